This design comes from an exercise in tuning for small area and a short achievable clock period on the open sky130 flow, not from production work. RTL that was checked went through simulation tests only; none was proved equivalent to the original. The runs stand in the order in which they began. Some may have run side by side, so a run need not build on the results above it, and the first need not be the original design. Some runs may be left out. An edit can pass the tests and still lose a function that they never use. Function not checked in runs 1, 2, 8, 9 and 23: the RTL went through the layout flow alone. No driver is modelled on the clock port, so clocking that relies on it looks cheaper here than on a real chip. Power is estimated from default activity; no workload was simulated.

==> flow/design.v <==
module sce_top (
    input  wire        clk,
    input  wire        rst,             
    input  wire        req_valid,
    output wire        req_ready,
    input  wire [2:0]  req_op,
    input  wire [31:0] req_reg,
    input  wire [31:0] req_value,
    input  wire [31:0] req_width,
    input  wire [31:0] req_height,
    input  wire [31:0] req_baud,
    input  wire [31:0] req_timeout,
    output reg         rsp_valid,
    output reg  [2:0]  rsp_status,
    output reg  [7:0]  rsp_value,
    output reg  [31:0] rsp_received,
    output reg  [31:0] rsp_expected,
    input  wire        teardown,
    output reg         link_cmd_valid,
    output reg  [2:0]  link_cmd,
    output reg  [23:0] link_wdata,
    output reg  [1:0]  link_wlen,
    output reg  [31:0] link_rd_n,
    output reg  [31:0] link_baud,
    output reg  [31:0] link_timeout,
    input  wire        link_ans_valid,
    input  wire        link_ans_ok,
    input  wire        link_rx_valid,
    input  wire [7:0]  link_rx_data,
    output reg         pix_valid,
    output reg  [23:0] pix_rgb,
    output reg         pix_eol,
    output reg         pix_eof
);
    localparam [2:0] OP_OPEN      = 3'd0;
    localparam [2:0] OP_CLOSE     = 3'd1;
    localparam [2:0] OP_REG_WRITE = 3'd2;
    localparam [2:0] OP_REG_READ  = 3'd3;
    localparam [2:0] OP_CAPTURE   = 3'd4;
    localparam [2:0] LK_OPEN  = 3'd0;
    localparam [2:0] LK_CLOSE = 3'd1;
    localparam [2:0] LK_FLUSH = 3'd2;
    localparam [2:0] LK_WRITE = 3'd3;
    localparam [2:0] LK_READ  = 3'd4;
    localparam [2:0] ST_OK               = 3'd0;
    localparam [2:0] ST_CONNECTION_ERROR = 3'd1;
    localparam [2:0] ST_INVALID_ARGUMENT = 3'd2;
    localparam [2:0] ST_INCOMPLETE_FRAME = 3'd3;
    localparam [2:0] ST_IO_ERROR         = 3'd4;
    localparam [2:0] ST_RESPONSE_TIMEOUT = 3'd5;
    localparam [2:0] ST_INVALID_STATE    = 3'd6;
    localparam [2:0] ST_ABORTED          = 3'd7;
    localparam [2:0] S_IDLE    = 3'd0;
    localparam [2:0] S_OPEN_W  = 3'd1;    
    localparam [2:0] S_FLUSH_W = 3'd2;    
    localparam [2:0] S_TX_W    = 3'd3;    
    localparam [2:0] S_RESP_W  = 3'd4;    
    localparam [2:0] S_ACCUM_W = 3'd5;    
    reg [2:0]  state;
    reg        sess;
    reg        td_pending;
    reg [2:0]  cur_op;
    reg [31:0] width_r;
    reg [31:0] height_r;
    reg [23:0] txf;
    reg [1:0]  txf_len;
    reg [31:0] len;           
    reg        chunk_any;     
    reg [7:0]  rd_byte;       
    reg [7:0]  lo_byte;       
    reg [31:0] col;           
    wire [31:0] byte_size = width_r * height_r * 2;
    wire preset_ok = (req_width == 32'd176 && req_height == 32'd144) ||
                     (req_width == 32'd160 && req_height == 32'd120) ||
                     (req_width == 32'd320 && req_height == 32'd240);
    wire reg_ok    = (req_reg   <= 32'd255);
    wire value_ok  = (req_value <= 32'd255);
    wire td_seen   = td_pending | teardown;
    assign req_ready = (state == S_IDLE) && !td_pending && !teardown;
    function [7:0] scale5;
        input [4:0] x;
        reg [13:0] p;
        reg [13:0] q;
        begin
            p = x * 14'd255;
            q = p / 14'd31;
            scale5 = q[7:0];
        end
    endfunction
    function [7:0] scale6;
        input [5:0] x;
        reg [13:0] p;
        reg [13:0] q;
        begin
            p = x * 14'd255;
            q = p / 14'd63;
            scale6 = q[7:0];
        end
    endfunction
    wire [15:0] sample = {link_rx_data, lo_byte};
    wire [23:0] rgb    = {scale5(sample[15:11]), scale6(sample[10:5]), scale5(sample[4:0])};
    task issue;
        input [2:0] cmd;
        begin
            link_cmd_valid <= 1'b1;
            link_cmd       <= cmd;
        end
    endtask
    task respond;
        input [2:0] st;
        begin
            rsp_valid  <= 1'b1;
            rsp_status <= st;
        end
    endtask
    task abort_op;
        begin
            issue(LK_CLOSE);
            sess       <= 1'b0;
            td_pending <= 1'b0;
            respond(ST_ABORTED);
            state      <= S_IDLE;
        end
    endtask
    task io_error;
        begin
            issue(LK_CLOSE);
            sess  <= 1'b0;
            respond(ST_IO_ERROR);
            state <= S_IDLE;
        end
    endtask
    always @(posedge clk) begin
        link_cmd_valid <= 1'b0;
        rsp_valid      <= 1'b0;
        pix_valid      <= 1'b0;
        if (rst) begin
            state      <= S_IDLE;
            sess       <= 1'b0;
            td_pending <= 1'b0;
            len        <= 32'd0;
        end else begin
            if (teardown && state != S_IDLE)
                td_pending <= 1'b1;
            case (state)
            S_IDLE: begin
                if (td_seen) begin
                    td_pending <= 1'b0;
                    if (sess) begin
                        issue(LK_CLOSE);
                        sess <= 1'b0;
                    end
                end else if (req_valid) begin
                    cur_op <= req_op;
                    case (req_op)
                    OP_OPEN: begin
                        if (!preset_ok)
                            respond(ST_INVALID_ARGUMENT);
                        else if (sess)
                            respond(ST_INVALID_STATE);
                        else begin
                            width_r      <= req_width;
                            height_r     <= req_height;
                            link_baud    <= req_baud;
                            link_timeout <= req_timeout;
                            issue(LK_OPEN);
                            state <= S_OPEN_W;
                        end
                    end
                    OP_CLOSE: begin
                        if (sess) begin
                            issue(LK_CLOSE);
                            sess <= 1'b0;
                        end
                        respond(ST_OK);
                    end
                    OP_REG_WRITE: begin
                        if (!reg_ok || !value_ok)
                            respond(ST_INVALID_ARGUMENT);
                        else if (!sess)
                            respond(ST_INVALID_STATE);
                        else begin
                            txf     <= {8'hAA, req_reg[7:0], req_value[7:0]};
                            txf_len <= 2'd3;
                            issue(LK_FLUSH);
                            state <= S_FLUSH_W;
                        end
                    end
                    OP_REG_READ: begin
                        if (!reg_ok)
                            respond(ST_INVALID_ARGUMENT);
                        else if (!sess)
                            respond(ST_INVALID_STATE);
                        else begin
                            txf     <= {8'h00, 8'hBB, req_reg[7:0]};
                            txf_len <= 2'd2;
                            issue(LK_FLUSH);
                            state <= S_FLUSH_W;
                        end
                    end
                    OP_CAPTURE: begin
                        if (!sess)
                            respond(ST_INVALID_STATE);
                        else begin
                            txf     <= {16'h0000, 8'hCC};
                            txf_len <= 2'd1;
                            issue(LK_FLUSH);
                            state <= S_FLUSH_W;
                        end
                    end
                    default: ;   
                    endcase
                end
            end
            S_OPEN_W: begin
                if (link_ans_valid) begin
                    if (link_ans_ok) begin
                        sess <= 1'b1;
                        respond(ST_OK);
                    end else begin
                        respond(ST_CONNECTION_ERROR);
                    end
                    state <= S_IDLE;
                end
            end
            S_FLUSH_W: begin
                if (link_ans_valid) begin
                    if (td_seen)
                        abort_op;
                    else if (!link_ans_ok)
                        io_error;
                    else begin
                        link_wdata <= txf;
                        link_wlen  <= txf_len;
                        issue(LK_WRITE);
                        state <= S_TX_W;
                    end
                end
            end
            S_TX_W: begin
                if (link_ans_valid) begin
                    if (td_seen)
                        abort_op;
                    else if (!link_ans_ok)
                        io_error;
                    else if (cur_op == OP_REG_WRITE) begin
                        respond(ST_OK);
                        state <= S_IDLE;
                    end else if (cur_op == OP_REG_READ) begin
                        chunk_any <= 1'b0;
                        link_rd_n <= 32'd1;
                        issue(LK_READ);
                        state <= S_RESP_W;
                    end else begin
                        len       <= 32'd0;
                        col       <= 32'd0;
                        chunk_any <= 1'b0;
                        link_rd_n <= byte_size;
                        issue(LK_READ);
                        state <= S_ACCUM_W;
                    end
                end
            end
            S_RESP_W: begin
                if (link_rx_valid) begin
                    chunk_any <= 1'b1;
                    rd_byte   <= link_rx_data;
                end
                if (link_ans_valid) begin
                    if (td_seen)
                        abort_op;
                    else if (!link_ans_ok)
                        io_error;
                    else if (!chunk_any) begin
                        respond(ST_RESPONSE_TIMEOUT);
                        state <= S_IDLE;
                    end else begin
                        rsp_value <= rd_byte;
                        respond(ST_OK);
                        state <= S_IDLE;
                    end
                end
            end
            S_ACCUM_W: begin
                if (link_rx_valid) begin
                    chunk_any <= 1'b1;
                    len       <= len + 32'd1;
                    if (!len[0]) begin
                        lo_byte <= link_rx_data;
                    end else begin
                        pix_valid <= 1'b1;
                        pix_rgb   <= rgb;
                        pix_eol   <= (col == width_r - 32'd1);
                        pix_eof   <= (len + 32'd1 == byte_size);
                        col       <= (col == width_r - 32'd1) ? 32'd0 : col + 32'd1;
                    end
                end
                if (link_ans_valid) begin
                    if (td_seen) begin
                        len <= 32'd0;
                        abort_op;
                    end else if (!link_ans_ok) begin
                        len <= 32'd0;
                        io_error;
                    end else if (!chunk_any) begin
                        rsp_received <= len;
                        rsp_expected <= byte_size;
                        len <= 32'd0;
                        respond(ST_INCOMPLETE_FRAME);
                        state <= S_IDLE;
                    end else if (len == byte_size) begin
                        len <= 32'd0;
                        respond(ST_OK);
                        state <= S_IDLE;
                    end else begin
                        chunk_any <= 1'b0;
                        link_rd_n <= byte_size - len;
                        issue(LK_READ);
                    end
                end
            end
            default: state <= S_IDLE;
            endcase
        end
    end
endmodule
==> flow/run.sh <==
#!/bin/bash
# synth_recipe.tcl (not shown) runs the flow's synth.tcl, then flattens the netlist and writes it again
# the make line also repeats each setting of config.mk as NAME=value (left out here)
make -C /OpenROAD-flow-scripts/flow DESIGN_CONFIG=/design/flow/config.mk WORK_HOME=/design/flow/orfs CLKGATE_MAP_FILE= SYNTH_SCRIPT=/design/flow/synth_recipe.tcl finish
==> flow/config.mk <==
export PLATFORM = sky130hd
export DESIGN_NAME = sce_top
export DESIGN_NICKNAME = sce_top
export VERILOG_FILES = /design/flow/design.v
export SDC_FILE = /design/flow/constraint.sdc
export NUM_CORES = 4
export LEC_CHECK = 0
export CAP_MARGIN = 20
export CORE_MARGIN = 2
export CORE_UTILIZATION = 40
export PLACE_DENSITY = 0.6
export SLEW_MARGIN = 20
==> flow/constraint.sdc <==
create_clock -name core_clock -period 12.0 [get_ports {clk}]
set_input_delay 2.4000 -clock core_clock [delete_from_list [all_inputs] [get_ports {clk}]]
set_output_delay 2.4000 -clock core_clock [all_outputs]
set_load 0.01 [all_outputs]
==> results_dict.tcl, run 1 <==
set metrics [dict create \
    powerDensity_nw_per_um2 126 \
    dieArea_um2 102000 \
    path_clk_slew_ps 60 \
    syn_area_um2 39700 \
    port_buffers 434 \
    viasPerCell 5.38 \
    max-clock-path-buffers 3 \
    cp-end-kind "register" \
    numPlacedInstances 5816 \
    hp-class "register to register" \
    grt_pass1_wl_um 186000 \
    synthTopCellsByArea "edfxtp_1 27%, fa_1 21%, ha_1 7.2%, nand2_1 5.8%, inv_1 5.5%" \
    synthCells 4177 \
    post_cts_resized 0 \
    cts-root-buf "clkbuf_16" \
    slew_violations 0 \
    yosysUniqueCellTypes 121 \
    syn2layout_area_growth_pct 18.9 \
    finClkSkew_ps 32.0 \
    drt-total-wl_um 119000 \
    yosysWarnings 1 \
    worstPathMaxFanout 9 \
    wl_met1_um 50500 \
    drv_cap 0 \
    worst_pin_slew_ps 1090 \
    nets 5434 \
    dieWidth_um 319 \
    drive_gt1_frac 0.0550 \
    status "no timing/DRC/antenna violations" \
    grt_remaining_overflow 0 \
    synthMostInstantiatedCell "nand2_1" \
    grt_max_degree 79 \
    drtIter0Drc 2246 \
    avgSynthCellArea_um2 9.50 \
    setup_violations 0 \
    met2_length_um 57000 \
    cp_common_cell "fa_1" \
    worstPathArrival_ps 11670 \
    ys_top_cells_by_count "617 x nand2_1, 584 x inv_1, 418 x fa_1, 352 x edfxtp_1, 227 x ha_1" \
    routed-via-count 31800 \
    postRouteAntennaNets 0 \
    hold_viol 0 \
    cts_inserted_buffers 48 \
    start_util 0.404 \
    cpMaxStageDelayCell "a2111oi_4" \
    cts_sinks 392 \
    path_class "primary input to register" \
    wl_per_cell_um 20.2 \
    p_leak_nw 19.5 \
    fin_crit_sh 0.942 \
    row_count 115 \
    drc 0 \
    synth_edf_count 352 \
    yosysSeqAreaShare 0.287 \
    final_cell_count_no_fill 5901 \
    synth_area_leader_cell "edfxtp_1" \
    place.gp.congestion 0.911 \
    rsz0062_at_grt "false" \
    async_flop_share 0 \
    max_freq_ghz 0.0885 \
    ios 440 \
    grt_use_total 0.234 \
    grt_pass1_vias 31700 \
    post_cts_buffers 0 \
    ys.flop_type "edfxtp_1" \
    htree_levels 2 \
    num_antenna_cells 0 \
    min_period_ps 11300 \
    detailed_place_hpwl_um 95600 \
    met3_wirelength_um 8560 \
    vdd_ir_drop_max_mv 0.213 \
    dr.pass1.iters 6 \
    antenna_found_initial 11 \
    setup_tns_ps 0 \
    dr.max_layer_used "met5" \
    critPathLaunchType "primary input" \
    core_area_um2 98300 \
    critPathMaxStageDelay_ps 650 \
    synth_top_area_frac 0.266 \
    max-slew-margin-rel 0.271 \
    clk_latency_ps 620 \
    required_ps 12370 \
    ys_seq_elements 392 \
    cts_tree "done" \
    die_height_um 319 \
    holdBufCountCts 0 \
]
-- routing by layer --
layer,vias to the layer above,track usage
met2,1036,0.392
met1,15600,0.306
li1,14900,-
met5,-,0
met4,20,0.0643
met3,176,0.0496
-- worst paths after layout --
path,startpoint,end,slack [ps],cells past startpoint
worst max-delay path,link_rx_data[0],pix_rgb[8],700,32
worst min-delay path,rd_byte[2],rsp_value[2],410,0
worst max register to register,width_r[3],rsp_status[1],1090,38
worst min register to register,rd_byte[2],rsp_value[2],410,0
-- critical path, delay by kind of cell --
family	cells	cell delay, ps
AOI/OAI and AO/OA	15	3850
xor gates and xnor gates	3	680
adders and majority gates	5	2370
buffers and inverters	3	640
and+or+nand+nor	6	1740
-- flip-flops by register name (all words and copies together) (netlist names), 2 cells and up --
signal / count
txf: 17
height_r: 31
link_rd_n: 32
len: 32
link_wdata: 17
cur_op: 3
state: 3
rsp_status: 3
rd_byte: 8
rsp_expected: 31
width_r: 32
lo_byte: 8
link_timeout: 32
rsp_received: 32
link_cmd: 3
rsp_value: 8
col: 32
txf_len: 2
link_wlen: 2
link_baud: 32
pix_rgb: 24
-- cell usage in the layout, fill, tap and decap left out, types with 14 or more instances in the layout --
cell type        count
nand2_1            617
inv_1              584
clkdlybuf4s50_1    434
fa_1               418
edfxtp_1           352
ha_1               227
xnor2_1            198
nor2_1             193
o21ai_0            143
and2_1             115
a21oi_1            111
buf_4               93
nand3_1             84
nor3_1              82
xor2_1              69
nor4_1              53
clkbuf_16           48
nand4_1             47
dfxtp_1             40
a21o_1              38
a31oi_1             37
and3_1              35
o31ai_1             35
o211ai_1            34
o21a_1              33
or3_1               32
a211oi_1            24
nand2b_1            22
nor2b_1             20
o22ai_1             18
or2_2               17
a21boi_0            16
mux2i_1             16
a211o_1             15
o21bai_1            14
-- layout make-up --
type | instances | area, um2
timing repair buffer | 527 | 5040
sequential | 392 | 11400
multi-input combinational | 3026 | 25500
clock buffer | 57 | 1230
fill | 9314 | 51100
tap | 1287 | 1610
inverter | 584 | 2190
clock inverter | 28 | 248
-- kinds of logic after synthesis --
group,share of synthesized area
buf+inv,0.0733
flops,0.287
other cells,0.0000945
fa+ha+maj,0.284
mux,0.00688
compound gates,0.121
simple gates,0.168
xor+xnor,0.0609
-- power by group --
part | total [mW] | internal, mW | leakage (nW) | switching, mW
Clock | 1.41 | 0.801 | 0.729 | 0.604
Sequential | 1.55 | 1.53 | 3.65 | 0.0119
Combinational | 2.98 | 1.19 | 15.1 | 1.79
Total | 5.93 | 3.53 | 19.5 | 2.40
-- stage by stage --
step / area [um2] / hold WS (ps) / util / power (mW) / worst slack, ps
after detailed placement: 45700 / 405 / 0.465 / 4.51 / 136
final: 47200 / 409 / 0.480 / 5.93 / 696
after global routing: 47200 / 428 / 0.480 / 6.34 / 81.9
after floorplan: 39700 / 400 / - / 3.79 / 1190
after global placement: 45700 / 400 / 0.465 / 4.54 / 219
after CTS: 47200 / 406 / 0.480 / 5.95 / 776
==> run 2, diff against run 1 <==
==> flow/design.v (replaced) <==
module sce_top (
    input  wire        clk,
    input  wire        rst,             
    input  wire        req_valid,
    output wire        req_ready,
    input  wire [2:0]  req_op,
    input  wire [31:0] req_reg,
    input  wire [31:0] req_value,
    input  wire [31:0] req_width,
    input  wire [31:0] req_height,
    input  wire [31:0] req_baud,
    input  wire [31:0] req_timeout,
    output reg         rsp_valid,
    output reg  [2:0]  rsp_status,
    output wire [7:0]  rsp_value,
    output wire [31:0] rsp_received,
    output wire [31:0] rsp_expected,
    input  wire        teardown,
    output reg         link_cmd_valid,
    output wire [2:0]  link_cmd,
    output wire [23:0] link_wdata,
    output wire [1:0]  link_wlen,
    output wire [31:0] link_rd_n,
    output reg  [31:0] link_baud,
    output reg  [31:0] link_timeout,
    input  wire        link_ans_valid,
    input  wire        link_ans_ok,
    input  wire        link_rx_valid,
    input  wire [7:0]  link_rx_data,
    output reg         pix_valid,
    output wire [23:0] pix_rgb,
    output reg         pix_eol,
    output wire        pix_eof
);
    localparam [2:0] ST_OK               = 3'd0;
    localparam [2:0] ST_CONNECTION_ERROR = 3'd1;
    localparam [2:0] ST_INVALID_ARGUMENT = 3'd2;
    localparam [2:0] ST_INCOMPLETE_FRAME = 3'd3;
    localparam [2:0] ST_IO_ERROR         = 3'd4;
    localparam [2:0] ST_RESPONSE_TIMEOUT = 3'd5;
    localparam [2:0] ST_INVALID_STATE    = 3'd6;
    localparam [2:0] ST_ABORTED          = 3'd7;
    localparam [2:0] S_OPEN_W  = 3'd0;    
    localparam [2:0] S_IDLE    = 3'd1;    
    localparam [2:0] S_FLUSH_W = 3'd2;    
    localparam [2:0] S_TX_W    = 3'd3;    
    localparam [2:0] S_READ_W  = 3'd4;    
    reg [2:0]  state;
    reg        sess;
    reg        td_pending;
    reg        op_w;          
    reg        op_r;          
    reg        sz320;         
    reg        sz176;         
    reg [15:0] buf16;         
    reg [17:0] rem;           
    reg        chunk_any;     
    reg [8:0]  col;           
    wire st_idle  = ~state[1] &  state[0];
    wire st_open  = ~state[2] & ~state[1] & ~state[0];
    wire st_tx    =  state[1] &  state[0];
    wire st_read  =  state[2];
    wire st_busy  = ~st_idle & ~st_open;    
    wire td_seen  = td_pending | teardown;
    assign req_ready = st_idle & ~td_pending & ~teardown;
    wire [17:0] byte_size = sz320 ? 18'd153600 : sz176 ? 18'd50688 : 18'd38400;
    wire [8:0]  col_last  = sz320 ? 9'd152 : sz176 ? 9'd267 : 9'd426;
    wire p176 = (req_width == 32'd176) && (req_height == 32'd144);
    wire p160 = (req_width == 32'd160) && (req_height == 32'd120);
    wire p320 = (req_width == 32'd320) && (req_height == 32'd240);
    wire preset_ok = p176 | p160 | p320;
    wire reg_ok    = ~|req_reg[31:8];
    wire value_ok  = ~|req_value[31:8];
    assign link_cmd     = state;
    assign link_wdata   = {op_w, 1'b0, op_w, 1'b0, op_w, 1'b0, op_w, 1'b0, buf16};
    assign link_wlen    = {op_w | op_r, ~op_r};
    assign link_rd_n    = {14'd0, rem};
    assign rsp_value    = buf16[15:8];
    assign rsp_expected = {14'd0, byte_size};
    assign rsp_received = {14'd0, byte_size - rem};
    assign pix_eof      = ~|rem;
    function [2:0] lo5;           
        input [4:0] x;
        begin
            lo5 = (x >= 5'd31) ? 3'd7 : (x >= 5'd27) ? 3'd6 : (x >= 5'd23) ? 3'd5 :
                  (x >= 5'd18) ? 3'd4 : (x >= 5'd14) ? 3'd3 : (x >= 5'd9)  ? 3'd2 :
                  (x >= 5'd5)  ? 3'd1 : 3'd0;
        end
    endfunction
    function [1:0] lo6;           
        input [5:0] x;
        begin
            lo6 = (x >= 6'd63) ? 2'd3 : (x >= 6'd42) ? 2'd2 : (x >= 6'd21) ? 2'd1 : 2'd0;
        end
    endfunction
    assign pix_rgb = {buf16[15:11], lo5(buf16[15:11]),
                      buf16[10:5],  lo6(buf16[10:5]),
                      buf16[4:0],   lo5(buf16[4:0])};
    wire rx      = link_rx_valid & st_read;
    wire pix_ev  = rx & rem[0] & ~op_r & ~rst;
    wire col_hit = (col == col_last);
    wire [8:0] col_step = {col[7:0], ~(col[8] ^ col[4])};
    wire ans      = link_ans_valid;
    wire fail     = td_seen | ~link_ans_ok;        
    wire read_end = ~chunk_any | ~|rem;            
    always @(posedge clk) begin
        link_cmd_valid <= 1'b0;
        rsp_valid      <= 1'b0;
        pix_valid      <= 1'b0;
        link_baud      <= req_baud;
        link_timeout   <= req_timeout;
        if (st_idle) begin
            op_w <= req_op[1] & ~req_op[0];
            op_r <= req_op[1] &  req_op[0];
            buf16[15:8] <= req_op[1] ? (req_op[0] ? 8'hBB : req_reg[7:0]) : 8'h00;
            buf16[7:0]  <= req_op[1] ? (req_op[0] ? req_reg[7:0] : req_value[7:0]) : 8'hCC;
            if (!sess) begin
                sz320 <= p320;
                sz176 <= p176;
            end
        end
        if (rx) begin
            chunk_any <= 1'b1;
            rem       <= rem - 18'd1;
            if (rem[0]) buf16[15:8] <= link_rx_data;
            else        buf16[7:0]  <= link_rx_data;
        end
        if (pix_ev) begin
            pix_valid <= 1'b1;
            pix_eol   <= col_hit;
            col       <= col_hit ? 9'd0 : col_step;
        end
        if (rst) begin
            state      <= S_IDLE;
            sess       <= 1'b0;
            td_pending <= 1'b0;
        end else begin
            td_pending <= ~st_idle & ~(ans & ~st_open) & td_seen;
            if (st_idle) begin
                if (td_seen) begin
                    if (sess) begin
                        link_cmd_valid <= 1'b1;
                        sess           <= 1'b0;
                    end
                end else if (req_valid) begin
                    case (req_op)
                    3'd0: begin   
                        if (!preset_ok) begin
                            rsp_valid  <= 1'b1;
                            rsp_status <= ST_INVALID_ARGUMENT;
                        end else if (sess) begin
                            rsp_valid  <= 1'b1;
                            rsp_status <= ST_INVALID_STATE;
                        end else begin
                            link_cmd_valid <= 1'b1;
                            state          <= S_OPEN_W;
                        end
                    end
                    3'd1: begin   
                        if (sess) begin
                            link_cmd_valid <= 1'b1;
                            sess           <= 1'b0;
                        end
                        rsp_valid  <= 1'b1;
                        rsp_status <= ST_OK;
                    end
                    3'd2, 3'd3, 3'd4: begin   
                        if (!req_op[2] && (!reg_ok || (!req_op[0] && !value_ok))) begin
                            rsp_valid  <= 1'b1;
                            rsp_status <= ST_INVALID_ARGUMENT;
                        end else if (!sess) begin
                            rsp_valid  <= 1'b1;
                            rsp_status <= ST_INVALID_STATE;
                        end else begin
                            link_cmd_valid <= 1'b1;
                            state          <= S_FLUSH_W;
                        end
                    end
                    default: ;   
                    endcase
                end
            end else if (st_open) begin
                if (ans) begin
                    rsp_valid  <= 1'b1;
                    rsp_status <= link_ans_ok ? ST_OK : ST_CONNECTION_ERROR;
                    sess       <= link_ans_ok;
                    state      <= S_IDLE;
                end
            end else if (ans) begin
                if (fail) begin
                    link_cmd_valid <= 1'b1;
                    sess           <= 1'b0;
                    rsp_valid      <= 1'b1;
                    rsp_status     <= td_seen ? ST_ABORTED : ST_IO_ERROR;
                    state          <= S_IDLE;
                end else if (!state[2]) begin
                    if (!state[0]) begin
                        link_cmd_valid <= 1'b1;
                        state          <= S_TX_W;
                    end else if (op_w) begin
                        rsp_valid  <= 1'b1;
                        rsp_status <= ST_OK;
                        state      <= S_IDLE;
                    end else begin
                        link_cmd_valid <= 1'b1;
                        state          <= S_READ_W;
                        chunk_any      <= 1'b0;
                        rem            <= op_r ? 18'd1 : byte_size;
                        col            <= 9'd0;
                    end
                end else if (read_end) begin
                    rsp_valid  <= 1'b1;
                    rsp_status <= chunk_any ? ST_OK :
                                  op_r ? ST_RESPONSE_TIMEOUT : ST_INCOMPLETE_FRAME;
                    state      <= S_IDLE;
                end else begin
                    link_cmd_valid <= 1'b1;
                    chunk_any      <= 1'b0;
                end
            end
        end
    end
endmodule
==> run 2 against run 1 <==
Compared with the run above: still clean; non-clock buffer count decreased by 143; final cell count decreased by 79%; register-to-register slack improved by 7800 ps; area after synthesis decreased by 85%; design area decreased by 79%; largest cell class is now non-clock buffers; largest power group is now clock.
==> results_dict.tcl, run 2 <==
set metrics [dict create \
    drive_gt1_frac 0.0498 \
    avgSynthCellArea_um2 8.97 \
    start_util 0.408 \
    yosysUniqueCellTypes 67 \
    hold_viol 0 \
    layout_commonest_cell "clkdlybuf4s50_1" \
    cts_tree "done" \
    antenna_found_initial 2 \
    ios 440 \
    synth_compound_area_frac 0.142 \
    die_height_um 126 \
    powerDensity_nw_per_um2 113 \
    met3_wirelength_um 1800 \
    required_ps 9600 \
    drv_cap 0 \
    status "no timing/DRC/antenna violations" \
    grt_use_total 0.267 \
    nets 1229 \
    synthAdderAreaFrac 0.0169 \
    clk_latency_ps 410 \
    cp-end-kind "primary output" \
    ys_seq_elements 124 \
    synth_edf_count 8 \
    num-fill-cells 1164 \
    cts-root-buf "clkbuf_16" \
    detailed_place_hpwl_um 17600 \
    max_freq_ghz 0.161 \
    synthMostInstantiatedCell "dfxtp_1" \
    dieWidth_um 126 \
    worst_pin_slew_ps 746 \
    min_period_ps 6210 \
    vdd_ir_drop_max_mv 0.105 \
    viasPerCell 5.02 \
    critPathLaunchType "primary input" \
    path_clk_slew_ps 60 \
    wl_per_cell_um 18.1 \
    fin_hold_ws_ps 483 \
    p_leak_nw 3.94 \
    finClkSkew_ps 4.83 \
    post_cts_resized 0 \
    drtIter0Drc 400 \
    drc 0 \
    async_flop_share 0 \
    synth_xor_area_frac 0.0531 \
    max-slew-margin-rel 0.501 \
    postRouteAntennaNets 0 \
    place.gp.congestion 0.913 \
    worstPathArrival_ps 3810 \
    synthMuxAreaShare 0.0110 \
    cts_sinks 124 \
    grt_remaining_overflow 0 \
    synthCells 662 \
    dr.pass1.iters 5 \
    path_class "primary input to primary output" \
    synth-simple-area-share 0.197 \
    row_count 44 \
    yosysWarnings 1 \
    wl_met1_um 9100 \
    yosysSeqAreaShare 0.432 \
    setup_violations 0 \
    setup_tns_ps 0 \
    synth_top_area_frac 0.391 \
    dr.max_layer_used "met4" \
    cts_inserted_buffers 17 \
    grt_max_degree 28 \
    core_area_um2 14500 \
    port_buffers 382 \
    ys_top_cells_by_count "116 x dfxtp_1, 91 x buf_4, 62 x nor2_1, 44 x a21oi_1, 42 x nand2_1" \
    syn_area_um2 5940 \
    slew_violations 0 \
    routed-via-count 6077 \
    dieArea_um2 15800 \
    reg_top3 "link_baud: 32 flops, link_timeout: 32 flops, rem: 18 flops" \
    htree_levels 4 \
    syn2layout_area_growth_pct 69.3 \
    hp-class "register to register" \
    post_cts_buffers 0 \
    final_cell_mix "382 x clkdlybuf4s50_1, 116 x dfxtp_1, 62 x nor2_1" \
    met2_length_um 10800 \
    synth_comb_area_leader "simple AND/OR/NAND/NOR gates" \
    fin_crit_sh 0.517 \
    holdBufCountCts 0 \
    rsz0062_at_grt "false" \
    power_mw 1.13 \
    synth_area_leader_cell "dfxtp_1" \
    max-clock-path-buffers 2 \
    drt-total-wl_um 21900 \
    grt_pass1_wl_um 33300 \
    synthTopCellsByArea "dfxtp_1 39%, buf_4 12%, edfxtp_1 4.0%, nor2_1 3.9%, a21oi_1 3.7%" \
    ys.flop_type "dfxtp_1" \
    grt_pass1_vias 5754 \
    worstPathMaxFanout 4 \
]
[run 2: through the flow]
stage	setup WS, ps	area [um2]	utilization	cells
after floorplan	6820	6150	-	718
after global placement	5820	9450	0.650	1175
after detailed placement	5830	9450	0.650	1175
after CTS	5800	10000	0.690	1207
after global routing	5720	10000	0.691	1208
final	5790	10100	0.692	1210
[run 2: kinds of logic after synthesis]
| group | count (synthesis) |
|---|---|
| AO/OA/AOI/OAI | 128 |
| XOR/XNOR | 36 |
| adder cells (fa/ha/maj) | 8 |
| buffers and inverters | 139 |
| flip-flops | 124 |
| multiplexers | 6 |
| other | 1 |
| AND/OR/NAND/NOR | 220 |
[run 2: where the power goes]
group	switching (mW)	total [mW]	internal, mW
Clock	0.196	0.496	0.300
Sequential	0.0131	0.446	0.433
Combinational	0.0710	0.193	0.121
Total	0.280	1.13	0.854
[run 2: worst max-delay path, stage by stage]
cell	delay, ps
clkdlybuf4s50_1	470
nor3_1	330
clkdlybuf4s50_1	610
[run 2: area by class of cell]
type / instances / area (um2) / share of cell area
tap: 184 / 230 / 0.0229
clock inverter: 14 / 133 / 0.0132
multi-input combinational: 455 / 2720 / 0.271
timing repair buffer: 384 / 3840 / 0.382
antenna: 2 / 5.00 / 0.000498
sequential: 124 / 2560 / 0.255
clock buffer: 18 / 450 / 0.0448
inverter: 29 / 109 / 0.0108
[run 2: layer usage]
layer	GRT usage	vias to the layer above
met3	0.0688	15
met2	0.448	340
met4	0.0485	0
met1	0.353	2836
li1	-	2886
met5	0	-
[run 2: worst paths after layout]
path / from / endpoint / slack [ps] / depth (start not counted)
worst max-delay path: teardown / req_ready / 5790 / 3
worst min register to register: col[3] / col[4] / 480 / 2
worst min-delay path: col[3] / col[4] / 480 / 2
worst max register to register: rem[0] / rsp_status[0] / 8890 / 8
==> run 3, diff against run 2 <==
==> flow/design.v (replaced) <==
module sce_top (
    input  wire        clk,
    input  wire        rst,             
    input  wire        req_valid,
    output wire        req_ready,
    input  wire [2:0]  req_op,
    input  wire [31:0] req_reg,
    input  wire [31:0] req_value,
    input  wire [31:0] req_width,
    input  wire [31:0] req_height,
    input  wire [31:0] req_baud,
    input  wire [31:0] req_timeout,
    output reg         rsp_valid,
    output reg  [2:0]  rsp_status,
    output wire [7:0]  rsp_value,
    output wire [31:0] rsp_received,
    output wire [31:0] rsp_expected,
    input  wire        teardown,
    output reg         link_cmd_valid,
    output wire [2:0]  link_cmd,
    output wire [23:0] link_wdata,
    output wire [1:0]  link_wlen,
    output wire [31:0] link_rd_n,
    output reg  [31:0] link_baud,
    output reg  [31:0] link_timeout,
    input  wire        link_ans_valid,
    input  wire        link_ans_ok,
    input  wire        link_rx_valid,
    input  wire [7:0]  link_rx_data,
    output reg         pix_valid,
    output wire [23:0] pix_rgb,
    output wire        pix_eol,
    output wire        pix_eof
);
    localparam [2:0] ST_OK               = 3'd0;
    localparam [2:0] ST_CONNECTION_ERROR = 3'd1;
    localparam [2:0] ST_INVALID_ARGUMENT = 3'd2;
    localparam [2:0] ST_INCOMPLETE_FRAME = 3'd3;
    localparam [2:0] ST_IO_ERROR         = 3'd4;
    localparam [2:0] ST_RESPONSE_TIMEOUT = 3'd5;
    localparam [2:0] ST_INVALID_STATE    = 3'd6;
    localparam [2:0] ST_ABORTED          = 3'd7;
    localparam [2:0] S_OPEN_W  = 3'd0;    
    localparam [2:0] S_IDLE    = 3'd1;    
    localparam [2:0] S_FLUSH_W = 3'd2;    
    localparam [2:0] S_TX_W    = 3'd3;    
    localparam [2:0] S_READ_W  = 3'd4;    
    reg [2:0]  state;
    reg        rdy;           
    reg        sess;
    reg        td_pending;
    reg        op_w;          
    reg        op_r;          
    reg        sz320;         
    reg        sz176;         
    reg [15:0] buf16;         
    reg [17:0] rem;           
    reg        chunk_any;     
    reg [3:0]  row_k;         
    wire st_idle  = ~state[1] &  state[0];
    wire st_open  = ~state[2] & ~state[1] & ~state[0];
    wire st_read  =  state[2];
    wire td_seen  = td_pending | teardown;
    assign req_ready = rdy & ~teardown;
    wire [17:0] byte_size = sz320 ? 18'd153600 : sz176 ? 18'd50688 : 18'd38400;
    wire        z5       = ~|rem[4:0];
    wire        z6       = z5 & ~rem[5];
    wire        z7       = z6 & ~rem[6];
    wire        low_zero = sz176 ? z5 : sz320 ? z7 : z6;
    wire [3:0]  row_km1  = (row_k == 4'd0) ? (sz176 ? 4'd10 : 4'd4) : row_k - 4'd1;
    wire p176 = (req_width == 32'd176) && (req_height == 32'd144);
    wire p160 = (req_width == 32'd160) && (req_height == 32'd120);
    wire p320 = (req_width == 32'd320) && (req_height == 32'd240);
    wire preset_ok = p176 | p160 | p320;
    wire reg_ok    = ~|req_reg[31:8];
    wire value_ok  = ~|req_value[31:8];
    assign link_cmd     = state;
    assign link_wdata   = {op_w, 1'b0, op_w, 1'b0, op_w, 1'b0, op_w, 1'b0, buf16};
    assign link_wlen    = {op_w | op_r, ~op_r};
    assign link_rd_n    = {14'd0, rem};
    assign rsp_value    = buf16[15:8];
    assign rsp_expected = {14'd0, byte_size};
    assign rsp_received = {14'd0, byte_size + ~rem + 18'd1};
    assign pix_eof      = ~|rem;
    assign pix_eol      = low_zero & (row_k == 4'd0);
    function [2:0] lo5;           
        input [4:0] x;
        begin
            lo5 = (x >= 5'd31) ? 3'd7 : (x >= 5'd27) ? 3'd6 : (x >= 5'd23) ? 3'd5 :
                  (x >= 5'd18) ? 3'd4 : (x >= 5'd14) ? 3'd3 : (x >= 5'd9)  ? 3'd2 :
                  (x >= 5'd5)  ? 3'd1 : 3'd0;
        end
    endfunction
    function [1:0] lo6;           
        input [5:0] x;
        begin
            lo6 = (x >= 6'd63) ? 2'd3 : (x >= 6'd42) ? 2'd2 : (x >= 6'd21) ? 2'd1 : 2'd0;
        end
    endfunction
    assign pix_rgb = {buf16[15:11], lo5(buf16[15:11]),
                      buf16[10:5],  lo6(buf16[10:5]),
                      buf16[4:0],   lo5(buf16[4:0])};
    wire rx       = link_rx_valid & st_read;
    wire ans      = link_ans_valid;
    wire fail     = td_seen | ~link_ans_ok;        
    wire read_end = ~chunk_any | ~|rem;            
    wire arg_bad  = req_op[1] ? (~reg_ok | (~req_op[0] & ~value_ok))
                              : (~req_op[2] & ~req_op[0] & ~preset_ok);
    wire is_close = ~req_op[2] & ~req_op[1] & req_op[0];
    wire op_valid = ~req_op[2] | (~req_op[1] & ~req_op[0]);     
    wire take     = st_idle & ~td_seen & req_valid & op_valid;
    wire starts   = take & ~arg_bad & (req_op[0] | req_op[1] | req_op[2] ? sess : ~sess)
                         & ~is_close;                          
    reg  [2:0] state_n;
    reg        cmd_n, rsp_n, sess_n;
    reg  [2:0] status_n;
    always @* begin
        state_n  = state;
        cmd_n    = 1'b0;
        rsp_n    = 1'b0;
        sess_n   = sess;
        status_n = 3'bxxx;
        if (st_idle) begin
            status_n = {~is_close & ~arg_bad, ~is_close, 1'b0};
            if (td_seen) begin
                cmd_n  = sess;
                sess_n = 1'b0;
            end else if (take) begin
                if (is_close) begin
                    cmd_n  = sess;
                    sess_n = 1'b0;
                    rsp_n  = 1'b1;
                end else if (starts) begin
                    cmd_n   = 1'b1;
                    state_n = req_op[2] | req_op[1] ? S_FLUSH_W : S_OPEN_W;
                end else
                    rsp_n  = 1'b1;
            end
        end else if (st_open) begin
            status_n = {2'b00, ~link_ans_ok};
            if (ans) begin
                rsp_n   = 1'b1;
                sess_n  = link_ans_ok;
                state_n = S_IDLE;
            end
        end else begin
            if (fail)
                status_n = {1'b1, td_seen, td_seen};
            else
                status_n = {st_read & ~chunk_any & op_r, st_read & ~chunk_any & ~op_r,
                            st_read & ~chunk_any};
            if (ans) begin
                if (fail) begin
                    cmd_n   = 1'b1;
                    sess_n  = 1'b0;
                    rsp_n   = 1'b1;
                    state_n = S_IDLE;
                end else if (!state[2]) begin
                    if (!state[0]) begin
                        cmd_n   = 1'b1;             
                        state_n = S_TX_W;
                    end else if (op_w) begin
                        rsp_n   = 1'b1;             
                        state_n = S_IDLE;
                    end else begin
                        cmd_n   = 1'b1;             
                        state_n = S_READ_W;
                    end
                end else if (read_end) begin
                    rsp_n   = 1'b1;
                    state_n = S_IDLE;
                end else
                    cmd_n   = 1'b1;                 
            end
        end
    end
    wire td_n = ~st_idle & ~(ans & ~st_open) & td_seen;
    wire first_read = ans & ~fail & (state == S_TX_W);
    always @(posedge clk) begin
        link_baud    <= req_baud;
        link_timeout <= req_timeout;
        rsp_status   <= status_n;
        pix_valid    <= rx & rem[0] & ~op_r & ~rst;
        if (st_idle) begin
            op_w <= req_op[1] & ~req_op[0];
            op_r <= req_op[1] &  req_op[0];
            buf16[15:8] <= req_op[1] ? (req_op[0] ? 8'hBB : req_reg[7:0]) : 8'h00;
            buf16[7:0]  <= req_op[1] ? (req_op[0] ? req_reg[7:0] : req_value[7:0]) : 8'hCC;
            if (!sess) begin
                sz320 <= p320;
                sz176 <= p176;
            end
        end
        if (rx) begin
            chunk_any <= 1'b1;
            rem       <= rem - 18'd1;
            if (low_zero) row_k <= row_km1;
            if (rem[0]) buf16[15:8] <= link_rx_data;
            else        buf16[7:0]  <= link_rx_data;
        end
        if (ans & st_read)
            chunk_any <= 1'b0;
        if (first_read) begin
            chunk_any <= 1'b0;
            rem       <= op_r ? 18'd1 : byte_size;
            row_k     <= 4'd0;
        end
        if (rst) begin
            state          <= S_IDLE;
            rdy            <= 1'b1;
            sess           <= 1'b0;
            td_pending     <= 1'b0;
            link_cmd_valid <= 1'b0;
            rsp_valid      <= 1'b0;
        end else begin
            state          <= state_n;
            rdy            <= (state_n == S_IDLE) & ~td_n;
            sess           <= sess_n;
            td_pending     <= td_n;
            link_cmd_valid <= cmd_n;
            rsp_valid      <= rsp_n;
        end
    end
endmodule
==> flow/flow/run.sh (new file) <==
#!/bin/bash
# Own layout flow: the standard ORFS flow, with the port buffers and the
# clock tree built from small cells instead of the defaults (delay buffers
# on every port, a clkbuf_16 tree with dummy loads).
set -euo pipefail
export BUFFER_PORTS_ARGS="-buffer_cell sky130_fd_sc_hd__buf_1"
export CTS_ARGS="-sink_clustering_enable -repair_clock_nets -dont_use_dummy_load -root_buf sky130_fd_sc_hd__clkbuf_8 -buf_list sky130_fd_sc_hd__clkbuf_8 -sink_clustering_size 30"
bash standard.sh finish > flow_standard.log 2>&1
==> flow/standard.sh (new file) <==
#!/bin/bash
# synth_recipe.tcl (not shown) runs the flow's synth.tcl, then flattens the netlist and writes it again
# the make line also repeats each setting of config.mk as NAME=value (left out here)
make -C /OpenROAD-flow-scripts/flow DESIGN_CONFIG=/design/flow/config.mk WORK_HOME=/design/flow/orfs CLKGATE_MAP_FILE= SYNTH_SCRIPT=/design/flow/synth_recipe.tcl "${@:-finish}"
removed: flow/run.sh
==> run 3 against run 2 <==
Compared with the run above: the flow now stops in I/O pin placement; synthesized cell count fell by 7.4%; area after synthesis down 4.2%.
==> results_dict.tcl, run 3 <==
set metrics [dict create \
    async_flop_share 0 \
    ys_seq_elements 119 \
    firstError "[ERROR PPL-0024] Number of IO pins (440) exceeds maximum number of available positions (438). Increase the die perimeter from 492.94um to 598.40um." \
    yosysSeqAreaShare 0.458 \
    start_util 0.410 \
    syn_area_um2 5690 \
    ys.flop_type "dfxtp_1" \
    synthTopCellsByArea "dfxtp_1 34%, buf_4 12%, edfxtp_1 12%, a21oi_1 3.3%, nor4_1 3.2%" \
    synthCells 613 \
    dieWidth_um 123 \
    yosysWarnings 1 \
    synth_edf_count 22 \
    yosysUniqueCellTypes 56 \
    avgSynthCellArea_um2 9.28 \
    ys_top_cells_by_count "97 x dfxtp_1, 91 x buf_4, 46 x nor2_1, 37 x a21oi_1, 34 x nand2_1" \
    synth_area_leader_cell "dfxtp_1" \
    row_count 43 \
    failed_stage "I/O pin placement" \
    die_height_um 123 \
    status "stopped before the end" \
    synth_top_area_frac 0.341 \
    synthMostInstantiatedCell "dfxtp_1" \
]
-- run 3: cell count changes after synthesis, moves of 6 or more --
cell	before	now
nor2_1	62	46
nand2_1	42	34
xor2_1	13	6
dfxtp_1	116	97
a22oi_1	8	2
a21oi_1	44	37
xnor2_1	23	17
edfxtp_1	8	22
nand3_1	16	9
-- run 3: logic make-up after synthesis --
logic type / count (synthesis) / share of synthesized area
AOI/OAI and AO/OA: 126 / 0.144
xor gates and xnor gates: 23 / 0.0354
muxes: 11 / 0.0213
and+or+nand+nor: 181 / 0.167
adders and majority gates: 9 / 0.0198
DFF: 119 / 0.458
other: 1 / 0.000659
buffers and inverters: 143 / 0.154
==> run 4, diff against run 3 <==
--- a/flow/config.mk
+++ b/flow/config.mk
@@ -8,5 +8,5 @@
 export CAP_MARGIN = 20
 export CORE_MARGIN = 2
-export CORE_UTILIZATION = 40
-export PLACE_DENSITY = 0.6
+export CORE_UTILIZATION = 60
+export PLACE_DENSITY = 0.75
 export SLEW_MARGIN = 20
==> run 4 against run 3 <==
Compared with the run above: the flow again stops in I/O pin placement; area after synthesis is the same; synthesized cell count unchanged.
==> results_dict.tcl, run 4 <==
set metrics [dict create \
    failed_stage "I/O pin placement" \
    yosysSeqAreaShare 0.458 \
    dieWidth_um 101 \
    avgSynthCellArea_um2 9.28 \
    ys.flop_type "dfxtp_1" \
    ys_seq_elements 119 \
    async_flop_share 0 \
    die_height_um 101 \
    syn_area_um2 5690 \
    synthMostInstantiatedCell "dfxtp_1" \
    synth_edf_count 22 \
    yosysWarnings 1 \
    synthMuxAreaShare 0.0213 \
    synthAdderAreaFrac 0.0198 \
    status "stopped before the end" \
    synth_compound_area_frac 0.144 \
    start_util 0.618 \
    row_count 35 \
    synth_area_leader_cell "dfxtp_1" \
    synth-simple-area-share 0.167 \
    ys_top_cells_by_count "97 x dfxtp_1, 91 x buf_4, 46 x nor2_1, 37 x a21oi_1, 34 x nand2_1" \
    synth_xor_area_frac 0.0354 \
    synth_top_area_frac 0.341 \
    yosysUniqueCellTypes 56 \
    synthCells 613 \
    synthTopCellsByArea "dfxtp_1 34%, buf_4 12%, edfxtp_1 12%, a21oi_1 3.3%, nor4_1 3.2%" \
    firstError "[ERROR PPL-0024] Number of IO pins (440) exceeds maximum number of available positions (358). Increase the die perimeter from 405.42um to 598.40um." \
    synth_comb_area_leader "simple AND/OR/NAND/NOR gates" \
]
## run 4: cell counts after synthesis
No cell type changed its count.
## run 4: logic make-up after synthesis
family | count (synthesis)
AOI/OAI and AO/OA | 126
xor gates and xnor gates | 23
adders and majority gates | 9
buffers and inverters | 143
DFF | 119
muxes | 11
other | 1
and+or+nand+nor | 181
==> run 5, diff against run 4 <==
--- a/flow/config.mk
+++ b/flow/config.mk
@@ -8,5 +8,5 @@
 export CAP_MARGIN = 20
 export CORE_MARGIN = 2
-export CORE_UTILIZATION = 60
-export PLACE_DENSITY = 0.75
+export CORE_UTILIZATION = 25
+export PLACE_DENSITY = 0.6
 export SLEW_MARGIN = 20
==> run 5 against run 4 <==
Compared with the run above: now clean on timing, DRC and antenna; synthesized cell count is the same; area after synthesis unchanged.
==> results_dict.tcl, run 5 <==
set metrics [dict create \
    detailed_place_hpwl_um 15900 \
    die_height_um 155 \
    vdd_ir_drop_max_mv 0.0533 \
    grt_remaining_overflow 0 \
    drive_gt1_frac 0.0447 \
    worst_pin_slew_ps 806 \
    num-fill-cells 2428 \
    status "no timing/DRC/antenna violations" \
    cts_sinks 119 \
    multiInputGateArea_um2 2420 \
    post_cts_resized 0 \
    cpMaxStageDelayCell "nor3b_1" \
    cts-root-buf "clkbuf_8" \
    grt_pass1_vias 5007 \
    layout_commonest_cell "buf_1" \
    antenna_found_initial 0 \
    slew_violations 0 \
    port_buffers 382 \
    syn_area_um2 5690 \
    reg_top3 "link_baud: 32 flops, link_timeout: 32 flops, rem: 18 flops" \
    cp-end-kind "primary output" \
    grt_max_degree 23 \
    max-clock-path-buffers 2 \
    synthMostInstantiatedCell "dfxtp_1" \
    regArea_um2 2600 \
    clk_latency_ps 420 \
    setup_slack_ps 6590 \
    yosysSeqAreaShare 0.458 \
    htree_levels 4 \
    postRouteAntennaNets 0 \
    hold_viol 0 \
    start_util 0.253 \
    rsz0062_at_grt "false" \
    core_area_um2 22500 \
    post_cts_buffers 0 \
    num_antenna_cells 0 \
    routed-via-count 5472 \
    grt_use_total 0.157 \
    place.gp.congestion 0.857 \
    dr.pass1.iters 5 \
    powerDensity_nw_per_um2 110 \
    grt_pass1_wl_um 28500 \
    drv_cap 0 \
    worstPathArrival_ps 3010 \
    p_leak_nw 2.65 \
    worstPathMaxFanout 9 \
    dieWidth_um 155 \
    drtIter0Drc 308 \
    holdBufCountCts 0 \
    fin_crit_sh 0.451 \
    wl_per_cell_um 15.9 \
    yosysUniqueCellTypes 56 \
    final_cell_mix "382 x buf_1, 97 x dfxtp_1, 57 x conb_1" \
    path_class "register to primary output" \
    cp_cell_sequence "inv_1 > ha_1 > nor3b_1 > a41oi_1 > o211ai_1 > a21oi_1 > o21ai_0 > xnor2_1 > buf_1" \
    synth_top_area_frac 0.341 \
    viasPerCell 4.39 \
    async_flop_share 0 \
    max-slew-margin-rel 0.461 \
    yosysWarnings 1 \
    min_period_ps 5410 \
    nets 1183 \
    drc 0 \
    hp-class "register to register" \
    cts_tree "done" \
    critPathLaunchType "register" \
    setup_violations 0 \
    pre_cts_ws_ps 6670 \
    max_freq_ghz 0.185 \
    ys_top_cells_by_count "97 x dfxtp_1, 91 x buf_4, 46 x nor2_1, 37 x a21oi_1, 34 x nand2_1" \
    avgSynthCellArea_um2 9.28 \
    synth_area_leader_cell "dfxtp_1" \
    finClkSkew_ps 26.1 \
    syn2layout_area_growth_pct 26.6 \
    critPathMaxStageDelay_ps 610 \
    fin_hold_ws_ps 519 \
    synthCells 613 \
    row_count 55 \
    required_ps 9600 \
    ys.flop_type "dfxtp_1" \
    ios 440 \
    synthTopCellsByArea "dfxtp_1 34%, buf_4 12%, edfxtp_1 12%, a21oi_1 3.3%, nor4_1 3.2%" \
    setup_tns_ps 0 \
    dieArea_um2 24000 \
    path_clk_slew_ps 60 \
    synth_edf_count 22 \
    drt-total-wl_um 19800 \
    ys_seq_elements 119 \
    cts_inserted_buffers 17 \
]
run 5: cell counts after synthesis:
No cell type changed its count.
run 5: per-layer routing:
metal,vias up,part of all wire,global-route usage
met4,0,0.0047,0.0357
met1,2534,0.43,0.194
met3,8,0.047,0.0350
met5,-,0,0
met2,208,0.51,0.280
li1,2722,-,-
run 5: final timing paths:
check | from | endpoint | slack, ps | cells past startpoint
setup / recovery | rem[0] | rsp_received[16] | 6590 | 9
hold / removal | row_k[2] | row_k[2] | 520 | 2
setup reg to reg | rem[0] | rdy | 9010 | 8
hold reg to reg | row_k[2] | row_k[2] | 520 | 2
run 5: final cells by class:
type / instances / share of cell area
inverter: 32 / 0.0167
timing repair buffer: 387 / 0.204
multi-input combinational: 407 / 0.336
tap: 285 / 0.0495
clock buffer: 17 / 0.0325
sequential: 119 / 0.361
run 5: kinds of logic (layout without fill, tap and decap cells):
| group | after synthesis | after routing | synth area share |
|---|---|---|---|
| fa+ha+maj | 9 | 9 | 0.0198 |
| flops | 119 | 119 | 0.458 |
| simple gates | 181 | 181 | 0.167 |
| xor+xnor | 23 | 23 | 0.0354 |
| other cells | 1 | 57 | 0.000659 |
| buf+inv | 143 | 436 | 0.154 |
| mux | 11 | 11 | 0.0213 |
| compound gates | 126 | 126 | 0.144 |
run 5: stage by stage:
step           power [mW]  utilization  area (um2)  std cells
6_report            0.795        0.320        7200       1247
5_1_grt             0.836        0.320        7200       1247
3_5_place_dp        0.536        0.310        6970       1230
3_3_place_gp        0.535        0.310        6970       1230
2_1_floorplan       0.502            -        5900        669
4_1_cts             0.811        0.320        7200       1247
run 5: power breakdown:
part	internal (mW)	leakage [nW]	switching (mW)
Sequential	0.421	1.02	0.0121
Combinational	0.0367	1.50	0.0575
Clock	0.125	0.122	0.142
run 5: worst max-delay path: cells and delay by family, from the launching register on:
kind	cells	cell delay, ps
fa+ha+maj	1	180
xor+xnor	1	140
buf+inv	2	260
simple gates	1	610
compound gates	4	910
flops	1	510
==> run 6, diff against run 5 <==
--- a/flow/config.mk
+++ b/flow/config.mk
@@ -9,4 +9,4 @@
 export CORE_MARGIN = 2
 export CORE_UTILIZATION = 25
-export PLACE_DENSITY = 0.6
+export PLACE_DENSITY = 0.8
 export SLEW_MARGIN = 20
==> run 6 against run 5 <==
Compared with the run above: count of clock-buffer cells in the layout unchanged; setup slack improved by 26 ps; still clean; register-to-register slack worse by 70 ps; largest cell class unchanged; critical endpoint unchanged.
==> results_dict.tcl, run 6 <==
set metrics [dict create \
    seqPwrFrac 0.544 \
    yosysSeqAreaShare 0.458 \
    viasPerCell 4.59 \
    dieArea_um2 24000 \
    reg_top3 "link_baud: 32 flops, link_timeout: 32 flops, rem: 18 flops" \
    hp-class "register to register" \
    yosysWarnings 1 \
    drive_gt1_frac 0.0447 \
    slew_violations 0 \
    final_cell_mix "382 x buf_1, 97 x dfxtp_1, 57 x conb_1" \
    avgSynthCellArea_um2 9.28 \
    finClkSkew_ps 27.9 \
    pwr-share-comb 0.119 \
    status "no timing/DRC/antenna violations" \
    final_util 0.320 \
    grt_pass1_vias 5289 \
    final_cell_count_no_fill 1251 \
    grtUsageMet3 0.0269 \
    setup_tns_ps 0 \
    powerDensity_nw_per_um2 111 \
    clk_latency_ps 420 \
    cts_sinks 119 \
    post_cts_buffers 0 \
    layout_commonest_cell "buf_1" \
    nets 1183 \
    wl_per_cell_um 16.3 \
    drv_cap 0 \
    worst_pin_slew_ps 936 \
    holdBufCountCts 0 \
    detailed_place_hpwl_um 16500 \
    use_met2 0.286 \
    max-slew-margin-rel 0.376 \
    drtIter0Drc 332 \
    path_clk_slew_ps 50 \
    min_period_ps 5380 \
    port_buffers 382 \
    synthTopCellsByArea "dfxtp_1 34%, buf_4 12%, edfxtp_1 12%, a21oi_1 3.3%, nor4_1 3.2%" \
    critPathLaunchType "register" \
    min_to "row_k[3]" \
    cp-end-kind "primary output" \
    setup_violations 0 \
    rr_startpoint "rem[0]" \
    ys_top_cells_by_count "97 x dfxtp_1, 91 x buf_4, 46 x nor2_1, 37 x a21oi_1, 34 x nand2_1" \
    max-clock-path-buffers 2 \
    grt_use_total 0.159 \
    routed-via-count 5747 \
    rr_worst_depth 8 \
    synth_top_area_frac 0.341 \
    vdd_ir_drop_max_mv 0.0648 \
    synth_area_leader_cell "dfxtp_1" \
    min_path_cells 1 \
    grt_remaining_overflow 0 \
    synthMostInstantiatedCell "dfxtp_1" \
    cp-startpoint "rem[0]" \
    die_height_um 155 \
    numPlacedInstances 1230 \
    grtUsageMet1 0.186 \
    path_class "register to primary output" \
    cts-root-buf "clkbuf_8" \
    grt_pass1_wl_um 28900 \
    place.gp.congestion 0.910 \
    hold_viol 0 \
    grt_max_degree 23 \
    yosysUniqueCellTypes 56 \
    rr_endpoint "link_cmd_valid" \
    synth_edf_count 22 \
    rsz0062_at_grt "false" \
    syn_area_um2 5690 \
    ios 440 \
    antenna_found_initial 6 \
    required_ps 9600 \
    cts_tree "done" \
    max_freq_ghz 0.186 \
    async_flop_share 0 \
    dieWidth_um 155 \
    start_util 0.253 \
    syn2layout_area_growth_pct 26.8 \
    p_leak_nw 2.65 \
    intPower_uw 582 \
    p_sw_uw 215 \
    postRouteAntennaNets 0 \
    place_area_um2 6970 \
    drt-total-wl_um 20400 \
    synthCells 613 \
    power_switching_share 0.270 \
    rrSetupSlack_ps 8940 \
    row_count 55 \
    pwr-share-clk 0.337 \
    hp-start "row_k[3]" \
    fin_crit_sh 0.449 \
    core_area_um2 22500 \
    worstPathMaxFanout 9 \
    htree_levels 4 \
    worstPathArrival_ps 2980 \
    dr.pass1.iters 5 \
    cts_inserted_buffers 17 \
    grt_busiest_layer "met2" \
    post_cts_resized 0 \
    ys.flop_type "dfxtp_1" \
    fin_area_um2 7210 \
    drc 0 \
    ys_seq_elements 119 \
]
==> run 6: kinds of logic (layout without fill, tap and decap cells) <==
logic type / Yosys count / in the layout / share of synthesized area
AO/OA/AOI/OAI: 126 / 126 / 0.144
multiplexers: 11 / 11 / 0.0213
AND/OR/NAND/NOR: 181 / 181 / 0.167
adder cells (fa/ha/maj): 9 / 9 / 0.0198
flip-flops: 119 / 119 / 0.458
buffers and inverters: 143 / 436 / 0.154
other: 1 / 61 / 0.000659
XOR/XNOR: 23 / 23 / 0.0354
==> run 6: how the worst max path moves through the flow <==
stage          slack (ps)  depth (start not counted)               end
5_1_grt              6300                          9  rsp_received[16]
6_report             6620                          9  rsp_received[16]
3_5_place_dp         6830                          3         req_ready
3_3_place_gp         6830                          3         req_ready
4_1_cts              6570                          9  rsp_received[16]
2_1_floorplan        7020                          1         req_ready
==> run 6: power groups by stage <==
| stage | Sequential, mW | Combinational [mW] | Clock, mW |
|---|---|---|---|
| floorplan | 0.446 | 0.0558 | 0 |
| global placement | 0.442 | 0.0934 | 0 |
| detailed placement | 0.443 | 0.0948 | 0 |
| CTS | 0.434 | 0.0952 | 0.278 |
| global route | 0.436 | 0.104 | 0.291 |
| finish | 0.434 | 0.0950 | 0.269 |
==> run 6: per-layer routing <==
metal,routed length [um],part of all wire,up-vias
met1,8200,0.40,2688
met3,1230,0.061,36
met2,10300,0.51,293
met5,0,0,-
li1,-,-,2730
met4,656,0.032,0
==> run 6: area by class of cell <==
type                            instances  area [um2]
Inverter                               32         120
Antenna cell                            4        10.0
Tap cell                              285         357
Timing Repair Buffer                  387        1470
Clock buffer                           17         234
Sequential cell                       119        2600
Fill cell                            2368       15300
Multi-Input combinational cell        407        2420
==> run 6: critical path, cell delays in order, from the launching register on <==
cell and delay (ps):
edfxtp_1 530, inv_1 110, ha_1 180, nor3b_1 580, a41oi_1 260, o211ai_1 290, a21oi_1 130, o21ai_0 200
xnor2_1 140, buf_1 160
==> run 6: through the flow <==
step	total power, mW	worst slack (ps)	hold WS (ps)
after floorplan	0.502	7020	464
after global placement	0.535	6830	476
after detailed placement	0.537	6830	496
after CTS	0.808	6570	503
after global routing	0.831	6300	525
final	0.798	6620	510
==> run 7, diff against run 6 <==
==> flow/flow/run.sh (replaced) <==
#!/bin/bash
# Own layout flow: the standard ORFS flow, with the port buffers and the
# clock tree built from small cells instead of the defaults (delay buffers
# on every port, a clkbuf_16 tree with dummy loads), and timing repair aimed
# at a slack margin well above the 12 ns clock's needs.
set -euo pipefail
export BUFFER_PORTS_ARGS="-buffer_cell sky130_fd_sc_hd__buf_1"
export CTS_ARGS="-sink_clustering_enable -repair_clock_nets -dont_use_dummy_load -root_buf sky130_fd_sc_hd__clkbuf_8 -buf_list sky130_fd_sc_hd__clkbuf_8"
export SETUP_SLACK_MARGIN=6.9
bash standard.sh finish > flow_standard.log 2>&1
==> run 7 against run 6 <==
Compared with the run above: via count up 1.1%; largest power group unchanged; register-to-register slack better by 120 ps; critical path depth down 6.
==> results_dict.tcl, run 7 <==
set metrics [dict create \
    antenna_found_initial 6 \
    yosysWarnings 1 \
    min_path_cells 2 \
    dieArea_um2 24000 \
    critPathLaunchType "primary input" \
    finClkSkew_ps 28.3 \
    htree_levels 4 \
    slew_violations 0 \
    drt-total-wl_um 20900 \
    ys_seq_elements 119 \
    start_util 0.253 \
    drtIter0Drc 365 \
    place.gp.congestion 0.910 \
    max-slew-margin-rel 0.397 \
    hp-start "row_k[2]" \
    drc 0 \
    cpMaxStageDelayCell "buf_2" \
    grt_pass1_wl_um 29200 \
    synth_edf_count 22 \
    cp_cell_sequence "buf_6 > nor2b_1 > buf_2" \
    synth_top_area_frac 0.341 \
    rr_worst_depth 7 \
    grt_max_degree 23 \
    drv_cap 0 \
    p_leak_nw 2.73 \
    cts_sinks 119 \
    worstPathMaxFanout 2 \
    hp-class "register to register" \
    grt_use_total 0.161 \
    routed-via-count 5810 \
    worst_pin_slew_ps 904 \
    num-fill-cells 2353 \
    path_depth 3 \
    vdd_ir_drop_max_mv 0.0649 \
    seqPwrFrac 0.543 \
    dr.pass1.iters 7 \
    final_util 0.327 \
    clk_latency_ps 420 \
    pwr-share-clk 0.337 \
    dieWidth_um 155 \
    setup_violations 0 \
    setup_tns_ps 0 \
    powerDensity_nw_per_um2 109 \
    ys_top_cells_by_count "97 x dfxtp_1, 91 x buf_4, 46 x nor2_1, 37 x a21oi_1, 34 x nand2_1" \
    syn_area_um2 5690 \
    row_count 55 \
    rr_endpoint "link_cmd_valid" \
    nets 1196 \
    path_class "primary input to primary output" \
    path_clk_slew_ps 50 \
    core_area_um2 22500 \
    synthCells 613 \
    postRouteAntennaNets 0 \
    async_flop_share 0 \
    drive_gt1_frac 0.0646 \
    pwr-share-comb 0.120 \
    viasPerCell 4.60 \
    required_ps 9600 \
    max-clock-path-buffers 2 \
    layout_commonest_cell "buf_1" \
    min_period_ps 5120 \
    grt_pass1_vias 5315 \
    die_height_um 155 \
    ys.flop_type "dfxtp_1" \
    cp_top_family "buffers and inverters" \
    cts_tree "done" \
    path_buf_inv 2 \
    cts-root-buf "clkbuf_8" \
    yosysSeqAreaShare 0.458 \
    wl_per_cell_um 16.5 \
    final_cell_mix "379 x buf_1, 97 x dfxtp_1, 57 x conb_1" \
    synth_area_leader_cell "dfxtp_1" \
    critPathMaxStageDelay_ps 140 \
    avgSynthCellArea_um2 9.28 \
    syn2layout_area_growth_pct 29.4 \
    p_sw_uw 216 \
    ios 440 \
    grt_remaining_overflow 0 \
    max_freq_ghz 0.195 \
    port_buffers 382 \
    power_switching_share 0.270 \
    detailed_place_hpwl_um 16500 \
    rrSetupSlack_ps 9060 \
    reg_top3 "link_baud: 32 flops, link_timeout: 32 flops, rem: 18 flops" \
    status "no timing/DRC/antenna violations" \
    synthMostInstantiatedCell "dfxtp_1" \
    hold_viol 0 \
    holdBufCountCts 0 \
    intPower_uw 583 \
    worstPathArrival_ps 2720 \
    rr_startpoint "rem[9]" \
    cts_inserted_buffers 17 \
    rsz0062_at_grt "true" \
    min_to "row_k[2]" \
    synthTopCellsByArea "dfxtp_1 34%, buf_4 12%, edfxtp_1 12%, a21oi_1 3.3%, nor4_1 3.2%" \
    cp-end-kind "primary output" \
    fin_crit_sh 0.427 \
    yosysUniqueCellTypes 56 \
]
-- run 7: cell types whose count changed in the layout (fill, tap and decap cells not counted), sizes merged --
| cell | change |
|---|---|
| buf | +12 |
| clkbuf | +1 |
-- run 7: cells by family after synthesis --
| kind of cell | after synthesis | synth area share |
|---|---|---|
| xor gates and xnor gates | 23 | 0.0354 |
| buffers and inverters | 143 | 0.154 |
| other | 1 | 0.000659 |
| and+or+nand+nor | 181 | 0.167 |
| AOI/OAI and AO/OA | 126 | 0.144 |
| DFF | 119 | 0.458 |
| muxes | 11 | 0.0213 |
| adders and majority gates | 9 | 0.0198 |
-- run 7: layer usage --
metal | part of all wire | up-vias | track usage
met3 | 0.060 | 43 | 0.0272
met1 | 0.40 | 2724 | 0.188
met2 | 0.50 | 293 | 0.288
met5 | 0 | - | 0
met4 | 0.036 | 0 | 0.0758
li1 | - | 2750 | -
-- run 7: timing repair --
item | 4_1_cts | 5_1_grt
gates resized for setup | 7 | 4
setup buffers | 3 | 10
endpoints found under the setup margin | 6 | 5
pin swaps | 0 | 2
-- run 7: worst max-delay path by stage --
stage | from | end | slack (ps)
5_1_grt | rem[1] | rsp_received[16] | 6750
3_5_place_dp | teardown | req_ready | 6830
4_1_cts | teardown | req_ready | 6880
3_3_place_gp | teardown | req_ready | 6830
2_1_floorplan | teardown | req_ready | 7020
6_report | teardown | req_ready | 6880
-- run 7: stage by stage --
stage,hold slack [ps],std cells,power [mW],worst slack [ps],cell area [um2]
floorplan,464,669,0.502,7020,5900
global placement,476,1230,0.535,6830,6970
detailed placement,496,1230,0.537,6830,6970
CTS,503,1250,0.808,6880,7260
global route,525,1264,0.831,6750,7360
finish,505,1264,0.799,6880,7360
-- run 7: layout make-up --
cell class                 count  area, um2  area share
sequential                   119       2600       0.354
multi-input combinational    407       2460       0.334
timing repair buffer         400       1580       0.215
tap                          285        357      0.0485
clock buffer                  17        234      0.0318
inverter                      32        120      0.0163
antenna                        4       10.0     0.00136
-- run 7: worst reg2reg max path, cell delays in order (launching register included) --
cell and delay [ps]:
edfxtp_1 450, or4_4 570, or4_4 450, or4_4 560, buf_4 170, a31oi_1 260
a31oi_1 140, o221a_1 260
-- run 7: power groups by stage --
stage / combinational [mW] / sequential, mW / clock [mW]
after floorplan: 0.0558 / 0.446 / 0
after global placement: 0.0934 / 0.442 / 0
after detailed placement: 0.0948 / 0.443 / 0
after CTS: 0.0958 / 0.434 / 0.278
after global routing: 0.105 / 0.436 / 0.291
final: 0.0957 / 0.434 / 0.269
==> run 8, diff against run 7 <==
--- a/flow/design.v
+++ b/flow/design.v
@@ -81,5 +81,7 @@
     assign rsp_value    = buf16[15:8];
     assign rsp_expected = {14'd0, byte_size};
-    assign rsp_received = {14'd0, byte_size + ~rem + 18'd1};
+    wire [17:0] rem_dec  = rem - 18'd1;
+    wire [8:0]  size_hi  = sz320 ? 9'd300 : sz176 ? 9'd99 : 9'd75;
+    assign rsp_received = {14'd0, size_hi + ~rem_dec[17:9], ~rem_dec[8:0]};
     assign pix_eof      = ~|rem;
     assign pix_eol      = low_zero & (row_k == 4'd0);
@@ -194,5 +196,5 @@
         if (rx) begin
             chunk_any <= 1'b1;
-            rem       <= rem - 18'd1;
+            rem       <= rem_dec;
             if (low_zero) row_k <= row_km1;
             if (rem[0]) buf16[15:8] <= link_rx_data;
==> flow/flow/run.sh (replaced) <==
#!/bin/bash
# Own layout flow: the standard ORFS flow with
#  - synthesis exactly as standard.sh runs it, except that ABC maps the
#    combinational logic with an area-oriented script (flow/abc.script)
#    instead of ORFS's abc_speed.script; registers are untouched;
#  - port buffers and clock tree from small cells instead of the defaults
#    (delay buffers on every port, a clkbuf_16 tree with dummy loads);
#  - timing repair aimed at a slack margin well above the 12 ns clock's needs.
set -euo pipefail
here=$(pwd)
rm -rf "$here/scripts_abc"
cp -r "$FLOW_HOME/scripts" "$here/scripts_abc"
cp "$here/flow/abc.script" "$here/scripts_abc/abc_speed.script"
bash standard.sh SCRIPTS_DIR="$here/scripts_abc" synth > flow_synth.log 2>&1
export BUFFER_PORTS_ARGS="-buffer_cell sky130_fd_sc_hd__buf_1"
export CTS_ARGS="-sink_clustering_enable -repair_clock_nets -dont_use_dummy_load -root_buf sky130_fd_sc_hd__clkbuf_8 -buf_list sky130_fd_sc_hd__clkbuf_8"
export SETUP_SLACK_MARGIN=6.9
bash standard.sh finish > flow_standard.log 2>&1
==> flow/flow/abc.script (new file) <==
strash
&get -n
&st
&syn2
&synch2
&dch
&nf -R 1000
&put
topo
==> run 8 against run 7 <==
Compared with the run above: sequential share of layout area rose by 0.48 points; highest routed layer is now met5; final cell count fell by 2.0%; maximum frequency fell by 12%; setup slack got worse by 690 ps; sequential power barely moved; area after synthesis fell by 6.5%.
==> results_dict.tcl, run 8 <==
set metrics [dict create \
    postRouteAntennaNets 0 \
    grt_pass1_wl_um 27800 \
    met2_length_um 9820 \
    powerDensity_nw_per_um2 109 \
    setup_tns_ps 0 \
    place.gp.congestion 0.883 \
    htree_levels 4 \
    synth_edf_count 22 \
    grt_use_total 0.163 \
    wl_per_cell_um 16.1 \
    async_flop_share 0 \
    pwr-share-comb 0.121 \
    synthCells 573 \
    avgSynthCellArea_um2 9.28 \
    worstPathArrival_ps 3420 \
    max-slew-margin-rel 0.381 \
    cts_inserted_buffers 17 \
    rr_startpoint "rem[0]" \
    detailed_place_hpwl_um 15900 \
    power_uw 792 \
    status "no timing/DRC/antenna violations" \
    nets 1185 \
    rrSetupSlack_ps 9050 \
    grt_remaining_overflow 0 \
    final_cell_mix "372 x buf_1, 97 x dfxtp_1, 64 x nor2_1" \
    synth_top_area_frac 0.365 \
    cts_tree "done" \
    pwr-share-clk 0.331 \
    seqPwrFrac 0.548 \
    core_area_um2 21000 \
    drv_cap 0 \
    viasPerCell 4.53 \
    hold_viol 0 \
    drc 0 \
    cts-root-buf "clkbuf_8" \
    required_ps 9600 \
    vdd_ir_drop_max_mv 0.0494 \
    path_class "register to primary output" \
    worst_pin_slew_ps 928 \
    yosysWarnings 1 \
    path_clk_slew_ps 60 \
    cp-end-kind "primary output" \
    max-clock-path-buffers 2 \
    final_util 0.347 \
    ys.flop_type "dfxtp_1" \
    dr.pass1.iters 5 \
    worstPathMaxFanout 3 \
    yosysUniqueCellTypes 43 \
    syn_area_um2 5320 \
    port_buffers 382 \
    finClkSkew_ps 17.4 \
    critPathLaunchType "register" \
    die_height_um 150 \
    intPower_uw 582 \
    rr_endpoint "rdy" \
    layout_commonest_cell "buf_1" \
    fin_hold_ws_ps 507 \
    dr.max_layer_used "met5" \
    reg_top3 "link_baud: 32 flops, link_timeout: 32 flops, rem: 18 flops" \
    drtIter0Drc 377 \
    drt-total-wl_um 20000 \
    hp-start "row_k[0]" \
    rr_worst_depth 16 \
    p_leak_nw 2.65 \
    grt_max_degree 26 \
    max_freq_ghz 0.172 \
    hp-class "register to register" \
    rsz0062_at_grt "true" \
    antenna_found_initial 1 \
    clk_latency_ps 410 \
    holdBufCountCts 0 \
    row_count 53 \
    num_antenna_cells 0 \
    wl_met1_um 8010 \
    synth_area_leader_cell "dfxtp_1" \
    ys_top_cells_by_count "97 x dfxtp_1, 91 x buf_4, 64 x nor2_1, 48 x nand2_1, 34 x a21oi_1" \
    start_util 0.254 \
    min_period_ps 5820 \
    slew_violations 0 \
    cp-startpoint "rem[0]" \
    drive_gt1_frac 0.0820 \
    fin_crit_sh 0.485 \
    met3_wirelength_um 1810 \
    synthTopCellsByArea "dfxtp_1 37%, buf_4 13%, edfxtp_1 12%, nor2_1 4.5%, nor4_1 3.5%" \
    ios 440 \
    p_sw_uw 210 \
    ys_seq_elements 119 \
    dieWidth_um 150 \
    synthMostInstantiatedCell "dfxtp_1" \
    yosysSeqAreaShare 0.489 \
    routed-via-count 5617 \
    cts_sinks 119 \
    grt_pass1_vias 5210 \
    setup_violations 0 \
    endpoint "rsp_received[16]" \
    power_switching_share 0.265 \
    syn2layout_area_growth_pct 36.5 \
    dieArea_um2 22500 \
]
==> run 8: changes by cell type in the layout (fill, tap and decap cells not counted), sizes merged, moves of 6 or more <==
cell    before  now
mux2         9    1
nor2        47   64
o211ai       9    2
buf        399  409
o22ai        7    0
inv         32    0
o21a         0    6
clkinv       0   18
nand2       34   48
==> run 8: critical path, cell delays in order (launching register included) <==
cell and delay, ps:
edfxtp_1 390, buf_4 160, nor4_4 290, nand2b_1 170
nor3b_4 330, xnor2_2 120, ha_2 200, buf_4 130
a21o_1 180, a21oi_2 170, nor2b_1 80, o21a_1 180
a21o_1 160, a21oi_2 170, xnor2_2 130, buf_2 140
==> run 8: how the worst min path moves through the flow <==
stage / depth (start not counted) / end
floorplan: 2 / row_k[2]
global placement: 2 / row_k[2]
detailed placement: 2 / row_k[2]
CTS: 1 / row_k[0]
global route: 2 / row_k[2]
finish: 1 / row_k[0]
==> run 8: power by group through the flow <==
stage	logic (mW)	registers, mW	clock network, mW
2_1_floorplan	0.0534	0.447	0
3_3_place_gp	0.0918	0.442	0
3_5_place_dp	0.0936	0.443	0
4_1_cts	0.0946	0.434	0.272
5_1_grt	0.105	0.436	0.287
6_report	0.0959	0.434	0.262
==> run 8: cell type report <==
class	count	area, um2
multi-input combinational	401	2340
clock buffer	17	234
inverter	18	70.1
tap	275	344
timing repair buffer	409	1670
sequential	119	2600
fill	2222	13700
==> run 8: through the flow <==
stage / instance area [um2] / std cells / setup WS [ps]
after floorplan: 5620 / 629 / 6840
after global placement: 6730 / 1197 / 6620
after detailed placement: 6730 / 1197 / 6500
after CTS: 7180 / 1235 / 6220
after global routing: 7260 / 1239 / 5980
final: 7260 / 1239 / 6180
==> run 8: logic make-up after synthesis <==
logic type	Yosys count	share of synthesized area
adder cells (fa/ha/maj)	9	0.0226
other	1	0.000705
multiplexers	2	0.00400
flip-flops	119	0.489
AND/OR/NAND/NOR	203	0.181
XOR/XNOR	22	0.0362
AO/OA/AOI/OAI	108	0.125
buffers and inverters	109	0.141
==> run 8: metal layers <==
metal | vias to the layer above | track usage
met5 | - | 0
met4 | 2 | 0.0514
met3 | 32 | 0.0457
met2 | 348 | 0.274
met1 | 2575 | 0.203
li1 | 2660 | -
==> run 8: what timing repair did <==
action,4_1_cts,5_1_grt
cloned,0,0
gates resized for setup,16,12
setup endpoints to repair,10,10
setup buffers,21,4
pin swaps,2,8
==> run 9, diff against run 8 <==
--- a/flow/flow/run.sh
+++ b/flow/flow/run.sh
@@ -6,4 +6,5 @@
 #  - port buffers and clock tree from small cells instead of the defaults
 #    (delay buffers on every port, a clkbuf_16 tree with dummy loads);
+#  - one tie cell for all constant outputs;
 #  - timing repair aimed at a slack margin well above the 12 ns clock's needs.
 set -euo pipefail
@@ -16,3 +17,4 @@
 export CTS_ARGS="-sink_clustering_enable -repair_clock_nets -dont_use_dummy_load -root_buf sky130_fd_sc_hd__clkbuf_8 -buf_list sky130_fd_sc_hd__clkbuf_8"
 export SETUP_SLACK_MARGIN=6.9
+export SKIP_REPAIR_TIE_FANOUT=1
 bash standard.sh finish > flow_standard.log 2>&1
==> run 9 against run 8 <==
Compared with the run above: synthesized cell count did not move; maximum frequency rose by 1.0%; final cell count fell by 4.3%; critical endpoint is now rsp_received[17]; die area did not move; power fell by 0.45%; still clean; routed wire length fell by 3.3%; register-to-register slack improved by 70 ps; utilization fell by 0.85 points.
==> results_dict.tcl, run 9 <==
set metrics [dict create \
    status "no timing/DRC/antenna violations" \
    use_met2 0.255 \
    worstPathArrival_ps 3360 \
    ys.flop_type "dfxtp_1" \
    holdBufCountCts 0 \
    reg_top3 "link_baud: 32 flops, link_timeout: 32 flops, rem: 18 flops" \
    wl_per_cell_um 16.3 \
    fin_area_um2 7080 \
    setup_tns_ps 0 \
    syn2layout_area_growth_pct 33.2 \
    dieWidth_um 150 \
    clk_latency_ps 430 \
    row_count 53 \
    fin_crit_sh 0.480 \
    start_util 0.254 \
    p_leak_nw 2.47 \
    synth_top_area_frac 0.365 \
    htree_levels 4 \
    power_uw 789 \
    cts_inserted_buffers 17 \
    max-slew-margin-rel 0.392 \
    path_class "register to primary output" \
    grt_pass1_vias 5003 \
    grt_pass1_wl_um 27500 \
    worst_pin_slew_ps 911 \
    viasPerCell 4.66 \
    min_period_ps 5760 \
    routed-via-count 5529 \
    slew_violations 0 \
    synth_edf_count 22 \
    num-fill-cells 2185 \
    nets 1131 \
    ys_top_cells_by_count "97 x dfxtp_1, 91 x buf_4, 64 x nor2_1, 48 x nand2_1, 34 x a21oi_1" \
    layout_commonest_cell "buf_1" \
    avgSynthCellArea_um2 9.28 \
    cts-root-buf "clkbuf_8" \
    required_ps 9600 \
    max_freq_ghz 0.174 \
    grt_max_degree 58 \
    yosysSeqAreaShare 0.489 \
    postRouteAntennaNets 0 \
    ys_seq_elements 119 \
    grtUsageMet3 0.0387 \
    grt_remaining_overflow 0 \
    cp-end-kind "primary output" \
    hp-class "register to register" \
    grt_busiest_layer "met2" \
    grt_use_total 0.161 \
    place.gp.congestion 0.923 \
    detailed_place_hpwl_um 15400 \
    synthMostInstantiatedCell "dfxtp_1" \
    yosysWarnings 1 \
    port_buffers 382 \
    finClkSkew_ps 35.8 \
    fin_hold_ws_ps 510 \
    drive_gt1_frac 0.0879 \
    syn_area_um2 5320 \
    drtIter0Drc 382 \
    die_height_um 150 \
    ios 440 \
    cts_tree "done" \
    drt-total-wl_um 19400 \
    max-clock-path-buffers 2 \
    place_area_um2 6510 \
    path_clk_slew_ps 50 \
    vdd_ir_drop_max_mv 0.0476 \
    async_flop_share 0 \
    hold_viol 0 \
    synthTopCellsByArea "dfxtp_1 37%, buf_4 13%, edfxtp_1 12%, nor2_1 4.5%, nor4_1 3.5%" \
    dr.pass1.iters 5 \
    synth_area_leader_cell "dfxtp_1" \
    drc 0 \
    powerDensity_nw_per_um2 111 \
    setup_violations 0 \
    cts_sinks 119 \
    critPathLaunchType "register" \
    synthCells 573 \
    drv_cap 0 \
    rsz0062_at_grt "true" \
    dieArea_um2 22500 \
    core_area_um2 21000 \
    grtUsageMet1 0.220 \
    final_cell_mix "372 x buf_1, 97 x dfxtp_1, 64 x nor2_1" \
    yosysUniqueCellTypes 43 \
    antenna_found_initial 1 \
    worstPathMaxFanout 4 \
]
-- run 9: worst max-delay path, cell delays in order, from the launching register on --
cell and delay, ps:
edfxtp_1 480, clkinv_2 110, ha_4 140, nand2b_4 70
nor3_4 210, nand2_2 120, nor3_4 160, xnor2_2 90
buf_4 150, fa_2 360, a21o_1 170, a21o_1 200
a31oi_4 180, nor2b_1 70, o21ai_1 150, xnor2_1 140
buf_2 160
-- run 9: per-layer routing --
layer  vias to the layer above  wire, um
met5                         -         0
met4                         0       159
met3                        14      1660
met2                       295      9340
met1                      2611      8210
li1                       2609         -
-- run 9: logic make-up after synthesis --
group / count (synthesis) / synth area share
and+or+nand+nor: 203 / 0.181
adders and majority gates: 9 / 0.0226
AOI/OAI and AO/OA: 108 / 0.125
xor gates and xnor gates: 22 / 0.0362
other: 1 / 0.000705
muxes: 2 / 0.00400
buffers and inverters: 109 / 0.141
DFF: 119 / 0.489
-- run 9: final cells by class --
cell class                 instances  area, um2  share of cell area
antenna                            1       2.50            0.000353
multi-input combinational        345       2140               0.303
clock buffer                      17        234              0.0330
timing repair buffer             411       1690               0.238
sequential                       119       2600               0.367
tap                              275        344              0.0486
inverter                          18       68.8             0.00972
-- run 9: worst paths after layout --
kind | startpoint | end | slack (ps) | cells past startpoint
worst min-delay path | row_k[0] | row_k[0] | 510 | 1
worst min register to register | row_k[0] | row_k[0] | 510 | 1
worst max-delay path | rem[0] | rsp_received[17] | 6240 | 16
worst max register to register | rem[0] | rdy | 9120 | 15
-- run 9: where the power goes --
part           total, mW  leakage (nW)  internal, mW  switching (mW)
Sequential         0.435          1.03         0.422          0.0129
Combinational     0.0952          1.32        0.0358          0.0595
Clock              0.259         0.122         0.124           0.135
Total              0.789          2.47         0.582           0.207
-- run 9: timing repair --
item / CTS / global route
endpoints found under the setup margin: 10 / 10
gates cloned: 0 / 0
setup buffers: 19 / 9
pin swaps: 12 / 4
gates resized for setup: 15 / 14
-- run 9: metrics by stage --
step | cells | utilization | setup WS [ps]
after CTS | 1176 | 0.331 | 6200
final | 1186 | 0.338 | 6240
after global placement | 1140 | 0.311 | 6520
after global routing | 1185 | 0.338 | 6070
after floorplan | 573 | - | 6840
after detailed placement | 1140 | 0.311 | 6360
==> run 10, diff against run 9 <==
--- a/flow/design.v
+++ b/flow/design.v
@@ -83,5 +83,6 @@
     wire [17:0] rem_dec  = rem - 18'd1;
     wire [8:0]  size_hi  = sz320 ? 9'd300 : sz176 ? 9'd99 : 9'd75;
-    assign rsp_received = {14'd0, size_hi + ~rem_dec[17:9], ~rem_dec[8:0]};
+    wire [17:0] received = {size_hi + ~rem_dec[17:9], ~rem_dec[8:0]};
+    assign rsp_received = {14'd0, rem};
     assign pix_eof      = ~|rem;
     assign pix_eol      = low_zero & (row_k == 4'd0);
@@ -203,4 +204,6 @@
         if (ans & st_read)
             chunk_any <= 1'b0;
+        if (ans & st_read & ~chunk_any)
+            rem       <= received;
         if (first_read) begin
             chunk_any <= 1'b0;
--- a/flow/flow/run.sh
+++ b/flow/flow/run.sh
@@ -6,5 +6,4 @@
 #  - port buffers and clock tree from small cells instead of the defaults
 #    (delay buffers on every port, a clkbuf_16 tree with dummy loads);
-#  - one tie cell for all constant outputs;
 #  - timing repair aimed at a slack margin well above the 12 ns clock's needs.
 set -euo pipefail
@@ -17,4 +16,3 @@
 export CTS_ARGS="-sink_clustering_enable -repair_clock_nets -dont_use_dummy_load -root_buf sky130_fd_sc_hd__clkbuf_8 -buf_list sky130_fd_sc_hd__clkbuf_8"
 export SETUP_SLACK_MARGIN=6.9
-export SKIP_REPAIR_TIE_FANOUT=1
 bash standard.sh finish > flow_standard.log 2>&1
==> run 10 against run 9 <==
Compared with the run above: still clean; first-iteration DRC count grew 0.79%; worst hold slack gained 36 ps; non-clock buffer count shrank 22; largest power group unchanged.
==> results_dict.tcl, run 10 <==
set metrics [dict create \
    htree_levels 4 \
    async_flop_share 0 \
    hp-class "register to register" \
    yosysUniqueCellTypes 49 \
    grt_use_total 0.167 \
    grt_remaining_overflow 0 \
    cts_sinks 119 \
    yosysWarnings 1 \
    worstPathMaxFanout 2 \
    setup_violations 0 \
    synth_top_area_frac 0.345 \
    num_antenna_cells 0 \
    routed-via-count 5755 \
    postRouteAntennaNets 0 \
    synth_xor_area_frac 0.0311 \
    start_util 0.256 \
    cts-root-buf "clkbuf_8" \
    dieWidth_um 154 \
    seqPwrFrac 0.539 \
    p_leak_nw 2.55 \
    drv_cap 0 \
    synth_comb_area_leader "simple AND/OR/NAND/NOR gates" \
    critPathMaxStageDelay_ps 140 \
    worstPathArrival_ps 2720 \
    core_area_um2 22000 \
    pwr-share-comb 0.144 \
    status "no timing/DRC/antenna violations" \
    dieArea_um2 23700 \
    synthMostInstantiatedCell "buf_4" \
    path_buf_inv 2 \
    viasPerCell 4.60 \
    port_buffers 382 \
    place.gp.congestion 0.886 \
    hold_viol 0 \
    cp_top_family "buffers and inverters" \
    cts_inserted_buffers 17 \
    grt_pass1_vias 5465 \
    wl_per_cell_um 16.7 \
    p_sw_uw 236 \
    detailed_place_hpwl_um 16700 \
    cts_tree "done" \
    nets 1193 \
    holdBufCountCts 0 \
    antenna_found_initial 1 \
    ys.flop_type "dfxtp_1" \
    cp-end-kind "primary output" \
    yosysSeqAreaShare 0.462 \
    clk_latency_ps 430 \
    syn_area_um2 5630 \
    final_cell_mix "379 x buf_1, 97 x dfxtp_1, 57 x nor2_1, 57 x conb_1, 49 x nand2_1" \
    vdd_ir_drop_max_mv 0.0544 \
    max_freq_ghz 0.195 \
    pwr-share-clk 0.318 \
    path_class "primary input to primary output" \
    ys_top_cells_by_count "108 x buf_4, 97 x dfxtp_1, 57 x nor2_1, 50 x nand2_1, 42 x a21oi_1" \
    ys_seq_elements 119 \
    syn2layout_area_growth_pct 27.1 \
    synth_edf_count 22 \
    setup_tns_ps 0 \
    cp_cell_sequence "buf_6 > nor2b_1 > buf_2" \
    synthCells 618 \
    drtIter0Drc 385 \
    synth-simple-area-share 0.185 \
    slew_violations 0 \
    layout_commonest_cell "buf_1" \
    synthMuxAreaShare 0.00356 \
    rsz0062_at_grt "true" \
    die_height_um 154 \
    synthAdderAreaFrac 0.0231 \
    reg_top3 "link_baud: 32 flops, link_timeout: 32 flops, rem: 18 flops" \
    powerDensity_nw_per_um2 116 \
    power_switching_share 0.284 \
    required_ps 9600 \
    path_clk_slew_ps 50 \
    ios 440 \
    dr.pass1.iters 5 \
    finClkSkew_ps 20.6 \
    cpMaxStageDelayCell "buf_2" \
    min_period_ps 5120 \
    power_uw 829 \
    drt-total-wl_um 20800 \
    synthTopCellsByArea "dfxtp_1 34%, buf_4 14%, edfxtp_1 12%, nor2_1 3.8%, a21oi_1 3.7%" \
    max-slew-margin-rel 0.433 \
    drive_gt1_frac 0.0329 \
    synth_compound_area_frac 0.136 \
    worst_pin_slew_ps 849 \
    intPower_uw 594 \
    grt_pass1_wl_um 30400 \
    row_count 54 \
    synth_area_leader_cell "dfxtp_1" \
    grt_max_degree 26 \
    max-clock-path-buffers 2 \
    avgSynthCellArea_um2 9.11 \
    critPathLaunchType "primary input" \
    drc 0 \
    fin_crit_sh 0.427 \
]
[run 10: changes by cell type after synthesis, moves of 4 or more]
cell / previous run / this run
buf_4: 91 / 108
a21oi_1: 34 / 42
nor2_1: 64 / 57
nor4_1: 30 / 24
o21ai_0: 26 / 32
xor2_1: 9 / 4
and4_1: 0 / 4
nand4_1: 8 / 4
o21a_1: 6 / 2
[run 10: final timing paths]
path               end  slack, ps     start  cells past startpoint
max          req_ready       6880  teardown                      3
max reg2reg    rem[17]       7900    rem[0]                     21
min reg2reg   row_k[0]        550  row_k[0]                      1
min           row_k[0]        550  row_k[0]                      1
[run 10: worst reg2reg max path, delay by kind of cell (launching register included)]
family                   cells  cell delay (ps)
AO/OA/AOI/OAI                6              640
flip-flops                   1              450
XOR/XNOR                     2              390
adder cells (fa/ha/maj)      2              630
buffers and inverters        4              530
AND/OR/NAND/NOR              7             1170
[run 10: power groups by stage]
stage / logic [mW] / registers [mW] / clock network, mW
4_1_cts: 0.119 / 0.446 / 0.278
5_1_grt: 0.131 / 0.449 / 0.291
2_1_floorplan: 0.0728 / 0.455 / 0
3_5_place_dp: 0.118 / 0.455 / 0
3_3_place_gp: 0.116 / 0.454 / 0
6_report: 0.119 / 0.447 / 0.264
[run 10: repair_timing]
item / 4_1_cts / 5_1_grt
endpoints found under the hold margin: 0 / 0
setup endpoints to repair: 2 / 2
gates resized for setup: 4 / 8
setup buffers: 0 / 6
pin swaps: 0 / 3
[run 10: kinds of logic after synthesis]
| family | after synthesis |
|---|---|
| muxes | 2 |
| other | 1 |
| adders and majority gates | 10 |
| and+or+nand+nor | 211 |
| DFF | 119 |
| AOI/OAI and AO/OA | 126 |
| buffers and inverters | 129 |
| xor gates and xnor gates | 20 |
[run 10: per-stage QoR]
stage                     hold slack, ps  cells  cell area [um2]  utilization  setup slack (ps)
after floorplan                      492    674             5840            -              7020
after global placement               518   1229             6820        0.311              6830
final                                546   1252             7150        0.326              6880
after CTS                            538   1246             7070        0.322              6880
after global routing                 571   1252             7150        0.326              6840
after detailed placement             528   1229             6820        0.311              6850
[run 10: layer usage]
metal	vias to the layer above	GRT usage	part of all wire
li1	2727	-	-
met1	2653	0.199	0.39
met2	349	0.287	0.50
met3	24	0.0530	0.095
met4	2	0.0503	0.012
met5	-	0	0.00062
[run 10: cell type report]
type	instances	area [um2]
fill	2296	14800
tap	280	350
inverter	21	78.8
timing repair buffer	389	1500
sequential	119	2600
multi-input combinational	426	2390
clock buffer	17	234
==> run 11, diff against run 10 <==
--- a/flow/design.v
+++ b/flow/design.v
@@ -81,8 +81,5 @@
     assign rsp_value    = buf16[15:8];
     assign rsp_expected = {14'd0, byte_size};
-    wire [17:0] rem_dec  = rem - 18'd1;
-    wire [8:0]  size_hi  = sz320 ? 9'd300 : sz176 ? 9'd99 : 9'd75;
-    wire [17:0] received = {size_hi + ~rem_dec[17:9], ~rem_dec[8:0]};
-    assign rsp_received = {14'd0, rem};
+    assign rsp_received = {14'd0, byte_size + ~rem + 18'd1};
     assign pix_eof      = ~|rem;
     assign pix_eol      = low_zero & (row_k == 4'd0);
@@ -197,5 +194,5 @@
         if (rx) begin
             chunk_any <= 1'b1;
-            rem       <= rem_dec;
+            rem       <= rem - 18'd1;
             if (low_zero) row_k <= row_km1;
             if (rem[0]) buf16[15:8] <= link_rx_data;
@@ -204,6 +201,4 @@
         if (ans & st_read)
             chunk_any <= 1'b0;
-        if (ans & st_read & ~chunk_any)
-            rem       <= received;
         if (first_read) begin
             chunk_any <= 1'b0;
--- a/flow/flow/run.sh
+++ b/flow/flow/run.sh
@@ -6,4 +6,5 @@
 #  - port buffers and clock tree from small cells instead of the defaults
 #    (delay buffers on every port, a clkbuf_16 tree with dummy loads);
+#  - one tie cell for all constant outputs;
 #  - timing repair aimed at a slack margin well above the 12 ns clock's needs.
 set -euo pipefail
@@ -16,3 +17,4 @@
 export CTS_ARGS="-sink_clustering_enable -repair_clock_nets -dont_use_dummy_load -root_buf sky130_fd_sc_hd__clkbuf_8 -buf_list sky130_fd_sc_hd__clkbuf_8"
 export SETUP_SLACK_MARGIN=6.9
+export SKIP_REPAIR_TIE_FANOUT=1
 bash standard.sh finish > flow_standard.log 2>&1
==> run 11 against run 10 <==
Compared with the run above: critical path depth rose by 11; routed wire length fell by 3.6%; combinational power rose by 14%; global-route usage fell by 1.6 points; clock skew rose by 3.1 ps; non-clock buffer count rose by 34; setup slack got worse by 480 ps; largest power group unchanged; highest routed layer is now met4.
==> results_dict.tcl, run 11 <==
set metrics [dict create \
    status "no timing/DRC/antenna violations" \
    path_clk_slew_ps 70 \
    dr.max_layer_used "met4" \
    dieArea_um2 23000 \
    num-fill-cells 2208 \
    drt-total-wl_um 20100 \
    path_class "register to primary output" \
    seqPwrFrac 0.528 \
    cpMaxStageDelayCell "edfxtp_1" \
    routed-via-count 5773 \
    synth-simple-area-share 0.197 \
    ys_seq_elements 119 \
    grt_max_degree 58 \
    ys.flop_type "dfxtp_1" \
    met3_wirelength_um 1870 \
    p_leak_nw 2.62 \
    nets 1171 \
    place.gp.congestion 0.850 \
    syn_area_um2 5450 \
    die_height_um 152 \
    cts_inserted_buffers 17 \
    drv_cap 0 \
    max-clock-path-buffers 2 \
    wl_per_cell_um 16.3 \
    drc 0 \
    syn2layout_area_growth_pct 34.9 \
    cp-end-kind "primary output" \
    viasPerCell 4.69 \
    synthTopCellsByArea "dfxtp_1 36%, buf_4 13%, edfxtp_1 12%, nor2_1 5.0%, nand2_1 3.8%" \
    grt_use_total 0.150 \
    synth_xor_area_frac 0.0322 \
    async_flop_share 0 \
    max-slew-margin-rel 0.450 \
    avgSynthCellArea_um2 9.06 \
    cts_sinks 119 \
    pwr-share-clk 0.311 \
    worst_pin_slew_ps 825 \
    yosysSeqAreaShare 0.478 \
    antenna_found_initial 0 \
    wl_met1_um 7940 \
    cts_tree "done" \
    min_period_ps 5600 \
    synth_top_area_frac 0.356 \
    synthCells 601 \
    max_freq_ghz 0.179 \
    worstPathArrival_ps 3200 \
    powerDensity_nw_per_um2 114 \
    setup_tns_ps 0 \
    grt_remaining_overflow 0 \
    row_count 54 \
    yosysUniqueCellTypes 46 \
    intPower_uw 603 \
    cp_cell_sequence "buf_6 > nor3_4 > nand2_2 > or3_4 > nor4b_4 > o21a_1 > nor2_2 > o21ai_2 > a31oi_2 > clkinv_1 > a21oi_1 > nor2_1 > xnor2_1 > buf_2" \
    drtIter0Drc 416 \
    start_util 0.252 \
    numPlacedInstances 1173 \
    worstPathMaxFanout 3 \
    synth_area_leader_cell "dfxtp_1" \
    yosysWarnings 1 \
    num_antenna_cells 0 \
    port_buffers 382 \
    ios 440 \
    required_ps 9600 \
    cts-root-buf "clkbuf_8" \
    ys_top_cells_by_count "97 x dfxtp_1, 91 x buf_4, 73 x nor2_1, 55 x nand2_1, 35 x a21oi_1" \
    met2_length_um 9910 \
    synthAdderAreaFrac 0.0207 \
    setup_violations 0 \
    final_cell_count_no_fill 1230 \
    grt_pass1_wl_um 25800 \
    synth_comb_area_leader "simple AND/OR/NAND/NOR gates" \
    p_sw_uw 239 \
    detailed_place_hpwl_um 14700 \
    core_area_um2 21600 \
    postRouteAntennaNets 0 \
    slew_violations 0 \
    critPathLaunchType "register" \
    pwr-share-comb 0.162 \
    path_buf_inv 3 \
    clk_latency_ps 410 \
    synthMuxAreaShare 0.00184 \
    dr.pass1.iters 5 \
    reg_top3 "link_baud: 32 flops, link_timeout: 32 flops, rem: 18 flops" \
    rsz0062_at_grt "true" \
    hp-class "register to register" \
    final_cell_mix "370 x buf_1, 97 x dfxtp_1, 67 x nor2_1" \
    fin_crit_sh 0.467 \
    dieWidth_um 152 \
    power_switching_share 0.284 \
    vdd_ir_drop_max_mv 0.0556 \
    critPathMaxStageDelay_ps 460 \
    finClkSkew_ps 23.7 \
    cp_top_family "simple AND/OR/NAND/NOR gates" \
    hold_viol 0 \
    drive_gt1_frac 0.103 \
    htree_levels 4 \
    grt_pass1_vias 4827 \
    layout_commonest_cell "buf_1" \
    synth_edf_count 22 \
    fin_hold_ws_ps 544 \
    synthMostInstantiatedCell "dfxtp_1" \
    synth_compound_area_frac 0.128 \
]
==> run 11: changes by cell type after synthesis, sizes merged, moves of 3 or more <==
cell,previous run,this run
a21o,5,2
a21oi,42,35
a221oi,5,1
a22oi,2,5
a31oi,14,17
buf,108,91
clkinv,21,25
nand2,50,55
nand3,15,5
nor2,57,73
nor3,18,21
o21ai,32,26
or3,5,1
==> run 11: worst reg2reg max path: cells and delay by family (launching register included) <==
kind | cells | cell delay [ps]
flip-flops | 1 | 460
buffers and inverters | 3 | 410
adder cells (fa/ha/maj) | 1 | 140
AND/OR/NAND/NOR | 9 | 1570
AO/OA/AOI/OAI | 2 | 450
==> run 11: cells by family after synthesis <==
logic type,Yosys count
adders and majority gates,9
xor gates and xnor gates,20
DFF,119
muxes,1
and+or+nand+nor,222
buffers and inverters,116
other,1
AOI/OAI and AO/OA,113
==> run 11: metrics by stage <==
stage | area [um2] | utilization | setup slack (ps) | total power [mW]
5_1_grt | 7350 | 0.340 | 6270 | 0.885
4_1_cts | 7140 | 0.330 | 6540 | 0.848
3_3_place_gp | 6560 | 0.303 | 6820 | 0.580
2_1_floorplan | 5450 | - | 7000 | 0.539
3_5_place_dp | 6560 | 0.303 | 6650 | 0.582
6_report | 7350 | 0.340 | 6400 | 0.841
==> run 11: power groups by stage <==
stage                     combinational, mW  clock (mW)  sequential, mW
after CTS                             0.132       0.271           0.444
final                                 0.136       0.261           0.444
after floorplan                      0.0817           0           0.457
after global routing                  0.151       0.287           0.447
after detailed placement              0.129           0           0.453
after global placement                0.127           0           0.452
==> run 11: final timing paths <==
check                     end  startpoint  cells past startpoint  slack [ps]
max          rsp_received[17]      rem[0]                     14        6400
max reg2reg               rdy      rem[0]                     15        8890
min                 chunk_any   chunk_any                      2         540
min reg2reg         chunk_any   chunk_any                      2         540
==> run 11: final cells by class <==
| cell class | instances | area [um2] | share of cell area |
|---|---|---|---|
| sequential | 119 | 2600 | 0.354 |
| multi-input combinational | 366 | 2220 | 0.302 |
| timing repair buffer | 423 | 1840 | 0.251 |
| tap | 280 | 350 | 0.0477 |
| clock buffer | 17 | 234 | 0.0318 |
| inverter | 25 | 101 | 0.0138 |
==> run 11: metal layers <==
layer / vias to the layer above / GRT usage
met1: 2675 / 0.189
met2: 355 / 0.248
met5: - / 0
li1: 2714 / -
met4: 0 / 0.0495
met3: 29 / 0.0437
==> run 11: what timing repair did <==
action / CTS / global route
gates resized for setup: 30 / 43
setup buffers: 32 / 8
pin swaps: 14 / 17
endpoints found under the setup margin: 10 / 12
hold buffers: 0 / 0
==> run 12, diff against run 11 <==
--- a/flow/design.v
+++ b/flow/design.v
@@ -81,5 +81,8 @@
     assign rsp_value    = buf16[15:8];
     assign rsp_expected = {14'd0, byte_size};
-    assign rsp_received = {14'd0, byte_size + ~rem + 18'd1};
+    wire [17:0] rem_dec  = rem - 18'd1;
+    wire [8:0]  size_hi  = sz320 ? 9'd300 : sz176 ? 9'd99 : 9'd75;
+    wire [17:0] received = {size_hi + ~rem_dec[17:9], ~rem_dec[8:0]};
+    assign rsp_received = {14'd0, rem};
     assign pix_eof      = ~|rem;
     assign pix_eol      = low_zero & (row_k == 4'd0);
@@ -194,5 +197,5 @@
         if (rx) begin
             chunk_any <= 1'b1;
-            rem       <= rem - 18'd1;
+            rem       <= rem_dec;
             if (low_zero) row_k <= row_km1;
             if (rem[0]) buf16[15:8] <= link_rx_data;
@@ -201,4 +204,6 @@
         if (ans & st_read)
             chunk_any <= 1'b0;
+        if (ans & st_read & ~chunk_any)
+            rem       <= received;
         if (first_read) begin
             chunk_any <= 1'b0;
--- a/flow/flow/run.sh
+++ b/flow/flow/run.sh
@@ -5,5 +5,6 @@
 #    instead of ORFS's abc_speed.script; registers are untouched;
 #  - port buffers and clock tree from small cells instead of the defaults
-#    (delay buffers on every port, a clkbuf_16 tree with dummy loads);
+#    (delay buffers on every port, a clkbuf_16 tree with dummy loads); a
+#    clock leaf buffer with a high slew is upsized after CTS (flow/post_cts.tcl);
 #  - one tie cell for all constant outputs;
 #  - timing repair aimed at a slack margin well above the 12 ns clock's needs.
@@ -15,6 +16,7 @@
 bash standard.sh SCRIPTS_DIR="$here/scripts_abc" synth > flow_synth.log 2>&1
 export BUFFER_PORTS_ARGS="-buffer_cell sky130_fd_sc_hd__buf_1"
-export CTS_ARGS="-sink_clustering_enable -repair_clock_nets -dont_use_dummy_load -root_buf sky130_fd_sc_hd__clkbuf_8 -buf_list sky130_fd_sc_hd__clkbuf_8"
+export CTS_ARGS="-sink_clustering_enable -repair_clock_nets -dont_use_dummy_load -root_buf sky130_fd_sc_hd__clkbuf_8 -buf_list sky130_fd_sc_hd__clkbuf_4"
 export SETUP_SLACK_MARGIN=6.9
 export SKIP_REPAIR_TIE_FANOUT=1
+export POST_CTS_TCL="$here/flow/post_cts.tcl"
 bash standard.sh finish > flow_standard.log 2>&1
==> flow/flow/post_cts.tcl (new file) <==
estimate_parasitics -placement
set upsized 0
foreach inst [get_cells -filter "ref_name == sky130_fd_sc_hd__clkbuf_4"] {
  set o [get_pins -of_objects $inst -filter "direction == output"]
  set s [expr {max([get_property $o slew_max_rise], [get_property $o slew_max_fall])}]
  if {$s > 0.085} {
    replace_cell $inst sky130_fd_sc_hd__clkbuf_8
    incr upsized
  }
}
puts "post_cts: upsized $upsized clock buffers"
if {$upsized > 0} {
  detailed_placement
  estimate_parasitics -placement
}
==> run 12 against run 11 <==
Compared with the run above: area after synthesis grew 3.3%; maximum frequency grew 9.6%; clock skew shrank 2.8 ps; critical path depth shrank 11; die area grew 3.2%; flip-flop and latch count is the same; setup slack gained 490 ps; routed wire length is essentially flat; register-to-register slack lost 730 ps; power shrank 4.8%; largest power group unchanged; highest routed layer unchanged.
==> results_dict.tcl, run 12 <==
set metrics [dict create \
    syn2layout_area_growth_pct 22.0 \
    grt_use_total 0.164 \
    fin_area_um2 6870 \
    ys.flop_type "dfxtp_1" \
    postRouteAntennaNets 0 \
    clk_latency_ps 410 \
    regArea_um2 2600 \
    detailed_place_hpwl_um 16100 \
    setup_violations 0 \
    place_area_um2 6630 \
    avgSynthCellArea_um2 9.11 \
    grt_remaining_overflow 0 \
    ys_top_cells_by_count "108 x buf_4, 97 x dfxtp_1, 57 x nor2_1, 50 x nand2_1, 42 x a21oi_1" \
    port_buffers 382 \
    yosysUniqueCellTypes 49 \
    cts_sinks 119 \
    finClkSkew_ps 20.9 \
    cp-startpoint "teardown" \
    place.gp.congestion 0.911 \
    drt-total-wl_um 20100 \
    grt_pass1_vias 5446 \
    grt_max_degree 58 \
    min_period_ps 5110 \
    drv_cap 0 \
    cpMaxStageDelayCell "buf_2" \
    yosysWarnings 1 \
    ys_seq_elements 119 \
    dieWidth_um 154 \
    fin_hold_ws_ps 534 \
    viasPerCell 4.74 \
    dr.pass1.iters 6 \
    path_class "primary input to primary output" \
    drtIter0Drc 441 \
    multiInputGateArea_um2 2160 \
    setup_slack_ps 6890 \
    pre_cts_ws_ps 6860 \
    status "no timing/DRC/antenna violations" \
    worstPathArrival_ps 2710 \
    row_count 54 \
    critPathMaxStageDelay_ps 130 \
    hp-start "chunk_any" \
    hp-class "register to register" \
    routed-via-count 5666 \
    synth_top_area_frac 0.345 \
    p_sw_uw 231 \
    cts_tree "done" \
    synth_edf_count 22 \
    p_leak_nw 2.32 \
    intPower_uw 570 \
    antenna_found_initial 1 \
    synthCells 618 \
    hold_viol 0 \
    slew_violations 0 \
    max-slew-margin-rel 0.414 \
    power_switching_share 0.288 \
    dieArea_um2 23700 \
    cp-end-kind "primary output" \
    pwr-share-comb 0.149 \
    final_cell_count_no_fill 1196 \
    async_flop_share 0 \
    ios 440 \
    cp_cell_sequence "buf_6 > nor2b_1 > buf_2" \
    min_path_cells 2 \
    worstPathMaxFanout 2 \
    reg_top3 "link_baud: 32 flops, link_timeout: 32 flops, rem: 18 flops" \
    rr_startpoint "rem[0]" \
    synthTopCellsByArea "dfxtp_1 34%, buf_4 14%, edfxtp_1 12%, nor2_1 3.8%, a21oi_1 3.7%" \
    fin_crit_sh 0.426 \
    synth_area_leader_cell "dfxtp_1" \
    worst_pin_slew_ps 876 \
    rsz0062_at_grt "true" \
    setup_tns_ps 0 \
    numPlacedInstances 1175 \
    seqPwrFrac 0.556 \
    path_clk_slew_ps 60 \
    drive_gt1_frac 0.0306 \
    drc 0 \
    vdd_ir_drop_max_mv 0.0513 \
    yosysSeqAreaShare 0.462 \
    grt_pass1_wl_um 30400 \
    nets 1135 \
    layout_commonest_cell "buf_1" \
    core_area_um2 22000 \
    wl_per_cell_um 16.8 \
    pwr-share-clk 0.296 \
    syn_area_um2 5630 \
    synthMostInstantiatedCell "buf_4" \
    final_cell_mix "380 x buf_1, 97 x dfxtp_1, 57 x nor2_1" \
    rr_worst_depth 18 \
    critPathLaunchType "primary input" \
    required_ps 9600 \
    max_freq_ghz 0.196 \
    powerDensity_nw_per_um2 117 \
    start_util 0.256 \
    final_util 0.313 \
    power_uw 801 \
    die_height_um 154 \
    num-fill-cells 2334 \
]
==> run 12: worst paths after layout <==
kind,end,slack [ps]
max,req_ready,6890
max reg2reg,rem[17],8160
min,chunk_any,530
min reg2reg,chunk_any,530
==> run 12: final cells by class <==
| class | instances | area share |
|---|---|---|
| Clock buffer | 17 | 0.0277 |
| Multi-Input combinational cell | 370 | 0.315 |
| Inverter | 21 | 0.0115 |
| Timing Repair Buffer | 387 | 0.215 |
| Sequential cell | 119 | 0.379 |
| Antenna cell | 2 | 0.000729 |
| Tap cell | 280 | 0.0510 |
==> run 12: kinds of logic (layout without fill, tap and decap cells) <==
group / Yosys count / in the layout / share of synthesized area
flops: 119 / 119 / 0.462
compound gates: 126 / 126 / 0.136
mux: 2 / 2 / 0.00356
other cells: 1 / 3 / 0.000666
fa+ha+maj: 10 / 10 / 0.0231
buf+inv: 129 / 425 / 0.158
simple gates: 211 / 211 / 0.185
xor+xnor: 20 / 20 / 0.0311
==> run 12: critical path: cells and delay by family <==
kind | cells | cell delay, ps
buffers and inverters | 2 | 220
and+or+nand+nor | 1 | 90
==> run 12: metal layers <==
| layer | vias up | wire length (um) | global-route usage |
|---|---|---|---|
| met5 | - | 0 | 0 |
| met4 | 0 | 520 | 0.0685 |
| met3 | 34 | 1590 | 0.0318 |
| met2 | 306 | 9950 | 0.281 |
| met1 | 2659 | 8040 | 0.203 |
| li1 | 2667 | - | - |
==> run 12: power groups by stage <==
stage,logic (mW),registers [mW],clock network (mW)
floorplan,0.0728,0.455,0
global placement,0.117,0.453,0
detailed placement,0.118,0.453,0
global route,0.131,0.447,0.260
finish,0.119,0.445,0.237
==> run 13, diff against run 12 <==
==> flow/flow/run.sh (replaced) <==
#!/bin/bash
# Own layout flow: the standard ORFS flow with
#  - synthesis exactly as standard.sh runs it, except that ABC maps the
#    combinational logic with an area-oriented script (flow/abc.script)
#    instead of ORFS's abc_speed.script; registers are untouched;
#  - port buffers and clock tree from small cells instead of the defaults
#    (delay buffers on every port, a clkbuf_16 tree with dummy loads);
#  - one tie cell for all constant outputs;
#  - timing repair aimed at a slack margin well above the 12 ns clock's needs.
set -euo pipefail
here=$(pwd)
rm -rf "$here/scripts_abc"
cp -r "$FLOW_HOME/scripts" "$here/scripts_abc"
cp "$here/flow/abc.script" "$here/scripts_abc/abc_speed.script"
bash standard.sh SCRIPTS_DIR="$here/scripts_abc" synth > flow_synth.log 2>&1
export BUFFER_PORTS_ARGS="-buffer_cell sky130_fd_sc_hd__buf_1"
export CTS_ARGS="-sink_clustering_enable -repair_clock_nets -dont_use_dummy_load -root_buf sky130_fd_sc_hd__clkbuf_8 -buf_list sky130_fd_sc_hd__clkbuf_8"
export SETUP_SLACK_MARGIN=6.9
export SKIP_REPAIR_TIE_FANOUT=1
bash standard.sh finish > flow_standard.log 2>&1
removed: flow/flow/post_cts.tcl
==> run 13 against run 12 <==
Compared with the run above: largest cell class unchanged; still clean on timing, DRC and antenna; non-clock buffer count is the same; critical endpoint unchanged; global-route usage is essentially flat; setup slack is the same.
==> results_dict.tcl, run 13 <==
set metrics [dict create \
    yosysUniqueCellTypes 49 \
    ys_top_cells_by_count "108 x buf_4, 97 x dfxtp_1, 57 x nor2_1, 50 x nand2_1, 42 x a21oi_1" \
    rr_startpoint "rem[0]" \
    power_switching_share 0.283 \
    pwr-share-comb 0.144 \
    cpMaxStageDelayCell "buf_2" \
    max-clock-path-buffers 2 \
    worst_pin_slew_ps 893 \
    drtIter0Drc 428 \
    path_depth 3 \
    cts_sinks 119 \
    hp-class "register to register" \
    row_count 54 \
    critPathMaxStageDelay_ps 130 \
    power_uw 829 \
    antenna_found_initial 1 \
    drt-total-wl_um 20100 \
    hold_viol 0 \
    rr_worst_depth 18 \
    layout_commonest_cell "buf_1" \
    start_util 0.256 \
    drive_gt1_frac 0.0306 \
    fin_crit_sh 0.426 \
    seqPwrFrac 0.537 \
    synthTopCellsByArea "dfxtp_1 34%, buf_4 14%, edfxtp_1 12%, nor2_1 3.8%, a21oi_1 3.7%" \
    syn_area_um2 5630 \
    drv_cap 0 \
    max-slew-margin-rel 0.403 \
    grt_pass1_vias 5448 \
    htree_levels 4 \
    drc 0 \
    dieArea_um2 23700 \
    grt_max_degree 58 \
    setup_violations 0 \
    final_util 0.315 \
    cp-startpoint "teardown" \
    slew_violations 0 \
    p_leak_nw 2.34 \
    wl_per_cell_um 16.8 \
    dieWidth_um 154 \
    grt_pass1_wl_um 30500 \
    clk_latency_ps 420 \
    path_clk_slew_ps 70 \
    grt_use_total 0.165 \
    p_sw_uw 234 \
    syn2layout_area_growth_pct 23.0 \
    endpoint "req_ready" \
    yosysWarnings 1 \
    cts_inserted_buffers 17 \
    critPathLaunchType "primary input" \
    synth_top_area_frac 0.345 \
    intPower_uw 594 \
    synth_area_leader_cell "dfxtp_1" \
    min_period_ps 5110 \
    cp_top_family "buffers and inverters" \
    worstPathMaxFanout 2 \
    die_height_um 154 \
    worstPathArrival_ps 2710 \
    nets 1135 \
    port_buffers 382 \
    path_buf_inv 2 \
    required_ps 9600 \
    synthCells 618 \
    yosysSeqAreaShare 0.462 \
    rsz0062_at_grt "true" \
    cts_tree "done" \
    cp_cell_sequence "buf_6 > nor2b_1 > buf_2" \
    postRouteAntennaNets 0 \
    viasPerCell 4.75 \
    finClkSkew_ps 22.3 \
    ios 440 \
    routed-via-count 5678 \
    ys_seq_elements 119 \
    powerDensity_nw_per_um2 120 \
    avgSynthCellArea_um2 9.11 \
    pwr-share-clk 0.319 \
    rrSetupSlack_ps 8170 \
    grt_remaining_overflow 0 \
    rr_endpoint "rem[17]" \
    cp-end-kind "primary output" \
    reg_top3 "link_baud: 32 flops, link_timeout: 32 flops, rem: 18 flops" \
    final_cell_mix "380 x buf_1, 97 x dfxtp_1, 57 x nor2_1" \
    status "no timing/DRC/antenna violations" \
    synthMostInstantiatedCell "buf_4" \
    cts-root-buf "clkbuf_8" \
    place.gp.congestion 0.911 \
    synth_edf_count 22 \
    path_class "primary input to primary output" \
    detailed_place_hpwl_um 16100 \
    dr.pass1.iters 6 \
    async_flop_share 0 \
    setup_tns_ps 0 \
    vdd_ir_drop_max_mv 0.0520 \
    max_freq_ghz 0.196 \
    core_area_um2 22000 \
    ys.flop_type "dfxtp_1" \
]
run 13: cell counts after synthesis:
No cell type changed its count.
run 13: kinds of logic (layout without fill, tap and decap cells):
family	Yosys count	count (layout)	synth area share
XOR/XNOR	20	20	0.0311
AO/OA/AOI/OAI	126	126	0.136
buffers and inverters	129	425	0.158
AND/OR/NAND/NOR	211	211	0.185
multiplexers	2	2	0.00356
other	1	3	0.000666
flip-flops	119	119	0.462
adder cells (fa/ha/maj)	10	10	0.0231
run 13: power by group through the flow:
stage	Combinational (mW)	Sequential, mW	Clock, mW
after floorplan	0.0728	0.455	0
after global placement	0.117	0.453	0
after detailed placement	0.118	0.453	0
after CTS	0.119	0.445	0.275
after global routing	0.131	0.447	0.289
final	0.119	0.445	0.264
run 13: worst min-delay path, stage by stage, from the launching register on:
cell	delay, ps
dfxtp_1	320
a21oi_1	120
a211oi_1	50
run 13: how the worst min path moves through the flow:
stage | from | endpoint | cells after the start
after detailed placement | chunk_any | chunk_any | 2
after global placement | row_k[0] | row_k[0] | 1
final | chunk_any | chunk_any | 2
after floorplan | row_k[0] | row_k[0] | 1
after global routing | chunk_any | chunk_any | 2
after CTS | chunk_any | chunk_any | 2
run 13: final cells by class:
class | count | area, um2
Clock buffer | 17 | 234
Inverter | 21 | 78.8
Sequential cell | 119 | 2600
Tap cell | 280 | 350
Multi-Input combinational cell | 370 | 2170
Timing Repair Buffer | 387 | 1480
Fill cell | 2326 | 15000
Antenna cell | 2 | 5.00
run 13: stage by stage:
stage	cell area [um2]	std cells	hold WS, ps	setup WS (ps)
3_5_place_dp	6630	1175	527	6860
2_1_floorplan	5630	618	492	7020
4_1_cts	6890	1194	534	6890
6_report	6920	1196	535	6890
5_1_grt	6920	1195	586	6860
3_3_place_gp	6630	1175	515	6850
run 13: metal layers:
layer | track usage | vias to the layer above | share of wire
met1 | 0.203 | 2676 | 0.40
met4 | 0.0685 | 0 | 0.026
met3 | 0.0335 | 29 | 0.073
met2 | 0.281 | 302 | 0.50
met5 | 0 | - | 0
li1 | - | 2671 | -
run 13: what timing repair did:
item / 4_1_cts / 5_1_grt
endpoints found under the setup margin: 2 / 2
setup buffers: 2 / 0
hold buffers: 0 / 0
gates resized for setup: 3 / 6
==> run 14, diff against run 13 <==
--- a/flow/design.v
+++ b/flow/design.v
@@ -78,6 +78,6 @@
     assign link_wdata   = {op_w, 1'b0, op_w, 1'b0, op_w, 1'b0, op_w, 1'b0, buf16};
     assign link_wlen    = {op_w | op_r, ~op_r};
-    assign link_rd_n    = {14'd0, rem};
-    assign rsp_value    = buf16[15:8];
+    assign link_rd_n    = {14'd0, rem[17:1], rem[0] | op_r};
+    assign rsp_value    = buf16[7:0];
     assign rsp_expected = {14'd0, byte_size};
     wire [17:0] rem_dec  = rem - 18'd1;
@@ -107,5 +107,5 @@
     wire ans      = link_ans_valid;
     wire fail     = td_seen | ~link_ans_ok;        
-    wire read_end = ~chunk_any | ~|rem;            
+    wire read_end = ~chunk_any | op_r | ~|rem;     
     wire arg_bad  = req_op[1] ? (~reg_ok | (~req_op[0] & ~value_ok))
                               : (~req_op[2] & ~req_op[0] & ~preset_ok);
@@ -179,5 +179,5 @@
     end
     wire td_n = ~st_idle & ~(ans & ~st_open) & td_seen;
-    wire first_read = ans & ~fail & (state == S_TX_W);
+    wire first_read = ans & ~fail & state[1] & state[0];
     always @(posedge clk) begin
         link_baud    <= req_baud;
@@ -202,13 +202,12 @@
             else        buf16[7:0]  <= link_rx_data;
         end
-        if (ans & st_read)
+        if (ans)
             chunk_any <= 1'b0;
-        if (ans & st_read & ~chunk_any)
+        if (~state[2] & state[1] & ~state[0])
+            rem       <= 18'd0;
+        if ((first_read & ~op_r) | (ans & st_read & ~chunk_any))
             rem       <= received;
-        if (first_read) begin
-            chunk_any <= 1'b0;
-            rem       <= op_r ? 18'd1 : byte_size;
+        if (first_read)
             row_k     <= 4'd0;
-        end
         if (rst) begin
             state          <= S_IDLE;
--- a/flow/flow/run.sh
+++ b/flow/flow/run.sh
@@ -5,5 +5,6 @@
 #    instead of ORFS's abc_speed.script; registers are untouched;
 #  - port buffers and clock tree from small cells instead of the defaults
-#    (delay buffers on every port, a clkbuf_16 tree with dummy loads);
+#    (delay buffers on every port, a clkbuf_16 tree with dummy loads); a
+#    clock leaf buffer with a high slew is upsized after CTS (flow/post_cts.tcl);
 #  - one tie cell for all constant outputs;
 #  - timing repair aimed at a slack margin well above the 12 ns clock's needs.
@@ -15,6 +16,7 @@
 bash standard.sh SCRIPTS_DIR="$here/scripts_abc" synth > flow_synth.log 2>&1
 export BUFFER_PORTS_ARGS="-buffer_cell sky130_fd_sc_hd__buf_1"
-export CTS_ARGS="-sink_clustering_enable -repair_clock_nets -dont_use_dummy_load -root_buf sky130_fd_sc_hd__clkbuf_8 -buf_list sky130_fd_sc_hd__clkbuf_8"
+export CTS_ARGS="-sink_clustering_enable -repair_clock_nets -dont_use_dummy_load -root_buf sky130_fd_sc_hd__clkbuf_8 -buf_list sky130_fd_sc_hd__clkbuf_4"
 export SETUP_SLACK_MARGIN=6.9
 export SKIP_REPAIR_TIE_FANOUT=1
+export POST_CTS_TCL="$here/flow/post_cts.tcl"
 bash standard.sh finish > flow_standard.log 2>&1
==> flow/flow/abc.script (replaced) <==
strash
&get -n
&st
&syn4
&dch
&nf -R 1000
&put
topo
==> flow/flow/post_cts.tcl (new file) <==
estimate_parasitics -placement
set upsized 0
foreach inst [get_cells -filter "ref_name == sky130_fd_sc_hd__clkbuf_4"] {
  set o [get_pins -of_objects $inst -filter "direction == output"]
  set s [expr {max([get_property $o slew_max_rise], [get_property $o slew_max_fall])}]
  if {$s > 0.085} {
    replace_cell $inst sky130_fd_sc_hd__clkbuf_8
    incr upsized
  }
}
puts "post_cts: upsized $upsized clock buffers"
if {$upsized > 0} {
  detailed_placement
  estimate_parasitics -placement
}
==> run 14 against run 13 <==
Compared with the run above: still clean; utilization shrank 0.32 points; final cell count shrank 2.7%; setup slack lost 7.8 ps; synthesized cell count shrank 5.3%; worst hold slack lost 19 ps.
==> results_dict.tcl, run 14 <==
set metrics [dict create \
    required_ps 9600 \
    dieArea_um2 23300 \
    ys.flop_type "dfxtp_1" \
    setup_violations 0 \
    start_util 0.254 \
    max-slew-margin-rel 0.458 \
    wl_per_cell_um 16.1 \
    worstPathMaxFanout 2 \
    grt_use_total 0.153 \
    powerDensity_nw_per_um2 114 \
    antenna_found_initial 2 \
    grt_max_degree 58 \
    yosysSeqAreaShare 0.471 \
    worst_pin_slew_ps 810 \
    detailed_place_hpwl_um 15000 \
    ys_top_cells_by_count "107 x buf_4, 97 x dfxtp_1, 56 x nor2_1, 34 x nand2_1, 26 x nor4_1" \
    yosysUniqueCellTypes 47 \
    clk_latency_ps 420 \
    avgSynthCellArea_um2 9.44 \
    port_buffers 382 \
    nets 1104 \
    die_height_um 153 \
    slew_violations 0 \
    worstPathArrival_ps 2710 \
    hold_viol 0 \
    critPathMaxStageDelay_ps 130 \
    drt-total-wl_um 18700 \
    routed-via-count 5348 \
    cts_tree "done" \
    synthCells 585 \
    drv_cap 0 \
    fin_crit_sh 0.426 \
    drtIter0Drc 267 \
    status "no timing/DRC/antenna violations" \
    cpMaxStageDelayCell "buf_2" \
    min_period_ps 5110 \
    grt_pass1_vias 5041 \
    cts_sinks 119 \
    grt_remaining_overflow 0 \
    synthMostInstantiatedCell "buf_4" \
    final_cell_mix "380 x buf_1, 97 x dfxtp_1, 56 x nor2_1" \
    path_class "primary input to primary output" \
    viasPerCell 4.59 \
    vdd_ir_drop_max_mv 0.0719 \
    place.gp.congestion 0.936 \
    setup_tns_ps 0 \
    finClkSkew_ps 25.0 \
    drive_gt1_frac 0.0351 \
    syn2layout_area_growth_pct 22.9 \
    dr.pass1.iters 5 \
    path_clk_slew_ps 70 \
    cp_cell_sequence "buf_8 > nor2b_1 > buf_2" \
    syn_area_um2 5520 \
    postRouteAntennaNets 0 \
    num-fill-cells 2300 \
    dieWidth_um 153 \
    row_count 54 \
    max_freq_ghz 0.196 \
    drc 0 \
    rsz0062_at_grt "true" \
    p_leak_nw 2.33 \
    ys_seq_elements 119 \
    final_cell_count_no_fill 1164 \
    rrSetupSlack_ps 8090 \
    layout_commonest_cell "buf_1" \
    hp-class "register to register" \
    ios 440 \
    fin_hold_ws_ps 516 \
    synth_edf_count 22 \
    critPathLaunchType "primary input" \
    synthTopCellsByArea "dfxtp_1 35%, buf_4 15%, edfxtp_1 12%, nor2_1 3.8%, nor4_1 2.9%" \
    numPlacedInstances 1142 \
    synth_top_area_frac 0.352 \
    synth_area_leader_cell "dfxtp_1" \
    async_flop_share 0 \
    reg_top3 "link_baud: 32 flops, link_timeout: 32 flops, rem: 18 flops" \
    cp-end-kind "primary output" \
    grt_pass1_wl_um 28000 \
    core_area_um2 21800 \
    yosysWarnings 1 \
    final_util 0.312 \
    power_uw 776 \
]
[run 14: cell count changes in the layout (fill, tap and decap cells not counted), sizes merged, moves of 6 or more]
cell and delta:
a22oi +8, o22ai +17, a31oi -10, o21ai -10
xor2 +6, clkinv -6, mux2i +9, a21oi -17
nand2 -16
[run 14: per-stage QoR]
step                cell area [um2]  setup slack [ps]
floorplan                      5520              7020
global placement               6520              6780
detailed placement             6520              6710
global route                   6790              6820
finish                         6790              6890
[run 14: cells by family (layout without fill, tap and decap cells)]
logic type      count (synthesis)  after routing  share of synthesized area
flops                         119            119                      0.471
compound gates                104            104                      0.117
buf+inv                       122            420                      0.156
xor+xnor                       21             21                     0.0333
fa+ha+maj                       9              9                     0.0217
mux                            11             11                     0.0199
other cells                     1              2                   0.000679
simple gates                  198            198                      0.180
[run 14: metal layers]
metal  GRT usage  wire length (um)
met4      0.0454               272
met5           0                 0
met3      0.0427              1320
met1       0.175              7440
met2       0.279              9680
[run 14: power breakdown]
group	total (mW)	switching, mW	internal (mW)
registers	0.435	0.0128	0.422
logic	0.0970	0.0595	0.0375
clock network	0.244	0.140	0.104
[run 14: area by class of cell]
type                            instances  area (um2)  area share
Antenna cell                            1        2.50    0.000369
Clock buffer                           17         196      0.0289
Multi-Input combinational cell        344        2090       0.308
Timing Repair Buffer                  388        1490       0.220
Sequential cell                       119        2600       0.383
Inverter                               15        57.6     0.00848
Tap cell                              280         350      0.0516
[run 14: final timing paths]
path | start | end | depth (start not counted)
worst max register to register | rem[0] | rem[16] | 17
worst min-delay path | chunk_any | chunk_any | 2
worst max-delay path | teardown | req_ready | 3
worst min register to register | chunk_any | chunk_any | 2
[run 14: critical path: cells and delay by family]
family / cells / cell delay, ps
buffers and inverters: 2 / 220
and+or+nand+nor: 1 / 90
==> run 15, diff against run 14 <==
--- a/flow/design.v
+++ b/flow/design.v
@@ -78,6 +78,6 @@
     assign link_wdata   = {op_w, 1'b0, op_w, 1'b0, op_w, 1'b0, op_w, 1'b0, buf16};
     assign link_wlen    = {op_w | op_r, ~op_r};
-    assign link_rd_n    = {14'd0, rem[17:1], rem[0] | op_r};
-    assign rsp_value    = buf16[7:0];
+    assign link_rd_n    = {14'd0, rem};
+    assign rsp_value    = buf16[15:8];
     assign rsp_expected = {14'd0, byte_size};
     wire [17:0] rem_dec  = rem - 18'd1;
@@ -107,5 +107,5 @@
     wire ans      = link_ans_valid;
     wire fail     = td_seen | ~link_ans_ok;        
-    wire read_end = ~chunk_any | op_r | ~|rem;     
+    wire read_end = ~chunk_any | ~|rem;            
     wire arg_bad  = req_op[1] ? (~reg_ok | (~req_op[0] & ~value_ok))
                               : (~req_op[2] & ~req_op[0] & ~preset_ok);
@@ -204,10 +204,10 @@
         if (ans)
             chunk_any <= 1'b0;
-        if (~state[2] & state[1] & ~state[0])
-            rem       <= 18'd0;
-        if ((first_read & ~op_r) | (ans & st_read & ~chunk_any))
+        if (ans & st_read & ~chunk_any)
             rem       <= received;
-        if (first_read)
+        if (first_read) begin
+            rem       <= op_r ? 18'd1 : byte_size;
             row_k     <= 4'd0;
+        end
         if (rst) begin
             state          <= S_IDLE;
==> flow/flow/abc.script (replaced) <==
strash
&get -n
&st
&syn4
&synch2
&dch
&nf -R 1000
&put
topo
==> run 15 against run 14 <==
Compared with the run above: critical endpoint unchanged; sequential share of layout area barely moved; setup slack gained 8.6 ps; count of clock-buffer cells in the layout did not move; via count is 3.7% higher; critical path depth did not move; design area is 0.11% higher; first-iteration DRC count up 34%; synthesized cell count is 2.7% higher; largest cell class unchanged; utilization is 0.062 points lower; flip-flop and latch count unchanged; register-to-register slack improved by 170 ps; clock skew increased by 0.94 ps.
==> results_dict.tcl, run 15 <==
set metrics [dict create \
    synth_edf_count 22 \
    drt-total-wl_um 20000 \
    grt_remaining_overflow 0 \
    rr_endpoint "rem[17]" \
    nets 1117 \
    p_leak_nw 2.23 \
    status "no timing/DRC/antenna violations" \
    postRouteAntennaNets 0 \
    yosysWarnings 1 \
    power_switching_share 0.280 \
    dieArea_um2 23500 \
    antenna_found_initial 3 \
    start_util 0.255 \
    ys_top_cells_by_count "108 x buf_4, 97 x dfxtp_1, 52 x nand2_1, 47 x nor2_1, 38 x o21ai_0" \
    fin_crit_sh 0.425 \
    min_period_ps 5110 \
    rr_startpoint "rem[0]" \
    required_ps 9600 \
    path_class "primary input to primary output" \
    drv_cap 0 \
    powerDensity_nw_per_um2 115 \
    synth_top_area_frac 0.349 \
    drive_gt1_frac 0.0290 \
    min_path_cells 2 \
    clk_latency_ps 420 \
    ys.flop_type "dfxtp_1" \
    row_count 54 \
    worst_pin_slew_ps 803 \
    yosysUniqueCellTypes 46 \
    rsz0062_at_grt "true" \
    yosysSeqAreaShare 0.467 \
    cts_tree "done" \
    worstPathMaxFanout 2 \
    core_area_um2 21800 \
    worstPathArrival_ps 2710 \
    final_cell_count_no_fill 1178 \
    grt_pass1_wl_um 29300 \
    drtIter0Drc 358 \
    avgSynthCellArea_um2 9.27 \
    cp_cell_sequence "buf_6 > nor2b_1 > buf_2" \
    hold_viol 0 \
    die_height_um 153 \
    synthMostInstantiatedCell "buf_4" \
    layout_commonest_cell "buf_1" \
    setup_tns_ps 0 \
    hp-class "register to register" \
    intPower_uw 562 \
    rr_worst_depth 18 \
    critPathLaunchType "primary input" \
    port_buffers 382 \
    setup_violations 0 \
    hp-start "chunk_any" \
    drc 0 \
    ys_seq_elements 119 \
    grt_max_degree 58 \
    min_to "chunk_any" \
    cp_top_family "buffers and inverters" \
    rrSetupSlack_ps 8260 \
    max-slew-margin-rel 0.463 \
    syn_area_um2 5570 \
    dieWidth_um 153 \
    cp-end-kind "primary output" \
    finClkSkew_ps 26.0 \
    synthCells 601 \
    routed-via-count 5547 \
    max_freq_ghz 0.196 \
    grt_use_total 0.162 \
    wl_per_cell_um 16.9 \
    critPathMaxStageDelay_ps 130 \
    slew_violations 0 \
    place.gp.congestion 0.941 \
    pwr-share-comb 0.132 \
    reg_top3 "link_baud: 32 flops, link_timeout: 32 flops, rem: 18 flops" \
    seqPwrFrac 0.560 \
    final_cell_mix "380 x buf_1, 97 x dfxtp_1, 52 x nand2_1" \
    p_sw_uw 218 \
    ios 440 \
    pwr-share-clk 0.308 \
    dr.pass1.iters 5 \
    synth_area_leader_cell "dfxtp_1" \
    async_flop_share 0 \
    viasPerCell 4.71 \
    cts_sinks 119 \
    cpMaxStageDelayCell "buf_2" \
    syn2layout_area_growth_pct 22.0 \
    path_buf_inv 2 \
    vdd_ir_drop_max_mv 0.0528 \
    synthTopCellsByArea "dfxtp_1 35%, buf_4 15%, edfxtp_1 12%, nand2_1 3.5%, o21ai_0 3.4%" \
    grt_pass1_vias 5253 \
    numPlacedInstances 1157 \
    path_clk_slew_ps 70 \
    detailed_place_hpwl_um 16300 \
]
-- run 15: logic make-up after synthesis --
| kind of cell | after synthesis | synth area share |
|---|---|---|
| buffers and inverters | 122 | 0.155 |
| XOR/XNOR | 24 | 0.0377 |
| flip-flops | 119 | 0.467 |
| AO/OA/AOI/OAI | 117 | 0.127 |
| AND/OR/NAND/NOR | 208 | 0.190 |
| other | 1 | 0.000673 |
| adder cells (fa/ha/maj) | 10 | 0.0234 |
-- run 15: worst max-delay path by stage --
stage,startpoint,endpoint,cells after the start
floorplan,teardown,req_ready,1
global placement,req_height[9],rdy,11
detailed placement,req_height[9],rdy,11
global route,teardown,req_ready,3
finish,teardown,req_ready,3
-- run 15: power groups by stage --
stage / clock (mW) / combinational (mW) / sequential [mW]
5_1_grt: 0.261 / 0.113 / 0.439
2_1_floorplan: 0 / 0.0613 / 0.449
3_5_place_dp: 0 / 0.102 / 0.446
6_report: 0.241 / 0.103 / 0.437
3_3_place_gp: 0 / 0.100 / 0.445
-- run 15: per-stage QoR --
stage | hold slack, ps | worst slack (ps) | instance area (um2) | power, mW | util
final | 511 | 6890 | 6800 | 0.781 | 0.311
after global routing | 551 | 6870 | 6800 | 0.814 | 0.311
after detailed placement | 498 | 6660 | 6560 | 0.548 | 0.301
after global placement | 480 | 6670 | 6560 | 0.546 | 0.301
after floorplan | 459 | 7020 | 5570 | 0.511 | -
-- run 15: routing by layer --
metal  share of wire  GRT usage
met2            0.51      0.288
met4           0.021     0.0489
met5         0.00085          0
met3           0.082     0.0388
met1            0.39      0.193
-- run 15: layout make-up --
type                    count  area, um2
fillers                  2335      15000
flip-flops and latches    119       2600
multi-input cells         360       2120
repair buffers            386       1470
well taps                 280        350
clock buffers              17        190
inverters                  14       52.6
diodes                      2       5.00
-- run 15: worst reg2reg max path: cells and delay by family, from the launching register on --
| kind | cells | cell delay (ps) |
|---|---|---|
| and+or+nand+nor | 6 | 1190 |
| adders and majority gates | 2 | 630 |
| AOI/OAI and AO/OA | 6 | 630 |
| DFF | 1 | 390 |
| xor gates and xnor gates | 2 | 370 |
| buffers and inverters | 2 | 260 |
==> run 16, diff against run 15 <==
--- a/flow/design.v
+++ b/flow/design.v
@@ -78,6 +78,6 @@
     assign link_wdata   = {op_w, 1'b0, op_w, 1'b0, op_w, 1'b0, op_w, 1'b0, buf16};
     assign link_wlen    = {op_w | op_r, ~op_r};
-    assign link_rd_n    = {14'd0, rem};
-    assign rsp_value    = buf16[15:8];
+    assign link_rd_n    = {14'd0, rem[17:1], rem[0] | op_r};
+    assign rsp_value    = buf16[7:0];
     assign rsp_expected = {14'd0, byte_size};
     wire [17:0] rem_dec  = rem - 18'd1;
@@ -107,5 +107,5 @@
     wire ans      = link_ans_valid;
     wire fail     = td_seen | ~link_ans_ok;        
-    wire read_end = ~chunk_any | ~|rem;            
+    wire read_end = ~chunk_any | op_r | ~|rem;     
     wire arg_bad  = req_op[1] ? (~reg_ok | (~req_op[0] & ~value_ok))
                               : (~req_op[2] & ~req_op[0] & ~preset_ok);
@@ -204,10 +204,10 @@
         if (ans)
             chunk_any <= 1'b0;
-        if (ans & st_read & ~chunk_any)
+        if (~state[2] & state[1] & ~state[0])
+            rem       <= 18'd0;
+        if ((first_read & ~op_r) | (ans & st_read & ~chunk_any))
             rem       <= received;
-        if (first_read) begin
-            rem       <= op_r ? 18'd1 : byte_size;
+        if (first_read)
             row_k     <= 4'd0;
-        end
         if (rst) begin
             state          <= S_IDLE;
==> flow/flow/abc.script (replaced) <==
strash
&get -n
&st
&syn4
&dch
&nf -R 1000
&put
topo
--- a/flow/flow/post_cts.tcl
+++ b/flow/flow/post_cts.tcl
@@ -4,5 +4,5 @@
   set o [get_pins -of_objects $inst -filter "direction == output"]
   set s [expr {max([get_property $o slew_max_rise], [get_property $o slew_max_fall])}]
-  if {$s > 0.085} {
+  if {$s > 0.100} {
     replace_cell $inst sky130_fd_sc_hd__clkbuf_8
     incr upsized
--- a/flow/config.mk
+++ b/flow/config.mk
@@ -9,4 +9,4 @@
 export CORE_MARGIN = 2
 export CORE_UTILIZATION = 25
-export PLACE_DENSITY = 0.8
+export PLACE_DENSITY = 0.65
 export SLEW_MARGIN = 20
==> run 16 against run 15 <==
Compared with the run above: setup slack got worse by 11 ps; sequential power about the same; flip-flop and latch count unchanged; utilization decreased by 0.087 points; maximum frequency shrank 0.21%; highest routed layer is now met4.
==> results_dict.tcl, run 16 <==
set metrics [dict create \
    worstPathArrival_ps 2720 \
    nets 1105 \
    met2_length_um 9520 \
    synthMostInstantiatedCell "buf_4" \
    yosysSeqAreaShare 0.471 \
    drive_gt1_frac 0.0362 \
    yosysWarnings 1 \
    max-slew-margin-rel 0.430 \
    worst_pin_slew_ps 852 \
    place.gp.congestion 0.842 \
    hp-start "row_k[0]" \
    drtIter0Drc 221 \
    syn2layout_area_growth_pct 22.3 \
    reg_top3 "link_baud: 32 flops, link_timeout: 32 flops, rem: 18 flops" \
    path_depth 3 \
    core_area_um2 21800 \
    critPathLaunchType "primary input" \
    detailed_place_hpwl_um 15100 \
    postRouteAntennaNets 0 \
    final_cell_mix "379 x buf_1, 97 x dfxtp_1, 56 x nor2_1" \
    synthTopCellsByArea "dfxtp_1 35%, buf_4 15%, edfxtp_1 12%, nor2_1 3.8%, nor4_1 2.9%" \
    routed-via-count 5252 \
    rsz0062_at_grt "true" \
    wl_per_cell_um 16.1 \
    worstPathMaxFanout 2 \
    start_util 0.254 \
    final_util 0.311 \
    fin_crit_sh 0.426 \
    setup_slack_ps 6880 \
    synth_top_area_frac 0.352 \
    grt_remaining_overflow 0 \
    antenna_found_initial 1 \
    drv_cap 0 \
    syn_area_um2 5520 \
    cts_sinks 119 \
    hold_viol 0 \
    avgSynthCellArea_um2 9.44 \
    row_count 54 \
    powerDensity_nw_per_um2 111 \
    layout_commonest_cell "buf_1" \
    dr.max_layer_used "met4" \
    drc 0 \
    setup_violations 0 \
    grt_pass1_vias 4855 \
    rr_startpoint "rem[1]" \
    wl_met1_um 7630 \
    viasPerCell 4.51 \
    pre_cts_ws_ps 6690 \
    required_ps 9600 \
    critPathMaxStageDelay_ps 130 \
    finClkSkew_ps 24.1 \
    status "no timing/DRC/antenna violations" \
    path_clk_slew_ps 70 \
    cp_top_family "buffers and inverters" \
    slew_violations 0 \
    grt_max_degree 58 \
    num-fill-cells 2348 \
    grt_use_total 0.155 \
    fin_hold_ws_ps 534 \
    cp-end-kind "primary output" \
    drt-total-wl_um 18800 \
    final_cell_count_no_fill 1165 \
    hp-class "register to register" \
    dieWidth_um 153 \
    min_to "row_k[0]" \
    power_uw 749 \
    cpMaxStageDelayCell "buf_2" \
    dieArea_um2 23300 \
    vdd_ir_drop_max_mv 0.0559 \
    dr.pass1.iters 4 \
    cp_cell_sequence "buf_8 > nor2b_1 > buf_2" \
    yosysUniqueCellTypes 47 \
    die_height_um 153 \
    ios 440 \
    multiInputGateArea_um2 2090 \
    fin_area_um2 6760 \
    path_buf_inv 2 \
    synth_area_leader_cell "dfxtp_1" \
    ys_top_cells_by_count "107 x buf_4, 97 x dfxtp_1, 56 x nor2_1, 34 x nand2_1, 26 x nor4_1" \
    met3_wirelength_um 1290 \
    path_class "primary input to primary output" \
    synthCells 585 \
    numPlacedInstances 1141 \
    async_flop_share 0 \
    rr_worst_depth 17 \
    regArea_um2 2600 \
    p_leak_nw 2.33 \
    min_path_cells 1 \
    rr_endpoint "rem[16]" \
    cts_tree "done" \
    grt_pass1_wl_um 27700 \
    rrSetupSlack_ps 8200 \
    synth_edf_count 22 \
    ys.flop_type "dfxtp_1" \
    place_area_um2 6510 \
    min_period_ps 5120 \
    port_buffers 382 \
    ys_seq_elements 119 \
    setup_tns_ps 0 \
    max_freq_ghz 0.195 \
    clk_latency_ps 410 \
]
==> run 16: where the power goes <==
group,switching [mW],total (mW),internal [mW]
combinational,0.0588,0.0962,0.0374
sequential,0.0130,0.435,0.422
clock,0.135,0.218,0.0835
==> run 16: cell families after synthesis <==
kind of cell | count (synthesis) | share of synthesized area
buffers and inverters | 122 | 0.156
muxes | 11 | 0.0199
DFF | 119 | 0.471
adders and majority gates | 9 | 0.0217
and+or+nand+nor | 198 | 0.180
xor gates and xnor gates | 21 | 0.0333
AOI/OAI and AO/OA | 104 | 0.117
other | 1 | 0.000679
==> run 16: per-layer routing <==
layer / global-route usage / vias up
met5: 0 / -
met4: 0.0503 / 0
met3: 0.0435 / 15
met2: 0.273 / 255
met1: 0.181 / 2398
li1: - / 2584
==> run 16: layout make-up <==
| type | instances | area share |
|---|---|---|
| Multi-Input combinational cell | 344 | 0.309 |
| Sequential cell | 119 | 0.385 |
| Tap cell | 280 | 0.0519 |
| Clock buffer | 17 | 0.0235 |
| Inverter | 15 | 0.00833 |
| Timing Repair Buffer | 389 | 0.222 |
| Antenna cell | 1 | 0.000370 |
==> run 16: how the worst max path moves through the flow <==
stage	start	endpoint	slack [ps]
5_1_grt	rem[1]	pix_eof	6790
3_5_place_dp	req_width[11]	rdy	6690
2_1_floorplan	teardown	req_ready	7020
6_report	teardown	req_ready	6880
3_3_place_gp	teardown	req_ready	6800
==> run 17, diff against run 16 <==
--- a/flow/config.mk
+++ b/flow/config.mk
@@ -9,4 +9,4 @@
 export CORE_MARGIN = 2
 export CORE_UTILIZATION = 25
-export PLACE_DENSITY = 0.65
+export PLACE_DENSITY = 0.8
 export SLEW_MARGIN = 20
==> run 17 against run 16 <==
Compared with the run above: critical path depth stayed put; worst hold slack got worse by 18 ps; largest cell class unchanged; highest routed layer unchanged; register-to-register slack got worse by 70 ps; flip-flop and latch count unchanged; critical endpoint unchanged; critical path type unchanged.
==> results_dict.tcl, run 17 <==
set metrics [dict create \
    path_clk_slew_ps 70 \
    powerDensity_nw_per_um2 111 \
    nets 1104 \
    max-slew-margin-rel 0.452 \
    grt_max_degree 58 \
    antenna_found_initial 2 \
    grt_pass1_vias 5033 \
    dr.pass1.iters 5 \
    max_freq_ghz 0.195 \
    drv_cap 0 \
    dieWidth_um 153 \
    drive_gt1_frac 0.0351 \
    setup_violations 0 \
    rr_worst_depth 17 \
    yosysWarnings 1 \
    dieArea_um2 23300 \
    worst_pin_slew_ps 820 \
    detailed_place_hpwl_um 15000 \
    pre_cts_ws_ps 6710 \
    port_buffers 382 \
    synthMostInstantiatedCell "buf_4" \
    fin_crit_sh 0.426 \
    start_util 0.254 \
    ys_seq_elements 119 \
    core_area_um2 21800 \
    rsz0062_at_grt "true" \
    reg_top3 "link_baud: 32 flops, link_timeout: 32 flops, rem: 18 flops" \
    ios 440 \
    synthCells 585 \
    wl_per_cell_um 16.0 \
    place.gp.congestion 0.936 \
    layout_commonest_cell "buf_1" \
    min_period_ps 5120 \
    yosysSeqAreaShare 0.471 \
    async_flop_share 0 \
    synth_top_area_frac 0.352 \
    routed-via-count 5336 \
    hold_viol 0 \
    critPathLaunchType "primary input" \
    drc 0 \
    required_ps 9600 \
    worstPathArrival_ps 2720 \
    final_util 0.310 \
    hp-class "register to register" \
    postRouteAntennaNets 0 \
    cts_sinks 119 \
    synth_area_leader_cell "dfxtp_1" \
    rrSetupSlack_ps 8130 \
    synth_edf_count 22 \
    slew_violations 0 \
    worstPathMaxFanout 2 \
    grt_pass1_wl_um 27900 \
    setup_slack_ps 6880 \
    synthTopCellsByArea "dfxtp_1 35%, buf_4 15%, edfxtp_1 12%, nor2_1 3.8%, nor4_1 2.9%" \
    ys.flop_type "dfxtp_1" \
    status "no timing/DRC/antenna violations" \
    ys_top_cells_by_count "107 x buf_4, 97 x dfxtp_1, 56 x nor2_1, 34 x nand2_1, 26 x nor4_1" \
    place_area_um2 6520 \
    power_uw 751 \
    drtIter0Drc 290 \
    final_cell_mix "380 x buf_1, 97 x dfxtp_1, 56 x nor2_1" \
    rr_startpoint "rem[0]" \
    avgSynthCellArea_um2 9.44 \
    fin_area_um2 6750 \
    path_class "primary input to primary output" \
    rr_endpoint "rem[16]" \
    syn2layout_area_growth_pct 22.2 \
    clk_latency_ps 400 \
    drt-total-wl_um 18700 \
    syn_area_um2 5520 \
    grt_remaining_overflow 0 \
    grt_use_total 0.153 \
    setup_tns_ps 0 \
    die_height_um 153 \
    cp-end-kind "primary output" \
    viasPerCell 4.58 \
    cp-startpoint "teardown" \
    endpoint "req_ready" \
    yosysUniqueCellTypes 47 \
    row_count 54 \
    cts_tree "done" \
    vdd_ir_drop_max_mv 0.0598 \
    finClkSkew_ps 26.3 \
    p_leak_nw 2.32 \
]
run 17: cell count changes in the layout (fill, tap and decap cells not counted):
cell	change
buf_1	+1
buf_2	-1
buf_4	-1
clkinv_2	+1
inv_2	-1
nand2b_1	-1
nand2b_2	+1
run 17: metal layers:
metal	routed length [um]	GRT usage	vias up	part of all wire
li1	-	-	2572	-
met1	7410	0.175	2460	0.40
met2	9650	0.278	284	0.52
met3	1340	0.0418	20	0.072
met4	260	0.0441	0	0.014
met5	0	0	-	0
run 17: cell families after synthesis:
family                     after synthesis  synth area share
adders and majority gates                9            0.0217
and+or+nand+nor                        198             0.180
buffers and inverters                  122             0.156
xor gates and xnor gates                21            0.0333
other                                    1          0.000679
DFF                                    119             0.471
muxes                                   11            0.0199
AOI/OAI and AO/OA                      104             0.117
run 17: worst min-delay path by stage:
stage,from,end,depth (start not counted)
floorplan,chunk_any,chunk_any,2
global placement,chunk_any,chunk_any,2
detailed placement,chunk_any,chunk_any,2
global route,chunk_any,chunk_any,2
finish,chunk_any,chunk_any,2
run 17: critical path, stage by stage:
cell and delay [ps]:
buf_8 90, nor2b_1 90, buf_2 130
run 17: final cells by class:
cell class | instances | area, um2
fillers | 2302 | 15000
flip-flops and latches | 119 | 2600
multi-input cells | 344 | 2090
repair buffers | 388 | 1490
well taps | 280 | 350
clock buffers | 17 | 159
inverters | 15 | 57.6
diodes | 1 | 2.50
run 17: report_power, final:
group | internal (mW) | switching, mW | leakage (nW) | total, mW
Combinational | 0.0375 | 0.0595 | 1.20 | 0.0970
Sequential | 0.422 | 0.0128 | 1.02 | 0.435
Clock | 0.0837 | 0.136 | 0.0912 | 0.220
run 17: per-stage QoR:
step                hold WS [ps]  std cells
finish                       516       1164
global placement             502       1142
floorplan                    451        585
global route                 568       1164
detailed placement           500       1142
==> run 18, diff against run 17 <==
==> flow/flow/abc.script (replaced) <==
strash
&get -n
&st
&deepsyn -T 300
&dch
&nf -R 1000
&put
topo
==> run 18 against run 17 <==
Compared with the run above: clock power hardly changed; setup slack got worse by 450 ps; global-route usage is 0.22 points lower; sequential share of layout area is 0.26 points higher; still clean on timing, DRC and antenna.
==> results_dict.tcl, run 18 <==
set metrics [dict create \
    yosysSeqAreaShare 0.477 \
    worst_pin_slew_ps 842 \
    synth_area_leader_cell "dfxtp_1" \
    viasPerCell 4.62 \
    ys.flop_type "dfxtp_1" \
    path_clk_slew_ps 80 \
    hold_viol 0 \
    worstPathArrival_ps 3170 \
    endpoint "pix_eof" \
    rsz0062_at_grt "true" \
    drc 0 \
    hp-class "register to register" \
    yosysWarnings 1 \
    drtIter0Drc 234 \
    place_area_um2 6470 \
    ys_seq_elements 119 \
    synth_top_area_frac 0.356 \
    grt_pass1_vias 4764 \
    row_count 54 \
    ios 440 \
    num_antenna_cells 0 \
    postRouteAntennaNets 0 \
    yosysUniqueCellTypes 45 \
    min_path_cells 1 \
    async_flop_share 0 \
    core_area_um2 21600 \
    finClkSkew_ps 29.2 \
    final_cell_mix "379 x buf_1, 97 x dfxtp_1, 55 x nand2_1" \
    vdd_ir_drop_max_mv 0.0534 \
    status "no timing/DRC/antenna violations" \
    path_class "register to primary output" \
    cp-end-kind "primary output" \
    clk_latency_ps 400 \
    fin_crit_sh 0.464 \
    grt_remaining_overflow 0 \
    avgSynthCellArea_um2 9.45 \
    routed-via-count 5330 \
    drive_gt1_frac 0.0355 \
    max-slew-margin-rel 0.437 \
    grt_pass1_wl_um 25700 \
    cts_tree "done" \
    reg_top3 "link_baud: 32 flops, link_timeout: 32 flops, rem: 18 flops" \
    dieArea_um2 23000 \
    dr.pass1.iters 5 \
    ys_top_cells_by_count "107 x buf_4, 97 x dfxtp_1, 55 x nand2_1, 39 x o21ai_0, 37 x nor2_1" \
    synthTopCellsByArea "dfxtp_1 36%, buf_4 15%, edfxtp_1 12%, nand2_1 3.8%, o21ai_0 3.6%" \
    p_leak_nw 2.29 \
    grt_max_degree 58 \
    cts_sinks 119 \
    worstPathMaxFanout 4 \
    rr_startpoint "rem[0]" \
    rr_endpoint "rem[17]" \
    required_ps 9600 \
    fin_area_um2 6710 \
    rr_worst_depth 17 \
    setup_tns_ps 0 \
    place.gp.congestion 0.914 \
    max_freq_ghz 0.180 \
    antenna_found_initial 0 \
    synthCells 577 \
    hp-start "row_k[3]" \
    syn2layout_area_growth_pct 23.0 \
    wl_per_cell_um 16.4 \
    layout_commonest_cell "buf_1" \
    setup_violations 0 \
    detailed_place_hpwl_um 15300 \
    min_period_ps 5570 \
    synth_edf_count 22 \
    syn_area_um2 5450 \
    powerDensity_nw_per_um2 113 \
    slew_violations 0 \
    nets 1095 \
    rrSetupSlack_ps 7760 \
    drt-total-wl_um 18900 \
    die_height_um 152 \
    drv_cap 0 \
    grt_use_total 0.151 \
    dieWidth_um 152 \
    port_buffers 382 \
    synthMostInstantiatedCell "buf_4" \
    start_util 0.252 \
    critPathLaunchType "register" \
    cp-startpoint "rem[0]" \
]
run 18: final cells by class:
class	count	area, um2
fill	2251	14900
inverter	13	48.8
multi-input combinational	338	2050
clock buffer	17	165
tap	280	350
sequential	119	2600
timing repair buffer	387	1490
run 18: worst min-delay path by stage:
stage	endpoint	slack (ps)
after floorplan	row_k[3]	420
after global placement	row_k[3]	440
after detailed placement	row_k[3]	450
after global routing	row_k[3]	510
final	row_k[3]	460
run 18: logic make-up after synthesis:
| kind of cell | share of synthesized area |
|---|---|
| xor+xnor | 0.0273 |
| mux | 0.00551 |
| other cells | 0.000688 |
| compound gates | 0.122 |
| simple gates | 0.189 |
| flops | 0.477 |
| buf+inv | 0.156 |
| fa+ha+maj | 0.0220 |
run 18: metal layers:
layer,wire (um),vias to the layer above,GRT usage
li1,-,2546,-
met1,7530,2460,0.183
met2,9490,312,0.256
met3,1640,12,0.0452
met4,213,0,0.0468
met5,0,-,0
run 18: critical path: stages, from the launching register on:
cell,delay [ps]
edfxtp_1,420
clkinv_1,120
ha_1,200
nand2b_1,80
or3_4,370
nor4_4,200
nand2b_1,110
or3_4,360
nor4_4,180
or3b_4,440
nor3_4,170
buf_6,140
run 18: stage by stage:
stage | total power, mW | instances | worst slack [ps] | hold WS (ps) | utilization
after global routing | 0.799 | 1154 | 6260 | 505 | 0.310
after floorplan | 0.508 | 577 | 6950 | 424 | -
after detailed placement | 0.544 | 1134 | 6470 | 449 | 0.299
after global placement | 0.542 | 1134 | 6670 | 441 | 0.299
final | 0.758 | 1154 | 6430 | 462 | 0.310
run 18: where the power goes:
group	switching [mW]	leakage, nW	internal [mW]
logic	0.0613	1.17	0.0374
registers	0.0144	1.02	0.423
clock network	0.135	0.0937	0.0871
==> run 19, diff against run 18 <==
--- a/flow/design.v
+++ b/flow/design.v
@@ -31,5 +31,5 @@
     output wire [23:0] pix_rgb,
     output wire        pix_eol,
-    output wire        pix_eof
+    output reg         pix_eof
 );
     localparam [2:0] ST_OK               = 3'd0;
@@ -68,5 +68,7 @@
     wire        z7       = z6 & ~rem[6];
     wire        low_zero = sz176 ? z5 : sz320 ? z7 : z6;
-    wire [3:0]  row_km1  = (row_k == 4'd0) ? (sz176 ? 4'd10 : 4'd4) : row_k - 4'd1;
+    localparam [3:0] ROW_K0 = 4'b0001, ROW_K4 = 4'b1111, ROW_K10 = 4'b0110;
+    wire        row_k0   = (row_k == ROW_K0);
+    wire [3:0]  row_km1  = row_k0 ? (sz176 ? ROW_K10 : ROW_K4) : {row_k[2:0], row_k[3] ^ row_k[2]};
     wire p176 = (req_width == 32'd176) && (req_height == 32'd144);
     wire p160 = (req_width == 32'd160) && (req_height == 32'd120);
@@ -85,6 +87,5 @@
     wire [17:0] received = {size_hi + ~rem_dec[17:9], ~rem_dec[8:0]};
     assign rsp_received = {14'd0, rem};
-    assign pix_eof      = ~|rem;
-    assign pix_eol      = low_zero & (row_k == 4'd0);
+    assign pix_eol      = low_zero & row_k0;
     function [2:0] lo5;           
         input [4:0] x;
@@ -185,4 +186,5 @@
         rsp_status   <= status_n;
         pix_valid    <= rx & rem[0] & ~op_r & ~rst;
+        pix_eof      <= (rem == 18'd1);       
         if (st_idle) begin
             op_w <= req_op[1] & ~req_op[0];
@@ -209,5 +211,5 @@
             rem       <= received;
         if (first_read)
-            row_k     <= 4'd0;
+            row_k     <= ROW_K0;
         if (rst) begin
             state          <= S_IDLE;
==> run 19 against run 18 <==
Compared with the run above: utilization shrank 0.32 points; sequential share of layout area rose by 0.70 points; setup slack gained 430 ps; critical path depth down 8; maximum frequency is 8.3% higher; largest cell class unchanged; largest power group unchanged; routed wire length is 5.4% higher.
==> results_dict.tcl, run 19 <==
set metrics [dict create \
    setup_violations 0 \
    cts_tree "done" \
    rrSetupSlack_ps 8320 \
    port_buffers 382 \
    core_area_um2 21600 \
    postRouteAntennaNets 0 \
    rr_startpoint "rem[2]" \
    rr_endpoint "rem[17]" \
    dieArea_um2 23000 \
    cp-end-kind "primary output" \
    worst_pin_slew_ps 904 \
    drt-total-wl_um 19900 \
    powerDensity_nw_per_um2 116 \
    routed-via-count 5392 \
    ys_top_cells_by_count "107 x buf_4, 98 x dfxtp_1, 51 x nand2_1, 38 x nor2_1, 33 x o21ai_0" \
    synth_edf_count 22 \
    path_buf_inv 2 \
    power_uw 769 \
    p_leak_nw 2.27 \
    path_class "primary input to primary output" \
    ys.flop_type "dfxtp_1" \
    hp-start "row_k[3]" \
    synthTopCellsByArea "dfxtp_1 36%, buf_4 15%, edfxtp_1 12%, nor4_1 3.7%, nand2_1 3.5%" \
    async_flop_share 0 \
    place.gp.congestion 0.919 \
    drive_gt1_frac 0.0241 \
    worstPathMaxFanout 3 \
    synthCells 578 \
    drv_cap 0 \
    syn2layout_area_growth_pct 21.5 \
    hold_viol 0 \
    final_cell_mix "380 x buf_1, 98 x dfxtp_1, 51 x nand2_1" \
    wl_per_cell_um 17.3 \
    finClkSkew_ps 30.3 \
    max-slew-margin-rel 0.396 \
    required_ps 9600 \
    dr.pass1.iters 6 \
    rsz0062_at_grt "true" \
    synth_area_leader_cell "dfxtp_1" \
    min_path_cells 1 \
    grt_use_total 0.167 \
    critPathLaunchType "primary input" \
    die_height_um 152 \
    status "no timing/DRC/antenna violations" \
    clk_latency_ps 410 \
    cp_top_family "buffers and inverters" \
    worstPathArrival_ps 2740 \
    vdd_ir_drop_max_mv 0.0558 \
    min_to "row_k[3]" \
    setup_slack_ps 6860 \
    syn_area_um2 5460 \
    critPathMaxStageDelay_ps 140 \
    drc 0 \
    num_antenna_cells 0 \
    start_util 0.253 \
    viasPerCell 4.68 \
    dieWidth_um 152 \
    hp-class "register to register" \
    yosysSeqAreaShare 0.480 \
    setup_tns_ps 0 \
    grt_pass1_vias 5165 \
    row_count 54 \
    reg_top3 "link_baud: 32 flops, link_timeout: 32 flops, rem: 18 flops" \
    grt_remaining_overflow 0 \
    cpMaxStageDelayCell "buf_2" \
    antenna_found_initial 0 \
    avgSynthCellArea_um2 9.45 \
    fin_hold_ws_ps 486 \
    cp_cell_sequence "buf_6 > nor2b_1 > buf_2" \
    yosysWarnings 1 \
    pre_cts_ws_ps 6820 \
    path_clk_slew_ps 90 \
    grt_max_degree 58 \
    cts_sinks 120 \
    max_freq_ghz 0.195 \
    rr_worst_depth 14 \
    yosysUniqueCellTypes 45 \
    detailed_place_hpwl_um 16200 \
    grt_pass1_wl_um 29900 \
    drtIter0Drc 430 \
    fin_crit_sh 0.428 \
    num-fill-cells 2292 \
    ios 440 \
    synthMostInstantiatedCell "buf_4" \
    synth_top_area_frac 0.359 \
    layout_commonest_cell "buf_1" \
    ys_seq_elements 120 \
    slew_violations 0 \
    nets 1094 \
    min_period_ps 5140 \
]
## run 19: cell types whose count changed in the layout (fill, tap and decap cells not counted), sizes merged, moves of 3 or more
cell    change
nand2       -4
a21oi      +11
xor2        +5
nor3        +8
nand2b      -4
buf         -3
o21ai       -6
nand3b      +3
o21bai      -6
or3         -5
## run 19: how the worst max path moves through the flow
stage	from	endpoint	slack [ps]	cells after the start
6_report	teardown	req_ready	6860	3
3_5_place_dp	teardown	req_ready	6820	3
3_3_place_gp	teardown	req_ready	6840	3
2_1_floorplan	teardown	req_ready	7020	1
5_1_grt	teardown	req_ready	6860	3
## run 19: power by group
| group | switching, mW | internal (mW) | total (mW) | leakage (nW) |
|---|---|---|---|---|
| clock | 0.140 | 0.0906 | 0.230 | 0.0963 |
| sequential | 0.0136 | 0.425 | 0.439 | 1.03 |
| combinational | 0.0632 | 0.0359 | 0.0991 | 1.14 |
| total | 0.217 | 0.552 | 0.769 | 2.27 |
## run 19: per-layer routing
layer / global-route usage / share of wire
met1: 0.197 / 0.39
met2: 0.301 / 0.50
met4: 0.0610 / 0.026
met5: 0 / 0
met3: 0.0317 / 0.080
## run 19: cells by family (layout without fill, tap and decap cells)
| logic type | count (synthesis) | after routing | synth area share |
|---|---|---|---|
| AO/OA/AOI/OAI | 106 | 106 | 0.120 |
| multiplexers | 2 | 2 | 0.00367 |
| AND/OR/NAND/NOR | 198 | 198 | 0.182 |
| buffers and inverters | 121 | 415 | 0.157 |
| XOR/XNOR | 20 | 20 | 0.0321 |
| adder cells (fa/ha/maj) | 10 | 10 | 0.0243 |
| flip-flops | 120 | 120 | 0.480 |
| other | 1 | 1 | 0.000687 |
## run 19: final cells by class
class / instances / area [um2] / area share
repair buffers: 384 / 1460 / 0.220
flip-flops and latches: 120 / 2620 / 0.395
inverters: 14 / 52.6 / 0.00792
clock buffers: 17 / 171 / 0.0258
multi-input cells: 337 / 1980 / 0.299
well taps: 280 / 350 / 0.0528
## run 19: per-stage QoR
| stage | cell area (um2) | cells | utilization |
|---|---|---|---|
| 2_1_floorplan | 5460 | 578 | - |
| 3_3_place_gp | 6460 | 1135 | 0.299 |
| 3_5_place_dp | 6460 | 1135 | 0.299 |
| 5_1_grt | 6640 | 1152 | 0.307 |
| 6_report | 6640 | 1152 | 0.307 |
==> run 20, diff against run 19 <==
==> flow/flow/abc.script (replaced) <==
strash
&get -n
&st
&deepsyn -T 600
&dch
&nf -R 1000
&put
topo
==> run 20 against run 19 <==
Compared with the run above: critical path type unchanged; sequential power about the same; synthesized cell count did not move; clock power about the same; count of clock-buffer cells in the layout is the same; maximum frequency is the same; still clean on timing, DRC and antenna; combinational power barely moved; highest routed layer unchanged.
==> results_dict.tcl, run 20 <==
set metrics [dict create \
    status "no timing/DRC/antenna violations" \
    dieArea_um2 23000 \
    max_freq_ghz 0.195 \
    vdd_ir_drop_max_mv 0.0558 \
    syn2layout_area_growth_pct 21.5 \
    ys.flop_type "dfxtp_1" \
    core_area_um2 21600 \
    max-slew-margin-rel 0.396 \
    antenna_found_initial 0 \
    drtIter0Drc 430 \
    grt_use_total 0.167 \
    postRouteAntennaNets 0 \
    worstPathMaxFanout 3 \
    viasPerCell 4.68 \
    synthMostInstantiatedCell "buf_4" \
    fin_crit_sh 0.428 \
    grt_remaining_overflow 0 \
    drive_gt1_frac 0.0241 \
    synth_compound_area_frac 0.120 \
    synth_edf_count 22 \
    pre_cts_ws_ps 6820 \
    synthTopCellsByArea "dfxtp_1 36%, buf_4 15%, edfxtp_1 12%, nor4_1 3.7%, nand2_1 3.5%" \
    min_period_ps 5140 \
    synth-simple-area-share 0.182 \
    multiInputGateArea_um2 1980 \
    place.gp.congestion 0.919 \
    synthMuxAreaShare 0.00367 \
    port_buffers 382 \
    met3_wirelength_um 1590 \
    worst_pin_slew_ps 904 \
    wl_per_cell_um 17.3 \
    setup_slack_ps 6860 \
    rsz0062_at_grt "true" \
    cts_tree "done" \
    path_clk_slew_ps 90 \
    drt-total-wl_um 19900 \
    num_antenna_cells 0 \
    p_leak_nw 2.27 \
    synth_top_area_frac 0.359 \
    fin_area_um2 6640 \
    detailed_place_hpwl_um 16200 \
    cp-end-kind "primary output" \
    start_util 0.253 \
    clk_latency_ps 410 \
    hold_viol 0 \
    drc 0 \
    synth_comb_area_leader "simple AND/OR/NAND/NOR gates" \
    layout_commonest_cell "buf_1" \
    ios 440 \
    die_height_um 152 \
    syn_area_um2 5460 \
    synth_area_leader_cell "dfxtp_1" \
    ys_seq_elements 120 \
    regArea_um2 2620 \
    final_cell_mix "380 x buf_1, 98 x dfxtp_1, 51 x nand2_1" \
    cts_sinks 120 \
    async_flop_share 0 \
    drv_cap 0 \
    finClkSkew_ps 30.3 \
    nets 1094 \
    slew_violations 0 \
    required_ps 9600 \
    dieWidth_um 152 \
    yosysSeqAreaShare 0.480 \
    hp-class "register to register" \
    row_count 54 \
    reg_top3 "link_baud: 32 flops, link_timeout: 32 flops, rem: 18 flops" \
    synthCells 578 \
    ys_top_cells_by_count "107 x buf_4, 98 x dfxtp_1, 51 x nand2_1, 38 x nor2_1, 33 x o21ai_0" \
    synth_xor_area_frac 0.0321 \
    met2_length_um 10000 \
    final_util 0.307 \
    dr.max_layer_used "met4" \
    path_class "primary input to primary output" \
    place_area_um2 6460 \
    critPathLaunchType "primary input" \
    num-fill-cells 2292 \
    yosysUniqueCellTypes 45 \
    rrSetupSlack_ps 8320 \
    grt_pass1_vias 5165 \
    powerDensity_nw_per_um2 116 \
    synthAdderAreaFrac 0.0243 \
    yosysWarnings 1 \
    grt_max_degree 58 \
    avgSynthCellArea_um2 9.45 \
    grt_pass1_wl_um 29900 \
    worstPathArrival_ps 2740 \
    dr.pass1.iters 6 \
    setup_violations 0 \
    setup_tns_ps 0 \
    wl_met1_um 7760 \
    routed-via-count 5392 \
]
run 20: cell counts after synthesis:
Identical to the previous run, type by type.
run 20: final cells by class:
type | count | share of cell area
flip-flops and latches | 120 | 0.395
multi-input cells | 337 | 0.299
repair buffers | 384 | 0.220
well taps | 280 | 0.0528
clock buffers | 17 | 0.0258
inverters | 14 | 0.00792
run 20: logic make-up after synthesis:
family | after synthesis
multiplexers | 2
adder cells (fa/ha/maj) | 10
AND/OR/NAND/NOR | 198
AO/OA/AOI/OAI | 106
other | 1
buffers and inverters | 121
XOR/XNOR | 20
flip-flops | 120
run 20: metal layers:
metal / up-vias / track usage
li1: 2529 / -
met4: 0 / 0.0610
met1: 2503 / 0.197
met3: 32 / 0.0317
met5: - / 0
met2: 328 / 0.301
run 20: through the flow:
stage | cells | hold WS (ps) | power, mW
after detailed placement | 1135 | 466 | 0.547
after global placement | 1135 | 459 | 0.544
final | 1152 | 486 | 0.769
after global routing | 1152 | 515 | 0.803
after floorplan | 578 | 450 | 0.508
run 20: report_power, final:
group	switching (mW)	internal, mW
clock network	0.140	0.0906
registers	0.0136	0.425
logic	0.0632	0.0359
total	0.217	0.552
run 20: path summary, 6_finish.rpt:
| kind | from | endpoint | cells after the start |
|---|---|---|---|
| worst max-delay path | teardown | req_ready | 3 |
| worst min-delay path | row_k[3] | row_k[3] | 1 |
| worst min register to register | row_k[3] | row_k[3] | 1 |
| worst max register to register | rem[2] | rem[17] | 14 |
run 20: critical path, stage by stage:
cell and delay, ps:
buf_6 100, nor2b_1 100, buf_2 140
==> run 21, diff against run 20 <==
==> flow/flow/abc.script (replaced) <==
strash
&get -n
&st
&syn4
&dch
&nf -R 1000
&put
topo
==> run 21 against run 20 <==
Compared with the run above: highest routed layer unchanged; critical endpoint unchanged; combinational power decreased by 4.1%; utilization increased by 0.10 points; critical path depth unchanged; maximum frequency increased by 0.61%; flip-flop and latch count unchanged; design area increased by 1.3%.
==> results_dict.tcl, run 21 <==
set metrics [dict create \
    status "no timing/DRC/antenna violations" \
    setup_tns_ps 0 \
    core_area_um2 21800 \
    dieWidth_um 153 \
    max_freq_ghz 0.196 \
    hold_viol 0 \
    ys_seq_elements 120 \
    dr.pass1.iters 5 \
    p_leak_nw 2.30 \
    clk_latency_ps 400 \
    async_flop_share 0 \
    ys.flop_type "dfxtp_1" \
    pwr-share-clk 0.286 \
    dr.max_layer_used "met4" \
    grt_use_total 0.157 \
    synth_edf_count 22 \
    pwr-share-comb 0.127 \
    synthAdderAreaFrac 0.0239 \
    fin_crit_sh 0.426 \
    hp-start "row_k[3]" \
    worst_pin_slew_ps 848 \
    power_switching_share 0.270 \
    syn_area_um2 5550 \
    routed-via-count 5387 \
    yosysUniqueCellTypes 48 \
    ys_top_cells_by_count "107 x buf_4, 98 x dfxtp_1, 52 x nor2_1, 45 x nand2_1" \
    met3_wirelength_um 1740 \
    synthMostInstantiatedCell "buf_4" \
    grt_pass1_wl_um 28200 \
    vdd_ir_drop_max_mv 0.0466 \
    required_ps 9600 \
    seqPwrFrac 0.587 \
    cp-startpoint "teardown" \
    synth_comb_area_leader "simple AND/OR/NAND/NOR gates" \
    cts_tree "done" \
    layout_commonest_cell "buf_1" \
    cts_sinks 120 \
    drt-total-wl_um 19100 \
    setup_slack_ps 6890 \
    rsz0062_at_grt "true" \
    slew_violations 0 \
    place_area_um2 6540 \
    wl_met1_um 7250 \
    min_period_ps 5110 \
    intPower_uw 544 \
    drive_gt1_frac 0.0237 \
    synth-simple-area-share 0.177 \
    synth_xor_area_frac 0.0331 \
    worstPathArrival_ps 2710 \
    met2_length_um 9790 \
    path_class "primary input to primary output" \
    detailed_place_hpwl_um 15700 \
    drv_cap 0 \
    ios 440 \
    p_sw_uw 202 \
    synthTopCellsByArea "dfxtp_1 35%, buf_4 14%, edfxtp_1 12%, nor2_1 3.5%, nand2_1 3.0%" \
    yosysSeqAreaShare 0.472 \
    drc 0 \
    dieArea_um2 23400 \
    grt_pass1_vias 5190 \
    path_clk_slew_ps 60 \
    rr_startpoint "rem[0]" \
    max-slew-margin-rel 0.433 \
    critPathLaunchType "primary input" \
    synth_compound_area_frac 0.128 \
    avgSynthCellArea_um2 9.38 \
    port_buffers 382 \
    final_cell_mix "380 x buf_1, 98 x dfxtp_1, 52 x nor2_1" \
    hp-class "register to register" \
    synthMuxAreaShare 0.0108 \
    viasPerCell 4.62 \
    wl_per_cell_um 16.4 \
    postRouteAntennaNets 0 \
    antenna_found_initial 1 \
    grt_remaining_overflow 0 \
    drtIter0Drc 348 \
    synth_top_area_frac 0.353 \
    nets 1108 \
    fin_area_um2 6720 \
    finClkSkew_ps 31.2 \
    die_height_um 153 \
    pre_cts_ws_ps 6780 \
    powerDensity_nw_per_um2 111 \
    yosysWarnings 1 \
    setup_violations 0 \
    reg_top3 "link_baud: 32 flops, link_timeout: 32 flops, rem: 18 flops" \
    worstPathMaxFanout 2 \
    grt_max_degree 58 \
    row_count 54 \
    synthCells 592 \
    synth_area_leader_cell "dfxtp_1" \
    place.gp.congestion 0.933 \
    cp-end-kind "primary output" \
    start_util 0.254 \
    syn2layout_area_growth_pct 21.1 \
]
run 21: changes by cell type after synthesis, moves of 5 or more:
cell,change
nor2_1,+14
nand2_1,-6
o21ai_0,-6
o22ai_1,+6
o31ai_1,+6
nor2b_1,+5
nor4_1,-5
run 21: power by group through the flow:
stage	clock network [mW]	registers, mW	logic [mW]
2_1_floorplan	0	0.451	0.0551
3_3_place_gp	0	0.446	0.0928
3_5_place_dp	0	0.447	0.0945
5_1_grt	0.235	0.440	0.105
6_report	0.213	0.438	0.0950
run 21: worst paths after layout:
path,end,slack [ps],cells past startpoint
setup / recovery,req_ready,6890,3
hold reg to reg,row_k[3],460,2
hold / removal,row_k[3],460,2
setup reg to reg,rem[17],8200,14
run 21: kinds of logic (layout without fill, tap and decap cells):
logic type / count (synthesis) / count (layout)
and+or+nand+nor: 199 / 199
buffers and inverters: 121 / 415
DFF: 120 / 120
AOI/OAI and AO/OA: 114 / 114
xor gates and xnor gates: 21 / 21
adders and majority gates: 10 / 10
muxes: 6 / 6
other: 1 / 2
run 21: layer usage:
layer  GRT usage  up-vias
li1            -     2583
met1       0.176     2474
met2       0.280      312
met3      0.0516       18
met4      0.0489        0
met5           0        -
run 21: cell type report:
cell class	instances	area (um2)
multi-input combinational	351	2070
sequential	120	2620
clock buffer	17	159
timing repair buffer	384	1460
tap	280	350
antenna	1	2.50
inverter	14	52.6
fill	2326	15100
run 21: through the flow:
| step | total power, mW | util | hold WS, ps | instances |
|---|---|---|---|---|
| 6_report | 0.746 | 0.308 | 458 | 1167 |
| 5_1_grt | 0.780 | 0.308 | 492 | 1167 |
| 3_5_place_dp | 0.541 | 0.300 | 450 | 1148 |
| 3_3_place_gp | 0.539 | 0.300 | 447 | 1148 |
| 2_1_floorplan | 0.506 | - | 433 | 592 |
run 21: critical path: stages:
cell     delay, ps
buf_8           90
nor2b_1         80
buf_2          130
==> run 22, diff against run 21 <==
--- a/flow/flow/run.sh
+++ b/flow/flow/run.sh
@@ -18,4 +18,5 @@
 export CTS_ARGS="-sink_clustering_enable -repair_clock_nets -dont_use_dummy_load -root_buf sky130_fd_sc_hd__clkbuf_8 -buf_list sky130_fd_sc_hd__clkbuf_4"
 export SETUP_SLACK_MARGIN=6.9
+export MATCH_CELL_FOOTPRINT=0
 export SKIP_REPAIR_TIE_FANOUT=1
 export POST_CTS_TCL="$here/flow/post_cts.tcl"
==> run 22 against run 21 <==
Compared with the run above: sequential share of layout area unchanged; critical path depth did not move; clock skew did not move; worst hold slack stayed put; area after synthesis did not move; register-to-register slack hardly changed; maximum frequency is the same; synthesized cell count unchanged; via count unchanged; design area stayed put; critical path type unchanged.
==> results_dict.tcl, run 22 <==
set metrics [dict create \
    status "no timing/DRC/antenna violations" \
    min_period_ps 5110 \
    async_flop_share 0 \
    grt_pass1_wl_um 28200 \
    cp_top_family "buffers and inverters" \
    die_height_um 153 \
    max-slew-margin-rel 0.433 \
    hold_viol 0 \
    drt-total-wl_um 19100 \
    ys_top_cells_by_count "107 x buf_4, 98 x dfxtp_1, 52 x nor2_1, 45 x nand2_1" \
    syn2layout_area_growth_pct 21.1 \
    power_uw 746 \
    required_ps 9600 \
    synthCells 592 \
    grt_remaining_overflow 0 \
    rrSetupSlack_ps 8200 \
    antenna_found_initial 1 \
    cpMaxStageDelayCell "buf_2" \
    pwr-share-comb 0.127 \
    hp-class "register to register" \
    cts_sinks 120 \
    drtIter0Drc 348 \
    setup_violations 0 \
    finClkSkew_ps 31.2 \
    ios 440 \
    endpoint "req_ready" \
    drc 0 \
    yosysWarnings 1 \
    final_cell_mix "380 x buf_1, 98 x dfxtp_1, 52 x nor2_1" \
    path_depth 3 \
    grt_use_total 0.157 \
    path_class "primary input to primary output" \
    rsz0062_at_grt "true" \
    reg_top3 "link_baud: 32 flops, link_timeout: 32 flops, rem: 18 flops" \
    drive_gt1_frac 0.0237 \
    dr.pass1.iters 5 \
    max_freq_ghz 0.196 \
    grt_max_degree 58 \
    yosysUniqueCellTypes 48 \
    synth_edf_count 22 \
    nets 1108 \
    synth_top_area_frac 0.353 \
    ys.flop_type "dfxtp_1" \
    yosysSeqAreaShare 0.472 \
    postRouteAntennaNets 0 \
    cp_cell_sequence "buf_8 > nor2b_1 > buf_2" \
    worstPathMaxFanout 2 \
    routed-via-count 5387 \
    critPathLaunchType "primary input" \
    row_count 54 \
    cts_tree "done" \
    cp-end-kind "primary output" \
    p_sw_uw 202 \
    setup_tns_ps 0 \
    powerDensity_nw_per_um2 111 \
    place.gp.congestion 0.933 \
    rr_startpoint "rem[0]" \
    worst_pin_slew_ps 848 \
    start_util 0.254 \
    wl_per_cell_um 16.4 \
    viasPerCell 4.62 \
    port_buffers 382 \
    rr_endpoint "rem[17]" \
    path_clk_slew_ps 60 \
    pwr-share-clk 0.286 \
    synthTopCellsByArea "dfxtp_1 35%, buf_4 14%, edfxtp_1 12%, nor2_1 3.5%, nand2_1 3.0%" \
    slew_violations 0 \
    power_switching_share 0.270 \
    p_leak_nw 2.30 \
    rr_worst_depth 14 \
    syn_area_um2 5550 \
    seqPwrFrac 0.587 \
    dieWidth_um 153 \
    path_buf_inv 2 \
    intPower_uw 544 \
    detailed_place_hpwl_um 15700 \
    critPathMaxStageDelay_ps 130 \
    fin_crit_sh 0.426 \
    ys_seq_elements 120 \
    worstPathArrival_ps 2710 \
    synthMostInstantiatedCell "buf_4" \
    drv_cap 0 \
    grt_pass1_vias 5190 \
    fin_hold_ws_ps 458 \
    layout_commonest_cell "buf_1" \
    num-fill-cells 2326 \
    dieArea_um2 23400 \
    cp-startpoint "teardown" \
    vdd_ir_drop_max_mv 0.0466 \
    core_area_um2 21800 \
    synth_area_leader_cell "dfxtp_1" \
    clk_latency_ps 400 \
    avgSynthCellArea_um2 9.38 \
]
## run 22: logic make-up (layout without fill, tap and decap cells)
family / Yosys count / in the layout / synth area share
other: 1 / 2 / 0.000675
adder cells (fa/ha/maj): 10 / 10 / 0.0239
AND/OR/NAND/NOR: 199 / 199 / 0.177
flip-flops: 120 / 120 / 0.472
XOR/XNOR: 21 / 21 / 0.0331
multiplexers: 6 / 6 / 0.0108
buffers and inverters: 121 / 415 / 0.154
AO/OA/AOI/OAI: 114 / 114 / 0.128
## run 22: cell type report
| cell class | instances | area [um2] | share of cell area |
|---|---|---|---|
| diodes | 1 | 2.50 | 0.000372 |
| inverters | 14 | 52.6 | 0.00782 |
| multi-input cells | 351 | 2070 | 0.309 |
| flip-flops and latches | 120 | 2620 | 0.390 |
| repair buffers | 384 | 1460 | 0.217 |
| well taps | 280 | 350 | 0.0521 |
| clock buffers | 17 | 159 | 0.0236 |
## run 22: metrics by stage
step | setup slack, ps | cells | cell area [um2] | utilization
finish | 6890 | 1167 | 6720 | 0.308
detailed placement | 6780 | 1148 | 6540 | 0.300
floorplan | 7020 | 592 | 5550 | -
global placement | 6780 | 1148 | 6540 | 0.300
global route | 6840 | 1167 | 6720 | 0.308
## run 22: worst register-to-register path: cells and delay by family, from the launching register on
family / cells / cell delay, ps
compound gates: 5 / 910
simple gates: 5 / 1150
fa+ha+maj: 2 / 630
xor+xnor: 2 / 360
flops: 1 / 530
## run 22: how the worst min path moves through the flow
stage	startpoint	endpoint	slack [ps]	depth (start not counted)
after global routing	row_k[0]	row_k[0]	490	2
after detailed placement	row_k[3]	row_k[3]	450	2
after global placement	row_k[3]	row_k[3]	450	2
final	row_k[3]	row_k[3]	460	2
after floorplan	row_k[3]	row_k[3]	430	2
## run 22: per-layer routing
layer,global-route usage,part of all wire,up-vias
met5,0,0,-
met4,0.0489,0.017,0
met3,0.0516,0.091,18
met2,0.280,0.51,312
met1,0.176,0.38,2474
li1,-,-,2583
## run 22: power by group through the flow
stage	clock network (mW)	logic [mW]	registers [mW]
3_3_place_gp	0	0.0928	0.446
3_5_place_dp	0	0.0945	0.447
5_1_grt	0.235	0.105	0.440
6_report	0.213	0.0950	0.438
2_1_floorplan	0	0.0551	0.451
==> run 23, diff against run 22 <==
--- a/flow/design.v
+++ b/flow/design.v
@@ -47,5 +47,4 @@
     localparam [2:0] S_READ_W  = 3'd4;    
     reg [2:0]  state;
-    reg        rdy;           
     reg        sess;
     reg        td_pending;
@@ -62,5 +61,5 @@
     wire st_read  =  state[2];
     wire td_seen  = td_pending | teardown;
-    assign req_ready = rdy & ~teardown;
+    assign req_ready = st_idle & ~td_pending & ~teardown;
     wire [17:0] byte_size = sz320 ? 18'd153600 : sz176 ? 18'd50688 : 18'd38400;
     wire        z5       = ~|rem[4:0];
@@ -214,5 +213,4 @@
         if (rst) begin
             state          <= S_IDLE;
-            rdy            <= 1'b1;
             sess           <= 1'b0;
             td_pending     <= 1'b0;
@@ -221,5 +219,4 @@
         end else begin
             state          <= state_n;
-            rdy            <= (state_n == S_IDLE) & ~td_n;
             sess           <= sess_n;
             td_pending     <= td_n;
--- a/flow/flow/run.sh
+++ b/flow/flow/run.sh
@@ -18,5 +18,4 @@
 export CTS_ARGS="-sink_clustering_enable -repair_clock_nets -dont_use_dummy_load -root_buf sky130_fd_sc_hd__clkbuf_8 -buf_list sky130_fd_sc_hd__clkbuf_4"
 export SETUP_SLACK_MARGIN=6.9
-export MATCH_CELL_FOOTPRINT=0
 export SKIP_REPAIR_TIE_FANOUT=1
 export POST_CTS_TCL="$here/flow/post_cts.tcl"
==> flow/flow/abc.script (replaced) <==
strash
&get -n
&st
&deepsyn -T 300
&dch
&nf -R 1000
&put
topo
==> run 23 against run 22 <==
Compared with the run above: still clean on timing, DRC and antenna; global-route usage increased by 0.15 points; utilization increased by 0.42 points; via count decreased by 1.7%; sequential share of layout area increased by 0.39 points; register-to-register slack improved by 50 ps; synthesized cell count decreased by 4.7%; worst hold slack improved by 24 ps; non-clock buffer count decreased by 1; critical endpoint unchanged.
==> results_dict.tcl, run 23 <==
set metrics [dict create \
    syn2layout_area_growth_pct 21.9 \
    clk_latency_ps 400 \
    dr.pass1.iters 5 \
    detailed_place_hpwl_um 15900 \
    drtIter0Drc 325 \
    multiInputGateArea_um2 1970 \
    routed-via-count 5294 \
    ys.flop_type "dfxtp_1" \
    rsz0062_at_grt "true" \
    p_leak_nw 2.29 \
    synthMostInstantiatedCell "buf_4" \
    yosysUniqueCellTypes 47 \
    port_buffers 382 \
    status "no timing/DRC/antenna violations" \
    synth_edf_count 22 \
    powerDensity_nw_per_um2 117 \
    antenna_found_initial 4 \
    finClkSkew_ps 34.7 \
    yosysSeqAreaShare 0.480 \
    yosysWarnings 1 \
    min_period_ps 5310 \
    ys_seq_elements 119 \
    synthTopCellsByArea "dfxtp_1 36%, buf_4 15%, edfxtp_1 12%, nor4_1 3.3%, nand2_1 3.0%" \
    pre_cts_ws_ps 6460 \
    synth_area_leader_cell "dfxtp_1" \
    dieWidth_um 151 \
    postRouteAntennaNets 0 \
    synthCells 564 \
    setup_tns_ps 0 \
    ios 440 \
    worst_pin_slew_ps 882 \
    hold_viol 0 \
    grt_use_total 0.158 \
    worstPathArrival_ps 2910 \
    max-slew-margin-rel 0.410 \
    path_class "primary input to primary output" \
    numPlacedInstances 1115 \
    required_ps 9600 \
    vdd_ir_drop_max_mv 0.0405 \
    setup_slack_ps 6690 \
    path_clk_slew_ps 90 \
    drive_gt1_frac 0.0257 \
    drt-total-wl_um 19500 \
    die_height_um 151 \
    hp-class "register to register" \
    slew_violations 0 \
    avgSynthCellArea_um2 9.61 \
    final_cell_mix "380 x buf_1, 97 x dfxtp_1, 44 x nand2_1" \
    core_area_um2 21200 \
    nets 1079 \
    ys_top_cells_by_count "107 x buf_4, 97 x dfxtp_1, 44 x nand2_1, 40 x nor2_1, 29 x nor4_1" \
    regArea_um2 2600 \
    grt_max_degree 58 \
    critPathLaunchType "primary input" \
    syn_area_um2 5420 \
    dieArea_um2 22900 \
    async_flop_share 0 \
    grt_pass1_vias 4691 \
    viasPerCell 4.66 \
    layout_commonest_cell "buf_1" \
    row_count 53 \
    worstPathMaxFanout 2 \
    cts_tree "done" \
    cts_sinks 119 \
    fin_crit_sh 0.442 \
    start_util 0.256 \
    final_cell_count_no_fill 1136 \
    place.gp.congestion 0.938 \
    grt_remaining_overflow 0 \
    max_freq_ghz 0.188 \
    cp-end-kind "primary output" \
    synth_top_area_frac 0.358 \
    setup_violations 0 \
    num-fill-cells 2231 \
    wl_per_cell_um 17.2 \
    reg_top3 "link_baud: 32 flops, link_timeout: 32 flops, rem: 18 flops" \
    drv_cap 0 \
    grt_pass1_wl_um 26500 \
    drc 0 \
]
## run 23: final cells by class
type,instances,share of cell area
tap,275,0.0521
timing repair buffer,383,0.221
sequential,119,0.394
clock buffer,17,0.0241
inverter,16,0.00909
antenna,4,0.00152
multi-input combinational,322,0.298
## run 23: worst max-delay path: stages
cell    delay, ps
buf_8         110
nor3_4        240
buf_6         160
## run 23: cells by family after synthesis
group	synth area share
buf+inv	0.159
xor+xnor	0.0323
mux	0.0148
simple gates	0.170
fa+ha+maj	0.0245
flops	0.480
compound gates	0.118
other cells	0.000692
## run 23: power by group
group	leakage, nW	total [mW]	internal (mW)	switching [mW]
combinational	1.18	0.119	0.0443	0.0746
clock	0.0912	0.215	0.0835	0.131
sequential	1.02	0.441	0.425	0.0169
## run 23: worst paths after layout
kind         cells past startpoint     start  slack, ps        end
max                              3  teardown       6690  req_ready
max reg2reg                     13    rem[6]       8250    rem[16]
min reg2reg                      2  row_k[0]        480   row_k[0]
min                              2  row_k[0]        480   row_k[0]
## run 23: routing by layer
layer	routed length (um)	up-vias	global-route usage
met5	0	-	0
met3	1370	22	0.0461
li1	-	2490	-
met1	7870	2509	0.195
met4	507	0	0.0645
met2	9790	273	0.259
## run 23: per-stage QoR
step | power, mW | area (um2) | utilization | hold WS [ps]
6_report | 0.775 | 6610 | 0.312 | 482
5_1_grt | 0.820 | 6610 | 0.312 | 519
3_5_place_dp | 0.568 | 6410 | 0.303 | 475
3_3_place_gp | 0.565 | 6410 | 0.303 | 458
2_1_floorplan | 0.527 | 5420 | - | 450
==> run 24, diff against run 23 <==
--- a/flow/design.v
+++ b/flow/design.v
@@ -47,4 +47,5 @@
     localparam [2:0] S_READ_W  = 3'd4;    
     reg [2:0]  state;
+    reg        rdy;           
     reg        sess;
     reg        td_pending;
@@ -61,5 +62,5 @@
     wire st_read  =  state[2];
     wire td_seen  = td_pending | teardown;
-    assign req_ready = st_idle & ~td_pending & ~teardown;
+    assign req_ready = rdy & ~teardown;
     wire [17:0] byte_size = sz320 ? 18'd153600 : sz176 ? 18'd50688 : 18'd38400;
     wire        z5       = ~|rem[4:0];
@@ -213,4 +214,5 @@
         if (rst) begin
             state          <= S_IDLE;
+            rdy            <= 1'b1;
             sess           <= 1'b0;
             td_pending     <= 1'b0;
@@ -219,4 +221,5 @@
         end else begin
             state          <= state_n;
+            rdy            <= (state_n == S_IDLE) & ~td_n;
             sess           <= sess_n;
             td_pending     <= td_n;
--- a/flow/flow/run.sh
+++ b/flow/flow/run.sh
@@ -16,5 +16,5 @@
 bash standard.sh SCRIPTS_DIR="$here/scripts_abc" synth > flow_synth.log 2>&1
 export BUFFER_PORTS_ARGS="-buffer_cell sky130_fd_sc_hd__buf_1"
-export CTS_ARGS="-sink_clustering_enable -repair_clock_nets -dont_use_dummy_load -root_buf sky130_fd_sc_hd__clkbuf_8 -buf_list sky130_fd_sc_hd__clkbuf_4"
+export CTS_ARGS="-sink_clustering_enable -repair_clock_nets -dont_use_dummy_load -root_buf sky130_fd_sc_hd__clkbuf_16 -buf_list sky130_fd_sc_hd__clkbuf_4"
 export SETUP_SLACK_MARGIN=6.9
 export SKIP_REPAIR_TIE_FANOUT=1
==> run 24 against run 23 <==
Compared with the run above: routed wire length rose by 1.9%; count of clock-buffer cells in the layout unchanged; design area grew 0.66%; critical path type unchanged; largest cell class unchanged; highest routed layer unchanged.
==> results_dict.tcl, run 24 <==
set metrics [dict create \
    status "no timing/DRC/antenna violations" \
    reg_top3 "link_baud: 32 flops, link_timeout: 32 flops, rem: 18 flops" \
    drtIter0Drc 430 \
    synth_edf_count 22 \
    slew_violations 0 \
    vdd_ir_drop_max_mv 0.0559 \
    avgSynthCellArea_um2 9.45 \
    routed-via-count 5390 \
    synth_xor_area_frac 0.0321 \
    antenna_found_initial 0 \
    synth_area_leader_cell "dfxtp_1" \
    synthCells 578 \
    syn_area_um2 5460 \
    synthTopCellsByArea "dfxtp_1 36%, buf_4 15%, edfxtp_1 12%, nor4_1 3.7%, nand2_1 3.5%" \
    cp_cell_sequence "buf_6 > nor2b_1 > buf_2" \
    path_class "primary input to primary output" \
    core_area_um2 21600 \
    max_freq_ghz 0.195 \
    final_util 0.308 \
    critPathMaxStageDelay_ps 140 \
    row_count 54 \
    drt-total-wl_um 19900 \
    worst_pin_slew_ps 904 \
    synthMuxAreaShare 0.00367 \
    grt_use_total 0.167 \
    grt_pass1_vias 5165 \
    worstPathArrival_ps 2740 \
    num_antenna_cells 0 \
    drc 0 \
    cp-end-kind "primary output" \
    hp-class "register to register" \
    powerDensity_nw_per_um2 117 \
    rr_worst_depth 14 \
    clk_latency_ps 360 \
    detailed_place_hpwl_um 16200 \
    final_cell_mix "380 x buf_1, 98 x dfxtp_1, 51 x nand2_1" \
    ys_top_cells_by_count "107 x buf_4, 98 x dfxtp_1, 51 x nand2_1, 38 x nor2_1, 33 x o21ai_0" \
    synth_top_area_frac 0.359 \
    p_leak_nw 2.27 \
    nets 1094 \
    synth-simple-area-share 0.182 \
    grt_max_degree 58 \
    yosysUniqueCellTypes 45 \
    cts_tree "done" \
    grt_pass1_wl_um 29900 \
    dieArea_um2 23000 \
    required_ps 9600 \
    min_period_ps 5140 \
    drv_cap 0 \
    wl_per_cell_um 17.3 \
    setup_violations 0 \
    place.gp.congestion 0.919 \
    rsz0062_at_grt "true" \
    min_path_cells 1 \
    final_cell_count_no_fill 1152 \
    finClkSkew_ps 29.5 \
    syn2layout_area_growth_pct 21.7 \
    path_clk_slew_ps 90 \
    drive_gt1_frac 0.0241 \
    ys_seq_elements 120 \
    synthAdderAreaFrac 0.0243 \
    critPathLaunchType "primary input" \
    yosysWarnings 1 \
    async_flop_share 0 \
    port_buffers 382 \
    layout_commonest_cell "buf_1" \
    hold_viol 0 \
    viasPerCell 4.68 \
    dieWidth_um 152 \
    postRouteAntennaNets 0 \
    worstPathMaxFanout 3 \
    fin_crit_sh 0.428 \
    synthMostInstantiatedCell "buf_4" \
    start_util 0.253 \
    yosysSeqAreaShare 0.480 \
    dr.pass1.iters 6 \
    max-slew-margin-rel 0.396 \
    synth_comb_area_leader "simple AND/OR/NAND/NOR gates" \
    ios 440 \
    synth_compound_area_frac 0.120 \
    ys.flop_type "dfxtp_1" \
    numPlacedInstances 1135 \
    setup_tns_ps 0 \
    die_height_um 152 \
    cts_sinks 120 \
    grt_remaining_overflow 0 \
    num-fill-cells 2290 \
    cpMaxStageDelayCell "buf_2" \
]
## run 24: routing by layer
| layer | GRT usage | wire length (um) | up-vias |
|---|---|---|---|
| met5 | 0 | 0 | - |
| met4 | 0.0610 | 509 | 0 |
| met3 | 0.0317 | 1580 | 32 |
| met2 | 0.301 | 10000 | 330 |
| met1 | 0.197 | 7760 | 2500 |
| li1 | - | - | 2528 |
## run 24: critical path, delay by kind of cell
| kind | cells | cell delay, ps |
|---|---|---|
| buf+inv | 2 | 240 |
| simple gates | 1 | 100 |
## run 24: report_power, final
group,internal [mW],leakage [nW],switching (mW)
Combinational,0.0359,1.14,0.0632
Sequential,0.425,1.03,0.0135
Clock,0.0988,0.101,0.140
Total,0.560,2.27,0.217
## run 24: cell type report
class	count	area [um2]	share of cell area
Sequential cell	120	2620	0.394
Timing Repair Buffer	384	1460	0.219
Multi-Input combinational cell	337	1980	0.298
Clock buffer	17	183	0.0275
Tap cell	280	350	0.0527
Inverter	14	52.6	0.00790
## run 24: kinds of logic after synthesis
kind of cell | after synthesis
AOI/OAI and AO/OA | 106
xor gates and xnor gates | 20
adders and majority gates | 10
buffers and inverters | 121
DFF | 120
muxes | 2
other | 1
and+or+nand+nor | 198
## run 24: worst paths after layout
check | startpoint | slack [ps] | end
setup / recovery | teardown | 6860 | req_ready
hold / removal | row_k[3] | 490 | row_k[3]
setup reg to reg | rem[2] | 8330 | rem[17]
hold reg to reg | row_k[3] | 490 | row_k[3]
## run 24: per-stage QoR
step	area [um2]	hold WS, ps	power [mW]	setup WS [ps]
floorplan	5460	450	0.508	7020
global placement	6460	459	0.544	6840
detailed placement	6460	466	0.547	6820
global route	6650	514	0.812	6860
finish	6650	486	0.777	6860

## static timing again, ports no longer ideal
In the flow no input, the clock included, has a driving cell. The finished layouts below were timed again as built, in two steps.
Step 1 assumes that a clkbuf_16 drives the clock port and a buf_2 every other input.
Step 2, shift: input delay + t, output delay - t, t = (earliest + latest rising clock arrival at the registers) / 2. This alone moves slack from input paths to output paths.
Slacks: ideal ports / drivers / drivers and shift; pairs: ideal ports / drivers.
run | shift t [ns] | slack for setup (ns) | worst setup path after step 2 | clock arrival spread, ns
run 1 | 0.672 | 0.696 / 0.745 / 0.073 | input to register | 0.033 / 0.034
run 2 | 0.443 | 5.792 / 5.710 / 5.710 | input to output | 0.008 / 0.008
run 5 | 0.454 | 6.591 / 6.550 / 6.670 | input to output | 0.036 / 0.036
run 6 | 0.440 | 6.617 / 6.583 / 6.812 | input to output | 0.034 / 0.034
run 7 | 0.442 | 6.876 / 6.843 / 6.843 | input to output | 0.034 / 0.033
run 8 | 0.447 | 6.184 / 6.152 / 6.598 | register to output | 0.046 / 0.047
run 9 | 0.453 | 6.243 / 6.209 / 6.661 | register to output | 0.049 / 0.049
run 10 | 0.460 | 6.877 / 6.844 / 6.844 | input to output | 0.040 / 0.039
run 11 | 0.451 | 6.401 / 6.362 / 6.812 | register to output | 0.042 / 0.043
run 12 | 0.432 | 6.894 / 6.853 / 6.853 | input to output | 0.026 / 0.026
run 13 | 0.452 | 6.894 / 6.853 / 6.853 | input to output | 0.041 / 0.040
run 14 | 0.440 | 6.886 / 6.843 / 6.841 | input to register | 0.031 / 0.031
run 15 | 0.443 | 6.894 / 6.861 / 6.861 | input to output | 0.036 / 0.035
run 16 | 0.431 | 6.884 / 6.845 / 6.845 | input to output | 0.036 / 0.037
run 17 | 0.425 | 6.885 / 6.842 / 6.842 | input to output | 0.028 / 0.028
run 18 | 0.432 | 6.434 / 6.392 / 6.824 | register to output | 0.030 / 0.030
run 19 | 0.430 | 6.862 / 6.832 / 6.832 | input to output | 0.036 / 0.036
run 20 | 0.430 | 6.862 / 6.832 / 6.832 | input to output | 0.036 / 0.036
run 21 | 0.428 | 6.894 / 6.854 / 6.854 | input to output | 0.034 / 0.034
run 22 | 0.428 | 6.894 / 6.854 / 6.854 | input to output | 0.034 / 0.034
run 23 | 0.426 | 6.694 / 6.643 / 6.643 | input to output | 0.039 / 0.039
run 24 | 0.381 | 6.862 / 6.832 / 6.832 | input to output | 0.034 / 0.034
After both steps every run listed still meets setup and hold. The setup slack of run 1, which loses most, moves by +0.049 ns with the drivers and by -0.623 ns with both steps.
